What follows belongs to an exercise in optimizing a design on an open flow for small area and a short achievable clock period; a production flow would make more cautious choices. At most, simulation tests tie the RTL to the original design; equivalence was not proved. Order is by start time. A run may have started before the one above it ended, and the first run may already hold edits. Some runs may be left out. An edit can pass the tests and still lose a function that they never use. No functional check of the RTL was part of runs 3, 4 and 11. Power and IR drop assume default switching activity.

<file path="flow/design.v">
module fp32_add (
    input  wire        clk,
    input  wire        rst,         
    input  wire        in_valid,
    input  wire [31:0] a,
    input  wire [31:0] b,
    output reg         out_valid,
    output reg  [31:0] y
);
    reg        s1_valid;
    reg [31:0] s1_a;
    reg [31:0] s1_b;
    wire [31:0] sum;
    always @(posedge clk) begin
        if (rst) begin
            s1_valid  <= 1'b0;
            out_valid <= 1'b0;
        end else begin
            s1_valid  <= in_valid;
            out_valid <= s1_valid;
        end
    end
    always @(posedge clk) begin
        s1_a <= a;
        s1_b <= b;
        y    <= sum;
    end
    fp32_add_core u_core (
        .a (s1_a),
        .b (s1_b),
        .y (sum)
    );
endmodule
module fp32_add_core (
    input  wire [31:0] a,
    input  wire [31:0] b,
    output reg  [31:0] y
);
    localparam [31:0] CANONICAL_NAN = 32'h7FC00000;
    wire       sa = a[31];
    wire       sb = b[31];
    wire [7:0] ea = a[30:23];
    wire [7:0] eb = b[30:23];
    wire [22:0] fa = a[22:0];
    wire [22:0] fb = b[22:0];
    wire a_nan  = (ea == 8'hFF) && (fa != 23'd0);
    wire b_nan  = (eb == 8'hFF) && (fb != 23'd0);
    wire a_inf  = (ea == 8'hFF) && (fa == 23'd0);
    wire b_inf  = (eb == 8'hFF) && (fb == 23'd0);
    wire a_zero = (ea == 8'h00) && (fa == 23'd0);
    wire b_zero = (eb == 8'h00) && (fb == 23'd0);
    wire [23:0] ma = {ea != 8'd0, fa};
    wire [23:0] mb = {eb != 8'd0, fb};
    wire [7:0]  xa = (ea != 8'd0) ? ea : 8'd1;
    wire [7:0]  xb = (eb != 8'd0) ? eb : 8'd1;
    wire [26:0] a0 = {ma, 3'b000};
    wire [26:0] b0 = {mb, 3'b000};
    wire       a_ge_b = (xa >= xb);
    wire [7:0] d      = a_ge_b ? (xa - xb) : (xb - xa);
    wire [7:0] e_big  = a_ge_b ? xa : xb;
    function [26:0] jam_shift_right;
        input [26:0] v;
        input [7:0]  sh;
        reg   [26:0] mask;
        begin
            if (sh == 8'd0) begin
                jam_shift_right = v;
            end else if (sh < 8'd27) begin
                mask = ~(27'h7FFFFFF << sh);
                jam_shift_right = (v >> sh) | {26'd0, |(v & mask)};
            end else begin
                jam_shift_right = {26'd0, |v};
            end
        end
    endfunction
    wire [26:0] al_a = a_ge_b ? a0 : jam_shift_right(a0, d);
    wire [26:0] al_b = a_ge_b ? jam_shift_right(b0, d) : b0;
    wire        same_sign = (sa == sb);
    wire        a_gt_b    = (al_a > al_b);
    wire        mag_equal = (al_a == al_b);
    wire [27:0] mag_big   = a_gt_b ? {1'b0, al_a} : {1'b0, al_b};
    wire [27:0] mag_small = a_gt_b ? {1'b0, al_b} : {1'b0, al_a};
    wire [27:0] s_sum     = same_sign ? ({1'b0, al_a} + {1'b0, al_b}) : (mag_big - mag_small);
    wire        r_sign    = same_sign ? sa : (a_gt_b ? sa : sb);
    function [4:0] lzc27;
        input [26:0] v;
        integer i;
        reg found;
        begin
            lzc27 = 5'd27;
            found = 1'b0;
            for (i = 26; i >= 0; i = i - 1) begin
                if (!found && v[i]) begin
                    lzc27 = 5'd26 - i[4:0];
                    found = 1'b1;
                end
            end
        end
    endfunction
    wire [4:0]  lz      = lzc27(s_sum[26:0]);
    wire [7:0]  e_cap   = e_big - 8'd1;
    wire [7:0]  n_shift = ({3'b000, lz} < e_cap) ? {3'b000, lz} : e_cap;
    reg  [26:0] norm;
    reg  [8:0]  e1;
    always @* begin
        if (s_sum[27]) begin
            norm = {s_sum[27:2], s_sum[1] | s_sum[0]};
            e1   = {1'b0, e_big} + 9'd1;
        end else begin
            norm = s_sum[26:0] << n_shift;
            e1   = {1'b0, e_big} - {1'b0, n_shift};
        end
    end
    wire        rl  = norm[3];
    wire        rg  = norm[2];
    wire        rr  = norm[1];
    wire        rt  = norm[0];
    wire        inc = rg & (rr | rt | rl);
    wire [24:0] m1  = {1'b0, norm[26:3]} + {24'd0, inc};
    reg  [23:0] m;
    reg  [8:0]  e2;
    always @* begin
        if (m1[24]) begin
            m  = m1[24:1];
            e2 = e1 + 9'd1;
        end else begin
            m  = m1[23:0];
            e2 = e1;
        end
    end
    wire        overflow = (e1 >= 9'd255) || (e2 >= 9'd255);
    wire [7:0]  ef       = m[23] ? e2[7:0] : 8'd0;
    wire [31:0] general  = overflow ? {r_sign, 8'hFF, 23'd0} : {r_sign, ef, m[22:0]};
    always @* begin
        if (a_nan)
            y = a;
        else if (b_nan)
            y = b;
        else if (a_inf && b_inf)
            y = (sa == sb) ? a : CANONICAL_NAN;
        else if (a_inf)
            y = a;
        else if (b_inf)
            y = b;
        else if (a_zero && b_zero)
            y = {sa & sb, 31'd0};
        else if (a_zero)
            y = b;
        else if (b_zero)
            y = a;
        else if (!same_sign && mag_equal)
            y = 32'd0;
        else
            y = general;
    end
endmodule
</file>
<file path="flow/run.sh">
#!/bin/bash
# synth_recipe.tcl (not shown) runs the flow's synth.tcl, then flattens the netlist and writes it again
# the make line also repeats each setting of config.mk as NAME=value (left out here)
make -C /OpenROAD-flow-scripts/flow DESIGN_CONFIG=/design/flow/config.mk WORK_HOME=/design/flow/orfs CLKGATE_MAP_FILE= SYNTH_SCRIPT=/design/flow/synth_recipe.tcl finish
</file>
<file path="flow/config.mk">
export PLATFORM = sky130hd
export DESIGN_NAME = fp32_add
export DESIGN_NICKNAME = fp32_add
export VERILOG_FILES = /design/flow/design.v
export SDC_FILE = /design/flow/constraint.sdc
export NUM_CORES = 4
export LEC_CHECK = 0
export CAP_MARGIN = 20
export CORE_MARGIN = 2
export CORE_UTILIZATION = 40
export SLEW_MARGIN = 20
</file>
<file path="flow/constraint.sdc">
create_clock -name core_clock -period 17.0 [get_ports {clk}]
set_input_delay 3.4000 -clock core_clock [delete_from_list [all_inputs] [get_ports {clk}]]
set_output_delay 3.4000 -clock core_clock [all_outputs]
set_load 0.01 [all_outputs]
</file>
==> results of run 1 <==
==> metal layers <==
layer  share of wire  GRT usage  up-vias  routed length (um)
li1                -          -     9852                   -
met1            0.40      0.533    10800               39100
met2            0.42      0.618     1729               41100
met3            0.12      0.105      369               11900
met4           0.063      0.212        2                6230
met5         0.00011          0        -                  11
==> cells in the mapped netlist (21+ instances only) <==
| master | number | area, um^2 |
|---|---|---|
| nor4_1 | 37 | 231 |
| nand2_1 | 228 | 856 |
| nor2_1 | 199 | 747 |
| inv_1 | 112 | 420 |
| o211ai_1 | 48 | 360 |
| a21oi_1 | 181 | 906 |
| nand3_1 | 80 | 400 |
| a221oi_1 | 28 | 245 |
| and2_1 | 34 | 213 |
| xnor2_1 | 39 | 342 |
| dfxtp_1 | 98 | 1960 |
| clkbuf_1 | 86 | 323 |
| o21ai_1 | 27 | 135 |
| and3_1 | 28 | 175 |
| mux2_2 | 38 | 428 |
| buf_2 | 39 | 195 |
| or3_1 | 26 | 163 |
| o2111ai_1 | 21 | 184 |
| mux2i_1 | 150 | 1500 |
| o21ai_0 | 127 | 636 |
| a21o_1 | 32 | 240 |
| a31oi_1 | 31 | 194 |
| a22oi_1 | 36 | 270 |
| nor3_1 | 94 | 470 |
| ha_1 | 88 | 1100 |
| o22ai_1 | 22 | 138 |
| a211oi_1 | 42 | 315 |
| nand4_1 | 29 | 181 |
==> flip-flops by register name, summed over array words and instances, names as in the netlist <==
name       flops
s1_valid       1
s1_b          32
s1_a          32
out_valid      1
y             32
==> layout make-up <==
| cell class | count | area share |
|---|---|---|
| Tap cell | 592 | 0.0359 |
| Clock buffer | 9 | 0.0109 |
| Inverter | 119 | 0.0217 |
| Multi-Input combinational cell | 2109 | 0.721 |
| Clock inverter | 7 | 0.00437 |
| Sequential cell | 98 | 0.0952 |
| Timing Repair Buffer | 264 | 0.111 |
==> kinds of logic (layout without fill, tap and decap cells) <==
| kind of cell | after synthesis | count (layout) | share of synthesized area |
|---|---|---|---|
| AOI/OAI and AO/OA | 908 | 908 | 0.368 |
| xor gates and xnor gates | 51 | 51 | 0.0256 |
| adders and majority gates | 91 | 91 | 0.0653 |
| buffers and inverters | 278 | 399 | 0.0686 |
| DFF | 98 | 98 | 0.110 |
| muxes | 197 | 197 | 0.118 |
| and+or+nand+nor | 862 | 862 | 0.244 |
==> what timing repair did <==
item	in CTS	in global routing
pin swaps	0	2
endpoints found under the setup margin	2	31
gates cloned	0	0
gates resized for setup	5	48
setup buffers	0	7
endpoints found under the hold margin	0	0
==> power by group <==
part / internal (mW) / leakage [nW] / switching, mW
registers: 0.281 / 0.824 / 0.0542
clock network: 0.119 / 0.156 / 0.107
logic: 1.01 / 7.29 / 1.76
total: 1.41 / 8.27 / 1.92
==> worst reg2reg max path, delay by kind of cell, from the launching register on <==
family	cells	cell delay [ns]
AOI/OAI and AO/OA	22	7.77
and+or+nand+nor	18	5.12
buffers and inverters	7	1.55
adders and majority gates	4	1.46
DFF	1	0.43
muxes	1	0.14
==> cell usage in the layout, fill, tap and decap left out, types with 31 or more instances in the layout <==
cell type	Yosys	final
nand2_1	228	224
nor2_1	199	194
a21oi_1	181	180
buf_4	17	158
mux2i_1	150	143
o21ai_0	127	124
inv_1	112	112
clkdlybuf4s50_1	0	99
dfxtp_1	98	98
nor3_1	94	92
ha_1	88	86
nand3_1	80	79
o211ai_1	48	48
a211oi_1	42	41
mux2_2	38	38
xnor2_1	39	38
a22oi_1	36	34
and2_1	34	33
a21o_1	32	32
nor4_1	37	32
a31oi_1	31	31
==> final timing paths <==
path / end / slack (ns) / cells past startpoint
max: y[12] / 0.45 / 52
min: out_valid / 0.46 / 1
max reg2reg: y[12] / 0.45 / 52
min reg2reg: out_valid / 0.46 / 1
==> stage by stage <==
step | setup TNS [ns] | cell area (um^2) | util | hold WS (ns)
after floorplan | 0 | 17800 | - | 0.414
after global placement | 0 | 20000 | 0.453 | 0.425
after detailed placement | -0.0386 | 20000 | 0.453 | 0.438
after CTS | 0 | 20300 | 0.461 | 0.465
after global routing | -0.0365 | 20600 | 0.468 | 0.479
final | 0 | 20600 | 0.468 | 0.459
==> notes.md, run 1 <==
kind of critical path=reg2reg; Post-synth EDFFs=0; Tcrit/Tclk final=0.974; Layout fillers=4,602; nets=2,759; CTS tree=done; die extent in x=215 um; total chip power=3.34 mW; worst skew pair latency=0.38 ns; gr ovfl total=0; FF+latch count, synth=98; WP data arrival=16.82 ns; initial antenna violation count=2; Initial DRC Count=3,631; Final Hold Viols=0; clock skew=0.0122 ns; Synth Instances=2,485; Fmax=60.4 MHz; area delta synth->final=15.9%; Port-buffer cells=99; Ports=100; core area=44,000 um^2; dpl cells=3,175; setup ws final=0.450 ns; die height=215 um; CP peak stage delay=0.83 ns; Final Max Tran Viols=0; drt drc=0; buffer levels on the longest clock path=2; Avg Cell Area, Syn=7.15 um^2; H-tree levels=3; CP delay by family, top=compound AO/OA/AOI/OAI gates; crit-path max FO=30; dpl ws=-0.0386 ns; Async S/R FF share, synth=0; Final Critical Period=16.55 ns; sequential area share after synthesis=0.110; most used flip-flop cell after synthesis=dfxtp_1; Slew Limit Headroom=0.123; cts hold-fix bufs=0; pin count of the biggest net entering global routing=61; Mapped Nets=2,643; VDD IR-drop max=0.0879 mV; post-route ant nets=0; Worst-Margin Slew=1.31 ns; Sink Count=98; fraction of layout cells with a size suffix above 1=0.137; vias in the first global route=21.4k; max-cap violation count=0; Setup violations, final=0; hpwl dp=77,400 um; CP max-delay cell=a2111oi_0; leakage power=8.27 nW; Placer Congestion=1.06; critical path's most frequent cell=buf_4; Critical R2R Launch=s1_a[25]; CP startpoint kind=register; area occupied by multi-input gates=14,800 um^2; full die area=46,100 um^2; total CTS buffers=9; Critical Path End Type=register; ANT cells=0; non-filler cells, final=3,198; critical path required time=17.27 ns; drt wl/cell=30.8 um; hold path start=s1_valid; 1st-pass router iterations=8; wirelength, routed=98,300 um; crit path from=s1_a[25]; HP Class=reg2reg; clock-pin slew on the worst setup and hold paths=0.08 ns; pwr/cell area=162 nW/um^2; Bufs and invs on worst path=7; initial core utilization=0.404; first-pass GRT wire length=143,000 um; Clock Root Buffer=clkbuf_16; area of the mapped netlist=17,800 um^2; Ys Warns=2; num rows=77; Vias=22.7k; GRT Total Usage=0.408; post-DR vias/cell=7.11; storage element area=1960 um^2; Unique masters post-synth=119; status=no timing/DRC/antenna violations
==> run 2, diff against run 1 <==
==> flow/design.v (replaced) <==
module fp32_add (
    input  wire        clk,
    input  wire        rst,         
    input  wire        in_valid,
    input  wire [31:0] a,
    input  wire [31:0] b,
    output reg         out_valid,
    output reg  [31:0] y
);
    reg v0, v1, v2, v3;
    always @(posedge clk) begin
        if (rst) begin
            v0 <= 1'b0; v1 <= 1'b0; v2 <= 1'b0; v3 <= 1'b0;
            out_valid <= 1'b0;
        end else begin
            v0 <= in_valid; v1 <= v0; v2 <= v1; v3 <= v2;
            out_valid <= v3;
        end
    end
    reg [31:0] a0, b0;
    always @(posedge clk) begin
        a0 <= a;
        b0 <= b;
    end
    wire [7:0]  ea = a0[30:23];
    wire [7:0]  eb = b0[30:23];
    wire        a_max = &ea;
    wire        b_max = &eb;
    wire        a_fz  = ~|a0[22:0];
    wire        b_fz  = ~|b0[22:0];
    wire        a_nan = a_max & ~a_fz;
    wire        special = a_max | b_max;
    wire        inf_inf_opp = a_max & b_max & a_fz & b_fz & (a0[31] ^ b0[31]);
    wire        b_larger = {b0[30:0], a0[31]} > {a0[30:0], 1'b0};
    wire        swap = b_larger & ~a_nan;
    wire [31:0] big = swap ? b0 : a0;
    wire [31:0] sml = swap ? a0 : b0;
    wire [7:0]  xa = {ea[7:1], ea[0] | ~|ea};
    wire [7:0]  xb = {eb[7:1], eb[0] | ~|eb};
    wire [7:0]  d_ab = xa - xb;
    wire [7:0]  d_ba = xb - xa;
    wire [7:0]  d    = swap ? d_ba : d_ab;
    wire [4:0]  d_sat = d[4:0] | {5{|d[7:5]}};
    reg  [7:0]  r1_e;       
    reg  [22:0] r1_f;       
    reg         r1_s;       
    reg  [23:0] r1_m;       
    reg  [4:0]  r1_d;
    reg         r1_sub;
    always @(posedge clk) begin
        r1_e   <= big[30:23];
        r1_f   <= big[22:0] | {inf_inf_opp, 22'd0};
        r1_s   <= big[31] & ~inf_inf_opp;
        r1_m   <= {|sml[30:23], sml[22:0]} & {24{~special}};
        r1_d   <= d_sat;
        r1_sub <= a0[31] ^ b0[31];
    end
    wire [7:0]  x_big = {r1_e[7:1], r1_e[0] | ~|r1_e};
    wire [26:0] m_big = {|r1_e, r1_f, 3'b000};
    wire [26:0] m_sml = {r1_m, 3'b000};
    reg  [26:0] v;
    reg         st;
    always @* begin
        v  = m_sml;
        st = 1'b0;
        if (r1_d[4]) begin st = st | (|v[15:0]); v = v >> 16; end
        if (r1_d[3]) begin st = st | (|v[7:0]);  v = v >> 8;  end
        if (r1_d[2]) begin st = st | (|v[3:0]);  v = v >> 4;  end
        if (r1_d[1]) begin st = st | (|v[1:0]);  v = v >> 2;  end
        if (r1_d[0]) begin st = st | v[0];       v = v >> 1;  end
    end
    wire [26:0] m_al = {v[26:1], v[0] | st};
    wire [28:0] s_ext = {1'b0, m_big, 1'b1} + {{1'b0, m_al} ^ {28{r1_sub}}, r1_sub};
    reg  [27:0] r2_sum;
    reg  [7:0]  r2_x;
    reg         r2_s;
    always @(posedge clk) begin
        r2_sum <= s_ext[28:1];
        r2_x   <= x_big;
        r2_s   <= r1_s;
    end
    wire [27:0] marker = (r2_x <= 8'd27) ? (28'h8000000 >> r2_x[4:0]) : 28'd0;
    wire [27:0] lzin   = r2_sum | marker;
    function [4:0] lzc28;
        input [27:0] v;
        integer i;
        reg found;
        begin
            lzc28 = 5'd0;
            found = 1'b0;
            for (i = 27; i >= 0; i = i - 1) begin
                if (!found && v[i]) begin
                    lzc28 = 5'd27 - i[4:0];
                    found = 1'b1;
                end
            end
        end
    endfunction
    wire [4:0]  n     = lzc28(lzin);
    wire        zero  = ~|lzin;
    wire [27:0] norm  = r2_sum << n;
    wire [7:0]  e_pre = zero ? 8'd0 : (r2_x - {3'd0, n} + {7'd0, norm[27]});
    wire        ovf   = r2_sum[27] & (r2_x == 8'd254);
    reg  [7:0]  r3_e;
    reg  [22:0] r3_f;
    reg         r3_l, r3_g, r3_t;
    reg         r3_s;
    always @(posedge clk) begin
        r3_e <= e_pre;
        r3_f <= norm[26:4] & {23{~ovf}};
        r3_l <= norm[4] & ~ovf;
        r3_g <= norm[3] & ~ovf;
        r3_t <= |norm[2:0];
        r3_s <= r2_s;
    end
    wire        inc = r3_g & (r3_l | r3_t);
    wire [30:0] rounded = {r3_e, r3_f} + {30'd0, inc};
    always @(posedge clk)
        y <= {r3_s, rounded};
endmodule
==> run 2 against run 1 <==
Clock skew increased by 0.011 ns. Clock power increased to 2.6 times the previous value. Worst hold slack got worse by 0.13 ns. Highest routed layer is now met4. Worst setup slack improved by 11 ns. Final cell count decreased by 36%. Critical endpoint is now r3_e[7]. Flip-flop and latch count increased by 136. Global-route usage decreased by 21 points. Cell area decreased by 24%. Critical path depth decreased by 28. Area after synthesis decreased by 24%. Largest power group unchanged. Synthesized cell count decreased by 39%. Die area decreased by 24%.
==> notes.md, run 2 <==
fraction of layout cells with a size suffix above 1=0.0775; Critical Path End Type=register; crit-path max FO=21; Worst-Margin Slew=0.906 ns; Synth top area share=0.348; post-route ant nets=0; Post-synth EDFFs=0; Avg Cell Area, Syn=8.81 um^2; Unique masters post-synth=93; post_cts resized=0; cts hold-fix bufs=0; dpl ws=11.27 ns; Final Max Tran Viols=0; dominant cell type by area after synthesis=dfxtp_1; dpl cells=2,011; kind of critical path=reg2reg; post-DR vias/cell=5.44; total CTS buffers=27; initial antenna violation count=0; clock skew=0.0237 ns; clock-pin slew on the worst setup and hold paths=0.06 ns; buffer levels on the longest clock path=3; Port-buffer cells=99; VDD IR-drop max=0.0889 mV; most frequent cell after synthesis=dfxtp_1; Mapped Nets=1,678; H-tree levels=1; Vias=11.2k; Commonest cells post-synth=234 x dfxtp_1, 135 x nor2_1, 121 x nand2_1, 112 x mux2i_1, 87 x a21oi_1; leakage power=6.46 nW; gr ovfl total=0; Setup violations, final=0; area of the mapped netlist=13,500 um^2; RSZ-0062 raised after global routing=no; first-pass GRT wire length=57,700 um; num rows=67; hpwl dp=27,600 um; WP data arrival=6.23 ns; most used flip-flop cell after synthesis=dfxtp_1; Hold Path Cell Cnt=0; Ys Warns=1; max-cap violation count=0; drt drc=0; pin count of the biggest net entering global routing=66; Worst Reg-to-Reg Cells=24; full die area=35,200 um^2; Async S/R FF share, synth=0; pwr/cell area=158 nW/um^2; 1st-pass router iterations=6; nets=1,742; post-CTS setup repair buffer count=0; worst skew pair latency=0.56 ns; drt wl/cell=17.2 um; TNS Setup=0 ns; CP startpoint kind=register; highest-count cells in the layout ignoring fill and taps=234 x dfxtp_1, 135 x nor2_1, 121 x nand2_1; non-filler cells, final=2,060; status=no timing/DRC/antenna violations; commonest non-fill, non-tap cell in the layout=dfxtp_1; Ports=100; Final Critical Period=5.80 ns; setup ws final=11.20 ns; Initial DRC Count=578; die extent in x=187 um; wirelength, routed=35,400 um; ANT cells=0; Synth Instances=1,528; dominant cells by area after synthesis=dfxtp_1 35%, mux2i_1 8.3%, ha_1 7.4%; Clock Root Buffer=clkbuf_16; Fmax=173 MHz; HP Class=reg2reg; vias in the first global route=11.0k; Placer Congestion=0.903; Tcrit/Tclk final=0.341; area delta synth->final=16.6%; initial core utilization=0.404; sequential area share after synthesis=0.348; Final Hold Viols=0; FF+latch count, synth=234; top flop regs=a0: 32 flops, b0: 32 flops, y: 32 flops; die height=187 um; Sink Count=234; CTS tree=done; critical path required time=17.43 ns; GRT Total Usage=0.200; Slew Limit Headroom=0.395; core area=33,400 um^2
## run 2: changes by cell type after synthesis, sizes merged, moves of 32 or more
cell    before  now
buf         71   34
a22oi       36    4
o211ai      50    8
nand2      231  121
nor2       201  135
nand3       83   38
nor3        96   28
dfxtp       98  234
clkbuf      88   44
mux2i      154  116
o21ai      158   84
inv        117   70
a21oi      185   88
## run 2: cell families after synthesis
family / Yosys count / synth area share
AND/OR/NAND/NOR: 479 / 0.174
multiplexers: 143 / 0.115
adder cells (fa/ha/maj): 83 / 0.0788
AO/OA/AOI/OAI: 352 / 0.179
flip-flops: 234 / 0.348
buffers and inverters: 149 / 0.0488
XOR/XNOR: 88 / 0.0572
## run 2: critical path, stage by stage, from the launching register on
cell and delay (ns):
dfxtp_1 0.33, inv_1 0.08, ha_1 0.39, and3b_1 0.34
a211oi_1 0.51, nand4_1 0.34, or2_2 0.38, a31oi_1 0.19
buf_4 0.26, inv_1 0.34, nor2_1 0.38, nand2_1 0.11
o21ai_1 0.18, a211oi_2 0.12, ha_1 0.28, inv_1 0.04
ha_1 0.18, a21o_1 0.18, a21o_1 0.19, a21o_1 0.18
a21oi_1 0.22, o21bai_1 0.09, a21oi_1 0.17, xnor2_1 0.13
nor2_1 0.05
## run 2: through the flow
step	utilization	cell area (um^2)	total power, mW	hold WS, ns
detailed placement	0.443	14800	1.88	0.317
finish	0.471	15700	2.48	0.328
global placement	0.443	14800	1.88	0.313
CTS	0.471	15700	2.49	0.333
global route	0.471	15700	2.63	0.340
floorplan	-	13500	1.56	0.310
## run 2: path summary, 6_finish.rpt
check	end	start	slack, ns
setup / recovery	r3_e[7]	r2_x[6]	11.20
hold / removal	r3_s	r2_s	0.33
setup reg to reg	r3_e[7]	r2_x[6]	11.20
hold reg to reg	r3_s	r2_s	0.33
## run 2: where the power goes
group | switching [mW] | internal [mW] | total (mW)
clock network | 0.235 | 0.359 | 0.594
logic | 0.528 | 0.479 | 1.01
registers | 0.172 | 0.702 | 0.874
total | 0.935 | 1.54 | 2.48
## run 2: final cells by class
type / instances / area, um^2
repair buffers: 113 / 1100
flip-flops and latches: 234 / 4680
clock inverters: 14 / 185
clock buffers: 35 / 746
multi-input cells: 1145 / 8160
inverters: 71 / 267
fillers: 3317 / 17700
well taps: 448 / 561
## run 2: metal layers
layer | wire [um] | GRT usage
met1 | 15600 | 0.252
met2 | 16600 | 0.346
met3 | 1620 | 0.0244
met4 | 1540 | 0.0827
met5 | 0 | 0
==> run 3, diff against run 2 <==
--- a/flow/design.v
+++ b/flow/design.v
@@ -39,5 +39,5 @@
     wire [7:0]  xb = {eb[7:1], eb[0] | ~|eb};
-    wire [7:0]  d_ab = xa - xb;
+    wire [8:0]  d_ab = {1'b0, xa} - {1'b0, xb};
     wire [7:0]  d_ba = xb - xa;
-    wire [7:0]  d    = swap ? d_ba : d_ab;
+    wire [7:0]  d    = d_ab[8] ? d_ba : d_ab[7:0];
     wire [4:0]  d_sat = d[4:0] | {5{|d[7:5]}};
@@ -74,3 +74,3 @@
     reg  [27:0] r2_sum;
-    reg  [7:0]  r2_x;
+    reg  [7:0]  r2_x1;      
     reg         r2_s;
@@ -78,6 +78,7 @@
         r2_sum <= s_ext[28:1];
-        r2_x   <= x_big;
+        r2_x1  <= x_big + 8'd1;
         r2_s   <= r1_s;
     end
-    wire [27:0] marker = (r2_x <= 8'd27) ? (28'h8000000 >> r2_x[4:0]) : 28'd0;
+    wire [28:0] mk_sh  = 29'h10000000 >> r2_x1[4:0];
+    wire [27:0] marker = (r2_x1 <= 8'd28) ? mk_sh[27:0] : 28'd0;
     wire [27:0] lzin   = r2_sum | marker;
@@ -99,9 +100,9 @@
     wire [4:0]  n     = lzc28(lzin);
-    wire        zero  = ~|lzin;
     wire [27:0] norm  = r2_sum << n;
-    wire [7:0]  e_pre = zero ? 8'd0 : (r2_x - {3'd0, n} + {7'd0, norm[27]});
-    wire        ovf   = r2_sum[27] & (r2_x == 8'd254);
+    wire [7:0]  e_pre = r2_x1 - {3'd0, n};
+    wire        ovf   = r2_sum[27] & (&r2_x1);
     reg  [7:0]  r3_e;
+    reg         r3_h;
     reg  [22:0] r3_f;
-    reg         r3_l, r3_g, r3_t;
+    reg         r3_g, r3_t;
     reg         r3_s;
@@ -109,4 +110,4 @@
         r3_e <= e_pre;
+        r3_h <= norm[27];
         r3_f <= norm[26:4] & {23{~ovf}};
-        r3_l <= norm[4] & ~ovf;
         r3_g <= norm[3] & ~ovf;
@@ -115,4 +116,4 @@
     end
-    wire        inc = r3_g & (r3_l | r3_t);
-    wire [30:0] rounded = {r3_e, r3_f} + {30'd0, inc};
+    wire        inc = r3_g & (r3_f[0] | r3_t);
+    wire [30:0] rounded = {r3_e & {8{r3_h}}, r3_f} + {30'd0, inc};
     always @(posedge clk)
==> flow/flow/run.sh (new file) <==
#!/bin/bash
# Standard ORFS layout, with timing repair aiming for extra setup slack so the
# optimizer works on the real critical paths (the clock and SDC are unchanged).
set -euo pipefail
MARGIN=$(cat flow/margin.txt)
sed "s/\"\${@:-finish}\"/SETUP_SLACK_MARGIN=${MARGIN} \"\${@:-finish}\"/" standard.sh > standard_margin.sh
grep -q "SETUP_SLACK_MARGIN=${MARGIN}" standard_margin.sh
bash standard_margin.sh synth > synth.log 2>&1
bash standard_margin.sh finish > layout.log 2>&1
test -f out/final.def
==> flow/flow/margin.txt (new file) <==
12.4
==> flow/standard.sh (new file) <==
#!/bin/bash
# synth_recipe.tcl (not shown) runs the flow's synth.tcl, then flattens the netlist and writes it again
# the make line also repeats each setting of config.mk as NAME=value (left out here)
make -C /OpenROAD-flow-scripts/flow DESIGN_CONFIG=/design/flow/config.mk WORK_HOME=/design/flow/orfs CLKGATE_MAP_FILE= SYNTH_SCRIPT=/design/flow/synth_recipe.tcl "${@:-finish}"
removed: flow/run.sh
==> run 3 against run 2 <==
Cell area about the same. Worst hold slack improved by 0.012 ns. Via count down 1.2%. Count of clock-buffer cells in the layout decreased by 2. Synthesized cell count is 3.4% lower. Global-route usage is 0.76 points higher. Combinational power barely moved. First-iteration DRC count decreased by 1.0%. Area after synthesis shrank 2.3%. Still clean. Highest routed layer unchanged.
==> notes.md, run 3 <==
post-route ant nets=0; highest-count cells in the layout ignoring fill and taps=229 x dfxtp_1, 131 x mux2i_1, 121 x nand2_1; ANT cells=0; buffer levels on the longest clock path=3; CTS tree=done; hpwl dp=28,200 um; top flop regs=a0: 32 flops, b0: 32 flops, y: 32 flops; Clock Root Buffer=clkbuf_16; Critical Path End Type=primary output; dpl cells=1,968; Async S/R FF share, synth=0; Commonest cells post-synth=235 x dfxtp_1, 133 x mux2i_1, 121 x nand2_1, 95 x nor2_1, 91 x o21ai_0; leakage power=6.63 nW; total chip power=2.47 mW; drt wl/cell=17.8 um; core area=32,500 um^2; Final Critical Period=4.52 ns; Final Hold Viols=0; Vias=11.1k; dominant cells by area after synthesis=dfxtp_1 36%, mux2i_1 10%, ha_1 6.8%; area delta synth->final=19.4%; FF+latch count, synth=235; most frequent cell after synthesis=dfxtp_1; Ys Warns=1; critical path required time=13.60 ns; Mapped Nets=1,618; Ports=100; setup ws final=12.48 ns; vias in the first global route=10.5k; Setup violations, final=0; Sink Count=235; clock-pin slew on the worst setup and hold paths=0.06 ns; worst skew pair latency=0.56 ns; initial antenna violation count=0; cts hold-fix bufs=0; WP data arrival=1.12 ns; nets=1,707; Placer Congestion=0.958; fraction of layout cells with a size suffix above 1=0.0864; crit-path cells=dlygate4sd2_1; dpl ws=11.88 ns; die extent in x=185 um; area of the mapped netlist=13,200 um^2; Post-synth EDFFs=0; status=no timing/DRC/antenna violations; total CTS buffers=26; Slew Limit Headroom=0.349; Port-buffer cells=99; Synth top area share=0.358; pin count of the biggest net entering global routing=88; post-DR vias/cell=5.47; Avg Cell Area, Syn=8.91 um^2; Final Max Tran Viols=0; Fmax=221 MHz; full die area=34,400 um^2; TNS Setup=0 ns; wirelength, routed=36,000 um; crit-path max FO=1; 1st-pass router iterations=5; RSZ-0062 raised after global routing=yes; CP delay by family, top=flip-flops; Worst-Margin Slew=0.976 ns; gr ovfl total=0; VDD IR-drop max=0.0779 mV; drt drc=0; CP max-delay cell=dfxtp_1; num rows=66; clock skew=0.0386 ns; non-filler cells, final=2,027; Unique masters post-synth=87; first-pass GRT wire length=56,500 um; Initial DRC Count=572; CP peak stage delay=0.31 ns; H-tree levels=1; commonest non-fill, non-tap cell in the layout=dfxtp_1; max-cap violation count=0; pwr/cell area=157 nW/um^2; CP startpoint kind=register; dominant cell type by area after synthesis=dfxtp_1; GRT Total Usage=0.208; Synth Instances=1,476; Tcrit/Tclk final=0.266; die height=185 um; HP Class=reg2reg; most used flip-flop cell after synthesis=dfxtp_1; Bufs and invs on worst path=1; initial core utilization=0.405; kind of critical path=reg2out; sequential area share after synthesis=0.358
-- run 3: cell types whose count changed after synthesis, moves of 9 or more --
| cell | before | now |
|---|---|---|
| a21oi_1 | 87 | 56 |
| a21o_1 | 25 | 37 |
| mux2_2 | 21 | 12 |
| o21ai_0 | 79 | 91 |
| nor2_1 | 135 | 95 |
| mux2i_1 | 112 | 133 |
-- run 3: metrics by stage --
| step | utilization | instance area (um^2) | hold slack, ns |
|---|---|---|---|
| floorplan | - | 13200 | 0.310 |
| global placement | 0.448 | 14500 | 0.315 |
| detailed placement | 0.448 | 14500 | 0.323 |
| CTS | 0.477 | 15500 | 0.346 |
| global route | 0.484 | 15700 | 0.348 |
| finish | 0.484 | 15700 | 0.340 |
-- run 3: final cells by class --
| type | instances | area (um^2) |
|---|---|---|
| tap | 442 | 553 |
| multi-input combinational | 1108 | 8030 |
| sequential | 235 | 4720 |
| timing repair buffer | 122 | 1160 |
| clock inverter | 15 | 230 |
| inverter | 72 | 278 |
| clock buffer | 33 | 737 |
| fill | 3142 | 16700 |
-- run 3: kinds of logic after synthesis --
logic type / Yosys count / synth area share
buffers and inverters: 134 / 0.0417
XOR/XNOR: 100 / 0.0666
multiplexers: 150 / 0.119
AO/OA/AOI/OAI: 342 / 0.175
adder cells (fa/ha/maj): 75 / 0.0731
AND/OR/NAND/NOR: 440 / 0.167
flip-flops: 235 / 0.358
-- run 3: report_power, final --
| part | switching (mW) | leakage, nW | internal [mW] |
|---|---|---|---|
| sequential | 0.170 | 1.98 | 0.706 |
| combinational | 0.532 | 4.19 | 0.445 |
| clock | 0.232 | 0.468 | 0.384 |
| total | 0.935 | 6.63 | 1.53 |
-- run 3: metal layers --
layer,track usage,wire (um)
met1,0.257,15300
met2,0.357,17100
met3,0.0240,1840
met4,0.101,1890
met5,0,0
-- run 3: worst paths after layout --
check             cells past startpoint        to      from  slack, ns
setup / recovery                      1     y[31]     y[31]      12.48
hold / removal                        0     y[31]      r3_s       0.34
setup reg to reg                     12  r3_f[11]  r2_x1[4]      12.60
hold reg to reg                       0     y[31]      r3_s       0.34
-- run 3: what timing repair did --
action                                 in CTS  in global routing
setup endpoints to repair                  62                 39
pin swaps                                   0                  0
setup buffers                               0                 10
resized for setup                          39                 40
cloned                                      0                  1
endpoints found under the hold margin       0                  0
==> run 4, diff against run 3 <==
==> flow/run.sh (new file) <==
#!/bin/bash
# synth_recipe.tcl (not shown) runs the flow's synth.tcl, then flattens the netlist and writes it again
# the make line also repeats each setting of config.mk as NAME=value (left out here)
make -C /OpenROAD-flow-scripts/flow DESIGN_CONFIG=/design/flow/config.mk WORK_HOME=/design/flow/orfs CLKGATE_MAP_FILE= SYNTH_SCRIPT=/design/flow/synth_recipe.tcl finish
removed: flow/flow/run.sh
removed: flow/flow/margin.txt
removed: flow/standard.sh
==> run 4 against run 3 <==
Via count decreased by 0.88%. Sequential share of layout area increased by 0.29 points. Critical path depth increased by 15. Core utilization decreased by 0.61 points. Critical endpoint is now r3_e[6].
==> notes.md, run 4 <==
cts hold-fix bufs=0; drt wl/cell=17.8 um; Mapped Nets=1,618; adder-cell share of the synthesized area=0.0731; H-tree levels=1; Clock Root Buffer=clkbuf_16; hpwl dp=28,200 um; ANT cells=0; post-route ant nets=0; commonest non-fill, non-tap cell in the layout=dfxtp_1; post-CTS setup repair buffer count=0; Layout fillers=3,136; Synth Instances=1,476; buffer levels on the longest clock path=3; post-DR vias/cell=5.45; initial core utilization=0.405; most frequent cell after synthesis=dfxtp_1; CP startpoint kind=register; critical path required time=17.45 ns; pwr/cell area=159 nW/um^2; Slew Limit Headroom=0.344; setup ws final=11.79 ns; met2 routed wirelength=16,800 um; area of the mapped netlist=13,200 um^2; dpl ws=11.88 ns; Met3 Wirelength=1740 um; wirelength, routed=35,900 um; crit-path max FO=41; Ys Warns=1; total CTS buffers=26; gr ovfl total=0; Critical Path End Type=register; core area=32,500 um^2; kind of critical path=reg2reg; RSZ-0062 raised after global routing=no; simple-gate share of the synthesized area=0.167; Hold Path Cell Cnt=0; 1st-pass router iterations=5; XOR/XNOR Fraction of Synth Area=0.0666; non-filler cells, final=2,016; highest-count cells in the layout ignoring fill and taps=235 x dfxtp_1, 133 x mux2i_1, 121 x nand2_1; DR top layer=met4; Fmax=192 MHz; Final Hold Viols=0; HP Class=reg2reg; Tcrit/Tclk final=0.306; Commonest cells post-synth=235 x dfxtp_1, 133 x mux2i_1, 121 x nand2_1, 95 x nor2_1, 91 x o21ai_0; VDD IR-drop max=0.0779 mV; Synth top area share=0.358; clock skew=0.0389 ns; Vias=11.0k; dominant cell type by area after synthesis=dfxtp_1; largest family of logic cells by synthesized area=compound AO/OA/AOI/OAI gates; vias in the first global route=10.5k; worst skew pair latency=0.56 ns; Unique masters post-synth=87; pin count of the biggest net entering global routing=88; CTS tree=done; Placer Congestion=0.958; area occupied by multi-input gates=7930 um^2; status=no timing/DRC/antenna violations; storage element area=4700 um^2; GRT Total Usage=0.208; Ports=100; Final Critical Period=5.21 ns; num rows=66; die height=185 um; mux share of post-synthesis cell area=0.119; Initial DRC Count=597; first-pass GRT wire length=56,400 um; Sink Count=235; Worst-Margin Slew=0.982 ns; WP data arrival=5.66 ns; top flop regs=a0: 32 flops, b0: 32 flops, y: 32 flops; drt drc=0; dpl cells=1,968; nets=1,696; Port-buffer cells=99; CP peak stage delay=0.96 ns; Post-synth EDFFs=0; initial antenna violation count=0; FF+latch count, synth=235; most used flip-flop cell after synthesis=dfxtp_1; die extent in x=185 um; Final Max Tran Viols=0; TNS Setup=0 ns; Setup violations, final=0; Async S/R FF share, synth=0; Avg Cell Area, Syn=8.91 um^2; Worst Reg-to-Reg Cells=16; wire length on met1=15,400 um; full die area=34,400 um^2; sequential area share after synthesis=0.358; fraction of layout cells with a size suffix above 1=0.0667; compound-gate portion of the synthesized area=0.175; clock-pin slew on the worst setup and hold paths=0.06 ns; leakage power=6.50 nW; crit-path cells=xor2_1, a311oi_1, nand2b_1, nor4_1, a21boi_0, a2111oi_2, a21oi_4, buf_4, ha_1, inv_1, fa_1, a21o_1, a21oi_1, nor2b_1, nor3_1, xor2_1; max-cap violation count=0; dominant cells by area after synthesis=dfxtp_1 36%, mux2i_1 10%, ha_1 6.8%; tightest hold margin=0.340 ns; post_cts resized=0; CP max-delay cell=dfxtp_1; critical path's most frequent cell=xor2_1; area delta synth->final=17.9%
run 4: cell counts after synthesis:
Identical to the previous run, type by type.
run 4: final cells by class:
type                            count  share of cell area
Clock buffer                       33              0.0475
Clock inverter                     15              0.0148
Inverter                           72              0.0174
Multi-Input combinational cell   1107               0.511
Sequential cell                   235               0.303
Tap cell                          442              0.0357
Timing Repair Buffer              112              0.0702
run 4: per-layer routing:
metal	GRT usage	up-vias
li1	-	5488
met5	0	-
met4	0.103	0
met1	0.257	5012
met3	0.0232	98
met2	0.357	387
run 4: stage by stage:
step | util | power, mW | area, um^2
2_1_floorplan | - | 1.53 | 13200
5_1_grt | 0.478 | 2.63 | 15500
4_1_cts | 0.478 | 2.48 | 15500
3_3_place_gp | 0.448 | 1.87 | 14500
6_report | 0.478 | 2.47 | 15500
3_5_place_dp | 0.448 | 1.86 | 14500
run 4: final timing paths:
path / slack, ns / endpoint / startpoint
max: 11.79 / r3_e[6] / r2_x1[1]
min: 0.34 / y[31] / r3_s
max reg2reg: 11.79 / r3_e[6] / r2_x1[1]
min reg2reg: 0.34 / y[31] / r3_s
run 4: cells by family (layout without fill, tap and decap cells):
family / count (synthesis) / in the layout
xor gates and xnor gates: 100 / 100
adders and majority gates: 75 / 75
buffers and inverters: 134 / 232
DFF: 235 / 235
AOI/OAI and AO/OA: 342 / 342
and+or+nand+nor: 440 / 440
muxes: 150 / 150
run 4: critical path, delay by kind of cell (launching register included):
kind                       cells  cell delay, ns
and+or+nand+nor                4            1.04
adders and majority gates      2            0.64
DFF                            1            0.96
buffers and inverters          2            0.54
xor gates and xnor gates       2            0.42
AOI/OAI and AO/OA              6            1.48
run 4: power by group:
group          total [mW]  switching, mW  internal (mW)
combinational       0.985          0.526          0.458
sequential          0.873          0.168          0.705
clock               0.616          0.232          0.384
total                2.47          0.927           1.55
==> run 5, diff against run 4 <==
--- a/flow/design.v
+++ b/flow/design.v
@@ -43,2 +43,5 @@
     wire [4:0]  d_sat = d[4:0] | {5{|d[7:5]}};
+    wire [23:0] m_s  = {|sml[30:23], sml[22:0]} & {24{~special}};
+    wire        d0   = ea[0] ^ eb[0] ^ (~|ea) ^ (~|eb);
+    wire [24:0] m_s1 = d0 ? {1'b0, m_s} : {m_s, 1'b0};
     reg  [7:0]  r1_e;       
@@ -46,4 +49,4 @@
     reg         r1_s;       
-    reg  [23:0] r1_m;       
-    reg  [4:0]  r1_d;
+    reg  [24:0] r1_m;       
+    reg  [3:0]  r1_d;       
     reg         r1_sub;
@@ -53,4 +56,4 @@
         r1_s   <= big[31] & ~inf_inf_opp;
-        r1_m   <= {|sml[30:23], sml[22:0]} & {24{~special}};
-        r1_d   <= d_sat;
+        r1_m   <= m_s1;
+        r1_d   <= d_sat[4:1];
         r1_sub <= a0[31] ^ b0[31];
@@ -59,16 +62,29 @@
     wire [26:0] m_big = {|r1_e, r1_f, 3'b000};
-    wire [26:0] m_sml = {r1_m, 3'b000};
-    reg  [26:0] v;
-    reg         st;
-    always @* begin
-        v  = m_sml;
-        st = 1'b0;
-        if (r1_d[4]) begin st = st | (|v[15:0]); v = v >> 16; end
-        if (r1_d[3]) begin st = st | (|v[7:0]);  v = v >> 8;  end
-        if (r1_d[2]) begin st = st | (|v[3:0]);  v = v >> 4;  end
-        if (r1_d[1]) begin st = st | (|v[1:0]);  v = v >> 2;  end
-        if (r1_d[0]) begin st = st | v[0];       v = v >> 1;  end
-    end
+    wire [26:0] m_sml = {r1_m, 2'b00};
+    wire [4:0]  sh    = {r1_d, 1'b0};
+    wire [26:0] v  = m_sml >> sh;
+    wire        st = |(m_sml & ~(27'h7FFFFFF << sh));
     wire [26:0] m_al = {v[26:1], v[0] | st};
-    wire [28:0] s_ext = {1'b0, m_big, 1'b1} + {{1'b0, m_al} ^ {28{r1_sub}}, r1_sub};
+    function [27:0] add28;
+        input [26:0] x;
+        input [26:0] z;
+        input        cin;
+        reg   [27:0] g, p, gg, pp;
+        integer l, i, j;
+        begin
+            g  = {1'b0, x & z, cin};
+            p  = {1'b0, x ^ z, 1'b0};
+            gg = g;
+            pp = p;
+            for (l = 0; l < 5; l = l + 1)
+                for (i = 0; i < 28; i = i + 1)
+                    if ((i >> l) & 1) begin
+                        j = ((i >> l) << l) - 1;
+                        gg[i] = gg[i] | (pp[i] & gg[j]);
+                        pp[i] = pp[i] & pp[j];
+                    end
+            add28 = {gg[27], p[27:1] ^ gg[26:0]};
+        end
+    endfunction
+    wire [27:0] s_sum = add28(m_big, m_al ^ {27{r1_sub}}, r1_sub);
     reg  [27:0] r2_sum;
@@ -77,3 +93,3 @@
     always @(posedge clk) begin
-        r2_sum <= s_ext[28:1];
+        r2_sum <= {s_sum[27] ^ r1_sub, s_sum[26:0]};
         r2_x1  <= x_big + 8'd1;
@@ -101,6 +117,6 @@
     wire [27:0] norm  = r2_sum << n;
-    wire [7:0]  e_pre = r2_x1 - {3'd0, n};
     wire        ovf   = r2_sum[27] & (&r2_x1);
-    reg  [7:0]  r3_e;
-    reg         r3_h;
+    reg  [7:0]  r3_x1;
+    reg  [4:0]  r3_n;
+    reg         r3_h;       
     reg  [22:0] r3_f;
@@ -109,11 +125,13 @@
     always @(posedge clk) begin
-        r3_e <= e_pre;
-        r3_h <= norm[27];
-        r3_f <= norm[26:4] & {23{~ovf}};
-        r3_g <= norm[3] & ~ovf;
-        r3_t <= |norm[2:0];
-        r3_s <= r2_s;
+        r3_x1 <= r2_x1;
+        r3_n  <= n;
+        r3_h  <= norm[27];
+        r3_f  <= norm[26:4] & {23{~ovf}};
+        r3_g  <= norm[3] & ~ovf;
+        r3_t  <= |norm[2:0];
+        r3_s  <= r2_s;
     end
-    wire        inc = r3_g & (r3_f[0] | r3_t);
-    wire [30:0] rounded = {r3_e & {8{r3_h}}, r3_f} + {30'd0, inc};
+    wire [7:0]  e_pre   = (r3_x1 - {3'd0, r3_n}) & {8{r3_h}};
+    wire        inc     = r3_g & (r3_f[0] | r3_t);
+    wire [30:0] rounded = {e_pre, r3_f} + {30'd0, inc};
     always @(posedge clk)
==> flow/flow/run.sh (new file) <==
#!/bin/bash
# The standard ORFS layout (standard.sh, unchanged synthesis), with extra
# make settings from flow/knobs.txt (one VAR=value per line):
#  - BUFFER_PORTS_ARGS: the cell used for the input/output port buffers;
#  - CTS_ARGS: clock tree buffers and clustering.
# Each step's full output goes to its own log file in this folder.
set -euo pipefail
{
  echo '#!/bin/bash'
  echo 'mapfile -t EXTRA < <(grep -v "^#" flow/knobs.txt | grep .)'
  tail -n +2 standard.sh | sed 's|"\${@:-finish}"|"${EXTRA[@]}" "${@:-finish}"|'
} > standard_knobs.sh
grep -q 'EXTRA\[@\]' standard_knobs.sh
cp standard_knobs.sh standard_knobs.sh.log
for step in synth floorplan place cts route finish; do
  bash standard_knobs.sh $step > $step.log 2>&1
done
test -f out/final.def
==> flow/flow/knobs.txt (new file) <==
SETUP_SLACK_MARGIN=12.7
BUFFER_PORTS_ARGS=-buffer_cell sky130_fd_sc_hd__buf_1
CTS_ARGS=-sink_clustering_enable -repair_clock_nets -dont_use_dummy_load -buf_list sky130_fd_sc_hd__clkbuf_16 -sink_clustering_size 24 -sink_clustering_max_diameter 60
==> flow/standard.sh (new file) <==
#!/bin/bash
# synth_recipe.tcl (not shown) runs the flow's synth.tcl, then flattens the netlist and writes it again
# the make line also repeats each setting of config.mk as NAME=value (left out here)
make -C /OpenROAD-flow-scripts/flow DESIGN_CONFIG=/design/flow/config.mk WORK_HOME=/design/flow/orfs CLKGATE_MAP_FILE= SYNTH_SCRIPT=/design/flow/synth_recipe.tcl "${@:-finish}"
removed: flow/run.sh
==> run 5 against run 4 <==
Core utilization is 1.5 points lower. Combinational power decreased by 11%. Synthesized cell count shrank 5.1%. Clock power shrank 26%. Wire length fell by 4.5%. Worst setup slack better by 0.84 ns. Sequential share of layout area rose by 2.6 points.
==> notes.md, run 5 <==
adder-cell share of the synthesized area=0.0785; Layout fillers=3,053; gr ovfl total=0; crit path from=y[12]; Sink Count=240; power share of the clock group=0.208; tightest hold margin=0.326 ns; worst skew pair latency=0.55 ns; CP peak stage delay=0.32 ns; RSZ-0062 raised after global routing=yes; Bufs and invs on worst path=1; drt drc=0; Hold Path Cell Cnt=0; hpwl dp=26,100 um; post-route ant nets=0; most frequent cell after synthesis=dfxtp_1; largest family of logic cells by synthesized area=compound AO/OA/AOI/OAI gates; Post-synth EDFFs=0; FF+latch count, synth=240; compound-gate portion of the synthesized area=0.156; Worst Setup EP=y[12]; buffer levels on the longest clock path=3; CP max-delay cell=dfxtp_1; CTS tree=done; Critical Path End Type=primary output; core area=31,600 um^2; initial antenna violation count=0; full die area=33,600 um^2; cts hold-fix bufs=0; Setup violations, final=0; H-tree levels=1; Net Switching=840 uW; Fmax=229 MHz; sequential area share after synthesis=0.374; RR Endpoint=r2_sum[27]; crit-path max FO=1; placed inst area=13,600 um^2; TNS Setup=0 ns; register-to-register setup slack=12.81 ns; Commonest cells post-synth=240 x dfxtp_1, 109 x nor2_1, 96 x mux2i_1, 92 x nand2_1, 83 x inv_1; dominant cell type by area after synthesis=dfxtp_1; die height=183 um; Final Max Tran Viols=0; status=no timing/DRC/antenna violations; Worst-Margin Slew=0.791 ns; Initial DRC Count=760; pin count of the biggest net entering global routing=65; Ports=100; clock skew=0.0686 ns; total CTS buffers=25; commonest non-fill, non-tap cell in the layout=dfxtp_1; wirelength, routed=34,200 um; vias in the first global route=10.2k; critical path required time=13.60 ns; Worst Reg-to-Reg Cells=16; mux share of post-synthesis cell area=0.127; first-pass GRT wire length=54,400 um; area occupied by multi-input gates=7680 um^2; area delta synth->final=13.9%; 1st-pass router iterations=5; max-cap violation count=0; crit-path cells=buf_2; Placer Congestion=0.929; nets=1,639; combinational group share of total power=0.399; VDD IR-drop max=0.0789 mV; CP startpoint kind=register; sequential share of power=0.394; Vias=10.7k; dominant cells by area after synthesis=dfxtp_1 37%, mux2i_1 7.5%, ha_1 6.9%; Internal=1.36 mW; pwr/cell area=150 nW/um^2; fraction of layout cells with a size suffix above 1=0.130; Unique masters post-synth=83; Avg Cell Area, Syn=9.17 um^2; die extent in x=183 um; kind of critical path=reg2out; XOR/XNOR Fraction of Synth Area=0.0648; HP Class=reg2reg; Ys Warns=1; Synth Instances=1,401; Slew Limit Headroom=0.473; Synth top area share=0.374; area of the mapped netlist=12,800 um^2; simple-gate share of the synthesized area=0.156; Final Critical Period=4.37 ns; clock-pin slew on the worst setup and hold paths=0.09 ns; GRT Total Usage=0.200; Final Hold Viols=0; Stages on worst setup path=1; most used flip-flop cell after synthesis=dfxtp_1; ANT cells=0; Mapped Nets=1,545; storage element area=4820 um^2; Critical R2R Launch=r1_d[0]; Async S/R FF share, synth=0; top flop regs=a0: 32 flops, b0: 32 flops, y: 32 flops; post-DR vias/cell=5.63; leakage power=6.20 nW; Tcrit/Tclk final=0.257; CP delay by family, top=flip-flops; highest-count cells in the layout ignoring fill and taps=230 x dfxtp_1, 108 x nor2_1, 94 x mux2i_1; drt wl/cell=18.1 um; Net Sw Frac=0.382; Final Cell Area=14,600 um^2; Port-buffer cells=99; initial core utilization=0.407; num rows=65; WP data arrival=0.97 ns; Clock Root Buffer=clkbuf_16
==> run 5: changes by cell type after synthesis, sizes merged, moves of 13 or more <==
cell and delta:
o21ai -41, nand2 -29, o22ai +30, mux2i -37, inv +13, xnor2 -17
nor2 +15, and3 -15, mux2 +36
==> run 5: what timing repair did <==
action / CTS / global route
setup endpoints to repair: 65 / 68
cloned: 1 / 2
resized for setup: 52 / 50
setup buffers: 2 / 6
pin swaps: 2 / 10
==> run 5: layout make-up <==
class	count	share of cell area
multi-input combinational	1022	0.525
clock buffer	25	0.0428
tap	402	0.0344
sequential	240	0.329
inverter	84	0.0223
timing repair buffer	121	0.0454
timing repair inverter	1	0.000342
==> run 5: power groups by stage <==
stage	clock [mW]	combinational, mW	sequential (mW)
after floorplan	0	0.622	0.826
after global placement	0	0.825	0.872
after detailed placement	0	0.821	0.871
after CTS	0.470	0.846	0.858
after global routing	0.494	0.968	0.879
final	0.457	0.877	0.865
==> run 5: metal layers <==
layer / vias to the layer above / part of all wire / track usage
li1: 5248 / - / -
met2: 378 / 0.48 / 0.347
met3: 82 / 0.050 / 0.0216
met5: - / 0 / 0
met4: 0 / 0.046 / 0.0816
met1: 4962 / 0.43 / 0.253
==> run 5: how the worst min path moves through the flow <==
stage               from    to  slack [ns]
floorplan           r1_s  r2_s        0.31
global placement    r1_s  r2_s        0.31
global route        r2_s  r3_s        0.34
CTS                 r2_s  r3_s        0.33
detailed placement  r2_s  r3_s        0.31
finish              r2_s  r3_s        0.33
==> run 5: cells by family (layout without fill, tap and decap cells) <==
family	after synthesis	in the layout
flops	240	240
mux	150	150
fa+ha+maj	77	77
compound gates	296	297
xor+xnor	95	95
buf+inv	140	231
simple gates	403	403
==> run 5: through the flow <==
step,power [mW],std cells,util,worst slack (ns)
final,2.20,1895,0.463,12.63
after global routing,2.34,1895,0.463,12.58
after CTS,2.17,1887,0.455,12.61
after detailed placement,1.69,1859,0.431,12.26
after global placement,1.70,1859,0.431,12.32
after floorplan,1.45,1401,-,12.80
==> run 6, diff against run 5 <==
==> flow/flow/knobs.txt (replaced) <==
SETUP_SLACK_MARGIN=12.7
BUFFER_PORTS_ARGS=-buffer_cell sky130_fd_sc_hd__buf_1
CTS_ARGS=-sink_clustering_enable -repair_clock_nets -dont_use_dummy_load -buf_list {sky130_fd_sc_hd__clkbuf_8 sky130_fd_sc_hd__clkbuf_16} -sink_clustering_size 16 -sink_clustering_max_diameter 50
==> run 6 against run 5 <==
Still clean. Via count is 0.78% higher. Core utilization is 0.77 points higher. First-iteration DRC count is 5.0% lower. Clock skew is 0.0035 ns lower. Die area did not move. Cell area rose by 1.7%. Critical path type unchanged.
==> notes.md, run 6 <==
clock-pin slew on the worst setup and hold paths=0.06 ns; non-filler cells, final=1,910; Ys Warns=1; FF+latch count, synth=240; critical path required time=13.60 ns; CP peak stage delay=0.30 ns; leakage power=6.31 nW; crit-path max FO=1; placed inst area=13,600 um^2; commonest non-fill, non-tap cell in the layout=dfxtp_1; clock skew=0.0651 ns; die height=183 um; RSZ-0062 raised after global routing=yes; Fmax=228 MHz; drt drc=0; most frequent cell after synthesis=dfxtp_1; Placer Congestion=0.929; Critical R2R Launch=b0[23]; Post-synth EDFFs=0; worst skew pair latency=0.57 ns; CP startpoint kind=register; RR Endpoint=r1_d[1]; highest-count cells in the layout ignoring fill and taps=230 x dfxtp_1, 108 x nor2_1, 94 x mux2i_1; max-cap violation count=0; Synth top area share=0.374; Async S/R FF share, synth=0; cts hold-fix bufs=0; Slew Limit Headroom=0.459; Sink Count=240; Setup violations, final=0; dpl ws=12.26 ns; initial core utilization=0.407; storage element area=4820 um^2; 1st-pass router iterations=5; Mapped Nets=1,545; Final Critical Period=4.38 ns; dominant cells by area after synthesis=dfxtp_1 37%, mux2i_1 7.5%, ha_1 6.9%; Final Cell Area=14,900 um^2; setup ws final=12.62 ns; sequential area share after synthesis=0.374; dominant cell type by area after synthesis=dfxtp_1; vias in the first global route=10.3k; H-tree levels=1; first-pass GRT wire length=54,300 um; die extent in x=183 um; nets=1,654; area delta synth->final=15.8%; most used flip-flop cell after synthesis=dfxtp_1; Clock Root Buffer=clkbuf_16; Layout fillers=3,042; Ports=100; hpwl dp=26,100 um; Avg Cell Area, Syn=9.17 um^2; Commonest cells post-synth=240 x dfxtp_1, 109 x nor2_1, 96 x mux2i_1, 92 x nand2_1, 83 x inv_1; total chip power=2.27 mW; Tcrit/Tclk final=0.258; GRT Total Usage=0.200; tightest hold margin=0.325 ns; hold path start=r2_s; full die area=33,600 um^2; Port-buffer cells=99; Unique masters post-synth=83; Bufs and invs on worst path=1; crit-path cells=buf_2; buffer levels on the longest clock path=3; gr ovfl total=0; wirelength, routed=34,500 um; CP delay by family, top=flip-flops; area occupied by multi-input gates=7700 um^2; Vias=10.8k; CTS tree=done; Final Max Tran Viols=0; area of the mapped netlist=12,800 um^2; top flop regs=a0: 32 flops, b0: 32 flops, y: 32 flops; dpl cells=1,859; Final Hold Viols=0; hold worst-path end=r3_s; drt wl/cell=18.1 um; ANT cells=0; Critical Path End Type=primary output; VDD IR-drop max=0.0868 mV; pin count of the biggest net entering global routing=65; Hold Path Cell Cnt=0; fraction of layout cells with a size suffix above 1=0.140; core area=31,600 um^2; TNS Setup=0 ns; HP Class=reg2reg; status=no timing/DRC/antenna violations; Finished Core Util=0.471; kind of critical path=reg2out; post-DR vias/cell=5.63; Worst-Margin Slew=0.812 ns; post-route ant nets=0; Worst Reg-to-Reg Cells=17; Synth Instances=1,401; pwr/cell area=152 nW/um^2; initial antenna violation count=0; total CTS buffers=30; CP max-delay cell=dfxtp_1; WP data arrival=0.98 ns; num rows=65; register-to-register setup slack=12.84 ns; Initial DRC Count=722
==> run 6: layout make-up <==
type | instances | share of cell area
Inverter | 84 | 0.0222
Timing Repair Buffer | 131 | 0.0509
Timing Repair inverter | 1 | 0.000337
Tap cell | 402 | 0.0338
Multi-Input combinational cell | 1022 | 0.518
Clock buffer | 30 | 0.0505
Sequential cell | 240 | 0.324
==> run 6: power by group <==
part           internal [mW]  switching [mW]
sequential             0.713           0.154
clock                  0.304           0.207
combinational          0.397           0.491
total                   1.41           0.852
==> run 6: repair_timing <==
item / CTS / global route
gates cloned: 1 / 3
pin swaps: 1 / 13
setup endpoints to repair: 66 / 69
gates resized for setup: 51 / 56
setup buffers: 3 / 14
==> run 6: worst max path at each step <==
stage / startpoint / endpoint / slack, ns / depth (start not counted)
4_1_cts: y[31] / y[31] / 12.59 / 1
3_5_place_dp: r1_d[0] / r2_sum[27] / 12.26 / 16
3_3_place_gp: r1_d[0] / r2_sum[27] / 12.32 / 16
6_report: y[31] / y[31] / 12.62 / 1
2_1_floorplan: r1_d[1] / r2_sum[27] / 12.80 / 19
5_1_grt: y[31] / y[31] / 12.57 / 1
==> run 6: per-layer routing <==
metal | vias to the layer above | track usage | part of all wire
met5 | - | 0 | 0
met2 | 403 | 0.343 | 0.47
met1 | 4990 | 0.250 | 0.43
met4 | 0 | 0.0845 | 0.047
met3 | 90 | 0.0280 | 0.058
li1 | 5270 | - | -
==> run 6: cells by family (layout without fill, tap and decap cells) <==
logic type                 count (synthesis)  in the layout  synth area share
xor gates and xnor gates                  95             95            0.0648
and+or+nand+nor                          403            403             0.156
adders and majority gates                 77             77            0.0785
buffers and inverters                    140            246            0.0435
AOI/OAI and AO/OA                        296            297             0.156
DFF                                      240            240             0.374
muxes                                    150            150             0.127
==> run 6: worst register-to-register path, delay by kind of cell, from the launching register on <==
family | cells | cell delay (ns)
compound gates | 9 | 2.21
simple gates | 7 | 1.24
flops | 1 | 0.34
fa+ha+maj | 1 | 0.26
==> run 7, diff against run 6 <==
--- a/flow/design.v
+++ b/flow/design.v
@@ -37,11 +37,11 @@
     wire [31:0] sml = swap ? a0 : b0;
-    wire [7:0]  xa = {ea[7:1], ea[0] | ~|ea};
-    wire [7:0]  xb = {eb[7:1], eb[0] | ~|eb};
+    wire [7:0]  xa   = {ea[7:1], ea[0] | ~|ea};
+    wire [7:0]  xb   = {eb[7:1], eb[0] | ~|eb};
     wire [8:0]  d_ab = {1'b0, xa} - {1'b0, xb};
-    wire [7:0]  d_ba = xb - xa;
-    wire [7:0]  d    = d_ab[8] ? d_ba : d_ab[7:0];
-    wire [4:0]  d_sat = d[4:0] | {5{|d[7:5]}};
+    wire        neg  = d_ab[8];
+    wire        sat  = neg ? ~&d_ab[7:5] : |d_ab[7:5];
+    wire [4:0]  t    = (d_ab[4:0] ^ {5{neg}}) | {5{sat}};
     wire [23:0] m_s  = {|sml[30:23], sml[22:0]} & {24{~special}};
-    wire        d0   = ea[0] ^ eb[0] ^ (~|ea) ^ (~|eb);
-    wire [24:0] m_s1 = d0 ? {1'b0, m_s} : {m_s, 1'b0};
+    wire [25:0] m_s1 = (t[0] & neg) ? {2'b00, m_s} :
+                       (t[0] | neg) ? {1'b0, m_s, 1'b0} : {m_s, 2'b00};
     reg  [7:0]  r1_e;       
@@ -49,3 +49,3 @@
     reg         r1_s;       
-    reg  [24:0] r1_m;       
+    reg  [25:0] r1_m;       
     reg  [3:0]  r1_d;       
@@ -57,3 +57,3 @@
         r1_m   <= m_s1;
-        r1_d   <= d_sat[4:1];
+        r1_d   <= t[4:1];
         r1_sub <= a0[31] ^ b0[31];
@@ -62,3 +62,3 @@
     wire [26:0] m_big = {|r1_e, r1_f, 3'b000};
-    wire [26:0] m_sml = {r1_m, 2'b00};
+    wire [26:0] m_sml = {r1_m, 1'b0};
     wire [4:0]  sh    = {r1_d, 1'b0};
==> run 7 against run 6 <==
Sequential share of layout area grew 1.0 points. Non-clock buffer count shrank 14. First-iteration DRC count shrank 6.2%. Critical endpoint is now y[11]. Still clean. Fmax grew 0.31%. Final cell count shrank 1.3%.
==> notes.md, run 7 <==
status=no timing/DRC/antenna violations; vias in the first global route=9,939; crit path from=y[11]; wirelength, routed=31,900 um; TNS Setup=0 ns; Critical Path End Type=primary output; Final Critical Period=4.37 ns; non-filler cells, final=1,886; crit-path max FO=1; largest family of logic cells by synthesized area=compound AO/OA/AOI/OAI gates; hpwl dp=24,600 um; HP Class=reg2reg; WP data arrival=0.97 ns; total CTS buffers=27; Setup violations, final=0; Post-synth EDFFs=0; clock skew=0.0369 ns; VDD IR-drop max=0.0822 mV; gr ovfl total=0; core area=31,500 um^2; clock-pin slew on the worst setup and hold paths=0.06 ns; commonest non-fill, non-tap cell in the layout=dfxtp_1; Critical R2R Launch=r1_d[0]; initial antenna violation count=0; Internal=1.43 mW; Net Switching=866 uW; post-DR vias/cell=5.49; critical path required time=13.60 ns; Final Max Tran Viols=0; CP max-delay cell=dfxtp_2; Initial DRC Count=677; highest-count cells in the layout ignoring fill and taps=232 x dfxtp_1, 112 x nand2_1, 102 x nor2_1; CTS tree=done; dpl ws=12.24 ns; Port-buffer cells=99; Worst-Margin Slew=1.04 ns; most frequent cell after synthesis=dfxtp_1; Layout fillers=3,061; Synth top area share=0.379; CP delay by family, top=flip-flops; max-cap violation count=0; register-to-register setup slack=12.75 ns; initial core utilization=0.405; dominant cell type by area after synthesis=dfxtp_1; pin count of the biggest net entering global routing=88; Ys Warns=1; Ports=100; dominant cells by area after synthesis=dfxtp_1 38%, ha_1 7.1%, mux2i_1 7.1%; Avg Cell Area, Syn=9.08 um^2; Vias=10.4k; Final Hold Viols=0; ANT cells=0; post-route ant nets=0; fraction of layout cells with a size suffix above 1=0.112; Bufs and invs on worst path=1; die extent in x=183 um; die height=183 um; most used flip-flop cell after synthesis=dfxtp_1; Fmax=229 MHz; pwr/cell area=159 nW/um^2; Clock Root Buffer=clkbuf_16; Slew Limit Headroom=0.309; full die area=33,300 um^2; placed inst area=13,400 um^2; Sink Count=241; GRT Total Usage=0.185; Finished Core Util=0.460; combinational group share of total power=0.420; sequential area share after synthesis=0.379; Async S/R FF share, synth=0; area occupied by multi-input gates=7530 um^2; CP startpoint kind=register; leakage power=6.10 nW; buffer levels on the longest clock path=3; first-pass GRT wire length=50,300 um; simple-gate share of the synthesized area=0.152; 1st-pass router iterations=7; Tcrit/Tclk final=0.257; top flop regs=a0: 32 flops, b0: 32 flops, y: 32 flops; hold path start=r1_s; Commonest cells post-synth=241 x dfxtp_1, 112 x nand2_1, 102 x nor2_1, 90 x mux2i_1, 90 x o21ai_0; kind of critical path=reg2out; worst skew pair latency=0.53 ns; XOR/XNOR Fraction of Synth Area=0.0653; Synth Instances=1,403; sequential share of power=0.375; dpl cells=1,852; nets=1,630; H-tree levels=1; RSZ-0062 raised after global routing=yes; drt wl/cell=16.9 um; compound-gate portion of the synthesized area=0.178; power share of the clock group=0.205; CP peak stage delay=0.32 ns; area of the mapped netlist=12,700 um^2; FF+latch count, synth=241; mux share of post-synthesis cell area=0.102; Net Sw Frac=0.376; num rows=65; Placer Congestion=0.958; drt drc=0; adder-cell share of the synthesized area=0.0785; Unique masters post-synth=83; setup ws final=12.63 ns; crit-path cells=buf_6; storage element area=4840 um^2; Final Cell Area=14,500 um^2; area delta synth->final=13.5%; Mapped Nets=1,547
[run 7: through the flow]
| step | hold slack [ns] | total power [mW] |
|---|---|---|
| floorplan | 0.310 | 1.55 |
| global placement | 0.314 | 1.79 |
| detailed placement | 0.314 | 1.79 |
| CTS | 0.331 | 2.28 |
| global route | 0.333 | 2.46 |
| finish | 0.328 | 2.30 |
[run 7: path summary, 6_finish.rpt]
path / to / depth (start not counted)
worst max-delay path: y[11] / 1
worst min-delay path: r2_s / 0
worst min register to register: r2_s / 0
worst max register to register: r2_sum[16] / 17
[run 7: area by class of cell]
class,instances,area share
clock buffer,27,0.0467
inverter,75,0.0200
multi-input combinational,1024,0.521
sequential,241,0.334
tap,402,0.0348
timing repair buffer,117,0.0437
[run 7: kinds of logic after synthesis]
group,count (synthesis)
AND/OR/NAND/NOR,398
AO/OA/AOI/OAI,335
flip-flops,241
buffers and inverters,139
multiplexers,118
XOR/XNOR,95
adder cells (fa/ha/maj),77
[run 7: power groups by stage]
| stage | Combinational [mW] | Sequential, mW | Clock (mW) |
|---|---|---|---|
| floorplan | 0.713 | 0.838 | 0 |
| global placement | 0.919 | 0.867 | 0 |
| detailed placement | 0.920 | 0.869 | 0 |
| CTS | 0.939 | 0.856 | 0.486 |
| global route | 1.07 | 0.882 | 0.509 |
| finish | 0.967 | 0.863 | 0.471 |
[run 7: timing repair]
action                                  4_1_cts  5_1_grt
endpoints found under the setup margin       60       78
gates resized for setup                      42       49
cloned                                        0        2
pin swaps                                     1       14
setup buffers                                 1        4
hold buffers                                  0        0
[run 7: routing by layer]
metal,wire [um],GRT usage,vias to the layer above,part of all wire
li1,-,-,5189,-
met1,13200,0.221,4743,0.41
met3,1510,0.0245,90,0.047
met4,1660,0.0881,0,0.052
met5,0,0,-,0
met2,15500,0.329,339,0.49
==> run 8, diff against run 7 <==
==> flow/flow/knobs.txt (replaced) <==
SETUP_SLACK_MARGIN=12.7
BUFFER_PORTS_ARGS=-buffer_cell sky130_fd_sc_hd__buf_1
CTS_ARGS=-sink_clustering_enable -repair_clock_nets -dont_use_dummy_load -buf_list sky130_fd_sc_hd__clkbuf_8 -sink_clustering_size 14 -sink_clustering_max_diameter 45
==> run 8 against run 7 <==
Combinational power rose by 0.9%. Largest power group unchanged. Still clean. Core utilization fell by 0.71 points. Clock skew rose by 0.014 ns.
==> notes.md, run 8 <==
H-tree levels=1; most frequent cell after synthesis=dfxtp_1; hpwl dp=24,600 um; worst skew pair latency=0.59 ns; clock-pin slew on the worst setup and hold paths=0.08 ns; crit-path max FO=1; dominant cell type by area after synthesis=dfxtp_1; RSZ-0062 raised after global routing=yes; RR Endpoint=r3_f[20]; pin count of the biggest net entering global routing=88; TNS Setup=0 ns; Clock Root Buffer=clkbuf_8; Worst Reg-to-Reg Cells=12; hold worst-path end=r3_s; hold path start=r2_s; VDD IR-drop max=0.0707 mV; GRT Total Usage=0.186; total CTS buffers=30; Final Hold Viols=0; register-to-register setup slack=12.87 ns; first-pass GRT wire length=50,300 um; commonest non-fill, non-tap cell in the layout=dfxtp_1; Final Max Tran Viols=0; total chip power=2.17 mW; dpl ws=12.24 ns; Placer Congestion=0.958; Setup violations, final=0; sequential area share after synthesis=0.379; tightest hold margin=0.330 ns; gr ovfl total=0; setup ws final=12.58 ns; wirelength, routed=32,100 um; Vias=10.4k; die height=183 um; post-DR vias/cell=5.52; pwr/cell area=153 nW/um^2; nets=1,635; die extent in x=183 um; Layout fillers=3,099; WP data arrival=1.02 ns; Ys Warns=1; kind of critical path=reg2out; HP Class=reg2reg; Ports=100; num rows=65; initial core utilization=0.405; Unique masters post-synth=83; critical path required time=13.60 ns; initial antenna violation count=0; area delta synth->final=11.8%; vias in the first global route=9,988; cts hold-fix bufs=0; Commonest cells post-synth=241 x dfxtp_1, 112 x nand2_1, 102 x nor2_1, 90 x mux2i_1, 90 x o21ai_0; Port-buffer cells=99; drt wl/cell=17.0 um; post-route ant nets=0; Fmax=226 MHz; Avg Cell Area, Syn=9.08 um^2; 1st-pass router iterations=5; CTS tree=done; CP peak stage delay=0.33 ns; highest-count cells in the layout ignoring fill and taps=230 x dfxtp_1, 112 x nand2_1, 102 x nor2_1; Slew Limit Headroom=0.309; ANT cells=0; Final Critical Period=4.42 ns; Final Cell Area=14,200 um^2; CP delay by family, top=flip-flops; full die area=33,300 um^2; CP startpoint kind=register; fraction of layout cells with a size suffix above 1=0.119; area of the mapped netlist=12,700 um^2; Hold Path Cell Cnt=0; crit-path cells=buf_6; core area=31,500 um^2; Worst-Margin Slew=1.04 ns; Critical R2R Launch=r2_x1[2]; Bufs and invs on worst path=1; Sink Count=241; top flop regs=a0: 32 flops, b0: 32 flops, y: 32 flops; FF+latch count, synth=241; Initial DRC Count=617; drt drc=0; Post-synth EDFFs=0; Mapped Nets=1,547; buffer levels on the longest clock path=3; CP max-delay cell=dfxtp_2; most used flip-flop cell after synthesis=dfxtp_1; dominant cells by area after synthesis=dfxtp_1 38%, ha_1 7.1%, mux2i_1 7.1%; Async S/R FF share, synth=0; max-cap violation count=0; Synth Instances=1,403; leakage power=5.99 nW; clock skew=0.0509 ns; Critical Path End Type=primary output; Tcrit/Tclk final=0.260; Synth top area share=0.379; status=no timing/DRC/antenna violations; placed inst area=13,400 um^2
run 8: layer usage:
metal | global-route usage | vias to the layer above | share of wire
met5 | 0 | - | 0
met4 | 0.0777 | 0 | 0.049
met3 | 0.0317 | 105 | 0.056
met2 | 0.331 | 356 | 0.48
met1 | 0.220 | 4776 | 0.41
li1 | - | 5202 | -
run 8: stage by stage:
step,utilization,instances
after floorplan,-,1403
after global placement,0.427,1852
after detailed placement,0.427,1852
after CTS,0.443,1883
after global routing,0.453,1891
final,0.453,1891
run 8: area by class of cell:
cell class,count,area [um^2],share of cell area
Sequential cell,241,4840,0.340
Multi-Input combinational cell,1024,7530,0.529
Timing Repair Buffer,119,668,0.0469
Tap cell,402,503,0.0353
Clock buffer,30,413,0.0290
Inverter,75,289,0.0203
run 8: what timing repair did:
| action | in CTS | in global routing |
|---|---|---|
| pin swaps | 1 | 14 |
| gates cloned | 0 | 3 |
| setup buffers | 1 | 5 |
| endpoints found under the setup margin | 59 | 78 |
| resized for setup | 42 | 55 |
| hold endpoints to repair | 0 | 0 |
run 8: kinds of logic (layout without fill, tap and decap cells):
| logic type | after synthesis | after routing | share of synthesized area |
|---|---|---|---|
| adder cells (fa/ha/maj) | 77 | 77 | 0.0785 |
| XOR/XNOR | 95 | 95 | 0.0653 |
| AND/OR/NAND/NOR | 398 | 399 | 0.152 |
| flip-flops | 241 | 241 | 0.379 |
| buffers and inverters | 139 | 224 | 0.0456 |
| multiplexers | 118 | 118 | 0.102 |
| AO/OA/AOI/OAI | 335 | 335 | 0.178 |
run 8: how the worst max path moves through the flow:
stage	startpoint	endpoint	slack, ns	cells past startpoint
final	y[11]	y[11]	12.58	1
after global routing	y[5]	y[5]	12.51	1
after CTS	y[8]	y[8]	12.54	1
after detailed placement	r1_d[0]	r2_sum[27]	12.24	19
after global placement	r2_x1[1]	r3_f[20]	12.33	12
after floorplan	r1_d[0]	r2_sum[27]	12.72	19
run 8: report_power, final:
| part | switching, mW | total, mW | internal (mW) | leakage (nW) |
|---|---|---|---|---|
| registers | 0.138 | 0.863 | 0.725 | 2.03 |
| logic | 0.537 | 0.976 | 0.440 | 3.75 |
| clock network | 0.181 | 0.335 | 0.154 | 0.216 |
==> run 9, diff against run 8 <==
==> flow/flow/knobs.txt (replaced) <==
SETUP_SLACK_MARGIN=12.7
BUFFER_PORTS_ARGS=-buffer_cell sky130_fd_sc_hd__buf_1
CTS_ARGS=-sink_clustering_enable -repair_clock_nets -dont_use_dummy_load -buf_list sky130_fd_sc_hd__clkbuf_16 -sink_clustering_size 24 -sink_clustering_max_diameter 60
==> run 9 against run 8 <==
Flip-flop and latch count unchanged. First-iteration DRC count up 12%. Total power up 3.7%. Critical path depth unchanged. Worst setup slack improved by 0.051 ns. Synthesized cell count unchanged. Count of clock-buffer cells in the layout fell by 9. Via count fell by 0.57%. Wire length grew 0.67%. Area after synthesis unchanged. Highest routed layer unchanged.
==> notes.md, run 9 <==
status=no timing/DRC/antenna violations; highest-count cells in the layout ignoring fill and taps=230 x dfxtp_1, 111 x nand2_1, 102 x nor2_1; area of the mapped netlist=12,700 um^2; TNS Setup=0 ns; hpwl dp=24,600 um; top flop regs=a0: 32 flops, b0: 32 flops, y: 32 flops; buffer levels on the longest clock path=3; Ys Warns=1; CTS tree=done; dominant cell type by area after synthesis=dfxtp_1; die height=183 um; CP startpoint kind=register; worst skew pair latency=0.54 ns; gr ovfl total=0; Sink Count=241; vias in the first global route=9,875; total CTS buffers=21; wirelength, routed=32,300 um; post-DR vias/cell=5.49; Post-synth EDFFs=0; Bufs and invs on worst path=1; FF+latch count, synth=241; busiest grt layer=met2; fraction of layout cells with a size suffix above 1=0.122; Final Max Tran Viols=0; Mapped Nets=1,547; core area=31,500 um^2; Worst-Margin Slew=1.04 ns; ANT cells=0; Port-buffer cells=99; register-to-register setup slack=12.83 ns; WP data arrival=0.97 ns; met2 Use GR=0.329; Commonest cells post-synth=241 x dfxtp_1, 112 x nand2_1, 102 x nor2_1, 90 x mux2i_1, 90 x o21ai_0; critical path required time=13.60 ns; Vias=10.4k; most frequent cell after synthesis=dfxtp_1; clock skew=0.0710 ns; full die area=33,300 um^2; leakage power=6.08 nW; Ports=100; commonest non-fill, non-tap cell in the layout=dfxtp_1; GR Layer Usage met3=0.0281; HP Class=reg2reg; Synth Instances=1,403; total chip power=2.26 mW; Clock Root Buffer=clkbuf_16; Setup violations, final=0; CP delay by family, top=flip-flops; Initial DRC Count=688; GRT Total Usage=0.185; Synth top area share=0.379; initial core utilization=0.405; Critical Path End Type=primary output; drt wl/cell=17.1 um; crit-path max FO=1; Fmax=229 MHz; Async S/R FF share, synth=0; dominant cells by area after synthesis=dfxtp_1 38%, ha_1 7.1%, mux2i_1 7.1%; CP peak stage delay=0.31 ns; max-cap violation count=0; nets=1,633; kind of critical path=reg2out; 1st-pass router iterations=5; Final Hold Viols=0; most used flip-flop cell after synthesis=dfxtp_1; die extent in x=183 um; sequential area share after synthesis=0.379; CP max-delay cell=dfxtp_1; Unique masters post-synth=83; Final Critical Period=4.37 ns; drt drc=0; Slew Limit Headroom=0.310; initial antenna violation count=0; crit-path cells=buf_2; pwr/cell area=156 nW/um^2; H-tree levels=1; VDD IR-drop max=0.104 mV; Avg Cell Area, Syn=9.08 um^2; pin count of the biggest net entering global routing=88; met1 usage=0.221; area delta synth->final=13.5%; clock-pin slew on the worst setup and hold paths=0.08 ns; Placer Congestion=0.958; post-route ant nets=0; num rows=65; Tcrit/Tclk final=0.257; first-pass GRT wire length=50,200 um; RSZ-0062 raised after global routing=yes
-- run 9: metal layers --
metal,vias up,share of wire
li1,5192,-
met1,4768,0.42
met2,331,0.49
met3,89,0.046
met4,0,0.048
met5,-,0
-- run 9: final cells by class --
cell class	count	area, um^2
Clock buffer	21	526
Fill cell	3051	17000
Inverter	75	289
Multi-Input combinational cell	1024	7580
Sequential cell	241	4840
Tap cell	402	503
Timing Repair Buffer	126	721
-- run 9: cell families (layout without fill, tap and decap cells) --
logic type,after synthesis,after routing,synth area share
adders and majority gates,77,77,0.0785
DFF,241,241,0.379
and+or+nand+nor,398,399,0.152
xor gates and xnor gates,95,95,0.0653
muxes,118,118,0.102
AOI/OAI and AO/OA,335,335,0.178
buffers and inverters,139,222,0.0456
-- run 9: where the power goes --
group	total [mW]	switching, mW	internal, mW
registers	0.865	0.139	0.725
clock network	0.403	0.186	0.216
logic	0.989	0.541	0.447
total	2.26	0.867	1.39
-- run 9: worst paths after layout --
kind | end | from | cells after the start
worst max-delay path | y[31] | y[31] | 1
worst min-delay path | r2_s | r1_s | 0
worst max register to register | r2_sum[27] | r1_d[1] | 16
worst min register to register | r2_s | r1_s | 0
-- run 9: through the flow --
stage,area [um^2],instances,utilization,worst slack (ns),hold WS [ns]
after floorplan,12800,1403,-,12.72,0.310
after global placement,13400,1852,0.427,12.33,0.314
after detailed placement,13400,1852,0.427,12.24,0.314
after CTS,14100,1875,0.447,12.60,0.337
after global routing,14500,1889,0.459,12.59,0.339
final,14500,1889,0.459,12.63,0.333
-- run 9: what timing repair did --
action                                  in CTS  in global routing
gates cloned                                 0                  3
resized for setup                           46                 59
endpoints found under the setup margin      60                 77
pin swaps                                    1                 17
hold buffers                                 0                  0
setup buffers                                2                 11
==> run 10, diff against run 9 <==
==> flow/flow/knobs.txt (replaced) <==
SETUP_SLACK_MARGIN=12.7
BUFFER_PORTS_ARGS=-buffer_cell sky130_fd_sc_hd__buf_1
CTS_ARGS=-sink_clustering_enable -repair_clock_nets -dont_use_dummy_load -buf_list sky130_fd_sc_hd__clkbuf_8 -sink_clustering_size 14 -sink_clustering_max_diameter 45
CORE_UTILIZATION=70
PLACE_DENSITY=0.75
==> run 10 against run 9 <==
Still clean on timing, DRC and antenna. Via count up 8.1%. Fmax is 1.1% lower. Die area fell by 42%. Final cell count fell by 8.5%. Wire length rose by 5.5%. Non-clock buffer count increased by 7. Worst setup slack worse by 0.050 ns. Worst hold slack better by 0.0022 ns. Critical path type unchanged. Critical endpoint is now y[6]. Highest routed layer unchanged.
==> notes.md, run 10 <==
sequential area share after synthesis=0.379; Final Critical Period=4.42 ns; CP delay by family, top=flip-flops; nets=1,646; Initial DRC Count=1,007; Final Cell Area=14,100 um^2; Avg Cell Area, Syn=9.08 um^2; Placer Congestion=1.03; total chip power=2.20 mW; drt wl/cell=19.7 um; die extent in x=139 um; clock skew=0.0644 ns; Clock Root Buffer=clkbuf_8; Worst-Margin Slew=0.816 ns; Critical R2R Launch=r1_m[22]; crit-path max FO=1; Unique masters post-synth=83; CP peak stage delay=0.32 ns; hpwl dp=25,000 um; Mapped Nets=1,547; Slew Limit Headroom=0.451; setup ws final=12.58 ns; status=no timing/DRC/antenna violations; ANT cells=0; Critical Path End Type=primary output; post-route ant nets=0; worst skew pair latency=0.58 ns; FF+latch count, synth=241; initial core utilization=0.712; Hold Path Cell Cnt=0; Synth top area share=0.379; first-pass GRT wire length=52,300 um; Tcrit/Tclk final=0.260; H-tree levels=1; Post-synth EDFFs=0; tightest hold margin=0.335 ns; drt drc=0; Vias=11.2k; Ys Warns=1; clock-pin slew on the worst setup and hold paths=0.08 ns; top flop regs=a0: 32 flops, b0: 32 flops, y: 32 flops; num rows=49; Fmax=226 MHz; area delta synth->final=10.8%; RR Endpoint=r2_sum[8]; CP startpoint kind=register; cts hold-fix bufs=0; 1st-pass router iterations=6; Bufs and invs on worst path=1; Final Max Tran Viols=0; post-DR vias/cell=6.49; HP Class=reg2reg; dominant cells by area after synthesis=dfxtp_1 38%, ha_1 7.1%, mux2i_1 7.1%; wirelength, routed=34,100 um; non-filler cells, final=1,729; die height=139 um; buffer levels on the longest clock path=3; Finished Core Util=0.789; hold worst-path end=r2_s; area of the mapped netlist=12,700 um^2; Final Hold Viols=0; Setup violations, final=0; CTS tree=done; core area=17,900 um^2; kind of critical path=reg2out; Synth Instances=1,403; WP data arrival=1.02 ns; register-to-register setup slack=12.71 ns; crit-path cells=buf_2; Sink Count=241; dpl cells=1,681; most frequent cell after synthesis=dfxtp_1; RSZ-0062 raised after global routing=yes; Worst Reg-to-Reg Cells=18; placed inst area=13,200 um^2; GRT Total Usage=0.331; commonest non-fill, non-tap cell in the layout=dfxtp_1; most used flip-flop cell after synthesis=dfxtp_1; highest-count cells in the layout ignoring fill and taps=233 x dfxtp_1, 111 x nand2_1, 100 x nor2_1; Ports=100; fraction of layout cells with a size suffix above 1=0.126; total CTS buffers=27; Async S/R FF share, synth=0; pin count of the biggest net entering global routing=88; hold path start=r1_s; Commonest cells post-synth=241 x dfxtp_1, 112 x nand2_1, 102 x nor2_1, 90 x mux2i_1, 90 x o21ai_0; max-cap violation count=0; pwr/cell area=156 nW/um^2; CP max-delay cell=dfxtp_1; critical path required time=13.60 ns; full die area=19,300 um^2; vias in the first global route=10.6k; gr ovfl total=0; dominant cell type by area after synthesis=dfxtp_1; initial antenna violation count=0; VDD IR-drop max=0.133 mV; dpl ws=12.25 ns; Port-buffer cells=99; TNS Setup=0 ns; leakage power=6.06 nW
## run 10: cell types whose count changed in the layout (fill, tap and decap cells not counted), sizes merged
cell	change
buf	+6
clkbuf	+7
## run 10: cell families after synthesis
kind of cell | count (synthesis) | share of synthesized area
and+or+nand+nor | 398 | 0.152
AOI/OAI and AO/OA | 335 | 0.178
DFF | 241 | 0.379
buffers and inverters | 139 | 0.0456
muxes | 118 | 0.102
xor gates and xnor gates | 95 | 0.0653
adders and majority gates | 77 | 0.0785
## run 10: repair_timing
item / CTS / global route
hold endpoints to repair: 0 / 0
gates cloned: 0 / 4
setup buffers: 2 / 15
setup endpoints to repair: 50 / 93
pin swaps: 1 / 19
gates resized for setup: 42 / 55
## run 10: final cells by class
type | instances | area, um^2
tap | 229 | 287
multi-input combinational | 1024 | 7560
fill | 1194 | 3780
sequential | 241 | 4840
inverter | 75 | 289
clock buffer | 27 | 372
timing repair buffer | 133 | 773
## run 10: worst max-delay path by stage
stage          startpoint          to  slack, ns  depth (start not counted)
2_1_floorplan     r1_d[0]  r2_sum[27]      12.72                         19
3_3_place_gp      r1_d[0]  r2_sum[27]      12.37                         19
3_5_place_dp      r1_d[0]  r2_sum[27]      12.25                         19
4_1_cts              y[1]        y[1]      12.55                          1
5_1_grt              y[4]        y[4]      12.54                          1
6_report             y[6]        y[6]      12.58                          1
## run 10: per-layer routing
| metal | global-route usage | share of wire | vias to the layer above |
|---|---|---|---|
| met1 | 0.383 | 0.38 | 5279 |
| met2 | 0.602 | 0.50 | 563 |
| met5 | 0 | 0 | - |
| met4 | 0.164 | 0.060 | 0 |
| met3 | 0.0407 | 0.064 | 155 |
| li1 | - | - | 5226 |
## run 10: power breakdown
group	leakage (nW)	internal [mW]	total [mW]	switching (mW)
Sequential	2.03	0.724	0.881	0.157
Combinational	3.83	0.446	1.00	0.554
Clock	0.194	0.140	0.322	0.182
==> run 11, diff against run 10 <==
--- a/flow/design.v
+++ b/flow/design.v
@@ -118,4 +118,3 @@
     wire        ovf   = r2_sum[27] & (&r2_x1);
-    reg  [7:0]  r3_x1;
-    reg  [4:0]  r3_n;
+    reg  [7:0]  r3_e;       
     reg         r3_h;       
@@ -125,4 +124,3 @@
     always @(posedge clk) begin
-        r3_x1 <= r2_x1;
-        r3_n  <= n;
+        r3_e  <= r2_x1 - {3'd0, n};
         r3_h  <= norm[27];
@@ -133,3 +131,3 @@
     end
-    wire [7:0]  e_pre   = (r3_x1 - {3'd0, r3_n}) & {8{r3_h}};
+    wire [7:0]  e_pre   = r3_e & {8{r3_h}};
     wire        inc     = r3_g & (r3_f[0] | r3_t);
==> flow/flow/knobs.txt (replaced) <==
SETUP_SLACK_MARGIN=12.7
BUFFER_PORTS_ARGS=-buffer_cell sky130_fd_sc_hd__buf_1
CTS_ARGS=-sink_clustering_enable -repair_clock_nets -dont_use_dummy_load -buf_list sky130_fd_sc_hd__clkbuf_8 -sink_clustering_size 14 -sink_clustering_max_diameter 45
==> run 11 against run 10 <==
Clock skew increased by 0.045 ns. Final cell count increased by 20%. Global-route usage decreased by 12 points. Die area increased by 82%. Core utilization decreased by 33 points. Worst setup slack improved by 0.048 ns. Critical path type unchanged.
==> notes.md, run 11 <==
status=no timing/DRC/antenna violations; fraction of layout cells with a size suffix above 1=0.120; gr ovfl total=0; Setup violations, final=0; core area=33,400 um^2; dominant cells by area after synthesis=dfxtp_1 35%, ha_1 6.7%, xnor2_1 4.7%; most frequent cell after synthesis=dfxtp_1; Finished Core Util=0.455; initial antenna violation count=0; wirelength, routed=39,200 um; Clock Root Buffer=clkbuf_8; FF+latch count, synth=236; Slew Limit Headroom=0.429; total CTS buffers=36; Final Critical Period=4.37 ns; Synth top area share=0.351; Tcrit/Tclk final=0.257; Post-synth EDFFs=0; CP peak stage delay=0.33 ns; sequential area share after synthesis=0.351; Avg Cell Area, Syn=8.73 um^2; Placer Congestion=0.990; pwr/cell area=149 nW/um^2; Initial DRC Count=919; CP startpoint kind=register; VDD IR-drop max=0.0752 mV; initial core utilization=0.404; Commonest cells post-synth=236 x dfxtp_1, 111 x nand2_1, 97 x o21ai_0, 88 x a21oi_1, 83 x nor2_1; pin count of the biggest net entering global routing=68; kind of critical path=reg2out; die height=188 um; Async S/R FF share, synth=0; crit-path max FO=1; Vias=12.0k; Mapped Nets=1,687; CTS tree=done; num rows=67; Fmax=229 MHz; RSZ-0062 raised after global routing=yes; HP Class=reg2reg; worst skew pair latency=0.58 ns; Unique masters post-synth=93; top flop regs=a0: 32 flops, b0: 32 flops, y: 32 flops; area of the mapped netlist=13,500 um^2; CP delay by family, top=flip-flops; highest-count cells in the layout ignoring fill and taps=222 x dfxtp_1, 108 x nand2_1, 94 x o21ai_0; post-route ant nets=0; Port-buffer cells=99; Sink Count=236; critical path required time=13.60 ns; max-cap violation count=0; H-tree levels=2; CP max-delay cell=dfxtp_2; crit-path cells=buf_6; GRT Total Usage=0.215; WP data arrival=0.97 ns; area delta synth->final=12.6%; clock skew=0.110 ns; total chip power=2.26 mW; drt wl/cell=18.9 um; nets=1,767; Bufs and invs on worst path=1; Ports=100; vias in the first global route=11.3k; 1st-pass router iterations=5; leakage power=6.12 nW; full die area=35,200 um^2; TNS Setup=0 ns; Critical Path End Type=primary output; dominant cell type by area after synthesis=dfxtp_1; Worst-Margin Slew=0.850 ns; drt drc=0; Final Max Tran Viols=0; Synth Instances=1,543; Ys Warns=1; most used flip-flop cell after synthesis=dfxtp_1; hpwl dp=29,000 um; Final Hold Viols=0; die extent in x=188 um; post-DR vias/cell=5.78; buffer levels on the longest clock path=3; clock-pin slew on the worst setup and hold paths=0.07 ns; commonest non-fill, non-tap cell in the layout=dfxtp_1; first-pass GRT wire length=61,200 um; ANT cells=0
==> run 11: power breakdown <==
| group | total [mW] | switching [mW] | internal (mW) |
|---|---|---|---|
| combinational | 0.984 | 0.548 | 0.436 |
| sequential | 0.897 | 0.182 | 0.715 |
| clock | 0.374 | 0.188 | 0.186 |
| total | 2.26 | 0.919 | 1.34 |
==> run 11: area by class of cell <==
class                   instances  area, um^2
flip-flops and latches        236        4750
repair buffers                125         766
inverters                      83         342
well taps                     448         561
repair inverters                1        5.00
fillers                      3319       18200
clock buffers                  36         495
multi-input cells            1140        8250
==> run 11: cells by family (layout without fill, tap and decap cells) <==
logic type | Yosys count | in the layout | share of synthesized area
AND/OR/NAND/NOR | 470 | 471 | 0.179
XOR/XNOR | 100 | 100 | 0.0650
buffers and inverters | 169 | 245 | 0.0522
AO/OA/AOI/OAI | 410 | 411 | 0.208
multiplexers | 81 | 81 | 0.0700
adder cells (fa/ha/maj) | 77 | 77 | 0.0743
flip-flops | 236 | 236 | 0.351
==> run 11: final timing paths <==
check	to	cells after the start	slack (ns)	start
worst max register to register	r3_h	11	12.83	r2_x1[4]
worst max-delay path	y[0]	1	12.63	y[0]
worst min register to register	r2_s	0	0.33	r1_s
worst min-delay path	r2_s	0	0.33	r1_s
==> run 11: layer usage <==
metal,global-route usage,up-vias,share of wire
li1,-,5772,-
met1,0.264,5477,0.41
met2,0.369,588,0.48
met3,0.0307,125,0.067
met4,0.103,0,0.043
met5,0,-,0
==> run 11: metrics by stage <==
stage / hold WS (ns) / cell area [um^2] / cells / worst slack [ns]
2_1_floorplan: 0.310 / 13500 / 1543 / 12.71
3_3_place_gp: 0.315 / 14100 / 2015 / 12.23
3_5_place_dp: 0.312 / 14100 / 2015 / 12.23
4_1_cts: 0.326 / 14900 / 2059 / 12.59
5_1_grt: 0.327 / 15200 / 2069 / 12.57
6_report: 0.328 / 15200 / 2069 / 12.63
==> run 11: repair_timing <==
| item | 4_1_cts | 5_1_grt |
|---|---|---|
| pin swaps | 4 | 11 |
| resized for setup | 60 | 49 |
| setup endpoints to repair | 71 | 82 |
| setup buffers | 5 | 6 |
| hold buffers | 0 | 0 |
| endpoints found under the hold margin | 0 | 0 |
| gates cloned | 3 | 4 |
==> run 12, diff against run 11 <==
--- a/flow/design.v
+++ b/flow/design.v
@@ -118,3 +118,4 @@
     wire        ovf   = r2_sum[27] & (&r2_x1);
-    reg  [7:0]  r3_e;       
+    reg  [7:0]  r3_x1;
+    reg  [4:0]  r3_n;
     reg         r3_h;       
@@ -124,3 +125,4 @@
     always @(posedge clk) begin
-        r3_e  <= r2_x1 - {3'd0, n};
+        r3_x1 <= r2_x1;
+        r3_n  <= n;
         r3_h  <= norm[27];
@@ -131,3 +133,3 @@
     end
-    wire [7:0]  e_pre   = r3_e & {8{r3_h}};
+    wire [7:0]  e_pre   = (r3_x1 - {3'd0, r3_n}) & {8{r3_h}};
     wire        inc     = r3_g & (r3_f[0] | r3_t);
--- a/flow/flow/knobs.txt
+++ b/flow/flow/knobs.txt
@@ -3 +3,2 @@
 CTS_ARGS=-sink_clustering_enable -repair_clock_nets -dont_use_dummy_load -buf_list sky130_fd_sc_hd__clkbuf_8 -sink_clustering_size 14 -sink_clustering_max_diameter 45
+ABC_AREA=1
==> run 12 against run 11 <==
Critical endpoint is now y[5]. Register-to-register slack gained 0.20 ns. Critical path depth unchanged. Clock power barely moved. Final cell count increased by 14%. Global-route usage is 0.57 points lower. Fmax grew 0.24%. Synthesized cell count up 17%. Still clean on timing, DRC and antenna. Flip-flop and latch count rose by 5. Sequential share of layout area is 1.2 points higher. Core utilization up 0.61 points.
==> notes.md, run 12 <==
area occupied by multi-input gates=7370 um^2; critical path required time=13.60 ns; VDD IR-drop max=0.0740 mV; Unique masters post-synth=55; top flop regs=a0: 32 flops, b0: 32 flops, y: 32 flops; total CTS buffers=36; crit-path cells=buf_6; Setup violations, final=0; RSZ-0062 raised after global routing=yes; full die area=34,100 um^2; most frequent cell after synthesis=nand2_1; vias in the first global route=11.5k; post-route ant nets=0; Mapped Nets=1,945; WP data arrival=0.96 ns; CP delay by family, top=flip-flops; worst skew pair latency=0.55 ns; Layout fillers=3,328; sequential area share after synthesis=0.370; leakage power=6.92 nW; Critical R2R Launch=r1_d[0]; Vias=12.3k; Ports=100; CP max-delay cell=dfxtp_2; first-pass GRT wire length=57,100 um; Synth top area share=0.370; storage element area=4860 um^2; ANT cells=0; Avg Cell Area, Syn=7.25 um^2; CP startpoint kind=register; CP peak stage delay=0.32 ns; max-cap violation count=0; CTS tree=done; Final Hold Viols=0; Tcrit/Tclk final=0.257; status=no timing/DRC/antenna violations; highest-count cells in the layout ignoring fill and taps=323 x nand2_1, 224 x dfxtp_1, 219 x nand3_1; pwr/cell area=155 nW/um^2; pin count of the biggest net entering global routing=108; buffer levels on the longest clock path=3; H-tree levels=2; cts hold-fix bufs=0; area delta synth->final=14.2%; commonest non-fill, non-tap cell in the layout=nand2_1; drt wl/cell=15.7 um; kind of critical path=reg2out; dpl cells=2,281; Bufs and invs on worst path=1; Clock Root Buffer=clkbuf_8; num rows=66; core area=32,400 um^2; Final Max Tran Viols=0; GRT Total Usage=0.209; wirelength, routed=37,000 um; hpwl dp=28,100 um; Async S/R FF share, synth=0; HP Class=reg2reg; post-DR vias/cell=5.21; FF+latch count, synth=241; non-filler cells, final=2,355; Slew Limit Headroom=0.438; Port-buffer cells=99; dominant cell type by area after synthesis=dfxtp_1; clock skew=0.0690 ns; gr ovfl total=0; most used flip-flop cell after synthesis=dfxtp_1; Commonest cells post-synth=329 x nand2_1, 241 x dfxtp_1, 222 x nand3_1, 219 x inv_1, 145 x o21ai_0; clock-pin slew on the worst setup and hold paths=0.08 ns; fraction of layout cells with a size suffix above 1=0.100; Post-synth EDFFs=0; Sink Count=241; die extent in x=185 um; Final Critical Period=4.36 ns; Worst-Margin Slew=0.831 ns; crit-path max FO=1; 1st-pass router iterations=8; Initial DRC Count=837; dominant cells by area after synthesis=dfxtp_1 37%, nand2_1 9.5%, nand3_1 8.5%; Ys Warns=1; initial core utilization=0.403; nets=2,059; Synth Instances=1,801; Critical Path End Type=primary output; die height=185 um; TNS Setup=0 ns; hold path start=r1_s; area of the mapped netlist=13,100 um^2; Placer Congestion=0.940; Fmax=229 MHz; crit path from=y[5]; initial antenna violation count=0; drt drc=0
==> run 12: changes by cell type in the layout (fill, tap and decap cells not counted), sizes merged, moves of 25 or more <==
| cell | delta |
|---|---|
| and2 | -35 |
| a221o | -25 |
| nand2 | +221 |
| nor2 | +53 |
| nand3 | +155 |
| inv | +142 |
| o21ai | +57 |
| xor2 | +44 |
| mux2i | -52 |
| xnor2 | -53 |
==> run 12: metrics by stage <==
stage	hold WS [ns]	setup WS (ns)	utilization	instance area, um^2	total power, mW
final	0.337	12.64	0.461	14900	2.31
after detailed placement	0.316	12.05	0.423	13700	1.82
after floorplan	0.310	13.23	-	13100	1.55
after global routing	0.358	12.60	0.461	14900	2.50
after global placement	0.313	12.07	0.423	13700	1.81
after CTS	0.335	12.60	0.443	14300	2.22
==> run 12: area by class of cell <==
class / instances / share of cell area
multi-input combinational: 1277 / 0.494
sequential: 241 / 0.326
inverter: 227 / 0.0587
timing repair buffer: 132 / 0.0508
tap: 442 / 0.0371
clock buffer: 36 / 0.0332
==> run 12: final timing paths <==
path | end | cells after the start | slack, ns
max reg2reg | r2_sum[21] | 22 | 13.03
min | r2_s | 0 | 0.34
max | y[5] | 1 | 12.64
min reg2reg | r2_s | 0 | 0.34
==> run 12: where the power goes <==
group	switching (mW)	internal (mW)
Combinational	0.678	0.381
Sequential	0.144	0.732
Clock	0.190	0.186
Total	1.01	1.30
==> run 12: per-layer routing <==
| layer | share of wire | global-route usage | vias up | wire length [um] |
|---|---|---|---|---|
| li1 | - | - | 6212 | - |
| met1 | 0.41 | 0.248 | 5448 | 15200 |
| met2 | 0.48 | 0.375 | 478 | 17700 |
| met3 | 0.061 | 0.0302 | 136 | 2250 |
| met4 | 0.051 | 0.0902 | 0 | 1880 |
| met5 | 0 | 0 | - | 0 |
==> run 12: cell families (layout without fill, tap and decap cells) <==
| logic type | Yosys count | after routing | share of synthesized area |
|---|---|---|---|
| AND/OR/NAND/NOR | 792 | 800 | 0.272 |
| AO/OA/AOI/OAI | 305 | 305 | 0.129 |
| buffers and inverters | 291 | 395 | 0.0890 |
| flip-flops | 241 | 241 | 0.370 |
| XOR/XNOR | 91 | 91 | 0.0610 |
| adder cells (fa/ha/maj) | 77 | 77 | 0.0767 |
| multiplexers | 4 | 4 | 0.00307 |
==> run 12: repair_timing <==
item                                    CTS  global route
endpoints found under the setup margin  100           102
resized for setup                        55            84
setup buffers                             1            29
pin swaps                                 1            11
gates cloned                              0             8
==> run 13, diff against run 12 <==
==> flow/flow/knobs.txt (replaced) <==
SETUP_SLACK_MARGIN=12.65
BUFFER_PORTS_ARGS=-buffer_cell sky130_fd_sc_hd__buf_1
CTS_ARGS=-sink_clustering_enable -repair_clock_nets -dont_use_dummy_load -buf_list sky130_fd_sc_hd__clkbuf_8 -root_buf sky130_fd_sc_hd__clkbuf_16 -tree_buf sky130_fd_sc_hd__clkbuf_16 -sink_clustering_buffer sky130_fd_sc_hd__clkbuf_8 -sink_clustering_size 14 -sink_clustering_max_diameter 45
==> run 13 against run 12 <==
Clock skew is 0.014 ns lower. Sequential share of layout area is 1.6 points higher. Register-to-register slack worse by 0.33 ns. Via count is 15% lower. Sequential power is 2% lower. Critical path depth stayed put.
==> notes.md, run 13 <==
status=no timing/DRC/antenna violations; highest-count cells in the layout ignoring fill and taps=236 x dfxtp_1, 112 x nand2_1, 102 x nor2_1; most frequent cell after synthesis=dfxtp_1; Final Max Tran Viols=0; dominant cells by area after synthesis=dfxtp_1 38%, ha_1 7.1%, mux2i_1 7.1%; FF+latch count, synth=241; crit-path cells=buf_6; Worst-Margin Slew=1.04 ns; RR Endpoint=r2_sum[16]; area occupied by multi-input gates=7450 um^2; Met3 Wirelength=1550 um; initial antenna violation count=0; DR top layer=met4; met2 routed wirelength=15,300 um; Slew Limit Headroom=0.308; register-to-register setup slack=12.70 ns; clock-pin slew on the worst setup and hold paths=0.08 ns; CP peak stage delay=0.32 ns; buffer levels on the longest clock path=3; Critical Path End Type=primary output; setup ws final=12.65 ns; post-route ant nets=0; wirelength, routed=31,800 um; Mapped Nets=1,547; dpl ws=12.33 ns; most used flip-flop cell after synthesis=dfxtp_1; 1st-pass router iterations=5; VDD IR-drop max=0.0622 mV; first-pass GRT wire length=50,300 um; Port-buffer cells=99; die extent in x=183 um; Sink Count=241; CP startpoint kind=register; Clock Root Buffer=clkbuf_16; sequential area share after synthesis=0.379; Layout fillers=3,148; leakage power=5.97 nW; vias in the first global route=9,882; Tcrit/Tclk final=0.256; CTS tree=done; Ys Warns=1; clock skew=0.0552 ns; pwr/cell area=154 nW/um^2; Vias=10.4k; Commonest cells post-synth=241 x dfxtp_1, 112 x nand2_1, 102 x nor2_1, 90 x mux2i_1, 90 x o21ai_0; Synth Instances=1,403; nets=1,633; Post-synth EDFFs=0; Critical R2R Launch=r1_d[0]; Final Critical Period=4.35 ns; Ports=100; drt wl/cell=16.8 um; top flop regs=a0: 32 flops, b0: 32 flops, y: 32 flops; total CTS buffers=30; Worst Reg-to-Reg Cells=16; Avg Cell Area, Syn=9.08 um^2; CP max-delay cell=dfxtp_2; Bufs and invs on worst path=1; worst skew pair latency=0.52 ns; hold worst-path end=y[31]; fraction of layout cells with a size suffix above 1=0.106; RSZ-0062 raised after global routing=yes; pin count of the biggest net entering global routing=50; num rows=65; Hold Path Cell Cnt=0; hpwl dp=24,400 um; Setup violations, final=0; drt drc=0; Synth top area share=0.379; wire length on met1=13,300 um; post-DR vias/cell=5.51; gr ovfl total=0; area delta synth->final=10.9%; H-tree levels=1; Placer Congestion=0.972; TNS Setup=0 ns; WP data arrival=0.95 ns; critical path required time=13.60 ns; Initial DRC Count=618; CP delay by family, top=flip-flops; core area=31,500 um^2; Stages on worst setup path=1; GRT Total Usage=0.185; hold path start=r3_s; Fmax=230 MHz; full die area=33,300 um^2; dominant cell type by area after synthesis=dfxtp_1; ANT cells=0; commonest non-fill, non-tap cell in the layout=dfxtp_1; max-cap violation count=0; kind of critical path=reg2out; Unique masters post-synth=83; die height=183 um; storage element area=4830 um^2; Final Hold Viols=0; HP Class=reg2reg; area of the mapped netlist=12,700 um^2; crit-path max FO=1; initial core utilization=0.405; Async S/R FF share, synth=0
==> run 13: cell count changes after synthesis, moves of 25 or more <==
cell	before	now
a21o_1	1	26
nand2_1	329	112
mux2i_1	4	90
a21oi_1	88	47
inv_1	219	74
xor2_1	72	39
o21ai_0	145	90
nand3_1	222	32
xnor2_1	19	56
==> run 13: stage by stage <==
stage	utilization	instance area, um^2	power (mW)	cells	hold WS, ns
after global routing	0.449	14100	2.33	1889	0.338
after floorplan	-	12800	1.55	1403	0.310
after detailed placement	0.427	13400	1.79	1853	0.313
final	0.449	14100	2.17	1889	0.324
after global placement	0.427	13400	1.79	1853	0.313
after CTS	0.444	14000	2.16	1884	0.331
==> run 13: layer usage <==
layer  vias up  global-route usage
met4         0              0.0942
met5         -                   0
met3        85              0.0245
met2       326               0.326
li1       5203                   -
met1      4796               0.222
==> run 13: power breakdown <==
group | leakage [nW] | internal (mW) | total (mW) | switching, mW
Combinational | 3.71 | 0.428 | 0.961 | 0.533
Sequential | 2.03 | 0.724 | 0.857 | 0.133
Clock | 0.231 | 0.171 | 0.354 | 0.183
Total | 5.97 | 1.32 | 2.17 | 0.849
==> run 13: what timing repair did <==
action,4_1_cts,5_1_grt
gates cloned,0,2
pin swaps,1,4
hold buffers,0,0
setup endpoints to repair,55,64
setup buffers,1,3
gates resized for setup,39,27
==> run 13: cell type report <==
| type | count | area share |
|---|---|---|
| Timing Repair Buffer | 117 | 0.0430 |
| Inverter | 75 | 0.0205 |
| Tap cell | 402 | 0.0356 |
| Sequential cell | 241 | 0.342 |
| Multi-Input combinational cell | 1024 | 0.527 |
| Clock buffer | 30 | 0.0316 |
==> run 13: kinds of logic after synthesis <==
logic type               after synthesis  synth area share
multiplexers                         118             0.102
XOR/XNOR                              95            0.0653
adder cells (fa/ha/maj)               77            0.0785
AND/OR/NAND/NOR                      398             0.152
AO/OA/AOI/OAI                        335             0.178
flip-flops                           241             0.379
buffers and inverters                139            0.0456
==> run 13: worst max-delay path by stage <==
stage          startpoint    endpoint  slack, ns
5_1_grt          r1_m[22]  r2_sum[27]      12.53
3_5_place_dp      r1_d[0]  r2_sum[27]      12.33
6_report            y[31]       y[31]      12.65
3_3_place_gp     r2_x1[1]    r3_f[20]      12.34
4_1_cts          r1_m[22]  r2_sum[27]      12.49
2_1_floorplan     r1_d[1]  r2_sum[27]      12.69
==> run 14, diff against run 13 <==
==> flow/flow/knobs.txt (replaced) <==
SETUP_SLACK_MARGIN=12.65
BUFFER_PORTS_ARGS=-buffer_cell sky130_fd_sc_hd__buf_1
CTS_ARGS=-sink_clustering_enable -repair_clock_nets -dont_use_dummy_load -buf_list sky130_fd_sc_hd__clkbuf_8 -root_buf sky130_fd_sc_hd__clkbuf_16 -tree_buf sky130_fd_sc_hd__clkbuf_16 -sink_clustering_buffer sky130_fd_sc_hd__clkbuf_8 -sink_clustering_size 20 -sink_clustering_max_diameter 70
==> run 14 against run 13 <==
Core utilization shrank 0.16 points. Combinational power grew 0.8%. Wire length shrank 0.58%. Still clean on timing, DRC and antenna. Via count shrank 0.33%. Critical path type unchanged. Worst hold slack gained 0.0098 ns. Final cell count shrank 0.48%. Highest routed layer unchanged. Register-to-register slack gained 0.07 ns. Count of clock-buffer cells in the layout shrank 11.
==> notes.md, run 14 <==
register-to-register setup slack=12.77 ns; area delta synth->final=10.5%; Finished Core Util=0.447; full die area=33,300 um^2; core area=31,500 um^2; FF+latch count, synth=241; total chip power=2.11 mW; TNS Setup=0 ns; H-tree levels=1; most used flip-flop cell after synthesis=dfxtp_1; adder-cell share of the synthesized area=0.0785; RR Endpoint=r2_sum[16]; Clock Root Buffer=clkbuf_16; kind of critical path=reg2out; Placer Congestion=0.972; die height=183 um; dpl ws=12.33 ns; clock-pin slew on the worst setup and hold paths=0.10 ns; Vias=10.4k; Bufs and invs on worst path=1; crit-path max FO=1; first-pass GRT wire length=50,100 um; worst skew pair latency=0.52 ns; leakage power=5.91 nW; Async S/R FF share, synth=0; Fmax=230 MHz; crit path from=y[31]; ANT cells=0; Slew Limit Headroom=0.313; CTS tree=done; 1st-pass router iterations=5; WP data arrival=0.95 ns; hpwl dp=24,400 um; Mapped Nets=1,547; initial antenna violation count=0; Final Critical Period=4.35 ns; GRT Total Usage=0.184; status=no timing/DRC/antenna violations; CP delay by family, top=flip-flops; compound-gate portion of the synthesized area=0.178; critical path required time=13.60 ns; num rows=65; Unique masters post-synth=83; pin count of the biggest net entering global routing=50; area of the mapped netlist=12,700 um^2; drt wl/cell=16.8 um; sequential area share after synthesis=0.379; wirelength, routed=31,600 um; simple-gate share of the synthesized area=0.152; CP max-delay cell=dfxtp_2; Commonest cells post-synth=241 x dfxtp_1, 112 x nand2_1, 102 x nor2_1, 90 x mux2i_1, 90 x o21ai_0; HP Class=reg2reg; commonest non-fill, non-tap cell in the layout=dfxtp_1; Ports=100; dominant cells by area after synthesis=dfxtp_1 38%, ha_1 7.1%, mux2i_1 7.1%; dpl cells=1,853; Port-buffer cells=99; CP peak stage delay=0.33 ns; die extent in x=183 um; drt drc=0; vias in the first global route=9,815; highest-count cells in the layout ignoring fill and taps=234 x dfxtp_1, 112 x nand2_1, 102 x nor2_1; largest family of logic cells by synthesized area=compound AO/OA/AOI/OAI gates; clock skew=0.106 ns; Worst Setup EP=y[31]; mux share of post-synthesis cell area=0.102; Critical R2R Launch=r1_d[0]; crit-path cells=buf_6; cts hold-fix bufs=0; fraction of layout cells with a size suffix above 1=0.108; pwr/cell area=150 nW/um^2; XOR/XNOR Fraction of Synth Area=0.0653; Worst-Margin Slew=1.03 ns; Critical Path End Type=primary output; most frequent cell after synthesis=dfxtp_1; Tcrit/Tclk final=0.256; dominant cell type by area after synthesis=dfxtp_1; Initial DRC Count=598; CP startpoint kind=register; buffer levels on the longest clock path=3; setup ws final=12.65 ns; Sink Count=241; non-filler cells, final=1,880; Synth Instances=1,403; Stages on worst setup path=1; post-route ant nets=0; nets=1,624; post-DR vias/cell=5.52; Ys Warns=1; top flop regs=a0: 32 flops, b0: 32 flops, y: 32 flops; initial core utilization=0.405; Final Max Tran Viols=0; Synth top area share=0.379; Worst Reg-to-Reg Cells=16; VDD IR-drop max=0.0800 mV; max-cap violation count=0; Post-synth EDFFs=0; RSZ-0062 raised after global routing=yes; gr ovfl total=0; Setup violations, final=0; Final Hold Viols=0; total CTS buffers=19; Avg Cell Area, Syn=9.08 um^2
-- run 14: cell counts after synthesis --
No cell type changed its count.
-- run 14: kinds of logic after synthesis --
family / after synthesis
DFF: 241
AOI/OAI and AO/OA: 335
and+or+nand+nor: 398
adders and majority gates: 77
xor gates and xnor gates: 95
buffers and inverters: 139
muxes: 118
-- run 14: worst min-delay path by stage --
stage / start / end / slack [ns] / depth (start not counted)
5_1_grt: r3_s / y[31] / 0.34 / 0
3_3_place_gp: r2_s / r3_s / 0.31 / 0
4_1_cts: r1_s / r2_s / 0.34 / 0
6_report: r3_s / y[31] / 0.33 / 0
2_1_floorplan: r1_s / r2_s / 0.31 / 0
3_5_place_dp: r1_s / r2_s / 0.31 / 0
-- run 14: repair_timing --
action	4_1_cts	5_1_grt
cloned	0	3
setup buffers	1	4
pin swaps	1	9
gates resized for setup	36	45
setup endpoints to repair	53	70
-- run 14: area by class of cell --
cell class              count  area, um^2
inverters                  75         289
repair buffers            119         639
multi-input cells        1024        7520
fillers                  3126       17400
well taps                 402         503
flip-flops and latches    241        4840
clock buffers              19         295
-- run 14: metal layers --
metal  vias up  routed length [um]  global-route usage
li1       5179                   -                   -
met1      4768               13300               0.222
met2       329               15200               0.322
met3       100                1420              0.0239
met4         0                1680              0.0919
met5         -                   0                   0
-- run 14: through the flow --
step | instance area, um^2 | hold slack, ns
floorplan | 12800 | 0.310
global placement | 13400 | 0.313
detailed placement | 13400 | 0.313
CTS | 13800 | 0.338
global route | 14100 | 0.340
finish | 14100 | 0.334
-- run 14: power by group --
group,total (mW),leakage [nW],switching [mW],internal (mW)
clock network,0.285,0.152,0.168,0.116
logic,0.969,3.73,0.536,0.432
registers,0.857,2.03,0.134,0.723
==> run 15, diff against run 14 <==
==> flow/flow/knobs.txt (replaced) <==
SETUP_SLACK_MARGIN=12.65
BUFFER_PORTS_ARGS=-buffer_cell sky130_fd_sc_hd__buf_1
CTS_ARGS=-sink_clustering_enable -repair_clock_nets -dont_use_dummy_load -buf_list sky130_fd_sc_hd__clkbuf_8 -root_buf sky130_fd_sc_hd__clkbuf_16 -tree_buf sky130_fd_sc_hd__clkbuf_16 -sink_clustering_buffer sky130_fd_sc_hd__clkbuf_8 -sink_clustering_size 14 -sink_clustering_max_diameter 45
PLACE_DENSITY=0.7
==> run 15 against run 14 <==
Sequential power is essentially flat. Final cell count rose by 0.32%. Total power rose by 2.1%. Area after synthesis stayed put. Worst hold slack got worse by 0.0033 ns. Combinational power down 2.1%. Via count rose by 0.28%. Global-route usage shrank 0.61 points. Non-clock buffer count shrank 4. Count of clock-buffer cells in the layout rose by 10.
==> notes.md, run 15 <==
critical path required time=13.60 ns; full die area=33,300 um^2; ANT cells=0; Final Hold Viols=0; Initial DRC Count=711; Placer Congestion=0.960; Avg Cell Area, Syn=9.08 um^2; Sink Count=241; Final Max Tran Viols=0; area of the mapped netlist=12,700 um^2; total CTS buffers=29; Post-synth EDFFs=0; WP data arrival=0.94 ns; worst skew pair latency=0.52 ns; sequential share of power=0.399; highest-count cells in the layout ignoring fill and taps=233 x dfxtp_1, 112 x nand2_1, 102 x nor2_1; CP max-delay cell=dfxtp_2; Commonest cells post-synth=241 x dfxtp_1, 112 x nand2_1, 102 x nor2_1, 90 x mux2i_1, 90 x o21ai_0; pwr/cell area=153 nW/um^2; dominant cell type by area after synthesis=dfxtp_1; vias in the first global route=9,730; Internal=1.32 mW; cts hold-fix bufs=0; met2 Use GR=0.304; CP peak stage delay=0.32 ns; die height=183 um; most used flip-flop cell after synthesis=dfxtp_1; Net Switching=837 uW; wirelength, routed=30,700 um; met1 usage=0.217; dominant cells by area after synthesis=dfxtp_1 38%, ha_1 7.1%, mux2i_1 7.1%; Worst-Margin Slew=1.05 ns; Setup violations, final=0; status=no timing/DRC/antenna violations; clock skew=0.0648 ns; first-pass GRT wire length=48,700 um; Vias=10.4k; Fmax=231 MHz; combinational group share of total power=0.440; most frequent cell after synthesis=dfxtp_1; Ports=100; die extent in x=183 um; Final Cell Area=14,100 um^2; Critical Path End Type=primary output; Net Sw Frac=0.388; pin count of the biggest net entering global routing=88; fraction of layout cells with a size suffix above 1=0.104; Port-buffer cells=99; 1st-pass router iterations=5; hpwl dp=23,600 um; area occupied by multi-input gates=7460 um^2; CTS tree=done; commonest non-fill, non-tap cell in the layout=dfxtp_1; GR Layer Usage met3=0.0283; post-DR vias/cell=5.52; Ys Warns=1; Async S/R FF share, synth=0; crit-path max FO=1; drt wl/cell=16.3 um; Mapped Nets=1,547; max-cap violation count=0; buffer levels on the longest clock path=3; CP delay by family, top=flip-flops; drt drc=0; storage element area=4830 um^2; core area=31,500 um^2; Slew Limit Headroom=0.299; gr ovfl total=0; HP Class=reg2reg; H-tree levels=1; VDD IR-drop max=0.0853 mV; Tcrit/Tclk final=0.255; Bufs and invs on worst path=1; GRT Total Usage=0.178; placed inst area=13,400 um^2; post-route ant nets=0; Unique masters post-synth=83; initial antenna violation count=0; Synth top area share=0.379; kind of critical path=reg2out; FF+latch count, synth=241; Final Critical Period=4.34 ns; initial core utilization=0.405; TNS Setup=0 ns; num rows=65; clock-pin slew on the worst setup and hold paths=0.07 ns; RSZ-0062 raised after global routing=yes; sequential area share after synthesis=0.379; top flop regs=a0: 32 flops, b0: 32 flops, y: 32 flops; CP startpoint kind=register; busiest grt layer=met2; leakage power=5.95 nW; Layout fillers=3,082; Synth Instances=1,403; power share of the clock group=0.161; crit-path cells=buf_6; area delta synth->final=10.6%; Clock Root Buffer=clkbuf_16; nets=1,630
-- run 15: logic make-up (layout without fill, tap and decap cells) --
| logic type | after synthesis | count (layout) | share of synthesized area |
|---|---|---|---|
| xor gates and xnor gates | 95 | 95 | 0.0653 |
| muxes | 118 | 118 | 0.102 |
| buffers and inverters | 139 | 219 | 0.0456 |
| adders and majority gates | 77 | 77 | 0.0785 |
| DFF | 241 | 241 | 0.379 |
| AOI/OAI and AO/OA | 335 | 335 | 0.178 |
| and+or+nand+nor | 398 | 399 | 0.152 |
-- run 15: routing by layer --
layer,share of wire,up-vias
li1,-,5187
met3,0.048,99
met4,0.050,0
met2,0.48,326
met1,0.42,4793
met5,0,-
-- run 15: power by group through the flow --
stage / Sequential, mW / Clock (mW) / Combinational (mW)
global route: 0.877 / 0.384 / 1.05
floorplan: 0.838 / 0 / 0.713
finish: 0.859 / 0.347 / 0.949
detailed placement: 0.867 / 0 / 0.911
CTS: 0.853 / 0.361 / 0.928
global placement: 0.865 / 0 / 0.903
-- run 15: path summary, 6_finish.rpt --
check / start / slack (ns) / cells after the start / end
worst max-delay path: y[31] / 12.66 / 1 / y[31]
worst max register to register: r1_d[0] / 12.81 / 19 / r2_sum[27]
worst min register to register: r3_s / 0.33 / 0 / y[31]
worst min-delay path: r3_s / 0.33 / 0 / y[31]
-- run 15: cell type report --
type	count	share of cell area
Sequential cell	241	0.343
Multi-Input combinational cell	1024	0.529
Tap cell	402	0.0357
Clock buffer	29	0.0307
Timing Repair Buffer	115	0.0413
Inverter	75	0.0205
-- run 15: timing repair --
action	CTS	global route
gates cloned	0	1
setup buffers	1	3
setup endpoints to repair	42	65
gates resized for setup	33	37
pin swaps	0	7
-- run 15: metrics by stage --
step | util | setup slack [ns] | hold slack (ns) | cells | power, mW
floorplan | - | 12.69 | 0.310 | 1403 | 1.55
global placement | 0.427 | 12.44 | 0.312 | 1852 | 1.77
detailed placement | 0.427 | 12.32 | 0.314 | 1852 | 1.78
CTS | 0.443 | 12.54 | 0.334 | 1882 | 2.14
global route | 0.448 | 12.50 | 0.341 | 1886 | 2.31
finish | 0.448 | 12.66 | 0.331 | 1886 | 2.16
==> run 16, diff against run 15 <==
==> flow/flow/knobs.txt (replaced) <==
SETUP_SLACK_MARGIN=12.65
BUFFER_PORTS_ARGS=-buffer_cell sky130_fd_sc_hd__buf_1
CTS_ARGS=-sink_clustering_enable -repair_clock_nets -dont_use_dummy_load -buf_list sky130_fd_sc_hd__clkbuf_8 -root_buf sky130_fd_sc_hd__clkbuf_16 -tree_buf sky130_fd_sc_hd__clkbuf_16 -sink_clustering_buffer sky130_fd_sc_hd__clkbuf_8 -sink_clustering_size 17 -sink_clustering_max_diameter 58
==> run 16 against run 15 <==
Clock skew is 0.010 ns higher. Flip-flop and latch count stayed put. Cell area hardly changed. Largest power group unchanged. Still clean on timing, DRC and antenna. Critical path type unchanged. Largest cell class unchanged. Sequential share of layout area hardly changed. Area after synthesis stayed put. Fmax is 0.34% lower. Via count hardly changed. Global-route usage is 0.67 points higher.
==> notes.md, run 16 <==
CP max-delay cell=dfxtp_2; gr ovfl total=0; pin count of the biggest net entering global routing=50; storage element area=4830 um^2; Initial DRC Count=629; dominant cell type by area after synthesis=dfxtp_1; highest-count cells in the layout ignoring fill and taps=235 x dfxtp_1, 112 x nand2_1, 102 x nor2_1; Layout fillers=3,124; die height=183 um; vias in the first global route=9,838; first-pass GRT wire length=50,200 um; placed inst area=13,400 um^2; Final Critical Period=4.35 ns; CP delay by family, top=flip-flops; hpwl dp=24,400 um; Synth Instances=1,403; commonest non-fill, non-tap cell in the layout=dfxtp_1; combinational group share of total power=0.451; Net Sw Frac=0.394; Final Max Tran Viols=0; area of the mapped netlist=12,700 um^2; CP startpoint kind=register; Async S/R FF share, synth=0; register-to-register setup slack=12.79 ns; TNS Setup=0 ns; max-cap violation count=0; Avg Cell Area, Syn=9.08 um^2; critical path required time=13.60 ns; HP Class=reg2reg; area occupied by multi-input gates=7470 um^2; initial antenna violation count=0; WP data arrival=0.95 ns; Placer Congestion=0.972; drt drc=0; wirelength, routed=31,800 um; drt wl/cell=16.8 um; Internal=1.30 mW; Critical Path End Type=primary output; Fmax=230 MHz; sequential share of power=0.401; clock-pin slew on the worst setup and hold paths=0.10 ns; CTS tree=done; Sink Count=241; post-DR vias/cell=5.51; H-tree levels=1; kind of critical path=reg2out; Post-synth EDFFs=0; Finished Core Util=0.448; power share of the clock group=0.148; Final Hold Viols=0; crit-path cells=buf_6; area delta synth->final=10.6%; Tcrit/Tclk final=0.256; Ports=100; total CTS buffers=24; most used flip-flop cell after synthesis=dfxtp_1; core area=31,500 um^2; nets=1,629; Net Switching=843 uW; Ys Warns=1; RSZ-0062 raised after global routing=yes; VDD IR-drop max=0.0834 mV; Setup violations, final=0; crit-path max FO=1; Commonest cells post-synth=241 x dfxtp_1, 112 x nand2_1, 102 x nor2_1, 90 x mux2i_1, 90 x o21ai_0; top flop regs=a0: 32 flops, b0: 32 flops, y: 32 flops; fraction of layout cells with a size suffix above 1=0.107; clock skew=0.0753 ns; sequential area share after synthesis=0.379; GRT Total Usage=0.185; total chip power=2.14 mW; Mapped Nets=1,547; status=no timing/DRC/antenna violations; Worst-Margin Slew=1.04 ns; Slew Limit Headroom=0.307; post-route ant nets=0; FF+latch count, synth=241; leakage power=5.95 nW; Synth top area share=0.379; Vias=10.4k; die extent in x=183 um; Bufs and invs on worst path=1; Clock Root Buffer=clkbuf_16; dominant cells by area after synthesis=dfxtp_1 38%, ha_1 7.1%, mux2i_1 7.1%; 1st-pass router iterations=5; CP peak stage delay=0.33 ns; buffer levels on the longest clock path=3; Final Cell Area=14,100 um^2; Port-buffer cells=99; initial core utilization=0.405; Unique masters post-synth=83; most frequent cell after synthesis=dfxtp_1; full die area=33,300 um^2; ANT cells=0; num rows=65; pwr/cell area=152 nW/um^2; worst skew pair latency=0.51 ns
run 16: cell counts after synthesis:
Identical to the previous run, type by type.
run 16: logic make-up after synthesis:
family          count (synthesis)  share of synthesized area
compound gates                335                      0.178
xor+xnor                       95                     0.0653
fa+ha+maj                      77                     0.0785
buf+inv                       139                     0.0456
flops                         241                      0.379
mux                           118                      0.102
simple gates                  398                      0.152
run 16: per-stage QoR:
| stage | hold slack (ns) | setup slack, ns | std cells |
|---|---|---|---|
| after global placement | 0.313 | 12.34 | 1853 |
| final | 0.337 | 12.65 | 1885 |
| after detailed placement | 0.313 | 12.33 | 1853 |
| after floorplan | 0.310 | 12.69 | 1403 |
| after global routing | 0.348 | 12.56 | 1885 |
| after CTS | 0.337 | 12.51 | 1878 |
run 16: area by class of cell:
| type | count | share of cell area |
|---|---|---|
| Sequential cell | 241 | 0.343 |
| Inverter | 75 | 0.0205 |
| Clock buffer | 24 | 0.0258 |
| Tap cell | 402 | 0.0357 |
| Multi-Input combinational cell | 1024 | 0.530 |
| Timing Repair Buffer | 119 | 0.0453 |
run 16: metal layers:
metal / GRT usage / routed length, um / vias up
met1: 0.224 / 13400 / 4809
met2: 0.325 / 15400 / 322
met3: 0.0224 / 1390 / 80
li1: - / - / 5184
met4: 0.0861 / 1600 / 0
met5: 0 / 0 / -
run 16: power by group through the flow:
stage	Clock [mW]	Combinational, mW	Sequential, mW
after global placement	0	0.920	0.866
final	0.317	0.965	0.857
after detailed placement	0	0.922	0.868
after floorplan	0	0.713	0.838
after CTS	0.334	0.940	0.853
after global routing	0.354	1.06	0.876
run 16: what timing repair did:
item,CTS,global route
setup endpoints to repair,57,66
setup buffers,1,4
resized for setup,39,34
gates cloned,0,3
pin swaps,2,4
hold buffers,0,0
run 16: worst paths after layout:
kind,depth (start not counted),to,startpoint
max,1,y[31],y[31]
min,0,r3_s,r2_s
min reg2reg,0,r3_s,r2_s
max reg2reg,16,r2_sum[16],r1_d[0]
==> run 17, diff against run 16 <==
==> flow/flow/knobs.txt (replaced) <==
SETUP_SLACK_MARGIN=12.65
BUFFER_PORTS_ARGS=-buffer_cell sky130_fd_sc_hd__buf_1
CTS_ARGS=-sink_clustering_enable -repair_clock_nets -dont_use_dummy_load -buf_list sky130_fd_sc_hd__clkbuf_8 -root_buf sky130_fd_sc_hd__clkbuf_16 -tree_buf sky130_fd_sc_hd__clkbuf_16 -sink_clustering_buffer sky130_fd_sc_hd__clkbuf_8 -sink_clustering_size 14 -sink_clustering_max_diameter 45
PLACE_DENSITY=0.8
==> run 17 against run 16 <==
Via count rose by 1.4%. Sequential power rose by 0.7%. Worst setup slack improved by 0.012 ns. Clock power barely moved. Cell area rose by 0.30%. Fmax rose by 0.28%. First-iteration DRC count rose by 19%. Flip-flop and latch count did not move. Critical endpoint is now r2_sum[8]. Largest cell class unchanged.
==> notes.md, run 17 <==
first-pass GRT wire length=48,900 um; drt drc=0; buffer levels on the longest clock path=3; Unique masters post-synth=83; nets=1,630; Slew Limit Headroom=0.350; WP data arrival=4.67 ns; Worst-Margin Slew=0.975 ns; CP startpoint kind=register; hpwl dp=23,800 um; Placer Congestion=0.953; VDD IR-drop max=0.0773 mV; Initial DRC Count=751; fraction of layout cells with a size suffix above 1=0.108; drt wl/cell=16.5 um; Internal=1.30 mW; combinational group share of total power=0.448; Final Max Tran Viols=0; total CTS buffers=25; Async S/R FF share, synth=0; power share of the clock group=0.149; most frequent cell after synthesis=dfxtp_1; Final Hold Viols=0; sequential area share after synthesis=0.379; wirelength, routed=31,000 um; num rows=65; total chip power=2.14 mW; Tcrit/Tclk final=0.255; Port-buffer cells=99; cts hold-fix bufs=0; Commonest cells post-synth=241 x dfxtp_1, 112 x nand2_1, 102 x nor2_1, 90 x mux2i_1, 90 x o21ai_0; area of the mapped netlist=12,700 um^2; Synth Instances=1,403; setup ws final=12.66 ns; most used flip-flop cell after synthesis=dfxtp_1; sequential share of power=0.403; vias in the first global route=9,918; pwr/cell area=151 nW/um^2; highest-count cells in the layout ignoring fill and taps=234 x dfxtp_1, 111 x nand2_1, 101 x nor2_1; Net Switching=840 uW; post-route ant nets=0; kind of critical path=reg2reg; die height=183 um; dominant cells by area after synthesis=dfxtp_1 38%, ha_1 7.1%, mux2i_1 7.1%; clock skew=0.0656 ns; Net Sw Frac=0.392; commonest non-fill, non-tap cell in the layout=dfxtp_1; Fmax=231 MHz; clock-pin slew on the worst setup and hold paths=0.08 ns; Ys Warns=1; post-DR vias/cell=5.59; HP Class=reg2reg; CTS tree=done; Ports=100; max-cap violation count=0; Final Cell Area=14,100 um^2; area delta synth->final=11.0%; initial core utilization=0.405; Clock Root Buffer=clkbuf_16; critical path required time=17.33 ns; pin count of the biggest net entering global routing=46; Synth top area share=0.379; 1st-pass router iterations=6; status=no timing/DRC/antenna violations; Setup violations, final=0; worst skew pair latency=0.51 ns; die extent in x=183 um; TNS Setup=0 ns; gr ovfl total=0; full die area=33,300 um^2; dominant cell type by area after synthesis=dfxtp_1; Vias=10.5k; leakage power=5.96 nW; Post-synth EDFFs=0; Avg Cell Area, Syn=9.08 um^2; placed inst area=13,400 um^2; FF+latch count, synth=241; ANT cells=0; crit-path max FO=5; Critical Path End Type=register; H-tree levels=1; dpl ws=12.38 ns; GRT Total Usage=0.177; Sink Count=241; Mapped Nets=1,547; initial antenna violation count=0; Final Critical Period=4.34 ns; top flop regs=a0: 32 flops, b0: 32 flops, y: 32 flops; core area=31,500 um^2; RSZ-0062 raised after global routing=yes
[run 17: cell families (layout without fill, tap and decap cells)]
family,Yosys count,count (layout),synth area share
xor+xnor,95,95,0.0653
mux,118,118,0.102
buf+inv,139,219,0.0456
flops,241,241,0.379
compound gates,335,335,0.178
simple gates,398,399,0.152
fa+ha+maj,77,77,0.0785
[run 17: path summary, 6_finish.rpt]
check | end | cells after the start | from | slack, ns
worst max-delay path | r2_sum[8] | 17 | r1_m[22] | 12.66
worst min-delay path | r3_s | 0 | r2_s | 0.33
worst max register to register | r2_sum[8] | 17 | r1_m[22] | 12.66
worst min register to register | r3_s | 0 | r2_s | 0.33
[run 17: routing by layer]
metal,vias up,GRT usage,part of all wire
met4,0,0.0765,0.050
met2,444,0.309,0.48
li1,5186,-,-
met3,120,0.0237,0.060
met1,4792,0.218,0.41
met5,-,0,0
[run 17: worst max-delay path: stages (launching register included)]
cell and delay, ns:
dfxtp_1 0.35, or4_4 0.56, a2111oi_4 0.35, a221oi_2 0.07
nor4_1 0.35, o221ai_1 0.20, a211oi_2 0.21, ha_2 0.25
nand3_1 0.16, o31ai_4 0.30, nor3_2 0.10, o21bai_1 0.22
a21oi_1 0.13, nor2b_1 0.18, o21a_1 0.17, nor2_1 0.06
fa_1 0.37, xnor2_1 0.13
[run 17: final cells by class]
cell class / instances / area [um^2]
tap: 402 / 503
clock buffer: 25 / 378
timing repair buffer: 119 / 643
sequential: 241 / 4830
fill: 2975 / 17300
inverter: 75 / 289
multi-input combinational: 1024 / 7500
[run 17: what timing repair did]
action                                  CTS  global route
gates cloned                              0             3
endpoints found under the setup margin   30            61
setup buffers                             1             4
resized for setup                        19            61
pin swaps                                 1            10
[run 17: power groups by stage]
stage | Sequential (mW) | Combinational (mW) | Clock (mW)
2_1_floorplan | 0.838 | 0.713 | 0
3_3_place_gp | 0.865 | 0.901 | 0
3_5_place_dp | 0.868 | 0.912 | 0
4_1_cts | 0.855 | 0.924 | 0.331
5_1_grt | 0.880 | 1.06 | 0.351
6_report | 0.863 | 0.959 | 0.318
[run 17: metrics by stage]
stage                     hold WS [ns]   util  cells
final                            0.330  0.449   1886
after global routing             0.348  0.449   1886
after CTS                        0.333  0.441   1879
after detailed placement         0.321  0.427   1853
after global placement           0.320  0.427   1853
after floorplan                  0.310      -   1403
==> run 18, diff against run 17 <==
==> flow/flow/knobs.txt (replaced) <==
SETUP_SLACK_MARGIN=12.65
BUFFER_PORTS_ARGS=-buffer_cell sky130_fd_sc_hd__buf_1
CTS_ARGS=-sink_clustering_enable -repair_clock_nets -dont_use_dummy_load -buf_list sky130_fd_sc_hd__clkbuf_8 -root_buf sky130_fd_sc_hd__clkbuf_16 -tree_buf sky130_fd_sc_hd__clkbuf_16 -sink_clustering_buffer sky130_fd_sc_hd__clkbuf_8 -sink_clustering_size 17 -sink_clustering_max_diameter 58
PLACE_DENSITY=0.7
==> run 18 against run 17 <==
Global-route usage is 0.052 points higher. Still clean on timing, DRC and antenna. Worst hold slack lost 0.00060 ns. Critical path type is now reg2out. Critical path depth shrank 16. Combinational power barely moved. Fmax barely moved. Die area did not move. Cell area is 0.67% lower. Non-clock buffer count decreased by 2. Worst setup slack gained 0.0025 ns.
==> notes.md, run 18 <==
most used flip-flop cell after synthesis=dfxtp_1; clock-pin slew on the worst setup and hold paths=0.08 ns; Avg Cell Area, Syn=9.08 um^2; Synth Instances=1,403; gr ovfl total=0; H-tree levels=1; critical path required time=13.60 ns; wirelength, routed=30,500 um; Slew Limit Headroom=0.262; die height=183 um; hpwl dp=23,600 um; pwr/cell area=151 nW/um^2; RSZ-0062 raised after global routing=yes; FF+latch count, synth=241; Final Max Tran Viols=0; tightest hold margin=0.330 ns; most frequent cell after synthesis=dfxtp_1; die extent in x=183 um; Ys Warns=1; vias in the first global route=9,647; full die area=33,300 um^2; crit-path max FO=1; nets=1,624; Worst-Margin Slew=1.10 ns; Tcrit/Tclk final=0.255; leakage power=5.91 nW; pin count of the biggest net entering global routing=88; worst skew pair latency=0.52 ns; Fmax=231 MHz; Layout fillers=3,083; dominant cell type by area after synthesis=dfxtp_1; Unique masters post-synth=83; Setup violations, final=0; CP max-delay cell=dfxtp_2; initial core utilization=0.405; TNS Setup=0 ns; buffer levels on the longest clock path=3; Initial DRC Count=679; WP data arrival=0.94 ns; area of the mapped netlist=12,700 um^2; Port-buffer cells=99; Synth top area share=0.379; post-DR vias/cell=5.49; first-pass GRT wire length=48,600 um; sequential area share after synthesis=0.379; drt drc=0; top flop regs=a0: 32 flops, b0: 32 flops, y: 32 flops; initial antenna violation count=0; cts hold-fix bufs=0; Async S/R FF share, synth=0; dominant cells by area after synthesis=dfxtp_1 38%, ha_1 7.1%, mux2i_1 7.1%; total CTS buffers=21; drt wl/cell=16.2 um; Final Critical Period=4.34 ns; kind of critical path=reg2out; commonest non-fill, non-tap cell in the layout=dfxtp_1; Commonest cells post-synth=241 x dfxtp_1, 112 x nand2_1, 102 x nor2_1, 90 x mux2i_1, 90 x o21ai_0; area delta synth->final=10.2%; num rows=65; Mapped Nets=1,547; Placer Congestion=0.960; Bufs and invs on worst path=1; 1st-pass router iterations=5; CTS tree=done; Clock Root Buffer=clkbuf_16; CP peak stage delay=0.32 ns; Final Hold Viols=0; VDD IR-drop max=0.0852 mV; Ports=100; CP delay by family, top=flip-flops; status=no timing/DRC/antenna violations; highest-count cells in the layout ignoring fill and taps=232 x dfxtp_1, 112 x nand2_1, 102 x nor2_1; HP Class=reg2reg; GRT Total Usage=0.177; Critical Path End Type=primary output; CP startpoint kind=register; core area=31,500 um^2; crit-path cells=buf_6; Vias=10.3k; clock skew=0.0708 ns; max-cap violation count=0; fraction of layout cells with a size suffix above 1=0.101; Sink Count=241; post-route ant nets=0; Post-synth EDFFs=0; ANT cells=0
run 18: per-stage QoR:
| stage | worst slack, ns | power [mW] | cells | util | instance area [um^2] |
|---|---|---|---|---|---|
| floorplan | 12.69 | 1.55 | 1403 | - | 12800 |
| global placement | 12.44 | 1.77 | 1852 | 0.427 | 13400 |
| detailed placement | 12.32 | 1.78 | 1852 | 0.427 | 13400 |
| CTS | 12.58 | 2.10 | 1874 | 0.440 | 13800 |
| global route | 12.62 | 2.27 | 1880 | 0.446 | 14000 |
| finish | 12.66 | 2.11 | 1880 | 0.446 | 14000 |
run 18: cell families after synthesis:
| logic type | after synthesis | share of synthesized area |
|---|---|---|
| adder cells (fa/ha/maj) | 77 | 0.0785 |
| AO/OA/AOI/OAI | 335 | 0.178 |
| AND/OR/NAND/NOR | 398 | 0.152 |
| XOR/XNOR | 95 | 0.0653 |
| multiplexers | 118 | 0.102 |
| flip-flops | 241 | 0.379 |
| buffers and inverters | 139 | 0.0456 |
run 18: layer usage:
metal,up-vias,GRT usage,part of all wire
li1,5175,-,-
met1,4678,0.220,0.42
met2,388,0.304,0.48
met3,88,0.0267,0.057
met4,0,0.0800,0.045
met5,-,0,0
run 18: timing repair:
| item | in CTS | in global routing |
|---|---|---|
| setup buffers | 1 | 4 |
| gates cloned | 0 | 2 |
| resized for setup | 37 | 42 |
| setup endpoints to repair | 44 | 67 |
| pin swaps | 1 | 3 |
run 18: layout make-up:
class | count | area [um^2] | share of cell area
Sequential cell | 241 | 4840 | 0.344
Clock buffer | 21 | 323 | 0.0230
Tap cell | 402 | 503 | 0.0358
Timing Repair Buffer | 117 | 638 | 0.0454
Multi-Input combinational cell | 1024 | 7460 | 0.531
Inverter | 75 | 289 | 0.0206
run 18: path summary, 6_finish.rpt:
path              startpoint  slack [ns]    endpoint  depth (start not counted)
hold reg to reg         r3_s        0.33       y[31]                          0
setup / recovery       y[31]       12.66       y[31]                          1
hold / removal          r3_s        0.33       y[31]                          0
setup reg to reg     r1_d[0]       12.83  r2_sum[16]                         16
run 18: where the power goes:
part | internal (mW) | switching, mW | leakage, nW | total, mW
clock network | 0.127 | 0.173 | 0.166 | 0.299
logic | 0.433 | 0.523 | 3.72 | 0.956
registers | 0.724 | 0.135 | 2.03 | 0.859
total | 1.28 | 0.831 | 5.91 | 2.11
==> run 19, diff against run 18 <==
--- a/flow/flow/knobs.txt
+++ b/flow/flow/knobs.txt
@@ -1,2 +1,2 @@
-SETUP_SLACK_MARGIN=12.65
+SETUP_SLACK_MARGIN=12.6
 BUFFER_PORTS_ARGS=-buffer_cell sky130_fd_sc_hd__buf_1
==> run 19 against run 18 <==
Clock skew fell by 0.025 ns. Synthesized cell count did not move. Worst setup slack improved by 0.0013 ns. Cell area rose by 0.26%. Core utilization rose by 0.12 points. Highest routed layer unchanged.
==> notes.md, run 19 <==
status=no timing/DRC/antenna violations; clock skew=0.0462 ns; initial core utilization=0.405; die extent in x=183 um; Vias=10.5k; Tcrit/Tclk final=0.255; total CTS buffers=21; Synth Instances=1,403; Final Max Tran Viols=0; Fmax=231 MHz; Critical Path End Type=primary output; total chip power=2.11 mW; initial antenna violation count=0; 1st-pass router iterations=6; Final Hold Viols=0; worst skew pair latency=0.50 ns; Sink Count=241; CP delay by family, top=flip-flops; Finished Core Util=0.448; most frequent cell after synthesis=dfxtp_1; highest-count cells in the layout ignoring fill and taps=236 x dfxtp_1, 112 x nand2_1, 102 x nor2_1; buffer levels on the longest clock path=3; HP Class=reg2reg; clock-pin slew on the worst setup and hold paths=0.09 ns; DR top layer=met4; Worst-Margin Slew=0.997 ns; Ys Warns=1; vias in the first global route=9,828; pin count of the biggest net entering global routing=48; num rows=65; Final Critical Period=4.33 ns; ANT cells=0; post-route ant nets=0; dominant cell type by area after synthesis=dfxtp_1; RSZ-0062 raised after global routing=no; first-pass GRT wire length=49,000 um; Placer Congestion=0.956; most used flip-flop cell after synthesis=dfxtp_1; pwr/cell area=150 nW/um^2; dominant cells by area after synthesis=dfxtp_1 38%, ha_1 7.1%, mux2i_1 7.1%; CP peak stage delay=0.32 ns; die height=183 um; Slew Limit Headroom=0.330; Internal=1.27 mW; Setup violations, final=0; H-tree levels=1; sequential share of power=0.407; fraction of layout cells with a size suffix above 1=0.0884; GRT Total Usage=0.178; crit-path max FO=1; Synth top area share=0.379; Clock Root Buffer=clkbuf_16; VDD IR-drop max=0.0758 mV; Initial DRC Count=743; full die area=33,300 um^2; Met3 Wirelength=1400 um; Bufs and invs on worst path=1; gr ovfl total=0; power share of the clock group=0.141; drt drc=0; core area=31,500 um^2; Commonest cells post-synth=241 x dfxtp_1, 112 x nand2_1, 102 x nor2_1, 90 x mux2i_1, 90 x o21ai_0; non-filler cells, final=1,884; hpwl dp=23,700 um; post-DR vias/cell=5.55; Port-buffer cells=99; kind of critical path=reg2out; area of the mapped netlist=12,700 um^2; Unique masters post-synth=83; CP startpoint kind=register; top flop regs=a0: 32 flops, b0: 32 flops, y: 32 flops; Mapped Nets=1,547; WP data arrival=0.93 ns; Post-synth EDFFs=0; TNS Setup=0 ns; met2 routed wirelength=15,000 um; CTS tree=done; wire length on met1=13,400 um; nets=1,628; drt wl/cell=16.6 um; crit-path cells=buf_1; FF+latch count, synth=241; Ports=100; commonest non-fill, non-tap cell in the layout=dfxtp_1; wirelength, routed=31,200 um; dpl cells=1,852; Avg Cell Area, Syn=9.08 um^2; sequential area share after synthesis=0.379; combinational group share of total power=0.452; area delta synth->final=10.5%; critical path required time=13.60 ns; Async S/R FF share, synth=0; Net Switching=838 uW; leakage power=5.86 nW; CP max-delay cell=dfxtp_1; max-cap violation count=0; Net Sw Frac=0.398
## run 19: cell counts after synthesis
No cell type changed its count.
## run 19: stage by stage
stage	cell area [um^2]	setup WS, ns	hold WS, ns
after floorplan	12700	12.60	0.310
after global placement	13400	12.31	0.312
after detailed placement	13400	12.24	0.314
after CTS	13800	12.60	0.336
after global routing	14100	12.50	0.345
final	14100	12.67	0.333
## run 19: repair_timing
| item | CTS | global route |
|---|---|---|
| gates cloned | 1 | 3 |
| hold buffers | 0 | 0 |
| pin swaps | 2 | 15 |
| setup buffers | 1 | 6 |
| setup endpoints to repair | 24 | 54 |
| resized for setup | 5 | 46 |
## run 19: cell type report
cell class / instances / area [um^2]
fillers: 3016 / 17400
clock buffers: 21 / 323
inverters: 75 / 289
repair buffers: 119 / 572
flip-flops and latches: 241 / 4830
well taps: 402 / 503
multi-input cells: 1026 / 7570
## run 19: worst paths after layout
path	startpoint	end	slack [ns]	cells after the start
max	y[22]	y[22]	12.67	1
min	r1_s	r2_s	0.33	0
max reg2reg	r1_d[0]	r2_sum[16]	12.75	15
min reg2reg	r1_s	r2_s	0.33	0
## run 19: cell families after synthesis
family	count (synthesis)	share of synthesized area
mux	118	0.102
compound gates	335	0.178
buf+inv	139	0.0456
xor+xnor	95	0.0653
flops	241	0.379
simple gates	398	0.152
fa+ha+maj	77	0.0785
## run 19: power groups by stage
stage	Clock (mW)	Sequential (mW)	Combinational, mW
after floorplan	0	0.838	0.711
after global placement	0	0.865	0.907
after detailed placement	0	0.867	0.910
after CTS	0.310	0.853	0.920
after global routing	0.330	0.878	1.05
final	0.297	0.858	0.951
## run 19: routing by layer
metal,vias to the layer above,global-route usage
li1,5189,-
met1,4814,0.222
met2,355,0.309
met3,93,0.0200
met4,0,0.0819
met5,-,0
==> run 20, diff against run 19 <==
--- a/flow/flow/knobs.txt
+++ b/flow/flow/knobs.txt
@@ -1,2 +1,2 @@
-SETUP_SLACK_MARGIN=12.6
+SETUP_SLACK_MARGIN=12.65
 BUFFER_PORTS_ARGS=-buffer_cell sky130_fd_sc_hd__buf_1
@@ -4 +4,3 @@
 PLACE_DENSITY=0.7
+CAP_MARGIN=5
+SLEW_MARGIN=5
==> run 20 against run 19 <==
Still clean. Via count shrank 1.2%. Cell area decreased by 0.26%. Total power up 0.37%. Final cell count is 0.21% lower. Largest cell class unchanged. Highest routed layer unchanged.
==> notes.md, run 20 <==
cts hold-fix bufs=0; fraction of layout cells with a size suffix above 1=0.101; CP max-delay cell=dfxtp_2; Clock Root Buffer=clkbuf_16; drt wl/cell=16.2 um; Vias=10.3k; FF+latch count, synth=241; ANT cells=0; die extent in x=183 um; post-DR vias/cell=5.49; Mapped Nets=1,547; RSZ-0062 raised after global routing=yes; storage element area=4840 um^2; combinational group share of total power=0.452; Avg Cell Area, Syn=9.08 um^2; sequential area share after synthesis=0.379; status=no timing/DRC/antenna violations; highest-count cells in the layout ignoring fill and taps=232 x dfxtp_1, 112 x nand2_1, 102 x nor2_1; drt drc=0; worst skew pair latency=0.52 ns; Ys Warns=1; Unique masters post-synth=83; crit-path max FO=1; pwr/cell area=151 nW/um^2; vias in the first global route=9,647; CP delay by family, top=flip-flops; power share of the clock group=0.142; GRT Total Usage=0.177; CP peak stage delay=0.32 ns; gr ovfl total=0; CTS tree=done; pin count of the biggest net entering global routing=88; TNS Setup=0 ns; dominant cells by area after synthesis=dfxtp_1 38%, ha_1 7.1%, mux2i_1 7.1%; dominant cell type by area after synthesis=dfxtp_1; Synth Instances=1,403; Async S/R FF share, synth=0; die height=183 um; Tcrit/Tclk final=0.255; full die area=33,300 um^2; hpwl dp=23,600 um; H-tree levels=1; area occupied by multi-input gates=7460 um^2; area of the mapped netlist=12,700 um^2; Post-synth EDFFs=0; Setup violations, final=0; wirelength, routed=30,500 um; buffer levels on the longest clock path=3; kind of critical path=reg2out; Net Sw Frac=0.393; WP data arrival=0.94 ns; Ports=100; HP Class=reg2reg; Initial DRC Count=679; Fmax=231 MHz; Synth top area share=0.379; 1st-pass router iterations=5; initial core utilization=0.405; commonest non-fill, non-tap cell in the layout=dfxtp_1; initial antenna violation count=0; critical path required time=13.60 ns; Worst-Margin Slew=1.10 ns; area delta synth->final=10.2%; Slew Limit Headroom=0.262; Sink Count=241; Final Critical Period=4.34 ns; clock skew=0.0708 ns; Bufs and invs on worst path=1; Placer Congestion=0.960; Commonest cells post-synth=241 x dfxtp_1, 112 x nand2_1, 102 x nor2_1, 90 x mux2i_1, 90 x o21ai_0; core area=31,500 um^2; post-route ant nets=0; max-cap violation count=0; Layout fillers=3,083; first-pass GRT wire length=48,600 um; Internal=1.28 mW; leakage power=5.91 nW; Final Hold Viols=0; Final Max Tran Viols=0; CP startpoint kind=register; tightest hold margin=0.330 ns; sequential share of power=0.406; top flop regs=a0: 32 flops, b0: 32 flops, y: 32 flops; Port-buffer cells=99; num rows=65; most frequent cell after synthesis=dfxtp_1; VDD IR-drop max=0.0852 mV; most used flip-flop cell after synthesis=dfxtp_1; clock-pin slew on the worst setup and hold paths=0.08 ns; Net Switching=831 uW; nets=1,624; crit-path cells=buf_6; Critical Path End Type=primary output; total CTS buffers=21
==> run 20: cell counts after synthesis <==
No cell type changed its count.
==> run 20: stage by stage <==
step	utilization	total power, mW	setup slack [ns]	cell area [um^2]	std cells
4_1_cts	0.440	2.10	12.58	13800	1874
3_5_place_dp	0.427	1.78	12.32	13400	1852
6_report	0.446	2.11	12.66	14000	1880
2_1_floorplan	-	1.55	12.69	12800	1403
3_3_place_gp	0.427	1.77	12.44	13400	1852
5_1_grt	0.446	2.27	12.62	14000	1880
==> run 20: cells by family (layout without fill, tap and decap cells) <==
logic type | after synthesis | count (layout) | share of synthesized area
compound gates | 335 | 335 | 0.178
xor+xnor | 95 | 95 | 0.0653
mux | 118 | 118 | 0.102
buf+inv | 139 | 213 | 0.0456
fa+ha+maj | 77 | 77 | 0.0785
flops | 241 | 241 | 0.379
simple gates | 398 | 399 | 0.152
==> run 20: worst paths after layout <==
check | slack, ns | to | start | cells past startpoint
worst max-delay path | 12.66 | y[31] | y[31] | 1
worst min-delay path | 0.33 | y[31] | r3_s | 0
worst max register to register | 12.83 | r2_sum[16] | r1_d[0] | 16
worst min register to register | 0.33 | y[31] | r3_s | 0
==> run 20: repair_timing <==
action / 4_1_cts / 5_1_grt
cloned: 0 / 2
setup buffers: 1 / 4
gates resized for setup: 37 / 42
endpoints found under the hold margin: 0 / 0
pin swaps: 1 / 3
setup endpoints to repair: 44 / 67
==> run 20: power by group through the flow <==
stage	registers (mW)	logic, mW	clock network (mW)
6_report	0.859	0.956	0.299
5_1_grt	0.878	1.06	0.334
4_1_cts	0.854	0.931	0.312
3_5_place_dp	0.867	0.911	0
3_3_place_gp	0.865	0.903	0
2_1_floorplan	0.838	0.713	0
==> run 20: final cells by class <==
type | count | share of cell area
multi-input combinational | 1024 | 0.531
timing repair buffer | 117 | 0.0454
inverter | 75 | 0.0206
sequential | 241 | 0.344
tap | 402 | 0.0358
clock buffer | 21 | 0.0230
==> run 20: metal layers <==
| metal | vias up | track usage | part of all wire |
|---|---|---|---|
| met2 | 388 | 0.304 | 0.48 |
| met4 | 0 | 0.0800 | 0.045 |
| met1 | 4678 | 0.220 | 0.42 |
| met5 | - | 0 | 0 |
| li1 | 5175 | - | - |
| met3 | 88 | 0.0267 | 0.057 |
==> run 21, diff against run 20 <==
--- a/flow/flow/knobs.txt
+++ b/flow/flow/knobs.txt
@@ -4,3 +4,2 @@
 PLACE_DENSITY=0.7
-CAP_MARGIN=5
-SLEW_MARGIN=5
+GPL_ROUTABILITY_DRIVEN=0
==> run 21 against run 20 <==
Wire length shrank 0.76%. Worst hold slack gained 0.0053 ns. Worst setup slack better by 0.00070 ns. Die area unchanged. Combinational power up 1%. Largest cell class unchanged. Flip-flop and latch count is the same. Clock skew shrank 0.010 ns.
==> notes.md, run 21 <==
Vias=10.5k; max-cap violation count=0; Tcrit/Tclk final=0.255; storage element area=4840 um^2; CP delay by family, top=flip-flops; crit-path max FO=1; Initial DRC Count=670; H-tree levels=1; clock-pin slew on the worst setup and hold paths=0.10 ns; clock skew=0.0607 ns; pin count of the biggest net entering global routing=47; kind of critical path=reg2out; WP data arrival=0.93 ns; fraction of layout cells with a size suffix above 1=0.108; initial antenna violation count=0; largest family of logic cells by synthesized area=compound AO/OA/AOI/OAI gates; most used flip-flop cell after synthesis=dfxtp_1; mux share of post-synthesis cell area=0.102; critical path required time=13.60 ns; cts hold-fix bufs=0; vias in the first global route=9,833; post-DR vias/cell=5.57; Synth top area share=0.379; core area=31,500 um^2; nets=1,628; Clock Root Buffer=clkbuf_16; placed inst area=13,400 um^2; Final Cell Area=14,100 um^2; power share of the clock group=0.142; commonest non-fill, non-tap cell in the layout=dfxtp_1; pwr/cell area=151 nW/um^2; Post-synth EDFFs=0; drt drc=0; worst skew pair latency=0.50 ns; top flop regs=a0: 32 flops, b0: 32 flops, y: 32 flops; gr ovfl total=0; die extent in x=183 um; Async S/R FF share, synth=0; area occupied by multi-input gates=7480 um^2; Final Critical Period=4.34 ns; VDD IR-drop max=0.0785 mV; most frequent cell after synthesis=dfxtp_1; drt wl/cell=16.1 um; Net Switching=841 uW; Mapped Nets=1,547; Net Sw Frac=0.394; CP startpoint kind=register; sequential share of power=0.403; status=no timing/DRC/antenna violations; sequential area share after synthesis=0.379; area of the mapped netlist=12,700 um^2; Ports=100; full die area=33,300 um^2; dominant cell type by area after synthesis=dfxtp_1; wirelength, routed=30,300 um; Bufs and invs on worst path=1; Critical Path End Type=primary output; Final Hold Viols=0; HP Class=reg2reg; RSZ-0062 raised after global routing=yes; Commonest cells post-synth=241 x dfxtp_1, 112 x nand2_1, 102 x nor2_1, 90 x mux2i_1, 90 x o21ai_0; simple-gate share of the synthesized area=0.152; Setup violations, final=0; Unique masters post-synth=83; non-filler cells, final=1,884; ANT cells=0; Fmax=231 MHz; post-route ant nets=0; adder-cell share of the synthesized area=0.0785; compound-gate portion of the synthesized area=0.178; Ys Warns=1; leakage power=5.95 nW; Final Max Tran Viols=0; total CTS buffers=22; num rows=65; crit-path cells=buf_2; FF+latch count, synth=241; Layout fillers=3,020; dpl cells=1,853; TNS Setup=0 ns; 1st-pass router iterations=5; die height=183 um; first-pass GRT wire length=48,200 um; CP peak stage delay=0.31 ns; Port-buffer cells=99; Synth Instances=1,403; Worst-Margin Slew=1.02 ns; GRT Total Usage=0.174; CP max-delay cell=dfxtp_1; area delta synth->final=10.8%; highest-count cells in the layout ignoring fill and taps=231 x dfxtp_1, 112 x nand2_1, 101 x nor2_1; dominant cells by area after synthesis=dfxtp_1 38%, ha_1 7.1%, mux2i_1 7.1%; Slew Limit Headroom=0.318; CTS tree=done; Avg Cell Area, Syn=9.08 um^2; combinational group share of total power=0.455; Internal=1.29 mW; Sink Count=241; initial core utilization=0.405; XOR/XNOR Fraction of Synth Area=0.0653; buffer levels on the longest clock path=3; hpwl dp=22,900 um
==> run 21: kinds of logic (layout without fill, tap and decap cells) <==
| logic type | Yosys count | in the layout |
|---|---|---|
| buffers and inverters | 139 | 217 |
| multiplexers | 118 | 118 |
| flip-flops | 241 | 241 |
| XOR/XNOR | 95 | 95 |
| AND/OR/NAND/NOR | 398 | 399 |
| AO/OA/AOI/OAI | 335 | 335 |
| adder cells (fa/ha/maj) | 77 | 77 |
==> run 21: timing repair <==
action / CTS / global route
setup endpoints to repair: 34 / 78
pin swaps: 1 / 5
gates resized for setup: 28 / 58
setup buffers: 3 / 3
gates cloned: 0 / 3
hold endpoints to repair: 0 / 0
==> run 21: power by group through the flow <==
stage / clock network [mW] / registers (mW) / logic (mW)
after global placement: 0 / 0.862 / 0.898
after global routing: 0.337 / 0.878 / 1.07
final: 0.303 / 0.861 / 0.970
after detailed placement: 0 / 0.865 / 0.911
after floorplan: 0 / 0.838 / 0.713
after CTS: 0.316 / 0.851 / 0.928
==> run 21: stage by stage <==
step	setup slack (ns)	hold slack (ns)	util	total power [mW]
2_1_floorplan	12.69	0.310	-	1.55
6_report	12.67	0.335	0.448	2.13
5_1_grt	12.51	0.342	0.448	2.28
3_3_place_gp	12.47	0.313	0.427	1.76
4_1_cts	12.61	0.338	0.440	2.09
3_5_place_dp	12.36	0.314	0.427	1.78
==> run 21: routing by layer <==
metal | share of wire | global-route usage | vias to the layer above | wire [um]
met5 | 0 | 0 | - | 0
met1 | 0.43 | 0.222 | 4782 | 12900
li1 | - | - | 5185 | -
met3 | 0.058 | 0.0220 | 95 | 1760
met4 | 0.045 | 0.0748 | 0 | 1360
met2 | 0.47 | 0.297 | 434 | 14300
==> run 21: worst paths after layout <==
check | from | end | slack [ns] | cells past startpoint
max | y[31] | y[31] | 12.67 | 1
min | r1_s | r2_s | 0.34 | 0
max reg2reg | r1_d[0] | r2_sum[10] | 12.77 | 17
min reg2reg | r1_s | r2_s | 0.34 | 0
==> run 21: cell type report <==
cell class                      instances  share of cell area
Sequential cell                       241               0.343
Multi-Input combinational cell       1024               0.530
Timing Repair Buffer                  120              0.0475
Clock buffer                           22              0.0238
Inverter                               75              0.0205
Tap cell                              402              0.0356

==> re-timing with driven ports <==
In the flow no input, the clock included, has a driving cell. The finished layouts below were timed again as built, in two steps.
Step 1: set_driving_cell puts a clkbuf_16 on clk and a buf_2 on each other input, an assumption about the parent block.
Step 2 moves the port delays by t, midway between the first and last clock arrival at a register: inputs arrive t later, outputs are due t later. That takes back most of the time a late clock gives input paths.
Slacks: no drivers / after step 1 / after step 2; pairs: no drivers / after step 1.
run	t, ns	slack for setup (ns)	worst setup path after step 2
run 1	0.415	0.450 / 0.450 / 0.450	register to register
run 2	0.599	11.203 / 11.203 / 11.203	register to register
run 3	0.589	12.477 / 12.425 / 12.604	register to register
run 4	0.587	11.792 / 11.792 / 11.792	register to register
run 5	0.569	12.630 / 12.578 / 12.810	register to register
run 6	0.587	12.618 / 12.568 / 12.839	register to register
run 7	0.566	12.632 / 12.583 / 12.753	register to register
run 8	0.614	12.580 / 12.531 / 12.867	register to register
run 9	0.551	12.631 / 12.583 / 12.828	register to register
run 10	0.592	12.581 / 12.539 / 12.707	register to register
run 11	0.568	12.629 / 12.582 / 12.834	register to register
run 12	0.559	12.639 / 12.594 / 13.027	register to register
run 13	0.543	12.653 / 12.597 / 12.702	register to register
run 14	0.519	12.652 / 12.596 / 12.768	register to register
run 15	0.538	12.665 / 12.615 / 12.809	register to register
run 16	0.520	12.650 / 12.598 / 12.790	register to register
run 17	0.522	12.662 / 12.613 / 12.662	register to register
run 18	0.535	12.664 / 12.611 / 12.831	register to register
run 19	0.530	12.666 / 12.614 / 12.753	register to register
run 20	0.535	12.664 / 12.611 / 12.831	register to register
run 21	0.522	12.665 / 12.615 / 12.773	register to register
After both steps setup and hold are still met in every run listed.
